Source: an optimization exercise on an open RTL-to-GDS flow (aim: a short achievable clock period and few clock cycles). Production flows keep margins and buffers that such runs may drop.
RTL that was checked went through simulation tests only; none was proved equivalent to the original.
Order is by start time. A run may have started before the one above it ended, and the first run may already hold edits.
Some runs may be left out. An edit can pass the tests and still lose a function that they never use.
The RTL of runs 2 to 4 was laid out without a check of its function.
No activity file was given, so power comes from the tool's default toggle rates.

**config.mk**
```make
export PLATFORM = sky130hd
export DESIGN_NAME = sigma_codec
export DESIGN_NICKNAME = sigma_codec
export VERILOG_FILES = /design/flow/design.v
export SDC_FILE = /design/flow/constraint.sdc
export NUM_CORES = 4
export LEC_CHECK = 0
export CAP_MARGIN = 20
export CORE_MARGIN = 2
export CORE_UTILIZATION = 40
export SLEW_MARGIN = 20
```
**constraint.sdc**
```tcl
create_clock -name core_clock -period 8.0 [get_ports {clk}]
set_input_delay 1.6000 -clock core_clock [delete_from_list [all_inputs] [get_ports {clk}]]
set_output_delay 1.6000 -clock core_clock [all_outputs]
set_load 0.01 [all_outputs]
```
**design.v**
```verilog
module sigma_codec (
    input  wire        clk,
    input  wire        rst,
    input  wire        start,
    input  wire [31:0] stream_len,
    output wire        busy,
    output reg         done,
    output reg  [1:0]  stop_reason,
    output reg  [31:0] final_cursor,
    output wire        mem_en,
    output wire [31:0] mem_addr,
    input  wire [7:0]  mem_rdata,
    output reg         log_valid,
    input  wire        log_ready,
    output reg  [1:0]  log_kind,
    output reg  [1:0]  log_err,
    output reg  [7:0]  log_tag,
    output reg  [31:0] log_cursor,
    output reg  [31:0] log_consumed,
    output wire [7:0]  log_safeload,
    output wire [7:0]  log_channel,
    output wire [31:0] log_total_len,
    output wire [7:0]  log_chip,
    output wire [31:0] log_data_len,
    output wire [15:0] log_param,
    output reg         dev_req_valid,
    input  wire        dev_req_ready,
    output wire [7:0]  dev_req_chip,
    output wire [15:0] dev_req_param,
    output wire [31:0] dev_req_len,
    input  wire        dev_rsp_valid,
    input  wire [15:0] dev_rsp_len,
    output wire        dev_rd_en,
    output wire [15:0] dev_rd_addr,
    input  wire [7:0]  dev_rd_data,
    output reg         out_valid,
    input  wire        out_ready,
    output reg  [7:0]  out_data
);
    localparam [7:0] READ_TAG  = 8'h0a;
    localparam [7:0] WRITE_TAG = 8'h09;
    localparam [7:0] RESP_TAG  = 8'h0b;
    localparam [1:0] KIND_READ    = 2'd0;
    localparam [1:0] KIND_WRITE   = 2'd1;
    localparam [1:0] KIND_UNKNOWN = 2'd2;
    localparam [1:0] KIND_ERROR   = 2'd3;
    localparam [1:0] ERR_HDR_SHORT = 2'd2;
    localparam [1:0] ERR_PAY_SHORT = 2'd3;
    localparam [1:0] STOP_END      = 2'd0;
    localparam [1:0] STOP_ERROR    = 2'd1;
    localparam [1:0] STOP_NOPROG   = 2'd2;
    localparam [3:0] S_IDLE     = 4'd0;
    localparam [3:0] S_CHECK    = 4'd1;
    localparam [3:0] S_TAG      = 4'd2;
    localparam [3:0] S_FETCH    = 4'd3;
    localparam [3:0] S_FETCH_W  = 4'd4;
    localparam [3:0] S_EVAL     = 4'd5;
    localparam [3:0] S_LOG      = 4'd6;
    localparam [3:0] S_DEV_REQ  = 4'd7;
    localparam [3:0] S_DEV_WAIT = 4'd8;
    localparam [3:0] S_HDR      = 4'd9;
    localparam [3:0] S_PAY_RD   = 4'd10;
    localparam [3:0] S_PAY_W    = 4'd11;
    localparam [3:0] S_PAY_OUT  = 4'd12;
    localparam [3:0] S_NEXT     = 4'd13;
    localparam [3:0] S_FINISH   = 4'd14;
    reg [3:0]  state;
    reg [31:0] len_q;        
    reg [31:0] cursor;       
    reg [7:0]  hdr [0:13];   
    reg [3:0]  idx;          
    reg [3:0]  hdr_len;      
    reg [31:0] consumed;     
    reg        stop_after;   
    reg [1:0]  stop_code;
    reg [15:0] plen;         
    reg [15:0] pidx;         
    reg [3:0]  oidx;         
    wire [31:0] remaining = len_q - cursor;
    wire        is_write  = (hdr[0] == WRITE_TAG);
    wire [31:0] rd_total = {hdr[1], hdr[2], hdr[3], hdr[4]};
    wire [7:0]  rd_chip  = hdr[5];
    wire [31:0] rd_dlen  = {hdr[6], hdr[7], hdr[8], hdr[9]};
    wire [15:0] rd_param = {hdr[10], hdr[11]};
    wire [31:0] wr_total = {hdr[3], hdr[4], hdr[5], hdr[6]};
    wire [7:0]  wr_chip  = hdr[7];
    wire [31:0] wr_dlen  = {hdr[8], hdr[9], hdr[10], hdr[11]};
    wire [15:0] wr_param = {hdr[12], hdr[13]};
    wire [31:0] f_total = is_write ? wr_total : rd_total;
    wire [7:0]  f_chip  = is_write ? wr_chip  : rd_chip;
    wire [31:0] f_dlen  = is_write ? wr_dlen  : rd_dlen;
    wire [15:0] f_param = is_write ? wr_param : rd_param;
    assign log_safeload  = hdr[1];
    assign log_channel   = hdr[2];
    assign log_total_len = f_total;
    assign log_chip      = f_chip;
    assign log_data_len  = f_dlen;
    assign log_param     = f_param;
    assign dev_req_chip  = rd_chip;
    assign dev_req_param = rd_param;
    assign dev_req_len   = rd_dlen;
    wire [32:0] wr_need = {1'b0, wr_dlen} + 33'd14;
    wire [31:0] rsp_total = 32'd13 + {16'd0, plen} + ((rd_dlen == 32'd4) ? 32'd1 : 32'd0);
    reg [7:0] rsp_byte;
    always @(*) begin
        case (oidx)
            4'd0:    rsp_byte = RESP_TAG;
            4'd1:    rsp_byte = rsp_total[31:24];
            4'd2:    rsp_byte = rsp_total[23:16];
            4'd3:    rsp_byte = rsp_total[15:8];
            4'd4:    rsp_byte = rsp_total[7:0];
            4'd5:    rsp_byte = rd_chip;
            4'd6:    rsp_byte = rd_dlen[31:24];
            4'd7:    rsp_byte = rd_dlen[23:16];
            4'd8:    rsp_byte = rd_dlen[15:8];
            4'd9:    rsp_byte = rd_dlen[7:0];
            4'd10:   rsp_byte = rd_param[15:8];
            4'd11:   rsp_byte = rd_param[7:0];
            default: rsp_byte = 8'h00;    
        endcase
    end
    assign busy = (state != S_IDLE);
    assign mem_en      = (state == S_CHECK && cursor < len_q) || state == S_FETCH;
    assign mem_addr    = (state == S_FETCH) ? cursor + {28'd0, idx} : cursor;
    assign dev_rd_en   = (state == S_PAY_RD && pidx != plen);
    assign dev_rd_addr = pidx;
    integer i;
    always @(posedge clk) begin
        if (rst) begin
            state         <= S_IDLE;
            done          <= 1'b0;
            stop_reason   <= STOP_END;
            final_cursor  <= 32'd0;
            log_valid     <= 1'b0;
            log_kind      <= KIND_READ;
            log_err       <= 2'd0;
            log_tag       <= 8'd0;
            log_cursor    <= 32'd0;
            log_consumed  <= 32'd0;
            dev_req_valid <= 1'b0;
            out_valid     <= 1'b0;
            out_data      <= 8'd0;
            len_q         <= 32'd0;
            cursor        <= 32'd0;
            idx           <= 4'd0;
            hdr_len       <= 4'd0;
            consumed      <= 32'd0;
            stop_after    <= 1'b0;
            stop_code     <= STOP_END;
            plen          <= 16'd0;
            pidx          <= 16'd0;
            oidx          <= 4'd0;
            for (i = 0; i < 14; i = i + 1)
                hdr[i] <= 8'd0;
        end else begin
            done <= 1'b0;
            case (state)
                S_IDLE: begin
                    if (start) begin
                        len_q  <= stream_len;
                        cursor <= 32'd0;
                        state  <= S_CHECK;
                    end
                end
                S_CHECK: begin
                    if (cursor >= len_q) begin
                        stop_code <= STOP_END;
                        state     <= S_FINISH;
                    end else begin
                        state <= S_TAG;
                    end
                end
                S_TAG: begin
                    hdr[0]     <= mem_rdata;
                    log_tag    <= mem_rdata;
                    log_cursor <= cursor;
                    stop_after <= 1'b0;
                    if (mem_rdata == READ_TAG || mem_rdata == WRITE_TAG) begin
                        hdr_len <= (mem_rdata == WRITE_TAG) ? 4'd14 : 4'd12;
                        if (remaining < ((mem_rdata == WRITE_TAG) ? 32'd14 : 32'd12)) begin
                            log_kind   <= KIND_ERROR;
                            log_err    <= ERR_HDR_SHORT;
                            stop_after <= 1'b1;
                            stop_code  <= STOP_ERROR;
                            state      <= S_LOG;
                        end else begin
                            idx   <= 4'd1;
                            state <= S_FETCH;
                        end
                    end else begin
                        log_kind     <= KIND_UNKNOWN;
                        log_consumed <= 32'd1;
                        consumed     <= 32'd1;
                        state        <= S_LOG;
                    end
                end
                S_FETCH: begin
                    state <= S_FETCH_W;
                end
                S_FETCH_W: begin
                    hdr[idx] <= mem_rdata;
                    if (idx == hdr_len - 4'd1) begin
                        state <= S_EVAL;
                    end else begin
                        idx   <= idx + 4'd1;
                        state <= S_FETCH;
                    end
                end
                S_EVAL: begin
                    state <= S_LOG;
                    if (is_write) begin
                        if (remaining < wr_total || wr_need > {1'b0, remaining}) begin
                            log_kind   <= KIND_ERROR;
                            log_err    <= ERR_PAY_SHORT;
                            stop_after <= 1'b1;
                            stop_code  <= STOP_ERROR;
                        end else begin
                            log_kind     <= KIND_WRITE;
                            log_consumed <= wr_total;
                            consumed     <= wr_total;
                            if (wr_total == 32'd0) begin
                                stop_after <= 1'b1;
                                stop_code  <= STOP_NOPROG;
                            end
                        end
                    end else begin
                        log_kind <= KIND_READ;
                        if (remaining >= rd_total) begin
                            log_consumed <= rd_total;
                            consumed     <= rd_total;
                        end else begin
                            log_consumed <= 32'd12;
                            consumed     <= 32'd12;
                        end
                        if (rd_total == 32'd0) begin
                            stop_after <= 1'b1;
                            stop_code  <= STOP_NOPROG;
                        end
                    end
                end
                S_LOG: begin
                    if (!log_valid) begin
                        log_valid <= 1'b1;
                    end else if (log_ready) begin
                        log_valid <= 1'b0;
                        if (log_kind == KIND_READ) begin
                            dev_req_valid <= 1'b1;
                            state         <= S_DEV_REQ;
                        end else begin
                            state <= S_NEXT;
                        end
                    end
                end
                S_DEV_REQ: begin
                    if (dev_req_ready) begin
                        dev_req_valid <= 1'b0;
                        state         <= S_DEV_WAIT;
                    end
                end
                S_DEV_WAIT: begin
                    if (dev_rsp_valid) begin
                        plen  <= dev_rsp_len;
                        oidx  <= 4'd0;
                        state <= S_HDR;
                    end
                end
                S_HDR: begin
                    if (!out_valid) begin
                        out_valid <= 1'b1;
                        out_data  <= rsp_byte;
                    end else if (out_ready) begin
                        out_valid <= 1'b0;
                        if (oidx == 4'd13) begin
                            pidx  <= 16'd0;
                            state <= S_PAY_RD;
                        end else begin
                            oidx <= oidx + 4'd1;
                        end
                    end
                end
                S_PAY_RD: begin
                    if (pidx == plen) begin
                        state <= S_NEXT;
                    end else begin
                        state <= S_PAY_W;
                    end
                end
                S_PAY_W: begin
                    out_valid <= 1'b1;
                    out_data  <= dev_rd_data;
                    state     <= S_PAY_OUT;
                end
                S_PAY_OUT: begin
                    if (out_ready) begin
                        out_valid <= 1'b0;
                        pidx      <= pidx + 16'd1;
                        state     <= S_PAY_RD;
                    end
                end
                S_NEXT: begin
                    if (stop_after) begin
                        state <= S_FINISH;
                    end else begin
                        cursor <= cursor + consumed;
                        state  <= S_CHECK;
                    end
                end
                S_FINISH: begin
                    done         <= 1'b1;
                    stop_reason  <= stop_code;
                    final_cursor <= cursor;
                    state        <= S_IDLE;
                end
                default: state <= S_IDLE;
            endcase
        end
    end
endmodule
```
**run.sh**
```bash
#!/bin/bash
# synth_recipe.tcl (not shown) runs the flow's synth.tcl, then flattens the netlist and writes it again
# the make line also repeats each setting of config.mk as NAME=value (left out here)
make -C /OpenROAD-flow-scripts/flow DESIGN_CONFIG=/design/flow/config.mk WORK_HOME=/design/flow/orfs CLKGATE_MAP_FILE= SYNTH_SCRIPT=/design/flow/synth_recipe.tcl finish
```
==> results.cfg, run 1 <==
[place]
dpl_worst_slack_ps = 1910
portBuffers = 403
globalplace.congestion = 0.987
dpl.hpwl_um = 74800

[route]
vias = 23100
viasPerCell = 5.79
antenna_left = 0
met3_length_um = 8010
drcViolationCount = 0
wl_per_cell_um = 24.2
initialDrtViolationCount = 2277
drt-met1-wl_um = 39700
met2RoutedLength_um = 43800
wirelength_um = 96700
dr.pass1.iters = 7
top_layer = met4

[timing]
maxSlewHeadroom_pct = 29.0
final_hold_viol_count = 0
fmax_mhz = 162
fin_tns_setup_ps = 0
setup_ws_ps = 1810
finalCritPeriodShare_pct = 77.3
maxSlewViolCount = 0
worst_slew_pin_slew_ps = 1050
grt_setup_unrepaired = false
min_period_ps = 6190
fin_skew_ps = 27.1
setup_violations = 0

[floorplan]
rows = 88
die_h_um = 244
io_pins = 404
die_area_um2 = 59700
die_w_um = 244
core_um2 = 57400
start_util_pct = 40.2

[grt]
grt_pass1_vias = 22500
grt_max_degree = 159
antenna_found_initial = 1
overflow = 0
track_usage_pct = 31.5
grt_pass1_wl_um = 142000

[cells_and_area]
area_growth_pct = 25.2
fin_nets = 3450
drive_gt1_share_pct = 4.18
final_core_util_pct = 50.4

[yosys]
ys_types = 94
synth_most_common_cell = nand2_1
synthCells = 2891
ys_warn_count = 1
synth-edff-count = 112
ys_ff_latch = 347
syn-num-nets = 3142
yosys.area.top_type_share_pct = 20.4
ys_async_sr_fraction_pct = 0
avgSynthCellArea_um2 = 7.99
synth_top_area_cell = dfxtp_1
netlist_area_um2 = 23100
synth.area.top_cells = dfxtp_1 (20%), edfxtp_1 (15%), nand2_1 (9.8%), ha_1 (9.6%), a21oi_1 (5.5%)
ys_seq_area_share_pct = 34.9
synthTopCellsByCount = nand2_1 (601), a21oi_1 (253), dfxtp_1 (235)
synth_ff_type = dfxtp_1

[critical_path]
crit_path_cell_trace = nor2b_1 > nand2_1 > a21oi_1 > and3_1 > nand2_1 > nor2_1 > and4_1 > nand3_1 > nor3_1 > xnor2_1 > clkdlybuf4s50_1
startpoint_type = flip-flop
cp.arrival_ps = 4590
worstPathMaxFanout = 25
worstPathRequired_ps = 6400
cp_slowest_stage_delay_ps = 830
critical_path.slowest_cell = dfxtp_1
crit_type = reg -> out
cp_common_cell = nand2_1
end_kind = output pin

[clock_network]
postCtsHoldBufs = 0
cts_setup_buffers = 0
numCtsBuffers = 40
clock_sinks = 347
clock_latency_ps = 590
clkSlewWorstSetupHoldPaths_ps = 60
cts_resized = 0
cts_tree = built
htreeDepth = 2
root_buffer = clkbuf_16
clk_path_buf_depth = 3

[pwr]
clockPowerShare_pct = 21.8
peakVddDrop_mv = 0.166
switching_share_pct = 44.6
switchingPower_mw = 3.76
powerDensity_nw_per_um2 = 291
p_comb_share_pct = 53.4
p_leak_nw = 11.3
internal_power_mw = 4.67
seq_power_share_pct = 24.8

[job]
max_cap_viol_count = 0

[hold_path]
hold_path_class = reg -> reg

[run_status]
status = complete, no violations
-- cells by family after synthesis --
kind of cell    count (synthesis)  share of synthesized area, %
mux                             8                         0.347
simple gates                 1210                          24.9
xor+xnor                      154                          6.05
fa+ha+maj                     181                          9.90
buf+inv                       315                          5.44
flops                         347                          34.9
compound gates                676                          18.5
-- registers in the layout, summed over array words and instances, names as in the netlist --
signal / flops
consumed: 32
cursor: 32
dev_req_valid: 1
done: 1
final_cursor: 32
hdr: 112
hdr_len: 2
idx: 4
len_q: 32
log_cursor: 32
log_err: 2
log_kind: 2
log_tag: 8
log_valid: 1
oidx: 4
out_data: 8
out_valid: 1
pidx: 16
plen: 16
state: 4
stop_after: 1
stop_code: 2
stop_reason: 2
-- critical path: cells and delay by family, from the launching register on --
kind	cells	cell delay, ps
simple gates	8	2150
flops	1	830
compound gates	1	290
xor+xnor	1	160
buf+inv	1	560
-- through the flow --
stage	area (µm²)	power [mW]	hold slack (ps)	cells
2_1_floorplan	23100	5.12	432	2891
3_3_place_gp	27600	6.49	444	3921
3_5_place_dp	27600	6.54	446	3921
4_1_cts	28900	8.39	454	3994
5_1_grt	28900	9.02	475	3995
6_report	28900	8.43	453	3996
-- area by class of cell --
| type | count | area [µm²] |
|---|---|---|
| Fill cell | 5602 | 28400 |
| Tap cell | 765 | 957 |
| Sequential cell | 347 | 8070 |
| Timing Repair Buffer | 426 | 4220 |
| Clock inverter | 21 | 166 |
| Inverter | 155 | 582 |
| Multi-Input combinational cell | 2229 | 13800 |
| Clock buffer | 52 | 1130 |
| Antenna cell | 1 | 2.50 |
-- power by group through the flow --
stage / logic, mW / clock network (mW) / registers (mW)
floorplan: 3.08 / 0 / 2.04
global placement: 4.36 / 0 / 2.12
detailed placement: 4.42 / 0 / 2.13
CTS: 4.44 / 1.85 / 2.09
global route: 4.99 / 1.93 / 2.10
finish: 4.50 / 1.84 / 2.09
-- per-layer routing --
metal  track usage [%]  vias up
met5                 0        -
li1                  -    10700
met2              50.8     1122
met3              5.48      225
met1              40.8    11100
met4              15.2        0
-- worst paths after layout --
| check | depth (start not counted) | slack, ps | endpoint | startpoint |
|---|---|---|---|---|
| worst min-delay path | 2 | 450 | log_cursor[29]$_SDFFE_PP0P_ | log_cursor[29]$_SDFFE_PP0P_ |
| worst max-delay path | 11 | 1810 | mem_addr[28] | state[0]$_SDFFE_PP0P_ |
| worst max register to register | 23 | 1830 | consumed[21]$_SDFFE_PP0P_ | cursor[0]$_SDFFE_PP0P_ |
| worst min register to register | 2 | 450 | log_cursor[29]$_SDFFE_PP0P_ | log_cursor[29]$_SDFFE_PP0P_ |
-- cells in the final DEF (no fill, tap or decap), types with 29 or more instances in the layout --
cell type | netlist | routed
clkbuf_16 | 0 | 42
edfxtp_1 | 112 | 112
inv_1 | 152 | 152
nor2b_1 | 29 | 29
nor2_1 | 149 | 147
and2_1 | 118 | 117
nand3_1 | 67 | 66
ha_1 | 177 | 177
xor2_1 | 48 | 48
a22oi_1 | 33 | 33
o21ai_0 | 147 | 141
a21o_1 | 59 | 59
a21oi_1 | 253 | 253
xnor2_1 | 102 | 102
nor3_1 | 38 | 37
nor4_1 | 30 | 30
nand2_1 | 601 | 600
clkdlybuf4s50_1 | 0 | 402
nand4_1 | 50 | 50
dfxtp_1 | 235 | 235
Testbench counts, summed over its fixed seeds: cycles 120,744.
==> run 2, diff against run 1 <==
==> design.v (replaced) <==
module sigma_codec (
    input  wire        clk,
    input  wire        rst,
    input  wire        start,
    input  wire [31:0] stream_len,
    output wire        busy,
    output reg         done,
    output reg  [1:0]  stop_reason,
    output reg  [31:0] final_cursor,
    output wire        mem_en,
    output wire [31:0] mem_addr,
    input  wire [7:0]  mem_rdata,
    output reg         log_valid,
    input  wire        log_ready,
    output reg  [1:0]  log_kind,
    output reg  [1:0]  log_err,
    output reg  [7:0]  log_tag,
    output reg  [31:0] log_cursor,
    output reg  [31:0] log_consumed,
    output reg  [7:0]  log_safeload,
    output reg  [7:0]  log_channel,
    output reg  [31:0] log_total_len,
    output reg  [7:0]  log_chip,
    output reg  [31:0] log_data_len,
    output reg  [15:0] log_param,
    output reg         dev_req_valid,
    input  wire        dev_req_ready,
    output wire [7:0]  dev_req_chip,
    output wire [15:0] dev_req_param,
    output wire [31:0] dev_req_len,
    input  wire        dev_rsp_valid,
    input  wire [15:0] dev_rsp_len,
    output reg         dev_rd_en,
    output reg  [15:0] dev_rd_addr,
    input  wire [7:0]  dev_rd_data,
    output reg         out_valid,
    input  wire        out_ready,
    output reg  [7:0]  out_data
);
    localparam [7:0] READ_TAG  = 8'h0a;
    localparam [7:0] WRITE_TAG = 8'h09;
    localparam [7:0] RESP_TAG  = 8'h0b;
    localparam [1:0] KIND_READ    = 2'd0;
    localparam [1:0] KIND_WRITE   = 2'd1;
    localparam [1:0] KIND_UNKNOWN = 2'd2;
    localparam [1:0] KIND_ERROR   = 2'd3;
    localparam [1:0] ERR_HDR_SHORT = 2'd2;
    localparam [1:0] ERR_PAY_SHORT = 2'd3;
    localparam [1:0] STOP_END      = 2'd0;
    localparam [1:0] STOP_ERROR    = 2'd1;
    localparam [1:0] STOP_NOPROG   = 2'd2;
    localparam integer PQ_N = 8;    
    localparam integer AQ_N = 2;    
    localparam integer PF_N = 8;    
    integer i;
    reg        busy_q;
    reg [31:0] len_q;
    reg        fin;           
    wire       go = start && !busy_q;
    wire       done_next;
    assign busy = busy_q;
    reg        rd_on;
    reg [31:0] raddr;
    reg        a_v;
    reg [31:0] a_addr, a_rem;
    reg        p_v;
    reg [7:0]  p_b;
    reg [31:0] p_addr, p_rem;
    reg        p_lt12, p_lt14, p_one;
    assign mem_en   = rd_on;
    assign mem_addr = raddr;
    reg        p_hdr;         
    reg        p_wr;          
    reg [3:0]  pidx;          
    reg [31:0] f_cur, f_rem;  
    reg [7:0]  f_tag, f_sl, f_ch, f_chip;
    reg [31:0] f_tot, f_dlen;
    reg [7:0]  f_par_hi;
    reg [31:0] c12, r12, r14, f_sum, f_dif, jt, nrem, f_cons;
    reg        f_ge, f_nz, f_noprog, f_q, f_ok2;
    reg [1:0]  stop_code;
    reg [31:0] fin_cur;
    reg        lk_v;
    reg [1:0]  lk_kind, lk_err;
    reg [7:0]  lk_tag, lk_sl, lk_ch, lk_chip;
    reg [31:0] lk_cur, lk_cons, lk_tot, lk_dlen;
    reg [15:0] lk_par;
    wire       log_room = !lk_v;
    reg [7:0]  pq_chip [0:PQ_N-1];
    reg [31:0] pq_dlen [0:PQ_N-1];
    reg [15:0] pq_par  [0:PQ_N-1];
    reg        pq_q    [0:PQ_N-1];
    reg [3:0]  pq_cnt;
    wire       pq_room = (pq_cnt != PQ_N);
    assign dev_req_chip  = pq_chip[0];
    assign dev_req_param = pq_par[0];
    assign dev_req_len   = pq_dlen[0];
    reg        push;          
    reg [1:0]  r_kind, r_err;
    reg [7:0]  r_tag;
    reg [31:0] r_cur, r_cons;
    reg        pq_push;
    reg        flush;         
    reg        jump;          
    reg        stop_now;
    reg [1:0]  stop_val;
    reg [31:0] stop_cur;
    reg        start_hdr;
    wire       t_rd = (p_b == READ_TAG);
    wire       t_wr = (p_b == WRITE_TAG);
    wire [15:0] r_par = {f_par_hi, p_b};
    wire       wr_err = !f_ge || !f_ok2;
    always @(*) begin
        push      = 1'b0;
        r_kind    = KIND_UNKNOWN;
        r_err     = ERR_HDR_SHORT;
        r_tag     = f_tag;
        r_cur     = f_cur;
        r_cons    = f_cons;
        pq_push   = 1'b0;
        flush     = 1'b0;
        jump      = 1'b0;
        stop_now  = 1'b0;
        stop_val  = STOP_END;
        stop_cur  = len_q;
        start_hdr = 1'b0;
        if (busy_q && !fin && p_v) begin
            if (!p_hdr) begin
                r_tag = p_b;
                r_cur = p_addr;
                r_cons = 32'd1;
                if (t_rd || t_wr) begin
                    if (t_rd ? p_lt12 : p_lt14) begin
                        if (log_room) begin
                            push     = 1'b1;
                            r_kind   = KIND_ERROR;
                            r_err    = ERR_HDR_SHORT;
                            stop_now = 1'b1;
                            stop_val = STOP_ERROR;
                            stop_cur = p_addr;
                        end else
                            flush = 1'b1;
                    end else if (log_room && (t_wr || pq_room)) begin
                        start_hdr = 1'b1;
                    end else
                        flush = 1'b1;
                end else begin
                    if (log_room) begin
                        push   = 1'b1;
                        r_kind = KIND_UNKNOWN;
                        if (p_one) stop_now = 1'b1;   
                    end else
                        flush = 1'b1;
                end
            end else begin
                if (pidx == (p_wr ? 4'd11 : 4'd9))
                    jump = 1'b1;
                if (!p_wr && pidx == 4'd11) begin
                    push    = 1'b1;
                    r_kind  = KIND_READ;
                    pq_push = 1'b1;
                    if (f_noprog) begin
                        stop_now = 1'b1;
                        stop_val = STOP_NOPROG;
                        stop_cur = f_cur;
                    end else if (f_nz)
                        stop_now = 1'b1;
                end
                if (p_wr && pidx == 4'd13) begin
                    push   = 1'b1;
                    r_kind = wr_err ? KIND_ERROR : KIND_WRITE;
                    r_err  = ERR_PAY_SHORT;
                    if (wr_err) begin
                        stop_now = 1'b1;
                        stop_val = STOP_ERROR;
                        stop_cur = f_cur;
                    end else if (f_noprog) begin
                        stop_now = 1'b1;
                        stop_val = STOP_NOPROG;
                        stop_cur = f_cur;
                    end else if (f_nz)
                        stop_now = 1'b1;
                end
            end
        end
    end
    reg        d_wait;        
    reg [15:0] rd_cnt;        
    reg        rd_v;          
    reg [7:0]  pf_mem [0:PF_N-1];
    reg [2:0]  pf_wp, pf_rp;
    reg [3:0]  pf_cnt;
    reg [7:0]  aq_chip [0:AQ_N-1];
    reg [31:0] aq_dlen [0:AQ_N-1];
    reg [15:0] aq_par  [0:AQ_N-1];
    reg        aq_q    [0:AQ_N-1];
    reg [15:0] aq_plen [0:AQ_N-1];
    reg [1:0]  aq_cnt;
    reg        o_act;
    reg [3:0]  o_h;           
    reg [15:0] o_p;           
    reg        o_pz, o_p1;    
    reg [7:0]  sr [0:13];     
    reg        os_v;          
    reg [7:0]  os_d;
    wire       o_in_hdr = (o_h != 4'd0);
    wire       o_avail  = o_act && (o_in_hdr || pf_cnt != 4'd0);
    wire       o_send   = !os_v && o_avail;
    wire [7:0] o_byte   = o_in_hdr ? sr[0] : pf_mem[pf_rp];
    wire       o_pop    = o_send && !o_in_hdr;
    wire       o_last   = o_in_hdr ? (o_h == 4'd1 && o_pz) : o_p1;
    wire       o_load   = (aq_cnt != 2'd0) && (!o_act || (o_send && o_last));
    wire [16:0] o_tot   = {1'b0, aq_plen[0]} + 17'd13 + {16'd0, aq_q[0]};
    wire       d_ans     = d_wait && dev_rsp_valid;
    wire [15:0] rd_cnt_n = d_ans ? dev_rsp_len : (rd_cnt - {15'd0, dev_rd_en});
    wire       pf_fits   = ({1'b0, pf_cnt} + {4'd0, rd_v} + {4'd0, dev_rd_en}) < PF_N;
    wire       d_req     = !dev_req_valid && !d_wait && (rd_cnt_n == 16'd0) &&
                           (pq_cnt != 4'd0) && (aq_cnt != AQ_N);
    wire quiet = fin && pq_cnt == 4'd0 && !dev_req_valid && !d_wait &&
                 rd_cnt == 16'd0 && !dev_rd_en && !rd_v && pf_cnt == 4'd0 &&
                 aq_cnt == 2'd0 && !o_act && !os_v && !lk_v;
    assign done_next = busy_q && quiet && (!out_valid || out_ready) &&
                       (!log_valid || log_ready);
    always @(posedge clk) begin
        if (rst) begin
            busy_q        <= 1'b0;
            done          <= 1'b0;
            stop_reason   <= STOP_END;
            final_cursor  <= 32'd0;
            len_q         <= 32'd0;
            fin           <= 1'b1;
            stop_code     <= STOP_END;
            fin_cur       <= 32'd0;
            rd_on         <= 1'b0;
            raddr         <= 32'd0;
            a_v           <= 1'b0;
            p_v           <= 1'b0;
            p_hdr         <= 1'b0;
            p_wr          <= 1'b0;
            pidx          <= 4'd0;
            log_valid     <= 1'b0;
            lk_v          <= 1'b0;
            pq_cnt        <= 4'd0;
            dev_req_valid <= 1'b0;
            d_wait        <= 1'b0;
            rd_cnt        <= 16'd0;
            dev_rd_en     <= 1'b0;
            dev_rd_addr   <= 16'd0;
            rd_v          <= 1'b0;
            pf_wp         <= 3'd0;
            pf_rp         <= 3'd0;
            pf_cnt        <= 4'd0;
            aq_cnt        <= 2'd0;
            o_act         <= 1'b0;
            o_h           <= 4'd0;
            os_v          <= 1'b0;
            out_valid     <= 1'b0;
        end else begin
            done <= done_next;
            if (done_next) begin
                busy_q       <= 1'b0;
                stop_reason  <= stop_code;
                final_cursor <= fin_cur;
            end
            if (go) begin
                busy_q    <= 1'b1;
                len_q     <= stream_len;
                fin       <= (stream_len == 32'd0);
                stop_code <= STOP_END;
                fin_cur   <= 32'd0;
                rd_on     <= (stream_len != 32'd0);
                raddr     <= 32'd0;
                a_v       <= 1'b0;
                p_v       <= 1'b0;
                p_hdr     <= 1'b0;
            end else begin
                if (flush)
                    raddr <= p_addr;
                else if (jump)
                    raddr <= jt;
                else
                    raddr <= raddr + 32'd1;
                a_v    <= rd_on && !flush;
                a_addr <= raddr;
                a_rem  <= len_q - raddr;
                p_v    <= a_v && !flush;
                p_b    <= mem_rdata;
                p_addr <= a_addr;
                p_rem  <= a_rem;
                p_lt12 <= (a_rem < 32'd12);
                p_lt14 <= (a_rem < 32'd14);
                p_one  <= (a_rem == 32'd1);
                if (stop_now) begin
                    fin       <= 1'b1;
                    rd_on     <= 1'b0;
                    stop_code <= stop_val;
                    fin_cur   <= stop_cur;
                end
                if (start_hdr) begin
                    p_hdr  <= 1'b1;
                    p_wr   <= t_wr;
                    pidx   <= 4'd1;
                    f_tag  <= p_b;
                    f_cur  <= p_addr;
                    f_rem  <= p_rem;
                end else if (p_v && p_hdr) begin
                    pidx <= pidx + 4'd1;
                    if (push)
                        p_hdr <= 1'b0;
                    if (p_wr) begin
                        if (pidx == 4'd1) f_sl <= p_b;
                        if (pidx == 4'd2) f_ch <= p_b;
                        if (pidx >= 4'd3 && pidx <= 4'd6) f_tot <= {f_tot[23:0], p_b};
                        if (pidx == 4'd7) f_chip <= p_b;
                        if (pidx >= 4'd8 && pidx <= 4'd11) f_dlen <= {f_dlen[23:0], p_b};
                        if (pidx == 4'd12) f_par_hi <= p_b;
                    end else begin
                        if (pidx >= 4'd1 && pidx <= 4'd4) f_tot <= {f_tot[23:0], p_b};
                        if (pidx == 4'd5) f_chip <= p_b;
                        if (pidx >= 4'd6 && pidx <= 4'd9) f_dlen <= {f_dlen[23:0], p_b};
                        if (pidx == 4'd10) f_par_hi <= p_b;
                    end
                    if (pidx == 4'd1) begin
                        c12 <= f_cur + 32'd12;
                        r12 <= f_rem - 32'd12;
                        r14 <= f_rem - 32'd14;
                    end
                    if (pidx == (p_wr ? 4'd7 : 4'd5)) begin
                        f_ge     <= (f_rem >= f_tot);
                        f_sum    <= f_cur + f_tot;
                        f_dif    <= f_rem - f_tot;
                        f_noprog <= (f_tot == 32'd0);
                    end
                    if (pidx == (p_wr ? 4'd8 : 4'd6)) begin
                        if (p_wr || f_ge) begin
                            jt     <= f_sum;
                            nrem   <= f_dif;
                            f_cons <= f_tot;
                        end else begin
                            jt     <= c12;
                            nrem   <= r12;
                            f_cons <= 32'd12;
                        end
                    end
                    if (pidx == (p_wr ? 4'd9 : 4'd7))
                        f_nz <= (nrem == 32'd0);
                    if (pidx == 4'd10)
                        f_q <= (f_dlen == 32'd4);
                    if (pidx == 4'd12)
                        f_ok2 <= (f_dlen <= r14);
                end
            end
            if (!log_valid || log_ready) begin
                if (lk_v) begin
                    log_valid     <= 1'b1;
                    log_kind      <= lk_kind;
                    log_err       <= lk_err;
                    log_tag       <= lk_tag;
                    log_cursor    <= lk_cur;
                    log_consumed  <= lk_cons;
                    log_safeload  <= lk_sl;
                    log_channel   <= lk_ch;
                    log_total_len <= lk_tot;
                    log_chip      <= lk_chip;
                    log_data_len  <= lk_dlen;
                    log_param     <= lk_par;
                    lk_v          <= 1'b0;
                end else if (push) begin
                    log_valid     <= 1'b1;
                    log_kind      <= r_kind;
                    log_err       <= r_err;
                    log_tag       <= r_tag;
                    log_cursor    <= r_cur;
                    log_consumed  <= r_cons;
                    log_safeload  <= f_sl;
                    log_channel   <= f_ch;
                    log_total_len <= f_tot;
                    log_chip      <= f_chip;
                    log_data_len  <= f_dlen;
                    log_param     <= r_par;
                end else
                    log_valid <= 1'b0;
            end else if (push) begin
                lk_v    <= 1'b1;
                lk_kind <= r_kind;
                lk_err  <= r_err;
                lk_tag  <= r_tag;
                lk_cur  <= r_cur;
                lk_cons <= r_cons;
                lk_sl   <= f_sl;
                lk_ch   <= f_ch;
                lk_tot  <= f_tot;
                lk_chip <= f_chip;
                lk_dlen <= f_dlen;
                lk_par  <= r_par;
            end
            for (i = 0; i < PQ_N; i = i + 1) begin
                if (d_ans) begin
                    if (pq_push && i == pq_cnt - 1) begin
                        pq_chip[i] <= f_chip;
                        pq_dlen[i] <= f_dlen;
                        pq_par[i]  <= r_par;
                        pq_q[i]    <= f_q;
                    end else if (i < PQ_N - 1) begin
                        pq_chip[i] <= pq_chip[i+1];
                        pq_dlen[i] <= pq_dlen[i+1];
                        pq_par[i]  <= pq_par[i+1];
                        pq_q[i]    <= pq_q[i+1];
                    end
                end else if (pq_push && i == pq_cnt) begin
                    pq_chip[i] <= f_chip;
                    pq_dlen[i] <= f_dlen;
                    pq_par[i]  <= r_par;
                    pq_q[i]    <= f_q;
                end
            end
            pq_cnt <= pq_cnt + {3'd0, pq_push} - {3'd0, d_ans};
            if (d_req)
                dev_req_valid <= 1'b1;
            else if (dev_req_valid && dev_req_ready) begin
                dev_req_valid <= 1'b0;
                d_wait        <= 1'b1;
            end
            if (d_ans)
                d_wait <= 1'b0;
            rd_cnt      <= rd_cnt_n;
            dev_rd_en   <= (rd_cnt_n != 16'd0) && pf_fits;
            dev_rd_addr <= d_ans ? 16'd0 : dev_rd_addr + {15'd0, dev_rd_en};
            rd_v        <= dev_rd_en;
            if (rd_v) begin
                pf_mem[pf_wp] <= dev_rd_data;
                pf_wp         <= pf_wp + 3'd1;
            end
            if (o_pop)
                pf_rp <= pf_rp + 3'd1;
            pf_cnt <= pf_cnt + {3'd0, rd_v} - {3'd0, o_pop};
            for (i = 0; i < AQ_N; i = i + 1) begin
                if (o_load) begin
                    if (d_ans && i == aq_cnt - 1) begin
                        aq_chip[i] <= pq_chip[0];
                        aq_dlen[i] <= pq_dlen[0];
                        aq_par[i]  <= pq_par[0];
                        aq_q[i]    <= pq_q[0];
                        aq_plen[i] <= dev_rsp_len;
                    end else if (i < AQ_N - 1) begin
                        aq_chip[i] <= aq_chip[i+1];
                        aq_dlen[i] <= aq_dlen[i+1];
                        aq_par[i]  <= aq_par[i+1];
                        aq_q[i]    <= aq_q[i+1];
                        aq_plen[i] <= aq_plen[i+1];
                    end
                end else if (d_ans && i == aq_cnt) begin
                    aq_chip[i] <= pq_chip[0];
                    aq_dlen[i] <= pq_dlen[0];
                    aq_par[i]  <= pq_par[0];
                    aq_q[i]    <= pq_q[0];
                    aq_plen[i] <= dev_rsp_len;
                end
            end
            aq_cnt <= aq_cnt + {1'b0, d_ans} - {1'b0, o_load};
            if (o_load) begin
                o_act  <= 1'b1;
                o_h    <= 4'd14;
                o_p    <= aq_plen[0];
                o_pz   <= (aq_plen[0] == 16'd0);
                o_p1   <= (aq_plen[0] == 16'd1);
                sr[0]  <= RESP_TAG;
                sr[1]  <= 8'h00;
                sr[2]  <= {7'd0, o_tot[16]};
                sr[3]  <= o_tot[15:8];
                sr[4]  <= o_tot[7:0];
                sr[5]  <= aq_chip[0];
                sr[6]  <= aq_dlen[0][31:24];
                sr[7]  <= aq_dlen[0][23:16];
                sr[8]  <= aq_dlen[0][15:8];
                sr[9]  <= aq_dlen[0][7:0];
                sr[10] <= aq_par[0][15:8];
                sr[11] <= aq_par[0][7:0];
                sr[12] <= 8'h00;
                sr[13] <= 8'h00;
            end else if (o_send) begin
                if (o_last)
                    o_act <= 1'b0;
                if (o_in_hdr) begin
                    o_h <= o_h - 4'd1;
                    for (i = 0; i < 13; i = i + 1)
                        sr[i] <= sr[i+1];
                end else begin
                    o_p  <= o_p - 16'd1;
                    o_pz <= o_p1;
                    o_p1 <= (o_p == 16'd2);
                end
            end
            if (!out_valid || out_ready) begin
                if (os_v) begin
                    out_valid <= 1'b1;
                    out_data  <= os_d;
                    os_v      <= 1'b0;
                end else if (o_send) begin
                    out_valid <= 1'b1;
                    out_data  <= o_byte;
                end else
                    out_valid <= 1'b0;
            end else if (o_send) begin
                os_v <= 1'b1;
                os_d <= o_byte;
            end
        end
    end
endmodule
==> results.cfg, run 2 <==
[clock_network]
root_buffer = clkbuf_16
clkSlewWorstSetupHoldPaths_ps = 60
numCtsBuffers = 203
htreeDepth = 4
clock_latency_ps = 870
cts_setup_buffers = 0
cts_resized = 0
clock_sinks = 1929
postCtsHoldBufs = 0
cts_tree = built
clk_path_buf_depth = 3

[pwr]
p_leak_nw = 31.9
switching_share_pct = 24.5
p_comb_share_pct = 9.9
internal_power_mw = 17.9
seq_power_share_pct = 50.1
peakVddDrop_mv = 0.223
switchingPower_mw = 5.79
clockPowerShare_pct = 40.0
powerDensity_nw_per_um2 = 248

[cells_and_area]
fin_nets = 6338
layout_common_cells = edfxtp_1 (1,721), mux2_2 (689), nand2_1 (627)
final_common_cell = edfxtp_1
largest_register_ffs = 256
area_growth_pct = 17.5
drive_gt1_share_pct = 18.2

[critical_path]
startpoint_type = input pin
end_kind = flip-flop
worstPathRequired_ps = 8470
cp.arrival_ps = 4730
worstPathMaxFanout = 43
crit_type = in -> reg

[timing]
fin_tns_setup_ps = 0
finalCritPeriodShare_pct = 53.2
final_hold_viol_count = 0
setup_violations = 0
maxSlewViolCount = 0
min_period_ps = 4260
fmax_mhz = 235
grt_setup_unrepaired = false
worst_slew_pin_slew_ps = 1100
maxSlewHeadroom_pct = 26.5
holdWs_ps = 407
fin_skew_ps = 50.9

[floorplan]
die_w_um = 454
start_util_pct = 40.2
rows = 165
die_area_um2 = 206000
io_pins = 404
core_um2 = 202000
die_h_um = 454

[route]
viasPerCell = 5.26
drcViolationCount = 0
wirelength_um = 208000
vias = 47100
initialDrtViolationCount = 4026
antenna_left = 0
dr.pass1.iters = 6
wl_per_cell_um = 23.3

[yosys]
synth_comb_area_leader = multiplexers
netlist_area_um2 = 81100
synthTopCellsByCount = edfxtp_1 (1,721), mux2_2 (689), nand2_1 (629)
ys_async_sr_fraction_pct = 0
synth_most_common_cell = edfxtp_1
synthSimpleGateAreaFrac_pct = 8.20
ys_warn_count = 11
synth_adder_area_share_pct = 2.70
ys_ff_latch = 1929
synth_compound_area_share_pct = 5.16
synthCells = 5649
muxShareOfSynthArea_pct = 10.3
synth.area.top_cells = edfxtp_1 (64%), mux2_2 (9.6%), dfxtp_1 (5.1%), nand2_1 (2.9%), ha_1 (2.6%)
synth_ff_type = edfxtp_1
yosys.area.top_type_share_pct = 63.7
synth-edff-count = 1721
avgSynthCellArea_um2 = 14.4
ys_seq_area_share_pct = 68.8
synth_top_area_cell = edfxtp_1
synthXorXnorAreaFrac_pct = 2.84
syn-num-nets = 5892
ys_types = 78

[job]
max_cap_viol_count = 0

[run_status]
status = complete, no violations

[hold_path]
hold_path_class = reg -> reg

[grt]
grt_max_degree = 114
overflow = 0
grt_pass1_wl_um = 307000
track_usage_pct = 19.9
grt_pass1_vias = 46900
antenna_found_initial = 2

[place]
portBuffers = 402
globalplace.congestion = 0.912
dpl.hpwl_um = 144000
## run 2: changes by cell type after synthesis, moves of 55 or more
cell / change
edfxtp_1: +1609
mux2_2: +689
nor2_1: +180
xnor2_1: +72
a211oi_1: +55
## run 2: cell families after synthesis
kind of cell / count (synthesis)
compound gates: 686
xor+xnor: 263
fa+ha+maj: 172
buf+inv: 413
flops: 1929
mux: 725
other cells: 1
simple gates: 1460
## run 2: power groups by stage
stage	clock network (mW)	logic [mW]	registers, mW
2_1_floorplan	0	1.61	12.0
3_3_place_gp	0	2.32	12.0
3_5_place_dp	0	2.35	12.1
4_1_cts	9.68	2.37	11.8
5_1_grt	10.1	2.59	11.9
6_report	9.46	2.34	11.8
## run 2: critical path, cell delays in order
cell             delay [ps]
clkdlybuf4s50_1         530
nand2_2                  60
buf_4                   260
inv_1                   800
nand2_1                 230
a21oi_4                 200
buf_4                   390
buf_4                   560
## run 2: path summary, 6_finish.rpt
kind,endpoint,startpoint,slack [ps],cells after the start
worst max-delay path,aq_dlen[0][3]$_DFFE_PP_,dev_rsp_valid,3740,8
worst min-delay path,lk_ch[3]$_DFFE_PP_,f_ch[3]$_DFFE_PP_,410,0
worst max register to register,f_dif[26]$_DFFE_PP_,f_tot[0]$_DFFE_PP_,3850,11
worst min register to register,lk_ch[3]$_DFFE_PP_,f_ch[3]$_DFFE_PP_,410,0
## run 2: layout make-up
cell class | count | area, µm²
Fill cell | 17600 | 107000
Clock inverter | 124 | 1390
Timing Repair Buffer | 483 | 4700
Inverter | 171 | 649
Multi-Input combinational cell | 3307 | 24000
Tap cell | 2672 | 3340
Antenna cell | 4 | 10.0
Sequential cell | 1929 | 55800
Clock buffer | 259 | 5340
## run 2: stage by stage
stage / std cells / cell area, µm² / setup WS [ps] / util, % / power, mW
after floorplan: 5649 / 81200 / 3.57 / - / 13.6
after global placement: 8560 / 88500 / 2860 / 43.8 / 14.4
after detailed placement: 8560 / 88500 / 2870 / 43.8 / 14.4
after CTS: 8943 / 95200 / 3440 / 47.2 / 23.9
after global routing: 8945 / 95300 / 3580 / 47.2 / 24.6
final: 8949 / 95300 / 3740 / 47.2 / 23.6
## run 2: metal layers
layer / up-vias / wire length, µm / GRT usage (%)
li1: 21900 / - / -
met1: 23400 / 87200 / 25.6
met2: 1376 / 102000 / 33.4
met3: 357 / 10600 / 3.18
met4: 0 / 8480 / 8.23
met5: - / 0 / 0
==> run 3, diff against run 2 <==
--- a/config.mk
+++ b/config.mk
@@ -7,2 +7,3 @@
 export LEC_CHECK = 0
+export ABC_CLOCK_PERIOD_IN_PS = 3000
 export CAP_MARGIN = 20
@@ -10,2 +11,3 @@
 export CORE_UTILIZATION = 40
+export SETUP_SLACK_MARGIN = 5
 export SLEW_MARGIN = 20
==> results.cfg, run 3 <==
[run_status]
status = complete, no violations

[cells_and_area]
layout_common_cells = edfxtp_1 (1,721), mux2_2 (689), nand2_1 (623)
drive_gt1_share_pct = 29.5
final_cells = 9177
final_common_cell = edfxtp_1
fin_area_um2 = 97700
n_fill_cell = 17400
final_core_util_pct = 48.4
area_growth_pct = 20.5
fin_nets = 6574
largest_register_ffs = 256

[critical_path]
crit_buf_inv = 1
critical_path.slowest_cell = edfxtp_1
end_kind = output pin
cp_slowest_stage_delay_ps = 500
startpoint_type = flip-flop
crit_family = flip-flops
worstPathMaxFanout = 3
cp.depth = 1
reg2reg_depth = 11
cp.arrival_ps = 1530
crit_path_cell_trace = buf_2
crit_type = reg -> out
worstPathRequired_ps = 6400

[floorplan]
die_area_um2 = 206000
die_h_um = 454
start_util_pct = 40.2
rows = 165
die_w_um = 454
io_pins = 404
core_um2 = 202000

[clock_network]
htreeDepth = 4
numCtsBuffers = 203
clock_sinks = 1929
root_buffer = clkbuf_16
clk_path_buf_depth = 3
clock_latency_ps = 850
clkSlewWorstSetupHoldPaths_ps = 60
cts_tree = built

[yosys]
ys_warn_count = 11
yosys.area.top_type_share_pct = 63.7
ys_ff_latch = 1929
synth.area.top_cells = edfxtp_1 (64%), mux2_2 (9.6%), dfxtp_1 (5.1%), nand2_1 (2.9%), ha_1 (2.6%)
avgSynthCellArea_um2 = 14.4
synthCells = 5649
synthTopCellsByCount = edfxtp_1 (1,721), mux2_2 (689), nand2_1 (629)
ys_seq_area_share_pct = 68.8
netlist_area_um2 = 81100
syn-num-nets = 5892
synth_most_common_cell = edfxtp_1
ys_types = 78
synth_top_area_cell = edfxtp_1
ys_async_sr_fraction_pct = 0
synth-edff-count = 1721
synth_ff_type = edfxtp_1

[route]
antenna_left = 0
wirelength_um = 226000
vias = 49100
wl_per_cell_um = 24.6
drcViolationCount = 0
initialDrtViolationCount = 4634
viasPerCell = 5.35
dr.pass1.iters = 6

[pwr]
peakVddDrop_mv = 0.198
p_comb_share_pct = 10.7
clockPowerShare_pct = 39.5
total_power_mw = 23.8
p_leak_nw = 33.8
switchingPower_mw = 5.90
switching_share_pct = 24.8
powerDensity_nw_per_um2 = 244
seq_power_share_pct = 49.8
internal_power_mw = 17.9

[timing]
fin_skew_ps = 30.6
grt_setup_unrepaired = true
fmax_mhz = 319
maxSlewHeadroom_pct = 30.1
maxSlewViolCount = 0
finalCritPeriodShare_pct = 39.2
worst_slew_pin_slew_ps = 1040
setup_violations = 0
final_hold_viol_count = 0
fin_tns_setup_ps = 0
min_period_ps = 3130

[hold_path]
whs_path_depth = 0
hold_path_class = reg -> reg

[place]
dpl.cell_count = 8564
portBuffers = 402
placed_area_um2 = 88600
dpl.hpwl_um = 145000
globalplace.congestion = 0.907

[grt]
grt_pass1_vias = 48400
track_usage_pct = 21.3
grt_pass1_wl_um = 325000
overflow = 0
grt_max_degree = 78
antenna_found_initial = 5

[job]
max_cap_viol_count = 0
run 3: cell counts after synthesis:
No cell type changed its count.
run 3: final timing paths:
path,slack [ps],startpoint,end
worst max-delay path,4870,pq_par[0][9]$_DFFE_PP_,dev_req_param[9]
worst min-delay path,400,a_addr[31]$_DFFE_PP_,p_addr[31]$_DFFE_PP_
worst max register to register,4940,f_cur[6]$_DFFE_PP_,f_sum[31]$_DFFE_PP_
worst min register to register,400,a_addr[31]$_DFFE_PP_,p_addr[31]$_DFFE_PP_
run 3: metal layers:
metal  vias to the layer above  global-route usage [%]  share of wire [%]
met5                         -                       0                  0
met4                         0                    9.27                4.8
met3                       419                    3.24                5.6
met2                      1635                    35.3                 48
met1                     24600                    27.6                 41
li1                      22400                       -                  -
run 3: repair_timing:
action	CTS	global route
pin swaps	53	70
gates resized for setup	1711	169
setup endpoints to repair	2462	1729
hold buffers	0	0
gates cloned	18	10
setup buffers	147	59
run 3: cell type report:
type	instances	area [µm²]	area share (%)
flip-flops and latches	1929	56000	57.3
diodes	1	2.50	0.00256
repair inverters	1	8.76	0.00896
clock inverters	126	1300	1.33
repair buffers	708	6050	6.20
multi-input cells	3317	25000	25.5
inverters	171	689	0.705
clock buffers	252	5310	5.44
well taps	2672	3340	3.42
run 3: cell families (layout without fill, tap and decap cells):
kind of cell	count (synthesis)	in the layout	share of synthesized area, %
muxes	725	725	10.3
and+or+nand+nor	1460	1468	8.20
DFF	1929	1929	68.8
adders and majority gates	172	172	2.70
buffers and inverters	413	1258	2.00
other	1	2	0.00462
AOI/OAI and AO/OA	686	688	5.16
xor gates and xnor gates	263	263	2.84
run 3: through the flow:
stage	hold slack, ps	setup WS [ps]
floorplan	400	3.66
global placement	401	3060
detailed placement	405	3010
CTS	413	4770
global route	420	4780
finish	404	4870
run 3: power by group through the flow:
stage | logic, mW | registers (mW) | clock network, mW
floorplan | 1.63 | 12.0 | 0
global placement | 2.26 | 12.1 | 0
detailed placement | 2.31 | 12.1 | 0
CTS | 2.46 | 11.9 | 9.61
global route | 2.81 | 11.9 | 10.0
finish | 2.55 | 11.9 | 9.42
==> run 4, diff against run 3 <==
--- a/design.v
+++ b/design.v
@@ -27,5 +27,5 @@
     input  wire        dev_req_ready,
-    output wire [7:0]  dev_req_chip,
-    output wire [15:0] dev_req_param,
-    output wire [31:0] dev_req_len,
+    output reg  [7:0]  dev_req_chip,
+    output reg  [15:0] dev_req_param,
+    output reg  [31:0] dev_req_len,
     input  wire        dev_rsp_valid,
@@ -51,4 +51,2 @@
     localparam [1:0] STOP_NOPROG   = 2'd2;
-    localparam integer PQ_N = 8;    
-    localparam integer AQ_N = 2;    
     localparam integer PF_N = 8;    
@@ -63,8 +61,5 @@
     reg [31:0] raddr;
-    reg        a_v;
-    reg [31:0] a_addr, a_rem;
+    reg        a_v;           
     reg        p_v;
     reg [7:0]  p_b;
-    reg [31:0] p_addr, p_rem;
-    reg        p_lt12, p_lt14, p_one;
     assign mem_en   = rd_on;
@@ -75,7 +70,8 @@
     reg [31:0] f_cur, f_rem;  
-    reg [7:0]  f_tag, f_sl, f_ch, f_chip;
+    reg        t_lt12, t_lt14, t_one;    
+    reg [7:0]  f_tag, f_sl, f_ch, f_chip, f_par_hi;
     reg [31:0] f_tot, f_dlen;
-    reg [7:0]  f_par_hi;
-    reg [31:0] c12, r12, r14, f_sum, f_dif, jt, nrem, f_cons;
-    reg        f_ge, f_nz, f_noprog, f_q, f_ok2;
+    reg [31:0] jt, nrem;      
+    reg        n_lt12, n_lt14, n_one, n_zero;
+    reg        f_ge, f_noprog, f_q, f_ok2;
     reg [1:0]  stop_code;
@@ -88,11 +84,10 @@
     wire       log_room = !lk_v;
-    reg [7:0]  pq_chip [0:PQ_N-1];
-    reg [31:0] pq_dlen [0:PQ_N-1];
-    reg [15:0] pq_par  [0:PQ_N-1];
-    reg        pq_q    [0:PQ_N-1];
-    reg [3:0]  pq_cnt;
-    wire       pq_room = (pq_cnt != PQ_N);
-    assign dev_req_chip  = pq_chip[0];
-    assign dev_req_param = pq_par[0];
-    assign dev_req_len   = pq_dlen[0];
+    reg [7:0]  q_chip [0:3];
+    reg [31:0] q_dlen [0:3];
+    reg [15:0] q_par  [0:3];
+    reg        q_q    [0:3];
+    reg [2:0]  wq, dq, oq;
+    wire [2:0] wq_dq = wq - dq;
+    wire [2:0] wq_oq = wq - oq;
+    wire       q_room = !wq_dq[2] && !wq_oq[2];
     reg        push;          
@@ -100,6 +95,8 @@
     reg [7:0]  r_tag;
-    reg [31:0] r_cur, r_cons;
-    reg        pq_push;
+    reg [31:0] r_cons;
+    reg        q_push;
     reg        flush;         
     reg        jump;          
+    reg        junk;
+    reg        next_frame;    
     reg        stop_now;
@@ -113,22 +110,22 @@
     always @(*) begin
-        push      = 1'b0;
-        r_kind    = KIND_UNKNOWN;
-        r_err     = ERR_HDR_SHORT;
-        r_tag     = f_tag;
-        r_cur     = f_cur;
-        r_cons    = f_cons;
-        pq_push   = 1'b0;
-        flush     = 1'b0;
-        jump      = 1'b0;
-        stop_now  = 1'b0;
-        stop_val  = STOP_END;
-        stop_cur  = len_q;
-        start_hdr = 1'b0;
+        push       = 1'b0;
+        r_kind     = KIND_UNKNOWN;
+        r_err      = ERR_HDR_SHORT;
+        r_tag      = f_tag;
+        r_cons     = (p_wr || f_ge) ? f_tot : 32'd12;
+        q_push     = 1'b0;
+        flush      = 1'b0;
+        jump       = 1'b0;
+        junk       = 1'b0;
+        next_frame = 1'b0;
+        stop_now   = 1'b0;
+        stop_val   = STOP_END;
+        stop_cur   = len_q;
+        start_hdr  = 1'b0;
         if (busy_q && !fin && p_v) begin
             if (!p_hdr) begin
-                r_tag = p_b;
-                r_cur = p_addr;
+                r_tag  = p_b;
                 r_cons = 32'd1;
                 if (t_rd || t_wr) begin
-                    if (t_rd ? p_lt12 : p_lt14) begin
+                    if (t_rd ? t_lt12 : t_lt14) begin
                         if (log_room) begin
@@ -139,6 +136,6 @@
                             stop_val = STOP_ERROR;
-                            stop_cur = p_addr;
+                            stop_cur = f_cur;
                         end else
                             flush = 1'b1;
-                    end else if (log_room && (t_wr || pq_room)) begin
+                    end else if (log_room && (t_wr || q_room)) begin
                         start_hdr = 1'b1;
@@ -149,4 +146,5 @@
                         push   = 1'b1;
+                        junk   = 1'b1;
                         r_kind = KIND_UNKNOWN;
-                        if (p_one) stop_now = 1'b1;   
+                        if (t_one) stop_now = 1'b1;   
                     end else
@@ -158,5 +156,5 @@
                 if (!p_wr && pidx == 4'd11) begin
-                    push    = 1'b1;
-                    r_kind  = KIND_READ;
-                    pq_push = 1'b1;
+                    push   = 1'b1;
+                    r_kind = KIND_READ;
+                    q_push = 1'b1;
                     if (f_noprog) begin
@@ -165,4 +163,6 @@
                         stop_cur = f_cur;
-                    end else if (f_nz)
+                    end else if (n_zero)
                         stop_now = 1'b1;
+                    else
+                        next_frame = 1'b1;
                 end
@@ -180,4 +180,6 @@
                         stop_cur = f_cur;
-                    end else if (f_nz)
+                    end else if (n_zero)
                         stop_now = 1'b1;
+                    else
+                        next_frame = 1'b1;
                 end
@@ -192,8 +194,5 @@
     reg [3:0]  pf_cnt;
-    reg [7:0]  aq_chip [0:AQ_N-1];
-    reg [31:0] aq_dlen [0:AQ_N-1];
-    reg [15:0] aq_par  [0:AQ_N-1];
-    reg        aq_q    [0:AQ_N-1];
-    reg [15:0] aq_plen [0:AQ_N-1];
-    reg [1:0]  aq_cnt;
+    reg [15:0] pl_mem [0:1];  
+    reg        pl_wp, pl_rp;
+    reg [1:0]  pl_cnt;
     reg        o_act;
@@ -202,2 +201,3 @@
     reg        o_pz, o_p1;    
+    reg        o_q;
     reg [7:0]  sr [0:13];     
@@ -206,9 +206,14 @@
     wire       o_in_hdr = (o_h != 4'd0);
-    wire       o_avail  = o_act && (o_in_hdr || pf_cnt != 4'd0);
+    wire       o_at_len = (o_h == 4'd12);        
+    wire       o_avail  = o_act && (o_in_hdr ? (!o_at_len || pl_cnt != 2'd0) : (pf_cnt != 4'd0));
     wire       o_send   = !os_v && o_avail;
-    wire [7:0] o_byte   = o_in_hdr ? sr[0] : pf_mem[pf_rp];
+    wire [15:0] pl_head = pl_mem[pl_rp];
+    wire [16:0] o_tot   = {1'b0, pl_head} + 17'd13 + {16'd0, o_q};
+    wire [7:0] o_byte   = !o_in_hdr ? pf_mem[pf_rp] :
+                          o_at_len  ? {7'd0, o_tot[16]} : sr[0];
     wire       o_pop    = o_send && !o_in_hdr;
     wire       o_last   = o_in_hdr ? (o_h == 4'd1 && o_pz) : o_p1;
-    wire       o_load   = (aq_cnt != 2'd0) && (!o_act || (o_send && o_last));
-    wire [16:0] o_tot   = {1'b0, aq_plen[0]} + 17'd13 + {16'd0, aq_q[0]};
+    wire       o_load   = (wq != oq) && (!o_act || (o_send && o_last));
+    wire       o_take   = o_send && o_at_len;    
+    wire [1:0] oqi      = oq[1:0];
     wire       d_ans     = d_wait && dev_rsp_valid;
@@ -216,7 +221,10 @@
     wire       pf_fits   = ({1'b0, pf_cnt} + {4'd0, rd_v} + {4'd0, dev_rd_en}) < PF_N;
-    wire       d_req     = !dev_req_valid && !d_wait && (rd_cnt_n == 16'd0) &&
-                           (pq_cnt != 4'd0) && (aq_cnt != AQ_N);
-    wire quiet = fin && pq_cnt == 4'd0 && !dev_req_valid && !d_wait &&
+    wire       d_idle    = !dev_req_valid && !d_wait && (rd_cnt_n == 16'd0) &&
+                           (pl_cnt != 2'd2);
+    wire       d_byp     = (wq == dq) && q_push;       
+    wire       d_req     = d_idle && ((wq != dq) || q_push);
+    wire [1:0] dqi       = dq[1:0];
+    wire quiet = fin && wq == dq && wq == oq && !dev_req_valid && !d_wait &&
                  rd_cnt == 16'd0 && !dev_rd_en && !rd_v && pf_cnt == 4'd0 &&
-                 aq_cnt == 2'd0 && !o_act && !os_v && !lk_v;
+                 pl_cnt == 2'd0 && !o_act && !os_v && !lk_v;
     assign done_next = busy_q && quiet && (!out_valid || out_ready) &&
@@ -242,3 +250,5 @@
             lk_v          <= 1'b0;
-            pq_cnt        <= 4'd0;
+            wq            <= 3'd0;
+            dq            <= 3'd0;
+            oq            <= 3'd0;
             dev_req_valid <= 1'b0;
@@ -252,3 +262,5 @@
             pf_cnt        <= 4'd0;
-            aq_cnt        <= 2'd0;
+            pl_wp         <= 1'b0;
+            pl_rp         <= 1'b0;
+            pl_cnt        <= 2'd0;
             o_act         <= 1'b0;
@@ -275,5 +287,10 @@
                 p_hdr     <= 1'b0;
+                f_cur     <= 32'd0;
+                f_rem     <= stream_len;
+                t_lt12    <= (stream_len < 32'd12);
+                t_lt14    <= (stream_len < 32'd14);
+                t_one     <= (stream_len == 32'd1);
             end else begin
                 if (flush)
-                    raddr <= p_addr;
+                    raddr <= f_cur;
                 else if (jump)
@@ -282,12 +299,5 @@
                     raddr <= raddr + 32'd1;
-                a_v    <= rd_on && !flush;
-                a_addr <= raddr;
-                a_rem  <= len_q - raddr;
-                p_v    <= a_v && !flush;
-                p_b    <= mem_rdata;
-                p_addr <= a_addr;
-                p_rem  <= a_rem;
-                p_lt12 <= (a_rem < 32'd12);
-                p_lt14 <= (a_rem < 32'd14);
-                p_one  <= (a_rem == 32'd1);
+                a_v <= rd_on && !flush;
+                p_v <= a_v && !flush;
+                p_b <= mem_rdata;
                 if (stop_now) begin
@@ -298,2 +308,16 @@
                 end
+                if (junk) begin
+                    f_cur  <= f_cur + 32'd1;
+                    f_rem  <= f_rem - 32'd1;
+                    t_lt12 <= (f_rem < 32'd13);
+                    t_lt14 <= (f_rem < 32'd15);
+                    t_one  <= (f_rem == 32'd2);
+                end
+                if (next_frame) begin
+                    f_cur  <= jt;
+                    f_rem  <= nrem;
+                    t_lt12 <= n_lt12;
+                    t_lt14 <= n_lt14;
+                    t_one  <= n_one;
+                end
                 if (start_hdr) begin
@@ -303,4 +327,2 @@
                     f_tag  <= p_b;
-                    f_cur  <= p_addr;
-                    f_rem  <= p_rem;
                 end else if (p_v && p_hdr) begin
@@ -322,11 +344,4 @@
                     end
-                    if (pidx == 4'd1) begin
-                        c12 <= f_cur + 32'd12;
-                        r12 <= f_rem - 32'd12;
-                        r14 <= f_rem - 32'd14;
-                    end
                     if (pidx == (p_wr ? 4'd7 : 4'd5)) begin
                         f_ge     <= (f_rem >= f_tot);
-                        f_sum    <= f_cur + f_tot;
-                        f_dif    <= f_rem - f_tot;
                         f_noprog <= (f_tot == 32'd0);
@@ -334,14 +349,11 @@
                     if (pidx == (p_wr ? 4'd8 : 4'd6)) begin
-                        if (p_wr || f_ge) begin
-                            jt     <= f_sum;
-                            nrem   <= f_dif;
-                            f_cons <= f_tot;
-                        end else begin
-                            jt     <= c12;
-                            nrem   <= r12;
-                            f_cons <= 32'd12;
-                        end
+                        jt   <= f_cur + r_cons;
+                        nrem <= f_rem - r_cons;
+                    end
+                    if (pidx == (p_wr ? 4'd9 : 4'd7)) begin
+                        n_zero <= (nrem == 32'd0);
+                        n_one  <= (nrem == 32'd1);
+                        n_lt12 <= (nrem < 32'd12);
+                        n_lt14 <= (nrem < 32'd14);
                     end
-                    if (pidx == (p_wr ? 4'd9 : 4'd7))
-                        f_nz <= (nrem == 32'd0);
                     if (pidx == 4'd10)
@@ -349,3 +361,3 @@
                     if (pidx == 4'd12)
-                        f_ok2 <= (f_dlen <= r14);
+                        f_ok2 <= ({1'b0, f_dlen} + 33'd14 <= {1'b0, f_rem});
                 end
@@ -372,3 +384,3 @@
                     log_tag       <= r_tag;
-                    log_cursor    <= r_cur;
+                    log_cursor    <= f_cur;
                     log_consumed  <= r_cons;
@@ -387,3 +399,3 @@
                 lk_tag  <= r_tag;
-                lk_cur  <= r_cur;
+                lk_cur  <= f_cur;
                 lk_cons <= r_cons;
@@ -396,26 +408,22 @@
             end
-            for (i = 0; i < PQ_N; i = i + 1) begin
-                if (d_ans) begin
-                    if (pq_push && i == pq_cnt - 1) begin
-                        pq_chip[i] <= f_chip;
-                        pq_dlen[i] <= f_dlen;
-                        pq_par[i]  <= r_par;
-                        pq_q[i]    <= f_q;
-                    end else if (i < PQ_N - 1) begin
-                        pq_chip[i] <= pq_chip[i+1];
-                        pq_dlen[i] <= pq_dlen[i+1];
-                        pq_par[i]  <= pq_par[i+1];
-                        pq_q[i]    <= pq_q[i+1];
-                    end
-                end else if (pq_push && i == pq_cnt) begin
-                    pq_chip[i] <= f_chip;
-                    pq_dlen[i] <= f_dlen;
-                    pq_par[i]  <= r_par;
-                    pq_q[i]    <= f_q;
-                end
+            if (q_push) begin
+                q_chip[wq[1:0]] <= f_chip;
+                q_dlen[wq[1:0]] <= f_dlen;
+                q_par[wq[1:0]]  <= r_par;
+                q_q[wq[1:0]]    <= f_q;
+                wq              <= wq + 3'd1;
             end
-            pq_cnt <= pq_cnt + {3'd0, pq_push} - {3'd0, d_ans};
-            if (d_req)
+            if (d_req) begin
                 dev_req_valid <= 1'b1;
-            else if (dev_req_valid && dev_req_ready) begin
+                dq            <= dq + 3'd1;
+                if (d_byp) begin
+                    dev_req_chip  <= f_chip;
+                    dev_req_len   <= f_dlen;
+                    dev_req_param <= r_par;
+                end else begin
+                    dev_req_chip  <= q_chip[dqi];
+                    dev_req_len   <= q_dlen[dqi];
+                    dev_req_param <= q_par[dqi];
+                end
+            end else if (dev_req_valid && dev_req_ready) begin
                 dev_req_valid <= 1'b0;
@@ -429,2 +437,9 @@
             rd_v        <= dev_rd_en;
+            if (d_ans) begin
+                pl_mem[pl_wp] <= dev_rsp_len;
+                pl_wp         <= ~pl_wp;
+            end
+            if (o_take)
+                pl_rp <= ~pl_rp;
+            pl_cnt <= pl_cnt + {1'b0, d_ans} - {1'b0, o_take};
             if (rd_v) begin
@@ -436,44 +451,19 @@
             pf_cnt <= pf_cnt + {3'd0, rd_v} - {3'd0, o_pop};
-            for (i = 0; i < AQ_N; i = i + 1) begin
-                if (o_load) begin
-                    if (d_ans && i == aq_cnt - 1) begin
-                        aq_chip[i] <= pq_chip[0];
-                        aq_dlen[i] <= pq_dlen[0];
-                        aq_par[i]  <= pq_par[0];
-                        aq_q[i]    <= pq_q[0];
-                        aq_plen[i] <= dev_rsp_len;
-                    end else if (i < AQ_N - 1) begin
-                        aq_chip[i] <= aq_chip[i+1];
-                        aq_dlen[i] <= aq_dlen[i+1];
-                        aq_par[i]  <= aq_par[i+1];
-                        aq_q[i]    <= aq_q[i+1];
-                        aq_plen[i] <= aq_plen[i+1];
-                    end
-                end else if (d_ans && i == aq_cnt) begin
-                    aq_chip[i] <= pq_chip[0];
-                    aq_dlen[i] <= pq_dlen[0];
-                    aq_par[i]  <= pq_par[0];
-                    aq_q[i]    <= pq_q[0];
-                    aq_plen[i] <= dev_rsp_len;
-                end
-            end
-            aq_cnt <= aq_cnt + {1'b0, d_ans} - {1'b0, o_load};
             if (o_load) begin
+                oq     <= oq + 3'd1;
                 o_act  <= 1'b1;
                 o_h    <= 4'd14;
-                o_p    <= aq_plen[0];
-                o_pz   <= (aq_plen[0] == 16'd0);
-                o_p1   <= (aq_plen[0] == 16'd1);
+                o_q    <= q_q[oqi];
                 sr[0]  <= RESP_TAG;
                 sr[1]  <= 8'h00;
-                sr[2]  <= {7'd0, o_tot[16]};
-                sr[3]  <= o_tot[15:8];
-                sr[4]  <= o_tot[7:0];
-                sr[5]  <= aq_chip[0];
-                sr[6]  <= aq_dlen[0][31:24];
-                sr[7]  <= aq_dlen[0][23:16];
-                sr[8]  <= aq_dlen[0][15:8];
-                sr[9]  <= aq_dlen[0][7:0];
-                sr[10] <= aq_par[0][15:8];
-                sr[11] <= aq_par[0][7:0];
+                sr[2]  <= 8'h00;
+                sr[3]  <= 8'h00;
+                sr[4]  <= 8'h00;
+                sr[5]  <= q_chip[oqi];
+                sr[6]  <= q_dlen[oqi][31:24];
+                sr[7]  <= q_dlen[oqi][23:16];
+                sr[8]  <= q_dlen[oqi][15:8];
+                sr[9]  <= q_dlen[oqi][7:0];
+                sr[10] <= q_par[oqi][15:8];
+                sr[11] <= q_par[oqi][7:0];
                 sr[12] <= 8'h00;
@@ -487,2 +477,10 @@
                         sr[i] <= sr[i+1];
+                    sr[13] <= 8'h00;
+                    if (o_at_len) begin
+                        sr[0] <= o_tot[15:8];
+                        sr[1] <= o_tot[7:0];
+                        o_p   <= pl_head;
+                        o_pz  <= (pl_head == 16'd0);
+                        o_p1  <= (pl_head == 16'd1);
+                    end
                 end else begin
--- a/config.mk
+++ b/config.mk
@@ -7,6 +7,6 @@
 export LEC_CHECK = 0
-export ABC_CLOCK_PERIOD_IN_PS = 3000
+export ABC_CLOCK_PERIOD_IN_PS = 2500
 export CAP_MARGIN = 20
 export CORE_MARGIN = 2
-export CORE_UTILIZATION = 40
+export CORE_UTILIZATION = 55
 export SETUP_SLACK_MARGIN = 5
==> results.cfg, run 4 <==
[yosys]
avgSynthCellArea_um2 = 13.0
synth_top_area_cell = edfxtp_1
syn-num-nets = 4862
ys_types = 77
synthTopCellsByCount = edfxtp_1 (1,120), nand2_1 (610), nor2_1 (303)
ys_warn_count = 2
synth_most_common_cell = edfxtp_1
ys_seq_area_share_pct = 63.4
netlist_area_um2 = 60000
synthCells = 4618
synth_ff_type = edfxtp_1
ys_async_sr_fraction_pct = 0
yosys.area.top_type_share_pct = 56.0
synth-edff-count = 1120
ys_ff_latch = 1340
synth.area.top_cells = edfxtp_1 (56%), dfxtp_1 (7.3%), mux4_2 (4.8%), nand2_1 (3.8%), ha_1 (3.5%)

[clock_network]
numCtsBuffers = 142
cts_tree = built
postCtsHoldBufs = 0
htreeDepth = 4
clkSlewWorstSetupHoldPaths_ps = 60
root_buffer = clkbuf_16
clk_path_buf_depth = 3
clock_sinks = 1340
clock_latency_ps = 770

[grt]
antenna_found_initial = 5
track_usage_pct = 32.3
grt_max_degree = 99
grt_pass1_vias = 39600
overflow = 0
grt_pass1_wl_um = 265000

[run_status]
status = complete, no violations

[critical_path]
end_kind = flip-flop
worstPathRequired_ps = 8530
cp.arrival_ps = 4070
ff2ff_setup_slack_ps = 4460
worstPathMaxFanout = 6
reg2reg_depth = 16
crit_type = reg -> reg
rr_startpoint = fin$_SDFFE_PP1P_
startpoint_type = flip-flop
startpoint = fin$_SDFFE_PP1P_
r2r_end = jt[30]$_DFFE_PP_

[route]
dr.pass1.iters = 6
wl_per_cell_um = 27.3
wirelength_um = 186000
drcViolationCount = 0
viasPerCell = 6.13
vias = 41700
initialDrtViolationCount = 4288
antenna_left = 0

[pwr]
peakVddDrop_mv = 0.192
p_leak_nw = 26.1
switching_share_pct = 24.6
p_comb_share_pct = 10.9
switchingPower_mw = 4.03
powerDensity_nw_per_um2 = 219
internal_power_mw = 12.3
clockPowerShare_pct = 40.9
seq_power_share_pct = 48.2

[timing]
min_period_ps = 3540
maxSlewViolCount = 0
maxSlewHeadroom_pct = 31.1
setup_ws_ps = 4460
setup_violations = 0
fin_skew_ps = 34.5
finalCritPeriodShare_pct = 44.3
fmax_mhz = 282
final_hold_viol_count = 0
fin_tns_setup_ps = 0
grt_setup_unrepaired = true
worst_slew_pin_slew_ps = 1020

[floorplan]
die_w_um = 334
rows = 121
core_um2 = 109000
io_pins = 404
start_util_pct = 55.3
die_area_um2 = 112000
die_h_um = 334

[place]
globalplace.congestion = 0.883
dpl_worst_slack_ps = 2490
dpl.hpwl_um = 115000
portBuffers = 402

[hold_path]
hold_path_class = reg -> reg
whs_path_depth = 0
min_to = lk_sl[7]$_DFFE_PP_
worstHoldStart = f_sl[7]$_DFFE_PP_

[cells_and_area]
drive_gt1_share_pct = 28.4
n_fill_cell = 7773
fin_nets = 5516
largest_register_ffs = 128
final_common_cell = edfxtp_1
layout_common_cells = edfxtp_1 (1,120), nand2_1 (578), nor2_1 (279)
area_growth_pct = 24.4

[job]
max_cap_viol_count = 0
==> run 4: cell types whose count changed in the layout (fill, tap and decap cells not counted), sizes merged, moves of 29 or more <==
cell,previous run,this run
clkinv,82,53
clkdlybuf4s15,1,114
o211ai,10,42
clkbuf,259,225
mux2,689,183
mux4,16,129
xnor2,174,131
buf,627,488
nor2,333,303
and2,72,43
edfxtp,1721,1120
mux2i,20,60
==> run 4: power by group through the flow <==
stage | Combinational [mW] | Clock [mW] | Sequential [mW]
2_1_floorplan | 1.04 | 0 | 7.97
3_3_place_gp | 1.41 | 0 | 8.04
3_5_place_dp | 1.42 | 0 | 8.04
4_1_cts | 1.63 | 6.77 | 7.90
5_1_grt | 1.92 | 7.03 | 7.91
6_report | 1.78 | 6.69 | 7.89
==> run 4: what timing repair did <==
item,4_1_cts,5_1_grt
resized for setup,1596,225
setup endpoints to repair,1751,1088
setup buffers,142,83
cloned,26,11
pin swaps,128,98
endpoints found under the hold margin,0,0
==> run 4: metrics by stage <==
stage	cells	cell area [µm²]	total power [mW]	hold WS, ps	utilization, %
2_1_floorplan	4618	60200	9.01	422	-
3_3_place_gp	6280	65700	9.45	435	60.5
3_5_place_dp	6280	65700	9.46	436	60.5
4_1_cts	6711	73300	16.3	451	67.5
5_1_grt	6805	74700	16.9	466	68.8
6_report	6806	74700	16.4	448	68.8
==> run 4: cell type report <==
cell class	count	area [µm²]	share of cell area (%)
multi-input cells	2908	22700	30.5
diodes	1	2.50	0.00335
flip-flops and latches	1340	38200	51.2
inverters	163	639	0.856
repair inverters	2	12.5	0.0168
repair buffers	715	6620	8.86
clock inverters	82	870	1.16
well taps	1414	1770	2.37
clock buffers	181	3810	5.11
==> run 4: worst max-delay path by stage <==
stage,to,slack (ps),depth (start not counted)
3_3_place_gp,dev_req_len[17]$_DFFE_PP_,2510,11
3_5_place_dp,dev_req_len[13]$_DFFE_PP_,2490,11
2_1_floorplan,lk_ch[0]$_DFFE_PP_,1400,3
6_report,jt[30]$_DFFE_PP_,4460,16
4_1_cts,jt[28]$_DFFE_PP_,4680,15
5_1_grt,f_ok2$_DFFE_PP_,4420,18
==> run 4: worst max-delay path: stages, from the launching register on <==
cell and delay, ps:
dfxtp_2 320, nand3b_1 250, nor2_4 210, nor2_4 80, buf_12 160, buf_4 140, nand2_4 90, inv_4 50
ha_4 280, nand4_1 110, or4_1 510, nand2_2 150, o31ai_4 90, a31oi_4 300, a21bo_2 240, a41oi_2 130
xnor2_1 150
==> run 4: cells by family after synthesis <==
group,Yosys count,share of synthesized area [%]
DFF,1340,63.4
adders and majority gates,173,3.64
muxes,372,9.27
AOI/OAI and AO/OA,714,7.18
and+or+nand+nor,1419,10.9
xor gates and xnor gates,223,3.25
other,1,0.00625
buffers and inverters,376,2.42
==> run 4: layer usage <==
metal	vias up	wire length (µm)	GRT usage, %	part of all wire (%)
li1	18500	-	-	-
met1	20800	74100	43.8	40
met2	2038	88200	51.8	47
met3	381	15500	5.54	8.3
met4	2	7960	13.1	4.3
met5	-	13	0	0.0070
==> run 5, diff against run 4 <==
--- a/design.v
+++ b/design.v
@@ -73,5 +73,9 @@
     reg [31:0] f_tot, f_dlen;
-    reg [31:0] jt, nrem;      
+    reg [31:0] s_tot, s_12, d_tot, d_12;
+    wire       k_tot = p_wr || f_ge;    
+    wire [31:0] jt   = k_tot ? s_tot : s_12;    
+    wire [31:0] nrem = k_tot ? d_tot : d_12;    
     reg        n_lt12, n_lt14, n_one, n_zero;
     reg        f_ge, f_noprog, f_q, f_ok2;
+    reg [31:0] r14;
     reg [1:0]  stop_code;
@@ -105,6 +109,6 @@
     reg        start_hdr;
-    wire       t_rd = (p_b == READ_TAG);
-    wire       t_wr = (p_b == WRITE_TAG);
+    reg        t_rd, t_wr;    
     wire [15:0] r_par = {f_par_hi, p_b};
     wire       wr_err = !f_ge || !f_ok2;
+    wire [31:0] f_cons = k_tot ? f_tot : 32'd12;
     always @(*) begin
@@ -114,3 +118,3 @@
         r_tag      = f_tag;
-        r_cons     = (p_wr || f_ge) ? f_tot : 32'd12;
+        r_cons     = f_cons;
         q_push     = 1'b0;
@@ -152,3 +156,6 @@
                 end
-            end else begin
+            end
+        end
+        if (busy_q && p_hdr) begin
+            begin
                 if (pidx == (p_wr ? 4'd11 : 4'd9))
@@ -188,2 +195,17 @@
     end
+    always @(posedge clk) begin
+        f_ge     <= (f_rem >= f_tot);
+        f_noprog <= (f_tot == 32'd0);
+        s_tot    <= f_cur + f_tot;
+        s_12     <= f_cur + 32'd12;
+        d_tot    <= f_rem - f_tot;
+        d_12     <= f_rem - 32'd12;
+        n_zero   <= (nrem == 32'd0);
+        n_one    <= (nrem == 32'd1);
+        n_lt12   <= (nrem < 32'd12);
+        n_lt14   <= (nrem < 32'd14);
+        f_q      <= (f_dlen == 32'd4);
+        r14      <= f_rem - 32'd14;
+        f_ok2    <= (f_dlen <= r14);
+    end
     reg        d_wait;        
@@ -221,3 +243,4 @@
     wire       pf_fits   = ({1'b0, pf_cnt} + {4'd0, rd_v} + {4'd0, dev_rd_en}) < PF_N;
-    wire       d_idle    = !dev_req_valid && !d_wait && (rd_cnt_n == 16'd0) &&
+    wire       rd_last   = (rd_cnt == 16'd0) || (rd_cnt == 16'd1 && dev_rd_en);
+    wire       d_idle    = !dev_req_valid && !d_wait && rd_last &&
                            (pl_cnt != 2'd2);
@@ -302,2 +325,4 @@
                 p_b <= mem_rdata;
+                t_rd <= (mem_rdata == READ_TAG);
+                t_wr <= (mem_rdata == WRITE_TAG);
                 if (stop_now) begin
@@ -327,3 +352,3 @@
                     f_tag  <= p_b;
-                end else if (p_v && p_hdr) begin
+                end else if (p_hdr) begin
                     pidx <= pidx + 4'd1;
@@ -344,20 +369,2 @@
                     end
-                    if (pidx == (p_wr ? 4'd7 : 4'd5)) begin
-                        f_ge     <= (f_rem >= f_tot);
-                        f_noprog <= (f_tot == 32'd0);
-                    end
-                    if (pidx == (p_wr ? 4'd8 : 4'd6)) begin
-                        jt   <= f_cur + r_cons;
-                        nrem <= f_rem - r_cons;
-                    end
-                    if (pidx == (p_wr ? 4'd9 : 4'd7)) begin
-                        n_zero <= (nrem == 32'd0);
-                        n_one  <= (nrem == 32'd1);
-                        n_lt12 <= (nrem < 32'd12);
-                        n_lt14 <= (nrem < 32'd14);
-                    end
-                    if (pidx == 4'd10)
-                        f_q <= (f_dlen == 32'd4);
-                    if (pidx == 4'd12)
-                        f_ok2 <= ({1'b0, f_dlen} + 33'd14 <= {1'b0, f_rem});
                 end
==> results.cfg, run 5 <==
[job]
max_cap_viol_count = 0

[critical_path]
critical_path.slowest_cell = edfxtp_1
end_kind = flip-flop
startpoint = f_rem[5]$_DFFE_PP_
cp-endpoint = f_rem[31]$_DFFE_PP_
cp_slowest_stage_delay_ps = 470
worstPathRequired_ps = 8490
cp.depth = 10
r2r_end = f_rem[31]$_DFFE_PP_
crit_buf_inv = 0
ff2ff_setup_slack_ps = 4790
reg2reg_depth = 10
crit_path_cell_trace = nor3_4 > nand2b_4 > or3_4 > or3_4 > or3_4 > or3_4 > nor4_4 > xor2_1 > o21ai_2 > o21ai_2
crit_family = simple AND/OR/NAND/NOR gates
startpoint_type = flip-flop
cp.arrival_ps = 3700
rr_startpoint = f_rem[5]$_DFFE_PP_
crit_type = reg -> reg
cp_common_cell = or3_4
worstPathMaxFanout = 7

[cells_and_area]
drive_gt1_share_pct = 23.9
layout_common_cells = edfxtp_1 (1,050), nand2_1 (648), dfxtp_1 (312)
multi_input_area_um2 = 22200
regArea_um2 = 39500
area_growth_pct = 19.5
final_cells = 6943
n_fill_cell = 8359
fin_nets = 5535
final_common_cell = edfxtp_1
largest_register_ffs = 128

[timing]
fin_tns_setup_ps = 0
setup_violations = 0
grt_setup_unrepaired = true
maxSlewHeadroom_pct = 33.2
fmax_mhz = 312
worst_slew_pin_slew_ps = 1000
min_period_ps = 3210
maxSlewViolCount = 0
final_hold_viol_count = 0
fin_skew_ps = 26.6
finalCritPeriodShare_pct = 40.1

[place]
portBuffers = 402
globalplace.congestion = 1.00
dpl.cell_count = 6494
dpl.hpwl_um = 117000

[yosys]
synth_most_common_cell = edfxtp_1
synth_ff_type = edfxtp_1
ys_ff_latch = 1437
ys_types = 77
netlist_area_um2 = 62000
yosys.area.top_type_share_pct = 50.8
synth-edff-count = 1050
synthCells = 4788
synthXorXnorAreaFrac_pct = 4.28
synthSimpleGateAreaFrac_pct = 10.3
muxShareOfSynthArea_pct = 10.2
ys_warn_count = 2
synth_top_area_cell = edfxtp_1
synth_comb_area_leader = simple AND/OR/NAND/NOR gates
ys_async_sr_fraction_pct = 0
ys_seq_area_share_pct = 63.3
synthTopCellsByCount = edfxtp_1 (1,050), nand2_1 (653), dfxtp_1 (387)
synth_compound_area_share_pct = 6.47
syn-num-nets = 5007
avgSynthCellArea_um2 = 13.0
synth.area.top_cells = edfxtp_1 (51%), dfxtp_1 (12%), mux4_2 (4.7%), nand2_1 (4.0%), mux2_2 (3.9%)
synth_adder_area_share_pct = 3.02

[route]
dr.pass1.iters = 8
antenna_left = 0
viasPerCell = 5.92
wl_per_cell_um = 25.9
drcViolationCount = 0
initialDrtViolationCount = 4393
wirelength_um = 180000
vias = 41100

[clock_network]
clkSlewWorstSetupHoldPaths_ps = 60
numCtsBuffers = 150
clock_sinks = 1437
cts_tree = built
root_buffer = clkbuf_16
clk_path_buf_depth = 3
htreeDepth = 4
postCtsHoldBufs = 0
clock_latency_ps = 760

[grt]
overflow = 0
antenna_found_initial = 5
grt_max_degree = 74
grt_pass1_wl_um = 262000
track_usage_pct = 30.6
grt_pass1_vias = 40000

[floorplan]
die_w_um = 340
rows = 123
core_um2 = 112000
io_pins = 404
die_h_um = 340
die_area_um2 = 115000
start_util_pct = 55.3

[run_status]
status = complete, no violations

[pwr]
internal_power_mw = 12.7
seq_power_share_pct = 50.1
p_leak_nw = 26.2
switchingPower_mw = 4.01
switching_share_pct = 23.9
peakVddDrop_mv = 0.178
clockPowerShare_pct = 40.3
p_comb_share_pct = 9.6
powerDensity_nw_per_um2 = 226

[hold_path]
hold_path_class = reg -> reg
## run 5: cell count changes after synthesis, moves of 36 or more
cell and delta:
inv_1 -36, nand2_1 +43, xnor2_1 +57, dfxtp_1 +167
clkbuf_1 +41, mux2i_1 +40, edfxtp_1 -70
## run 5: what timing repair did
item / in CTS / in global routing
gates cloned: 15 / 2
pin swaps: 34 / 33
resized for setup: 1314 / 124
setup buffers: 114 / 38
setup endpoints to repair: 1558 / 972
## run 5: metal layers
layer | track usage, % | part of all wire (%) | wire length, µm
met5 | 0 | 0 | 0
met3 | 5.16 | 7.7 | 13800
met1 | 42.7 | 42 | 75100
met4 | 11.8 | 3.9 | 6930
met2 | 48.3 | 47 | 83800
## run 5: worst min-delay path by stage
stage                       startpoint                 end  slack, ps  cells after the start
floorplan           f_rem[0]$_DFFE_PP_      r14[0]$_DFF_P_        400                      0
global placement     f_sl[0]$_DFFE_PP_  lk_sl[0]$_DFFE_PP_        420                      0
detailed placement   f_ch[0]$_DFFE_PP_  lk_ch[0]$_DFFE_PP_        430                      0
CTS                  f_sl[0]$_DFFE_PP_  lk_sl[0]$_DFFE_PP_        440                      0
global route         f_ch[7]$_DFFE_PP_  lk_ch[7]$_DFFE_PP_        470                      0
finish               f_sl[0]$_DFFE_PP_  lk_sl[0]$_DFFE_PP_        450                      0
## run 5: worst register-to-register path, cell delays in order (launching register included)
cell	delay, ps
edfxtp_1	470
nor3_4	320
nand2b_4	80
or3_4	350
or3_4	380
or3_4	340
or3_4	430
nor4_4	210
xor2_1	120
o21ai_2	180
o21ai_2	60
## run 5: area by class of cell
class	count	share of cell area, %
inverters	127	0.674
repair buffers	628	7.20
diodes	1	0.00338
clock inverters	73	0.766
flip-flops and latches	1437	53.2
well taps	1500	2.53
multi-input cells	2972	29.9
clock buffers	205	5.65
## run 5: kinds of logic (layout without fill, tap and decap cells)
group / count (synthesis) / after routing
simple gates: 1405 / 1413
compound gates: 663 / 663
mux: 444 / 444
buf+inv: 387 / 1033
flops: 1437 / 1437
other cells: 1 / 2
fa+ha+maj: 148 / 148
xor+xnor: 303 / 303
## run 5: per-stage QoR
stage	cell area [µm²]	power [mW]	hold slack [ps]	setup WS [ps]	util [%]
global route	74100	17.3	469	4710	66.1
global placement	67700	9.96	425	3120	60.3
finish	74100	16.7	446	4790	66.1
CTS	73700	16.8	444	4830	65.7
floorplan	62200	9.50	398	1160	-
detailed placement	67700	9.97	432	3040	60.4
## run 5: power groups by stage
stage / clock [mW] / combinational, mW / sequential [mW]
4_1_cts: 6.84 / 1.54 / 8.38
2_1_floorplan: 0 / 1.04 / 8.46
6_report: 6.75 / 1.61 / 8.38
5_1_grt: 7.14 / 1.76 / 8.39
3_5_place_dp: 0 / 1.40 / 8.57
3_3_place_gp: 0 / 1.39 / 8.56
Testbench counts for the RTL of run 5, summed over its fixed seeds: cycles 30,175.
==> run 6, diff against run 5 <==
--- a/design.v
+++ b/design.v
@@ -62,4 +62,7 @@
     reg        a_v;           
+    reg [31:0] a_addr, a_rem;
     reg        p_v;
     reg [7:0]  p_b;
+    reg [31:0] p_addr, p_rem;           
+    reg        p_lt12, p_lt14, p_one;   
     assign mem_en   = rd_on;
@@ -70,3 +73,2 @@
     reg [31:0] f_cur, f_rem;  
-    reg        t_lt12, t_lt14, t_one;    
     reg [7:0]  f_tag, f_sl, f_ch, f_chip, f_par_hi;
@@ -77,3 +79,3 @@
     wire [31:0] nrem = k_tot ? d_tot : d_12;    
-    reg        n_lt12, n_lt14, n_one, n_zero;
+    reg        n_zero;
     reg        f_ge, f_noprog, f_q, f_ok2;
@@ -99,3 +101,3 @@
     reg [7:0]  r_tag;
-    reg [31:0] r_cons;
+    reg [31:0] r_cons, r_cur;
     reg        q_push;
@@ -103,4 +105,2 @@
     reg        jump;          
-    reg        junk;
-    reg        next_frame;    
     reg        stop_now;
@@ -119,2 +119,3 @@
         r_cons     = f_cons;
+        r_cur      = f_cur;
         q_push     = 1'b0;
@@ -122,4 +123,2 @@
         jump       = 1'b0;
-        junk       = 1'b0;
-        next_frame = 1'b0;
         stop_now   = 1'b0;
@@ -132,4 +131,5 @@
                 r_cons = 32'd1;
+                r_cur  = p_addr;
                 if (t_rd || t_wr) begin
-                    if (t_rd ? t_lt12 : t_lt14) begin
+                    if (t_rd ? p_lt12 : p_lt14) begin
                         if (log_room) begin
@@ -140,3 +140,3 @@
                             stop_val = STOP_ERROR;
-                            stop_cur = f_cur;
+                            stop_cur = p_addr;
                         end else
@@ -150,5 +150,4 @@
                         push   = 1'b1;
-                        junk   = 1'b1;
                         r_kind = KIND_UNKNOWN;
-                        if (t_one) stop_now = 1'b1;   
+                        if (p_one) stop_now = 1'b1;   
                     end else
@@ -172,4 +171,2 @@
                         stop_now = 1'b1;
-                    else
-                        next_frame = 1'b1;
                 end
@@ -189,4 +186,2 @@
                         stop_now = 1'b1;
-                    else
-                        next_frame = 1'b1;
                 end
@@ -196,2 +191,12 @@
     always @(posedge clk) begin
+        a_addr   <= raddr;
+        a_rem    <= len_q - raddr;
+        p_addr   <= a_addr;
+        p_rem    <= a_rem;
+        p_lt12   <= (a_rem < 32'd12);
+        p_lt14   <= (a_rem < 32'd14);
+        p_one    <= (a_rem == 32'd1);
+        p_b      <= mem_rdata;
+        t_rd     <= (mem_rdata == READ_TAG);
+        t_wr     <= (mem_rdata == WRITE_TAG);
         f_ge     <= (f_rem >= f_tot);
@@ -203,5 +208,2 @@
         n_zero   <= (nrem == 32'd0);
-        n_one    <= (nrem == 32'd1);
-        n_lt12   <= (nrem < 32'd12);
-        n_lt14   <= (nrem < 32'd14);
         f_q      <= (f_dlen == 32'd4);
@@ -221,2 +223,5 @@
     reg [3:0]  o_h;           
+    reg        o_in_hdr;      
+    reg        o_at_len;      
+    reg        o_h1;          
     reg [15:0] o_p;           
@@ -227,4 +232,2 @@
     reg [7:0]  os_d;
-    wire       o_in_hdr = (o_h != 4'd0);
-    wire       o_at_len = (o_h == 4'd12);        
     wire       o_avail  = o_act && (o_in_hdr ? (!o_at_len || pl_cnt != 2'd0) : (pf_cnt != 4'd0));
@@ -236,3 +239,3 @@
     wire       o_pop    = o_send && !o_in_hdr;
-    wire       o_last   = o_in_hdr ? (o_h == 4'd1 && o_pz) : o_p1;
+    wire       o_last   = o_in_hdr ? (o_h1 && o_pz) : o_p1;
     wire       o_load   = (wq != oq) && (!o_act || (o_send && o_last));
@@ -272,2 +275,17 @@
             log_valid     <= 1'b0;
+            log_kind      <= KIND_READ;
+            log_err       <= 2'd0;
+            log_tag       <= 8'd0;
+            log_cursor    <= 32'd0;
+            log_consumed  <= 32'd0;
+            log_safeload  <= 8'd0;
+            log_channel   <= 8'd0;
+            log_total_len <= 32'd0;
+            log_chip      <= 8'd0;
+            log_data_len  <= 32'd0;
+            log_param     <= 16'd0;
+            dev_req_chip  <= 8'd0;
+            dev_req_param <= 16'd0;
+            dev_req_len   <= 32'd0;
+            out_data      <= 8'd0;
             lk_v          <= 1'b0;
@@ -290,2 +308,5 @@
             o_h           <= 4'd0;
+            o_in_hdr      <= 1'b0;
+            o_at_len      <= 1'b0;
+            o_h1          <= 1'b0;
             os_v          <= 1'b0;
@@ -310,10 +331,5 @@
                 p_hdr     <= 1'b0;
-                f_cur     <= 32'd0;
-                f_rem     <= stream_len;
-                t_lt12    <= (stream_len < 32'd12);
-                t_lt14    <= (stream_len < 32'd14);
-                t_one     <= (stream_len == 32'd1);
             end else begin
                 if (flush)
-                    raddr <= f_cur;
+                    raddr <= p_addr;
                 else if (jump)
@@ -322,7 +338,4 @@
                     raddr <= raddr + 32'd1;
-                a_v <= rd_on && !flush;
-                p_v <= a_v && !flush;
-                p_b <= mem_rdata;
-                t_rd <= (mem_rdata == READ_TAG);
-                t_wr <= (mem_rdata == WRITE_TAG);
+                a_v    <= rd_on && !flush;
+                p_v    <= a_v && !flush;
                 if (stop_now) begin
@@ -333,16 +346,2 @@
                 end
-                if (junk) begin
-                    f_cur  <= f_cur + 32'd1;
-                    f_rem  <= f_rem - 32'd1;
-                    t_lt12 <= (f_rem < 32'd13);
-                    t_lt14 <= (f_rem < 32'd15);
-                    t_one  <= (f_rem == 32'd2);
-                end
-                if (next_frame) begin
-                    f_cur  <= jt;
-                    f_rem  <= nrem;
-                    t_lt12 <= n_lt12;
-                    t_lt14 <= n_lt14;
-                    t_one  <= n_one;
-                end
                 if (start_hdr) begin
@@ -352,2 +351,4 @@
                     f_tag  <= p_b;
+                    f_cur  <= p_addr;
+                    f_rem  <= p_rem;
                 end else if (p_hdr) begin
@@ -391,3 +392,3 @@
                     log_tag       <= r_tag;
-                    log_cursor    <= f_cur;
+                    log_cursor    <= r_cur;
                     log_consumed  <= r_cons;
@@ -406,3 +407,3 @@
                 lk_tag  <= r_tag;
-                lk_cur  <= f_cur;
+                lk_cur  <= r_cur;
                 lk_cons <= r_cons;
@@ -461,3 +462,6 @@
                 o_act  <= 1'b1;
-                o_h    <= 4'd14;
+                o_h      <= 4'd14;
+                o_in_hdr <= 1'b1;
+                o_at_len <= 1'b0;
+                o_h1     <= 1'b0;
                 o_q    <= q_q[oqi];
@@ -481,3 +485,6 @@
                 if (o_in_hdr) begin
-                    o_h <= o_h - 4'd1;
+                    o_h      <= o_h - 4'd1;
+                    o_in_hdr <= (o_h != 4'd1);
+                    o_at_len <= (o_h == 4'd13);
+                    o_h1     <= (o_h == 4'd2);
                     for (i = 0; i < 13; i = i + 1)
==> results.cfg, run 6 <==
[run_status]
status = complete, no violations

[pwr]
peakVddDrop_mv = 0.230
total_power_mw = 18.1
p_leak_nw = 26.8
powerDensity_nw_per_um2 = 234

[route]
wirelength_um = 187000
wl_per_cell_um = 24.9
antenna_left = 0
viasPerCell = 5.88
vias = 44200
drcViolationCount = 0
dr.pass1.iters = 6
initialDrtViolationCount = 3567

[yosys]
syn-num-nets = 5647
ys_warn_count = 2
synth-edff-count = 794
ys_seq_area_share_pct = 60.7
ys_ff_latch = 1566
synth.area.top_cells = edfxtp_1 (37%), dfxtp_1 (24%), mux4_2 (4.5%), mux2i_1 (4.1%), nand2_1 (3.4%)
ys_async_sr_fraction_pct = 0
synth_top_area_cell = edfxtp_1
synthCells = 5405
avgSynthCellArea_um2 = 12.0
ys_types = 88
yosys.area.top_type_share_pct = 36.8
netlist_area_um2 = 64700
synth_most_common_cell = edfxtp_1
synthTopCellsByCount = edfxtp_1 (794), dfxtp_1 (772), nand2_1 (578)
synth_ff_type = edfxtp_1

[floorplan]
die_area_um2 = 120000
die_h_um = 347
rows = 125
start_util_pct = 55.6
core_um2 = 117000
die_w_um = 347
io_pins = 404

[clock_network]
htreeDepth = 4
clkSlewWorstSetupHoldPaths_ps = 60
postCtsHoldBufs = 0
root_buffer = clkbuf_16
clock_latency_ps = 780
cts_tree = built
clock_sinks = 1566
clk_path_buf_depth = 3
numCtsBuffers = 159

[job]
max_cap_viol_count = 0

[timing]
setup_ws_ps = 4830
fin_tns_setup_ps = 0
maxSlewViolCount = 0
worst_slew_pin_slew_ps = 1230
fin_skew_ps = 30.5
setup_violations = 0
final_hold_viol_count = 0
holdWs_ps = 325
min_period_ps = 3170
grt_setup_unrepaired = true
maxSlewHeadroom_pct = 17.4
finalCritPeriodShare_pct = 39.6
fmax_mhz = 315

[cells_and_area]
final_cells = 7511
largest_register_ffs = 128
antenna_cells = 0
final_common_cell = edfxtp_1
fin_area_um2 = 77500
layout_common_cells = edfxtp_1 (794), dfxtp_1 (639), nand2_1 (576)
final_core_util_pct = 66.5
area_growth_pct = 19.7
drive_gt1_share_pct = 18.2
fin_nets = 6092

[grt]
grt_pass1_vias = 42200
antenna_found_initial = 4
grt_pass1_wl_um = 271000
grt_max_degree = 106
overflow = 0
track_usage_pct = 30.0

[place]
dpl_worst_slack_ps = 3450
dpl.cell_count = 7115
placed_area_um2 = 70300
dpl.hpwl_um = 123000
portBuffers = 403
globalplace.congestion = 0.920

[critical_path]
crit_type = reg -> reg
worstPathMaxFanout = 5
rr_startpoint = f_tot[1]$_DFFE_PP_
end_kind = flip-flop
worstPathRequired_ps = 8640
startpoint = f_tot[1]$_DFFE_PP_
startpoint_type = flip-flop
cp.arrival_ps = 3810

[hold_path]
hold_path_class = reg -> reg
worstHoldStart = a_addr[10]$_DFF_P_
==> run 6: cells by family (layout without fill, tap and decap cells) <==
group           after synthesis  in the layout  share of synthesized area, %
mux                         436            436                          9.31
simple gates               1628           1632                          11.4
xor+xnor                    261            261                          3.53
fa+ha+maj                   171            171                          3.35
buf+inv                     456           1034                          2.74
flops                      1566           1566                          60.7
compound gates              887            887                          8.92
==> run 6: timing repair <==
item                                    4_1_cts  5_1_grt
cloned                                       11        7
setup buffers                                53       26
pin swaps                                    23       37
resized for setup                          1152      156
endpoints found under the setup margin     1369      790
==> run 6: metal layers <==
| layer | up-vias | track usage [%] | part of all wire (%) |
|---|---|---|---|
| li1 | 20600 | - | - |
| met1 | 21900 | 39.6 | 41 |
| met2 | 1371 | 50.6 | 50 |
| met3 | 300 | 4.86 | 5.8 |
| met4 | 4 | 10.2 | 3.2 |
| met5 | - | 0 | 0.013 |
==> run 6: area by class of cell <==
type | instances | area, µm²
Clock inverter | 77 | 926
Sequential cell | 1566 | 39600
Multi-Input combinational cell | 3387 | 24400
Tap cell | 1524 | 1910
Clock buffer | 221 | 4630
Timing Repair Buffer | 562 | 5410
Inverter | 174 | 661
Fill cell | 8916 | 39000
==> run 6: power breakdown <==
group          switching [mW]  total, mW  internal, mW
Sequential              0.176       8.86          8.68
Clock                    3.17       7.82          4.65
Combinational           0.861       1.43         0.564
Total                    4.21       18.1          13.9
==> run 6: final timing paths <==
| check | end | slack, ps | cells past startpoint |
|---|---|---|---|
| max | f_ge$_DFF_P_ | 4830 | 13 |
| min | p_addr[10]$_DFF_P_ | 330 | 0 |
| max reg2reg | f_ge$_DFF_P_ | 4830 | 13 |
| min reg2reg | p_addr[10]$_DFF_P_ | 330 | 0 |
==> run 6: critical path: stages, from the launching register on <==
cell	delay (ps)
edfxtp_1	520
buf_6	150
buf_6	100
buf_6	100
fa_2	230
nor2b_4	60
o31ai_4	320
a21oi_4	110
a221o_2	390
a31oi_4	210
nor3_4	70
a2111oi_4	370
a21oi_2	100
a211o_1	300
Testbench counts for the RTL of run 6, summed over its fixed seeds: cycles 30,175.
==> run 7, diff against run 6 <==
--- a/design.v
+++ b/design.v
@@ -62,3 +62,7 @@
     reg        a_v;           
-    reg [31:0] a_addr, a_rem;
+    reg [31:0] a_addr;
+    reg [16:0] a_lo;          
+    reg [15:0] a_h0, a_h1;    
+    wire [15:0] a_hi = a_lo[16] ? a_h1 : a_h0;
+    wire        a_hz = (a_hi == 16'd0);
     reg        p_v;
@@ -76,2 +80,3 @@
     reg [31:0] s_tot, s_12, d_tot, d_12;
+    reg [16:0] s_tot_lo, s_12_lo, d_tot_lo, d_12_lo;
     wire       k_tot = p_wr || f_ge;    
@@ -81,2 +86,3 @@
     reg        f_ge, f_noprog, f_q, f_ok2;
+    reg        g_hi_gt, g_hi_eq, g_lo_ge;
     reg [31:0] r14;
@@ -192,8 +198,10 @@
         a_addr   <= raddr;
-        a_rem    <= len_q - raddr;
+        a_lo     <= {1'b0, len_q[15:0]} - {1'b0, raddr[15:0]};
+        a_h0     <= len_q[31:16] - raddr[31:16];
+        a_h1     <= len_q[31:16] + ~raddr[31:16];
         p_addr   <= a_addr;
-        p_rem    <= a_rem;
-        p_lt12   <= (a_rem < 32'd12);
-        p_lt14   <= (a_rem < 32'd14);
-        p_one    <= (a_rem == 32'd1);
+        p_rem    <= {a_hi, a_lo[15:0]};
+        p_lt12   <= a_hz && (a_lo[15:0] < 16'd12);
+        p_lt14   <= a_hz && (a_lo[15:0] < 16'd14);
+        p_one    <= a_hz && (a_lo[15:0] == 16'd1);
         p_b      <= mem_rdata;
@@ -201,8 +209,15 @@
         t_wr     <= (mem_rdata == WRITE_TAG);
-        f_ge     <= (f_rem >= f_tot);
+        g_hi_gt  <= (f_rem[31:16] > f_tot[31:16]);
+        g_hi_eq  <= (f_rem[31:16] == f_tot[31:16]);
+        g_lo_ge  <= (f_rem[15:0] >= f_tot[15:0]);
+        f_ge     <= g_hi_gt || (g_hi_eq && g_lo_ge);
         f_noprog <= (f_tot == 32'd0);
-        s_tot    <= f_cur + f_tot;
-        s_12     <= f_cur + 32'd12;
-        d_tot    <= f_rem - f_tot;
-        d_12     <= f_rem - 32'd12;
+        s_tot_lo <= {1'b0, f_cur[15:0]} + {1'b0, f_tot[15:0]};
+        s_12_lo  <= {1'b0, f_cur[15:0]} + 17'd12;
+        d_tot_lo <= {1'b0, f_rem[15:0]} + {1'b0, ~f_tot[15:0]} + 17'd1;
+        d_12_lo  <= {1'b0, f_rem[15:0]} + 17'h0fff4;
+        s_tot    <= {f_cur[31:16] + f_tot[31:16] + {15'd0, s_tot_lo[16]}, s_tot_lo[15:0]};
+        s_12     <= {f_cur[31:16] + {15'd0, s_12_lo[16]}, s_12_lo[15:0]};
+        d_tot    <= {f_rem[31:16] + ~f_tot[31:16] + {15'd0, d_tot_lo[16]}, d_tot_lo[15:0]};
+        d_12     <= {f_rem[31:16] + 16'hffff + {15'd0, d_12_lo[16]}, d_12_lo[15:0]};
         n_zero   <= (nrem == 32'd0);
==> flow/run.sh (new file) <==
#!/bin/bash
set -euo pipefail
bash standard.sh SETUP_SLACK_MARGIN=5.5 finish > standard.log 2>&1
==> standard.sh (new file) <==
#!/bin/bash
# synth_recipe.tcl (not shown) runs the flow's synth.tcl, then flattens the netlist and writes it again
# the make line also repeats each setting of config.mk as NAME=value (left out here)
make -C /OpenROAD-flow-scripts/flow DESIGN_CONFIG=/design/flow/config.mk WORK_HOME=/design/flow/orfs CLKGATE_MAP_FILE= SYNTH_SCRIPT=/design/flow/synth_recipe.tcl "${@:-finish}"
--- a/config.mk
+++ b/config.mk
@@ -7,7 +7,7 @@
 export LEC_CHECK = 0
-export ABC_CLOCK_PERIOD_IN_PS = 2500
 export CAP_MARGIN = 20
 export CORE_MARGIN = 2
-export CORE_UTILIZATION = 55
-export SETUP_SLACK_MARGIN = 5
+export CORE_UTILIZATION = 70
+export CTS_CLUSTER_DIAMETER = 60
+export CTS_CLUSTER_SIZE = 25
 export SLEW_MARGIN = 20
removed: run.sh
==> results.cfg, run 7 <==
[timing]
min_period_ps = 2940
setup_ws_ps = 5060
maxSlewViolCount = 0
fin_skew_ps = 50.7
fmax_mhz = 341
final_hold_viol_count = 0
maxSlewHeadroom_pct = 2.07
setup_violations = 0
worst_slew_pin_slew_ps = 1470
fin_tns_setup_ps = 0
grt_setup_unrepaired = true
finalCritPeriodShare_pct = 36.7

[yosys]
synthCells = 5638
ys_seq_area_share_pct = 61.1
avgSynthCellArea_um2 = 11.9
ys_types = 87
synth.area.top_cells = edfxtp_1 (35%), dfxtp_1 (26%), mux4_2 (4.3%), mux2i_1 (4.1%), nand2_1 (4.0%)
synth_ff_type = dfxtp_1
synth_top_area_cell = edfxtp_1
yosys.area.top_type_share_pct = 35.5
synthTopCellsByCount = dfxtp_1 (860), edfxtp_1 (794), nand2_1 (720)
syn-num-nets = 5891
synth-edff-count = 794
ys_ff_latch = 1654
netlist_area_um2 = 67200
ys_warn_count = 2
ys_async_sr_fraction_pct = 0
synth_most_common_cell = dfxtp_1

[critical_path]
worstPathMaxFanout = 2
crit_family = flip-flops
crit_path_cell_trace = buf_6
worstPathRequired_ps = 6400
ff2ff_setup_slack_ps = 5160
crit_type = reg -> out
cp_slowest_stage_delay_ps = 440
end_kind = output pin
cp.arrival_ps = 1340
critical_path.slowest_cell = dfxtp_4
startpoint_type = flip-flop
crit_buf_inv = 1

[floorplan]
rows = 113
die_area_um2 = 98500
start_util_pct = 70.7
core_um2 = 95000
io_pins = 404
die_h_um = 314
die_w_um = 314

[grt]
overflow = 0
met2_usage_pct = 67.8
grt_pass1_wl_um = 312000
grt_busiest_layer = met2
antenna_found_initial = 15
use_met3_pct = 9.59
met1_usage_pct = 54.3
grt_pass1_vias = 49100
grt_max_degree = 96
track_usage_pct = 42.7

[place]
globalplace.congestion = 0.979
placed_area_um2 = 72300
dpl.hpwl_um = 125000
dpl_worst_slack_ps = 3520
portBuffers = 403

[clock_network]
clock_sinks = 1654
cts_tree = built
numCtsBuffers = 104
postCtsHoldBufs = 0
clkSlewWorstSetupHoldPaths_ps = 100
clk_path_buf_depth = 3
root_buffer = clkbuf_16
clock_latency_ps = 780
htreeDepth = 3

[route]
wirelength_um = 257000
antenna_left = 0
wl_per_cell_um = 33.1
viasPerCell = 7.19
initialDrtViolationCount = 9837
vias = 55800
drcViolationCount = 0
dr.pass1.iters = 13

[cells_and_area]
n_fill_cell = 3650
fin_nets = 6644
area_growth_pct = 26.2
drive_gt1_share_pct = 29.3
largest_register_ffs = 128
fin_area_um2 = 84800
final_common_cell = edfxtp_1
layout_common_cells = edfxtp_1 (794), nand2_1 (704), dfxtp_1 (501)

[hold_path]
hold_path_class = reg -> reg

[run_status]
status = complete, no violations

[pwr]
powerDensity_nw_per_um2 = 205
p_leak_nw = 31.2
peakVddDrop_mv = 0.260

[job]
max_cap_viol_count = 0
-- run 7: cell count changes after synthesis, sizes merged, moves of 13 or more --
| cell | delta |
|---|---|
| a21oi | -56 |
| nor2b | +38 |
| a211oi | -60 |
| nand2 | +142 |
| inv | +21 |
| nand2b | -35 |
| a311oi | +28 |
| nor2 | -80 |
| dfxtp | +88 |
| clkbuf | +19 |
| and2 | +13 |
| mux2 | -19 |
| o21ai | +96 |
-- run 7: final timing paths --
check	start	end	cells after the start
setup / recovery	log_consumed[25]$_SDFFE_PP0P_	log_consumed[25]	1
hold / removal	a_addr[12]$_DFF_P_	p_addr[12]$_DFF_P_	0
setup reg to reg	busy_q$_SDFFE_PP0P_	log_tag[3]$_SDFFE_PP0P_	11
hold reg to reg	a_addr[12]$_DFF_P_	p_addr[12]$_DFF_P_	0
-- run 7: worst reg2reg max path: cells and delay by family, from the launching register on --
kind / cells / cell delay, ps
DFF: 1 / 370
muxes: 1 / 810
AOI/OAI and AO/OA: 1 / 240
buffers and inverters: 5 / 720
and+or+nand+nor: 4 / 590
-- run 7: through the flow --
stage / util, % / instances / power [mW] / hold slack, ps
after floorplan: - / 5638 / 10.4 / 310
after global placement: 76.1 / 7070 / 10.9 / 310
after detailed placement: 76.1 / 7071 / 10.9 / 312
after CTS: 85.2 / 7523 / 16.9 / 326
after global routing: 89.3 / 7748 / 17.7 / 320
final: 89.3 / 7759 / 17.4 / 319
-- run 7: cells by family (layout without fill, tap and decap cells) --
group | Yosys count | in the layout | synth area share [%]
other cells | 0 | 11 | 0
buf+inv | 497 | 1330 | 2.96
simple gates | 1721 | 1733 | 11.7
compound gates | 880 | 880 | 8.34
flops | 1654 | 1654 | 61.1
xor+xnor | 279 | 279 | 3.64
fa+ha+maj | 182 | 182 | 3.50
mux | 425 | 425 | 8.77
-- run 7: per-layer routing --
layer,vias up,wire length [µm]
met5,-,146
met4,16,27100
met3,1879,37400
met2,5762,112000
met1,26300,80200
li1,21800,-
-- run 7: area by class of cell --
class	instances	area, µm²	area share [%]
diodes	11	27.5	0.0325
clock buffers	116	2670	3.15
clock inverters	82	1050	1.23
inverters	195	754	0.889
multi-input cells	3499	26000	30.7
flip-flops and latches	1654	41700	49.2
well taps	1265	1580	1.87
repair buffers	936	11000	13.0
repair inverters	1	6.26	0.00738
-- run 7: power by group --
group / internal (mW) / switching, mW / leakage [nW]
logic: 0.810 / 1.13 / 15.0
clock network: 2.70 / 3.42 / 1.80
registers: 9.12 / 0.229 / 14.4
total: 12.6 / 4.78 / 31.2
-- run 7: timing repair --
action / CTS / global route
gates resized for setup: 2390 / 314
setup buffers: 204 / 166
pin swaps: 53 / 124
gates cloned: 50 / 59
endpoints found under the hold margin: 0 / 0
endpoints found under the setup margin: 1628 / 1167
Testbench counts for the RTL of run 7, summed over its fixed seeds: cycles 30,175.
==> run 8, diff against run 7 <==
==> run.sh (new file) <==
#!/bin/bash
# synth_recipe.tcl (not shown) runs the flow's synth.tcl, then flattens the netlist and writes it again
# the make line also repeats each setting of config.mk as NAME=value (left out here)
make -C /OpenROAD-flow-scripts/flow DESIGN_CONFIG=/design/flow/config.mk WORK_HOME=/design/flow/orfs CLKGATE_MAP_FILE= SYNTH_SCRIPT=/design/flow/synth_recipe.tcl finish
--- a/config.mk
+++ b/config.mk
@@ -12,2 +12,3 @@
 export CTS_CLUSTER_SIZE = 25
+export SETUP_SLACK_MARGIN = 5
 export SLEW_MARGIN = 20
removed: flow/run.sh
removed: standard.sh
==> results.cfg, run 8 <==
[run_status]
status = complete, no violations

[route]
wirelength_um = 189000
wl_per_cell_um = 25.8
vias = 47000
antenna_left = 0
viasPerCell = 6.42
drcViolationCount = 0
initialDrtViolationCount = 5701
dr.pass1.iters = 6

[pwr]
internal_power_mw = 12.5
p_leak_nw = 28.1
p_comb_share_pct = 8.7
switching_share_pct = 25.4
switchingPower_mw = 4.26
peakVddDrop_mv = 0.209
clockPowerShare_pct = 35.6
total_power_mw = 16.7
powerDensity_nw_per_um2 = 218
seq_power_share_pct = 55.7

[clock_network]
htreeDepth = 3
clock_sinks = 1654
numCtsBuffers = 103
postCtsHoldBufs = 0
clkSlewWorstSetupHoldPaths_ps = 90
clk_path_buf_depth = 3
cts_tree = built
clock_latency_ps = 720
root_buffer = clkbuf_16

[yosys]
ys_async_sr_fraction_pct = 0
ys_seq_area_share_pct = 61.1
ys_warn_count = 2
syn-num-nets = 5891
ys_types = 87
ys_ff_latch = 1654
netlist_area_um2 = 67200
synthTopCellsByCount = dfxtp_1 (860), edfxtp_1 (794), nand2_1 (720)
synth_ff_type = dfxtp_1
synth-edff-count = 794
synth.area.top_cells = edfxtp_1 (35%), dfxtp_1 (26%), mux4_2 (4.3%), mux2i_1 (4.1%), nand2_1 (4.0%)
avgSynthCellArea_um2 = 11.9
synth_most_common_cell = dfxtp_1
synthCells = 5638
synth_top_area_cell = edfxtp_1
yosys.area.top_type_share_pct = 35.5

[cells_and_area]
regArea_um2 = 41300
final_cells = 7323
fin_nets = 6221
multi_input_area_um2 = 24500
largest_register_ffs = 128
antenna_cells = 0
final_common_cell = edfxtp_1
final_core_util_pct = 81.0
area_growth_pct = 14.6
layout_common_cells = edfxtp_1 (794), dfxtp_1 (757), nand2_1 (718)
drive_gt1_share_pct = 11.6
fin_area_um2 = 77000
n_fill_cell = 5620

[grt]
grt_pass1_wl_um = 278000
grt_max_degree = 111
grt_pass1_vias = 45200
track_usage_pct = 37.6
overflow = 0
antenna_found_initial = 3

[floorplan]
start_util_pct = 70.7
die_h_um = 314
io_pins = 404
rows = 113
die_w_um = 314
die_area_um2 = 98500
core_um2 = 95000

[place]
dpl.hpwl_um = 125000
placed_area_um2 = 72400
dpl.cell_count = 7074
portBuffers = 403
dpl_worst_slack_ps = 3500
globalplace.congestion = 0.965

[timing]
min_period_ps = 3050
finalCritPeriodShare_pct = 38.2
worst_slew_pin_slew_ps = 1090
maxSlewViolCount = 0
fmax_mhz = 327
final_hold_viol_count = 0
maxSlewHeadroom_pct = 27.2
holdWs_ps = 316
fin_skew_ps = 25.7
setup_violations = 0
fin_tns_setup_ps = 0
setup_ws_ps = 4950
grt_setup_unrepaired = true

[critical_path]
worstPathMaxFanout = 84
crit_path_cell_trace = buf_8 > buf_6 > nor2_2 > and2_4
end_kind = flip-flop
crit_buf_inv = 2
cp.arrival_ps = 3380
worstPathRequired_ps = 8330
cp_slowest_stage_delay_ps = 780
crit_family = simple AND/OR/NAND/NOR gates
startpoint_type = input pin
critical_path.slowest_cell = and2_4
crit_type = in -> reg

[hold_path]
hold_path_class = reg -> reg

[job]
max_cap_viol_count = 0
==> run 8: cell families after synthesis <==
kind of cell / synth area share (%)
buffers and inverters: 2.96
adder cells (fa/ha/maj): 3.50
flip-flops: 61.1
multiplexers: 8.77
AO/OA/AOI/OAI: 8.34
XOR/XNOR: 3.64
AND/OR/NAND/NOR: 11.7
==> run 8: metal layers <==
metal,vias up,track usage [%],share of wire (%),wire length (µm)
li1,20900,-,-,-
met1,23000,49.3,37,70500
met2,2517,61.1,48,90600
met3,498,6.18,8.9,16900
met4,6,19.0,5.9,11100
met5,-,0,0.020,37
==> run 8: what timing repair did <==
action | 4_1_cts | 5_1_grt
setup endpoints to repair | 1268 | 743
setup buffers | 28 | 14
resized for setup | 666 | 90
hold endpoints to repair | 0 | 0
pin swaps | 11 | 7
cloned | 8 | 4
==> run 8: area by class of cell <==
class	count	share of cell area [%]
clock inverters	68	1.10
inverters	195	0.970
multi-input cells	3490	31.9
repair buffers	524	6.63
well taps	1265	2.06
flip-flops and latches	1654	53.7
clock buffers	127	3.70
==> run 8: final timing paths <==
path                                       to  cells past startpoint  slack, ps           startpoint
hold reg to reg              s_12[15]$_DFF_P_                      0        320  s_12_lo[15]$_DFF_P_
setup reg to reg  dev_req_len[7]$_SDFFE_PP0P_                      7       5080   wq[0]$_SDFFE_PP0P_
hold / removal               s_12[15]$_DFF_P_                      0        320  s_12_lo[15]$_DFF_P_
setup / recovery       q_dlen[0][1]$_DFFE_PP_                      4       4950                  rst
==> run 8: power by group through the flow <==
stage                     Clock (mW)  Sequential [mW]  Combinational [mW]
after global routing            6.26             9.35                1.57
after floorplan                    0             9.44                1.00
after global placement             0             9.52                1.35
after CTS                       5.97             9.32                1.43
after detailed placement           0             9.53                1.39
final                           5.96             9.32                1.46
==> run 9, diff against run 8 <==
--- a/design.v
+++ b/design.v
@@ -88,4 +88,2 @@
     reg [31:0] r14;
-    reg [1:0]  stop_code;
-    reg [31:0] fin_cur;
     reg        lk_v;
@@ -258,2 +256,3 @@
     wire [1:0] oqi      = oq[1:0];
+    wire       sr_shift = !os_v && !(o_at_len && pl_cnt == 2'd0);
     wire       d_ans     = d_wait && dev_rsp_valid;
@@ -272,2 +271,7 @@
                        (!log_valid || log_ready);
+    wire       log_adv = !log_valid || log_ready;
+    wire       log_ldk = log_adv && lk_v;             
+    wire       log_ldp = log_adv && !lk_v && push;    
+    wire       lk_ld   = !log_adv && push;            
+    wire       out_adv = !out_valid || out_ready;
     always @(posedge clk) begin
@@ -278,6 +282,3 @@
             final_cursor  <= 32'd0;
-            len_q         <= 32'd0;
             fin           <= 1'b1;
-            stop_code     <= STOP_END;
-            fin_cur       <= 32'd0;
             rd_on         <= 1'b0;
@@ -290,17 +291,2 @@
             log_valid     <= 1'b0;
-            log_kind      <= KIND_READ;
-            log_err       <= 2'd0;
-            log_tag       <= 8'd0;
-            log_cursor    <= 32'd0;
-            log_consumed  <= 32'd0;
-            log_safeload  <= 8'd0;
-            log_channel   <= 8'd0;
-            log_total_len <= 32'd0;
-            log_chip      <= 8'd0;
-            log_data_len  <= 32'd0;
-            log_param     <= 16'd0;
-            dev_req_chip  <= 8'd0;
-            dev_req_param <= 16'd0;
-            dev_req_len   <= 32'd0;
-            out_data      <= 8'd0;
             lk_v          <= 1'b0;
@@ -326,2 +312,5 @@
             o_h1          <= 1'b0;
+            o_p           <= 16'd0;
+            o_pz          <= 1'b0;
+            o_p1          <= 1'b0;
             os_v          <= 1'b0;
@@ -330,18 +319,14 @@
             done <= done_next;
-            if (done_next) begin
-                busy_q       <= 1'b0;
-                stop_reason  <= stop_code;
-                final_cursor <= fin_cur;
-            end
+            if (done_next)
+                busy_q <= 1'b0;
             if (go) begin
-                busy_q    <= 1'b1;
-                len_q     <= stream_len;
-                fin       <= (stream_len == 32'd0);
-                stop_code <= STOP_END;
-                fin_cur   <= 32'd0;
-                rd_on     <= (stream_len != 32'd0);
-                raddr     <= 32'd0;
-                a_v       <= 1'b0;
-                p_v       <= 1'b0;
-                p_hdr     <= 1'b0;
+                busy_q       <= 1'b1;
+                fin          <= (stream_len == 32'd0);
+                stop_reason  <= STOP_END;
+                final_cursor <= 32'd0;
+                rd_on        <= (stream_len != 32'd0);
+                raddr        <= 32'd0;
+                a_v          <= 1'b0;
+                p_v          <= 1'b0;
+                p_hdr        <= 1'b0;
             end else begin
@@ -353,17 +338,14 @@
                     raddr <= raddr + 32'd1;
-                a_v    <= rd_on && !flush;
-                p_v    <= a_v && !flush;
+                a_v <= rd_on && !flush;
+                p_v <= a_v && !flush;
                 if (stop_now) begin
-                    fin       <= 1'b1;
-                    rd_on     <= 1'b0;
-                    stop_code <= stop_val;
-                    fin_cur   <= stop_cur;
+                    fin          <= 1'b1;
+                    rd_on        <= 1'b0;
+                    stop_reason  <= stop_val;
+                    final_cursor <= stop_cur;
                 end
                 if (start_hdr) begin
-                    p_hdr  <= 1'b1;
-                    p_wr   <= t_wr;
-                    pidx   <= 4'd1;
-                    f_tag  <= p_b;
-                    f_cur  <= p_addr;
-                    f_rem  <= p_rem;
+                    p_hdr <= 1'b1;
+                    p_wr  <= t_wr;
+                    pidx  <= 4'd1;
                 end else if (p_hdr) begin
@@ -372,68 +354,12 @@
                         p_hdr <= 1'b0;
-                    if (p_wr) begin
-                        if (pidx == 4'd1) f_sl <= p_b;
-                        if (pidx == 4'd2) f_ch <= p_b;
-                        if (pidx >= 4'd3 && pidx <= 4'd6) f_tot <= {f_tot[23:0], p_b};
-                        if (pidx == 4'd7) f_chip <= p_b;
-                        if (pidx >= 4'd8 && pidx <= 4'd11) f_dlen <= {f_dlen[23:0], p_b};
-                        if (pidx == 4'd12) f_par_hi <= p_b;
-                    end else begin
-                        if (pidx >= 4'd1 && pidx <= 4'd4) f_tot <= {f_tot[23:0], p_b};
-                        if (pidx == 4'd5) f_chip <= p_b;
-                        if (pidx >= 4'd6 && pidx <= 4'd9) f_dlen <= {f_dlen[23:0], p_b};
-                        if (pidx == 4'd10) f_par_hi <= p_b;
-                    end
                 end
             end
-            if (!log_valid || log_ready) begin
-                if (lk_v) begin
-                    log_valid     <= 1'b1;
-                    log_kind      <= lk_kind;
-                    log_err       <= lk_err;
-                    log_tag       <= lk_tag;
-                    log_cursor    <= lk_cur;
-                    log_consumed  <= lk_cons;
-                    log_safeload  <= lk_sl;
-                    log_channel   <= lk_ch;
-                    log_total_len <= lk_tot;
-                    log_chip      <= lk_chip;
-                    log_data_len  <= lk_dlen;
-                    log_param     <= lk_par;
-                    lk_v          <= 1'b0;
-                end else if (push) begin
-                    log_valid     <= 1'b1;
-                    log_kind      <= r_kind;
-                    log_err       <= r_err;
-                    log_tag       <= r_tag;
-                    log_cursor    <= r_cur;
-                    log_consumed  <= r_cons;
-                    log_safeload  <= f_sl;
-                    log_channel   <= f_ch;
-                    log_total_len <= f_tot;
-                    log_chip      <= f_chip;
-                    log_data_len  <= f_dlen;
-                    log_param     <= r_par;
-                end else
-                    log_valid <= 1'b0;
-            end else if (push) begin
-                lk_v    <= 1'b1;
-                lk_kind <= r_kind;
-                lk_err  <= r_err;
-                lk_tag  <= r_tag;
-                lk_cur  <= r_cur;
-                lk_cons <= r_cons;
-                lk_sl   <= f_sl;
-                lk_ch   <= f_ch;
-                lk_tot  <= f_tot;
-                lk_chip <= f_chip;
-                lk_dlen <= f_dlen;
-                lk_par  <= r_par;
-            end
-            if (q_push) begin
-                q_chip[wq[1:0]] <= f_chip;
-                q_dlen[wq[1:0]] <= f_dlen;
-                q_par[wq[1:0]]  <= r_par;
-                q_q[wq[1:0]]    <= f_q;
-                wq              <= wq + 3'd1;
-            end
+            if (log_adv)
+                log_valid <= lk_v || push;
+            if (log_ldk)
+                lk_v <= 1'b0;
+            if (lk_ld)
+                lk_v <= 1'b1;
+            if (q_push)
+                wq <= wq + 3'd1;
             if (d_req) begin
@@ -441,11 +367,2 @@
                 dq            <= dq + 3'd1;
-                if (d_byp) begin
-                    dev_req_chip  <= f_chip;
-                    dev_req_len   <= f_dlen;
-                    dev_req_param <= r_par;
-                end else begin
-                    dev_req_chip  <= q_chip[dqi];
-                    dev_req_len   <= q_dlen[dqi];
-                    dev_req_param <= q_par[dqi];
-                end
             end else if (dev_req_valid && dev_req_ready) begin
@@ -460,6 +377,4 @@
             rd_v        <= dev_rd_en;
-            if (d_ans) begin
-                pl_mem[pl_wp] <= dev_rsp_len;
-                pl_wp         <= ~pl_wp;
-            end
+            if (d_ans)
+                pl_wp <= ~pl_wp;
             if (o_take)
@@ -467,6 +382,4 @@
             pl_cnt <= pl_cnt + {1'b0, d_ans} - {1'b0, o_take};
-            if (rd_v) begin
-                pf_mem[pf_wp] <= dev_rd_data;
-                pf_wp         <= pf_wp + 3'd1;
-            end
+            if (rd_v)
+                pf_wp <= pf_wp + 3'd1;
             if (o_pop)
@@ -475,4 +388,4 @@
             if (o_load) begin
-                oq     <= oq + 3'd1;
-                o_act  <= 1'b1;
+                oq       <= oq + 3'd1;
+                o_act    <= 1'b1;
                 o_h      <= 4'd14;
@@ -481,17 +394,2 @@
                 o_h1     <= 1'b0;
-                o_q    <= q_q[oqi];
-                sr[0]  <= RESP_TAG;
-                sr[1]  <= 8'h00;
-                sr[2]  <= 8'h00;
-                sr[3]  <= 8'h00;
-                sr[4]  <= 8'h00;
-                sr[5]  <= q_chip[oqi];
-                sr[6]  <= q_dlen[oqi][31:24];
-                sr[7]  <= q_dlen[oqi][23:16];
-                sr[8]  <= q_dlen[oqi][15:8];
-                sr[9]  <= q_dlen[oqi][7:0];
-                sr[10] <= q_par[oqi][15:8];
-                sr[11] <= q_par[oqi][7:0];
-                sr[12] <= 8'h00;
-                sr[13] <= 8'h00;
             end else if (o_send) begin
@@ -504,11 +402,6 @@
                     o_h1     <= (o_h == 4'd2);
-                    for (i = 0; i < 13; i = i + 1)
-                        sr[i] <= sr[i+1];
-                    sr[13] <= 8'h00;
                     if (o_at_len) begin
-                        sr[0] <= o_tot[15:8];
-                        sr[1] <= o_tot[7:0];
-                        o_p   <= pl_head;
-                        o_pz  <= (pl_head == 16'd0);
-                        o_p1  <= (pl_head == 16'd1);
+                        o_p  <= pl_head;
+                        o_pz <= (pl_head == 16'd0);
+                        o_p1 <= (pl_head == 16'd1);
                     end
@@ -520,15 +413,146 @@
             end
-            if (!out_valid || out_ready) begin
-                if (os_v) begin
-                    out_valid <= 1'b1;
-                    out_data  <= os_d;
-                    os_v      <= 1'b0;
-                end else if (o_send) begin
-                    out_valid <= 1'b1;
-                    out_data  <= o_byte;
-                end else
-                    out_valid <= 1'b0;
-            end else if (o_send) begin
+            if (out_adv)
+                out_valid <= os_v || o_send;
+            if (out_adv && os_v)
+                os_v <= 1'b0;
+            else if (!out_adv && o_send)
                 os_v <= 1'b1;
-                os_d <= o_byte;
+        end
+    end
+    always @(posedge clk) begin
+        if (!busy_q)
+            len_q <= stream_len;
+        if (start_hdr) begin
+            f_tag <= p_b;
+            f_cur <= p_addr;
+            f_rem <= p_rem;
+        end
+        if (p_hdr) begin
+            if (p_wr) begin
+                if (pidx == 4'd1) f_sl <= p_b;
+                if (pidx == 4'd2) f_ch <= p_b;
+                if (pidx >= 4'd3 && pidx <= 4'd6) f_tot <= {f_tot[23:0], p_b};
+                if (pidx == 4'd7) f_chip <= p_b;
+                if (pidx >= 4'd8 && pidx <= 4'd11) f_dlen <= {f_dlen[23:0], p_b};
+                if (pidx == 4'd12) f_par_hi <= p_b;
+            end else begin
+                if (pidx >= 4'd1 && pidx <= 4'd4) f_tot <= {f_tot[23:0], p_b};
+                if (pidx == 4'd5) f_chip <= p_b;
+                if (pidx >= 4'd6 && pidx <= 4'd9) f_dlen <= {f_dlen[23:0], p_b};
+                if (pidx == 4'd10) f_par_hi <= p_b;
+            end
+        end
+        if (lk_ld) begin
+            lk_kind <= r_kind;
+            lk_err  <= r_err;
+            lk_tag  <= r_tag;
+            lk_cur  <= r_cur;
+            lk_cons <= r_cons;
+            lk_sl   <= f_sl;
+            lk_ch   <= f_ch;
+            lk_tot  <= f_tot;
+            lk_chip <= f_chip;
+            lk_dlen <= f_dlen;
+            lk_par  <= r_par;
+        end
+        if (q_push) begin
+            q_chip[wq[1:0]] <= f_chip;
+            q_dlen[wq[1:0]] <= f_dlen;
+            q_par[wq[1:0]]  <= r_par;
+            q_q[wq[1:0]]    <= f_q;
+        end
+        if (d_ans)
+            pl_mem[pl_wp] <= dev_rsp_len;
+        if (rd_v)
+            pf_mem[pf_wp] <= dev_rd_data;
+        if (o_load) begin
+            o_q    <= q_q[oqi];
+            sr[0]  <= RESP_TAG;
+            sr[1]  <= 8'h00;
+            sr[2]  <= 8'h00;
+            sr[3]  <= 8'h00;
+            sr[4]  <= 8'h00;
+            sr[5]  <= q_chip[oqi];
+            sr[6]  <= q_dlen[oqi][31:24];
+            sr[7]  <= q_dlen[oqi][23:16];
+            sr[8]  <= q_dlen[oqi][15:8];
+            sr[9]  <= q_dlen[oqi][7:0];
+            sr[10] <= q_par[oqi][15:8];
+            sr[11] <= q_par[oqi][7:0];
+            sr[12] <= 8'h00;
+            sr[13] <= 8'h00;
+        end else if (sr_shift) begin
+            for (i = 0; i < 13; i = i + 1)
+                sr[i] <= sr[i+1];
+            sr[13] <= 8'h00;
+            if (o_at_len) begin
+                sr[0] <= o_tot[15:8];
+                sr[1] <= o_tot[7:0];
+            end
+        end
+        if (!out_adv && o_send)
+            os_d <= o_byte;
+    end
+    reg rst_q;
+    always @(posedge clk)
+        rst_q <= rst;
+    always @(posedge clk) begin
+        if (rst_q) begin
+            log_kind      <= KIND_READ;
+            log_err       <= 2'd0;
+            log_tag       <= 8'd0;
+            log_cursor    <= 32'd0;
+            log_consumed  <= 32'd0;
+            log_safeload  <= 8'd0;
+            log_channel   <= 8'd0;
+            log_total_len <= 32'd0;
+            log_chip      <= 8'd0;
+            log_data_len  <= 32'd0;
+            log_param     <= 16'd0;
+            dev_req_chip  <= 8'd0;
+            dev_req_param <= 16'd0;
+            dev_req_len   <= 32'd0;
+            out_data      <= 8'd0;
+        end else begin
+            if (log_ldk) begin
+                log_kind      <= lk_kind;
+                log_err       <= lk_err;
+                log_tag       <= lk_tag;
+                log_cursor    <= lk_cur;
+                log_consumed  <= lk_cons;
+                log_safeload  <= lk_sl;
+                log_channel   <= lk_ch;
+                log_total_len <= lk_tot;
+                log_chip      <= lk_chip;
+                log_data_len  <= lk_dlen;
+                log_param     <= lk_par;
+            end else if (log_ldp) begin
+                log_kind      <= r_kind;
+                log_err       <= r_err;
+                log_tag       <= r_tag;
+                log_cursor    <= r_cur;
+                log_consumed  <= r_cons;
+                log_safeload  <= f_sl;
+                log_channel   <= f_ch;
+                log_total_len <= f_tot;
+                log_chip      <= f_chip;
+                log_data_len  <= f_dlen;
+                log_param     <= r_par;
+            end
+            if (d_req) begin
+                if (d_byp) begin
+                    dev_req_chip  <= f_chip;
+                    dev_req_len   <= f_dlen;
+                    dev_req_param <= r_par;
+                end else begin
+                    dev_req_chip  <= q_chip[dqi];
+                    dev_req_len   <= q_dlen[dqi];
+                    dev_req_param <= q_par[dqi];
+                end
+            end
+            if (out_adv) begin
+                if (os_v)
+                    out_data <= os_d;
+                else if (o_send)
+                    out_data <= o_byte;
             end
==> results.cfg, run 9 <==
[yosys]
synth-edff-count = 768
ys_ff_latch = 1621
ys_async_sr_fraction_pct = 0
ys_warn_count = 2
synthCells = 5660
synth_most_common_cell = nand2_1
yosys.area.top_type_share_pct = 35.0
netlist_area_um2 = 65800
synth_ff_type = dfxtp_1
synth_top_area_cell = edfxtp_1
synth.area.top_cells = edfxtp_1 (35%), dfxtp_1 (26%), nand2_1 (5.1%), mux4_2 (4.4%), ha_1 (3.3%)
syn-num-nets = 5913
avgSynthCellArea_um2 = 11.6
ys_seq_area_share_pct = 61.0
ys_types = 80
synthTopCellsByCount = nand2_1 (897), dfxtp_1 (853), edfxtp_1 (768)

[floorplan]
core_um2 = 93200
rows = 112
die_area_um2 = 96500
die_h_um = 311
io_pins = 404
start_util_pct = 70.6
die_w_um = 311

[critical_path]
worstPathMaxFanout = 74
worstPathRequired_ps = 8560
cp.arrival_ps = 3710
startpoint_type = input pin
end_kind = flip-flop
crit_type = in -> reg

[clock_network]
clkSlewWorstSetupHoldPaths_ps = 100
numCtsBuffers = 102
clock_sinks = 1621
clock_latency_ps = 730
cts_tree = built
root_buffer = clkbuf_16
htreeDepth = 3
clk_path_buf_depth = 3

[timing]
final_hold_viol_count = 0
fin_tns_setup_ps = 0
fin_skew_ps = 47.7
setup_violations = 0
grt_setup_unrepaired = true
fmax_mhz = 317
maxSlewHeadroom_pct = 25.4
min_period_ps = 3150
worst_slew_pin_slew_ps = 1120
maxSlewViolCount = 0
finalCritPeriodShare_pct = 39.4
holdWs_ps = 301

[grt]
overflow = 0
grt_max_degree = 192
track_usage_pct = 38.9
antenna_found_initial = 5
grt_pass1_wl_um = 285000
grt_pass1_vias = 46700

[pwr]
powerDensity_nw_per_um2 = 216
peakVddDrop_mv = 0.174
p_leak_nw = 27.6

[job]
max_cap_viol_count = 0

[place]
globalplace.congestion = 0.977
dpl.hpwl_um = 125000
dpl.cell_count = 7078
portBuffers = 403

[hold_path]
hold_path_class = reg -> reg

[cells_and_area]
final_common_cell = nand2_1
largest_register_ffs = 128
n_fill_cell = 5362
final_cells = 7336
multi_input_area_um2 = 24300
regArea_um2 = 40400
layout_common_cells = nand2_1 (893), edfxtp_1 (768), dfxtp_1 (747)
drive_gt1_share_pct = 11.7
area_growth_pct = 15.1
fin_nets = 6244

[route]
drcViolationCount = 0
dr.pass1.iters = 5
wirelength_um = 195000
wl_per_cell_um = 26.6
antenna_left = 0
initialDrtViolationCount = 5915
vias = 48200
viasPerCell = 6.58

[run_status]
status = complete, no violations
==> run 9: repair_timing <==
| item | CTS | global route |
|---|---|---|
| pin swaps | 3 | 6 |
| resized for setup | 694 | 57 |
| cloned | 9 | 7 |
| setup buffers | 22 | 25 |
| hold buffers | 0 | 0 |
| endpoints found under the setup margin | 1012 | 496 |
==> run 9: final cells by class <==
class                      instances  area share [%]
clock buffer                     123            3.78
clock inverter                    71            1.15
timing repair inverter             2          0.0215
tap                             1254            2.07
inverter                         191           0.989
antenna                            1         0.00330
sequential                      1621            53.3
multi-input combinational       3552            32.0
timing repair buffer             521            6.66
==> run 9: worst paths after layout <==
kind                             start                       endpoint  slack [ps]  depth (start not counted)
setup / recovery             log_ready  log_consumed[17]$_SDFFE_PP0P_        4850                          6
hold / removal    d_tot_lo[13]$_DFF_P_              d_tot[13]$_DFF_P_         300                          0
setup reg to reg      p_hdr$_SDFF_PP0_            lk_tag[0]$_DFFE_PP_        4980                          6
hold reg to reg   d_tot_lo[13]$_DFF_P_              d_tot[13]$_DFF_P_         300                          0
==> run 9: per-stage QoR <==
| stage | util (%) | worst slack, ps | power (mW) | cell area (µm²) |
|---|---|---|---|---|
| 6_report | 81.3 | 4850 | 16.4 | 75800 |
| 5_1_grt | 81.3 | 4860 | 16.9 | 75800 |
| 4_1_cts | 80.8 | 4970 | 16.4 | 75300 |
| 3_5_place_dp | 76.2 | 3650 | 10.6 | 71000 |
| 3_3_place_gp | 76.2 | 3750 | 10.5 | 71000 |
| 2_1_floorplan | - | 3190 | 10.2 | 65900 |
==> run 9: power by group <==
| part | switching, mW | internal (mW) | leakage (nW) |
|---|---|---|---|
| combinational | 0.694 | 0.519 | 11.6 |
| sequential | 0.257 | 8.98 | 14.2 |
| clock | 3.12 | 2.83 | 1.82 |
==> run 9: cells by family after synthesis <==
kind of cell / share of synthesized area, %
buffers and inverters: 2.81
muxes: 6.69
DFF: 61.0
xor gates and xnor gates: 3.31
AOI/OAI and AO/OA: 9.51
and+or+nand+nor: 13.1
adders and majority gates: 3.57
==> run 9: worst max-delay path: stages <==
cell,delay (ps)
clkdlybuf4s50_1,530
nand2b_4,260
nand2_8,250
buf_16,350
nand2_1,170
a311oi_1,480
==> run 9: metal layers <==
layer	GRT usage, %	wire (µm)
met5	0	54
met2	64.9	93500
met3	7.23	19100
met4	21.9	13000
met1	48.1	69100
Testbench counts for the RTL of run 9, summed over its fixed seeds: cycles 30,175.
==> run 10, diff against run 9 <==
==> flow/run.sh (new file) <==
#!/bin/bash
set -euo pipefail
bash standard.sh SETUP_SLACK_MARGIN=5.5 finish > standard.log 2>&1
==> standard.sh (new file) <==
#!/bin/bash
# synth_recipe.tcl (not shown) runs the flow's synth.tcl, then flattens the netlist and writes it again
# the make line also repeats each setting of config.mk as NAME=value (left out here)
make -C /OpenROAD-flow-scripts/flow DESIGN_CONFIG=/design/flow/config.mk WORK_HOME=/design/flow/orfs CLKGATE_MAP_FILE= SYNTH_SCRIPT=/design/flow/synth_recipe.tcl "${@:-finish}"
--- a/config.mk
+++ b/config.mk
@@ -12,3 +12,2 @@
 export CTS_CLUSTER_SIZE = 25
-export SETUP_SLACK_MARGIN = 5
 export SLEW_MARGIN = 20
removed: run.sh
==> results.cfg, run 10 <==
[route]
vias = 56700
viasPerCell = 7.32
wirelength_um = 262000
initialDrtViolationCount = 10800
dr.pass1.iters = 12
antenna_left = 0
wl_per_cell_um = 33.8
drcViolationCount = 0

[yosys]
synth_compound_area_share_pct = 9.51
ys_types = 80
muxShareOfSynthArea_pct = 6.69
ys_seq_area_share_pct = 61.0
synthSimpleGateAreaFrac_pct = 13.1
syn-num-nets = 5913
synth_most_common_cell = nand2_1
synth_top_area_cell = edfxtp_1
avgSynthCellArea_um2 = 11.6
netlist_area_um2 = 65800
ys_async_sr_fraction_pct = 0
synth.area.top_cells = edfxtp_1 (35%), dfxtp_1 (26%), nand2_1 (5.1%), mux4_2 (4.4%), ha_1 (3.3%)
synth-edff-count = 768
ys_ff_latch = 1621
ys_warn_count = 2
synth_comb_area_leader = simple AND/OR/NAND/NOR gates
synth_ff_type = dfxtp_1
synthTopCellsByCount = nand2_1 (897), dfxtp_1 (853), edfxtp_1 (768)
yosys.area.top_type_share_pct = 35.0
synthCells = 5660
synthXorXnorAreaFrac_pct = 3.31
synth_adder_area_share_pct = 3.57

[clock_network]
postCtsHoldBufs = 0
clk_path_buf_depth = 3
numCtsBuffers = 107
clkSlewWorstSetupHoldPaths_ps = 100
clock_sinks = 1621
cts_tree = built
root_buffer = clkbuf_16
clock_latency_ps = 770
htreeDepth = 3

[floorplan]
die_w_um = 311
core_um2 = 93200
io_pins = 404
die_h_um = 311
die_area_um2 = 96500
rows = 112
start_util_pct = 70.6

[critical_path]
crit_type = reg -> out
worstPathMaxFanout = 2
critical_path.slowest_cell = dfxtp_2
cp.depth = 1
cp.arrival_ps = 1480
end_kind = output pin
crit_buf_inv = 1
startpoint_type = flip-flop
worstPathRequired_ps = 6400
crit_family = flip-flops
crit_path_cell_trace = buf_6
reg2reg_depth = 8
cp_slowest_stage_delay_ps = 550

[timing]
setup_violations = 0
fmax_mhz = 325
grt_setup_unrepaired = true
final_hold_viol_count = 0
fin_tns_setup_ps = 0
min_period_ps = 3080
fin_skew_ps = 43.4
maxSlewHeadroom_pct = 22.1
worst_slew_pin_slew_ps = 1160
maxSlewViolCount = 0
finalCritPeriodShare_pct = 38.5

[hold_path]
whs_path_depth = 0
hold_path_class = reg -> reg

[pwr]
powerDensity_nw_per_um2 = 207
internal_power_mw = 12.5
clockPowerShare_pct = 36.5
switching_share_pct = 27.2
peakVddDrop_mv = 0.262
seq_power_share_pct = 54.1
p_leak_nw = 30.6
p_comb_share_pct = 9.4
switchingPower_mw = 4.67

[grt]
grt_pass1_vias = 50300
grt_max_degree = 94
track_usage_pct = 44.3
overflow = 0
antenna_found_initial = 26
grt_pass1_wl_um = 320000

[cells_and_area]
n_fill_cell = 3747
layout_common_cells = nand2_1 (890), edfxtp_1 (768), dfxtp_1 (493)
area_growth_pct = 25.7
final_common_cell = nand2_1
drive_gt1_share_pct = 28.2
fin_nets = 6641
largest_register_ffs = 128
multi_input_area_um2 = 25600
regArea_um2 = 40800
final_core_util_pct = 88.7

[place]
dpl.hpwl_um = 125000
portBuffers = 403
globalplace.congestion = 0.961

[job]
max_cap_viol_count = 0

[run_status]
status = complete, no violations
[run 10: repair_timing]
| item | 4_1_cts | 5_1_grt |
|---|---|---|
| resized for setup | 2400 | 286 |
| cloned | 38 | 49 |
| endpoints found under the setup margin | 1474 | 1236 |
| pin swaps | 46 | 170 |
| setup buffers | 200 | 176 |
[run 10: cell type report]
type                    count  share of cell area (%)
well taps                1254                    1.90
diodes                     14                  0.0424
clock buffers             123                    3.41
multi-input cells        3562                    31.0
repair inverters            4                  0.0363
inverters                 191                   0.923
clock inverters            78                    1.25
repair buffers            901                    12.2
flip-flops and latches   1621                    49.3
[run 10: kinds of logic (layout without fill, tap and decap cells)]
kind of cell | after synthesis | count (layout)
AO/OA/AOI/OAI | 920 | 923
XOR/XNOR | 249 | 249
adder cells (fa/ha/maj) | 182 | 182
buffers and inverters | 492 | 1297
flip-flops | 1621 | 1621
multiplexers | 276 | 276
other | 0 | 14
AND/OR/NAND/NOR | 1920 | 1932
[run 10: power by group through the flow]
stage,clock (mW),combinational [mW],sequential (mW)
2_1_floorplan,0,0.862,9.31
3_3_place_gp,0,1.16,9.41
3_5_place_dp,0,1.19,9.42
4_1_cts,6.07,1.37,9.22
5_1_grt,6.47,1.69,9.28
6_report,6.25,1.61,9.26
[run 10: final timing paths]
kind | from | endpoint | slack, ps
max | log_total_len[4]$_SDFFE_PP0P_ | log_total_len[4] | 4920
min | d_tot_lo[0]$_DFF_P_ | d_tot[0]$_DFF_P_ | 310
max reg2reg | t_wr$_DFF_P_ | log_chip[7]$_SDFFE_PP0P_ | 5020
min reg2reg | d_tot_lo[0]$_DFF_P_ | d_tot[0]$_DFF_P_ | 310
[run 10: metrics by stage]
stage	instance area [µm²]	hold WS, ps	setup slack, ps	total power [mW]	std cells
CTS	79200	314	5140	16.7	7509
global route	82700	332	4980	17.4	7741
global placement	71000	310	3530	10.6	7070
floorplan	66100	310	3190	10.2	5660
detailed placement	71000	312	3260	10.6	7070
finish	82700	314	4920	17.1	7748
[run 10: routing by layer]
| layer | vias up | part of all wire (%) | global-route usage (%) |
|---|---|---|---|
| li1 | 22000 | - | - |
| met1 | 26700 | 30 | 55.4 |
| met2 | 6022 | 42 | 68.6 |
| met3 | 1988 | 16 | 10.8 |
| met4 | 32 | 11 | 30.4 |
| met5 | - | 0.19 | 0 |
==> run 11, diff against run 10 <==
--- a/design.v
+++ b/design.v
@@ -81,2 +81,4 @@
     reg [16:0] s_tot_lo, s_12_lo, d_tot_lo, d_12_lo;
+    reg        n_zero;
+    reg        f_ge, f_noprog, f_q, f_ok2;
     wire       k_tot = p_wr || f_ge;    
@@ -84,4 +86,2 @@
     wire [31:0] nrem = k_tot ? d_tot : d_12;    
-    reg        n_zero;
-    reg        f_ge, f_noprog, f_q, f_ok2;
     reg        g_hi_gt, g_hi_eq, g_lo_ge;
--- a/config.mk
+++ b/config.mk
@@ -12,2 +12,3 @@
 export CTS_CLUSTER_SIZE = 25
+export PLACE_DENSITY = 0.8
 export SLEW_MARGIN = 20
==> results.cfg, run 11 <==
[timing]
setup_violations = 0
setup_ws_ps = 5100
finalCritPeriodShare_pct = 36.3
maxSlewViolCount = 0
final_hold_viol_count = 0
fin_tns_setup_ps = 0
fmax_mhz = 344
grt_setup_unrepaired = true
maxSlewHeadroom_pct = 18.5
min_period_ps = 2900
fin_skew_ps = 36.0
worst_slew_pin_slew_ps = 1210

[floorplan]
core_um2 = 93200
start_util_pct = 70.6
die_area_um2 = 96500
rows = 112
io_pins = 404
die_w_um = 311
die_h_um = 311

[clock_network]
root_buffer = clkbuf_16
numCtsBuffers = 101
postCtsHoldBufs = 0
htreeDepth = 3
clock_latency_ps = 750
clkSlewWorstSetupHoldPaths_ps = 100
clk_path_buf_depth = 3
clock_sinks = 1621
cts_tree = built

[pwr]
switching_share_pct = 26.2
clockPowerShare_pct = 36.2
p_leak_nw = 30.3
internal_power_mw = 12.5
switchingPower_mw = 4.43
seq_power_share_pct = 54.7
powerDensity_nw_per_um2 = 206
peakVddDrop_mv = 0.204
p_comb_share_pct = 9.1

[grt]
overflow = 0
grt_pass1_wl_um = 318000
grt_pass1_vias = 50100
grt_max_degree = 181
track_usage_pct = 44.0
antenna_found_initial = 10

[place]
dpl.hpwl_um = 124000
portBuffers = 403
placed_area_um2 = 71100
dpl_worst_slack_ps = 3380
globalplace.congestion = 0.965

[job]
max_cap_viol_count = 0

[yosys]
ys_seq_area_share_pct = 61.0
ys_async_sr_fraction_pct = 0
synth.area.top_cells = edfxtp_1 (35%), dfxtp_1 (26%), nand2_1 (5.1%), mux4_2 (4.4%), ha_1 (3.3%)
avgSynthCellArea_um2 = 11.6
synth_most_common_cell = nand2_1
syn-num-nets = 5913
synth_ff_type = dfxtp_1
synth-edff-count = 768
netlist_area_um2 = 65800
yosys.area.top_type_share_pct = 35.0
ys_warn_count = 2
ys_types = 80
synthCells = 5660
synth_top_area_cell = edfxtp_1
ys_ff_latch = 1621
synthTopCellsByCount = nand2_1 (897), dfxtp_1 (853), edfxtp_1 (768)

[critical_path]
crit_buf_inv = 1
startpoint = log_total_len[22]$_SDFFE_PP0P_
startpoint_type = flip-flop
cp.depth = 1
rr_startpoint = busy_q$_SDFFE_PP0P_
crit_path_cell_trace = buf_6
end_kind = output pin
r2r_end = log_total_len[24]$_SDFFE_PP0P_
critical_path.slowest_cell = dfxtp_4
ff2ff_setup_slack_ps = 5190
crit_type = reg -> out
crit_family = flip-flops
worstPathMaxFanout = 2
cp_slowest_stage_delay_ps = 430
worstPathRequired_ps = 6400
reg2reg_depth = 11
cp-endpoint = log_total_len[22]
cp.arrival_ps = 1300

[route]
antenna_left = 0
viasPerCell = 7.11
wl_per_cell_um = 32.0
initialDrtViolationCount = 9172
wirelength_um = 246000
vias = 54800
dr.pass1.iters = 9
drcViolationCount = 0

[cells_and_area]
n_fill_cell = 3960
fin_nets = 6599
layout_common_cells = nand2_1 (887), edfxtp_1 (768), dfxtp_1 (495)
area_growth_pct = 25.1
drive_gt1_share_pct = 27.9
largest_register_ffs = 128
final_common_cell = nand2_1
fin_area_um2 = 82300

[run_status]
status = complete, no violations

[hold_path]
hold_path_class = reg -> reg
run 11: cell counts after synthesis:
Identical to the previous run, type by type.
run 11: timing repair:
action,in CTS,in global routing
gates resized for setup,2413,280
setup buffers,197,153
setup endpoints to repair,1494,1139
pin swaps,45,104
cloned,39,32
run 11: worst min path at each step:
stage,cells past startpoint,slack (ps),endpoint,startpoint
final,0,310,d_tot[6]$_DFF_P_,d_tot_lo[6]$_DFF_P_
after global routing,0,320,d_tot[6]$_DFF_P_,d_tot_lo[6]$_DFF_P_
after CTS,0,330,d_tot[7]$_DFF_P_,d_tot_lo[7]$_DFF_P_
after detailed placement,0,310,d_tot[0]$_DFF_P_,d_tot_lo[0]$_DFF_P_
after global placement,0,310,p_addr[31]$_DFF_P_,a_addr[31]$_DFF_P_
after floorplan,0,310,d_12[10]$_DFF_P_,d_12_lo[10]$_DFF_P_
run 11: power groups by stage:
stage          Clock (mW)  Sequential [mW]  Combinational, mW
4_1_cts              6.00             9.22               1.37
3_5_place_dp            0             9.41               1.18
2_1_floorplan           0             9.31              0.862
3_3_place_gp            0             9.41               1.14
5_1_grt              6.34             9.27               1.63
6_report             6.13             9.26               1.55
run 11: kinds of logic after synthesis:
| kind of cell | Yosys count | share of synthesized area, % |
|---|---|---|
| and+or+nand+nor | 1920 | 13.1 |
| DFF | 1621 | 61.0 |
| AOI/OAI and AO/OA | 920 | 9.51 |
| buffers and inverters | 492 | 2.81 |
| muxes | 276 | 6.69 |
| xor gates and xnor gates | 249 | 3.31 |
| adders and majority gates | 182 | 3.57 |
run 11: layer usage:
metal	wire length, µm	global-route usage, %	vias up
met5	49	0	-
met4	25500	31.5	8
met3	35000	10.7	1542
met2	109000	70.0	5310
met1	76900	53.0	26000
li1	-	-	21900
run 11: final cells by class:
class,instances,area (µm²),share of cell area (%)
Antenna cell,9,22.5,0.0274
Sequential cell,1621,40800,49.6
Clock buffer,121,2740,3.33
Tap cell,1254,1570,1.91
Timing Repair inverter,4,31.3,0.0380
Timing Repair Buffer,872,9790,11.9
Multi-Input combinational cell,3555,25600,31.0
Clock inverter,69,1020,1.24
Inverter,191,769,0.935
run 11: stage by stage:
step | power [mW] | instances | util [%] | hold slack (ps)
finish | 16.9 | 7696 | 88.4 | 315
global route | 17.2 | 7688 | 88.3 | 319
CTS | 16.6 | 7501 | 85.2 | 326
detailed placement | 10.6 | 7075 | 76.3 | 312
global placement | 10.5 | 7075 | 76.2 | 310
floorplan | 10.2 | 5660 | - | 310
Testbench counts for the RTL of run 11, summed over its fixed seeds: cycles 30,175.

==> separate check: timing with driven ports <==
The flow's constraints put no driver on any port. The routed layouts listed below were extracted and timed again, unchanged, in two steps.
Step 1: set_driving_cell puts a clkbuf_16 on clk and a buf_2 on each other input, an assumption about the parent block.
Step 2 moves the port delays by t, midway between the first and last clock arrival at a register: inputs arrive t later, outputs are due t later. That takes back most of the time a late clock gives input paths.
Slacks: ideal / step 1 / step 2; pairs: ideal / step 1.
| run | t, ns | setup slack, ns | slew at the worst register clock pin (ns) |
|---|---|---|---|
| run 1 | 0.641 | 1.814 / 1.751 / 1.834 | 0.07 / 0.07 |
| run 2 | 0.926 | 3.742 / 3.802 / 2.876 | 0.07 / 0.07 |
| run 3 | 0.920 | 4.866 / 4.783 / 4.118 | 0.07 / 0.07 |
| run 4 | 0.834 | 4.457 / 4.457 / 3.795 | 0.07 / 0.07 |
| run 5 | 0.829 | 4.792 / 4.792 / 4.278 | 0.07 / 0.07 |
| run 6 | 0.837 | 4.830 / 4.830 / 4.031 | 0.07 / 0.07 |
| run 7 | 0.836 | 5.065 / 4.986 / 4.482 | 0.11 / 0.11 |
| run 8 | 0.783 | 4.946 / 4.944 / 4.196 | 0.10 / 0.10 |
| run 9 | 0.788 | 4.850 / 4.893 / 4.105 | 0.10 / 0.10 |
| run 10 | 0.828 | 4.921 / 4.841 / 4.278 | 0.11 / 0.11 |
| run 11 | 0.809 | 5.097 / 5.017 / 4.560 | 0.11 / 0.11 |
After both steps every run listed still meets setup and hold. The setup slack of run 2, which loses most, moves by +0.060 ns with the drivers and by -0.866 ns with both steps.
